Source: an optimization exercise on an open RTL-to-GDS flow (aim: small area, a short achievable clock period and few clock cycles). Production flows keep margins and buffers that such runs may drop. Where RTL was checked, it was by simulation tests only, not by an equivalence proof against the original. The runs stand in the order in which they began. Some may have run side by side, so a run need not build on the results above it, and the first need not be the original design. The series may have gaps, and a smaller design here may also do less where the tests do not look. The RTL of runs 1 to 4 was laid out without a check of its function. The clock input has no modelled driver; a real chip could not lean on it and would need a root buffer or a full tree. Power is estimated from default activity; no workload was simulated.

### flow/run.sh
#!/bin/bash
# synth_recipe.tcl (not shown) runs the flow's synth.tcl, then flattens the netlist and writes it again
# the make line also repeats each setting of config.mk as NAME=value (left out here)
make -C /OpenROAD-flow-scripts/flow DESIGN_CONFIG=/design/flow/config.mk WORK_HOME=/design/flow/orfs CLKGATE_MAP_FILE= SYNTH_SCRIPT=/design/flow/synth_recipe.tcl finish
### flow/config.mk
export PLATFORM = sky130hd
export DESIGN_NAME = brm_matcher
export DESIGN_NICKNAME = brm_matcher
export VERILOG_FILES = /design/flow/design.v
export SDC_FILE = /design/flow/constraint.sdc
export NUM_CORES = 4
export LEC_CHECK = 0
export CAP_MARGIN = 20
export CORE_MARGIN = 2
export CORE_UTILIZATION = 30
export SLEW_MARGIN = 20
### flow/constraint.sdc
create_clock -name core_clock -period 12.0 [get_ports {clk}]
set_input_delay 2.4000 -clock core_clock [delete_from_list [all_inputs] [get_ports {clk}]]
set_output_delay 2.4000 -clock core_clock [all_outputs]
set_load 0.01 [all_outputs]
### flow/design.v
module brm_matcher #(
    parameter M_MAX    = 32,
    parameter K_MAX    = 7,
    parameter BUF_BITS = 1024
) (
    input  wire        clk,
    input  wire        rst,           
    input  wire        cmd_valid,
    output wire        cmd_ready,
    input  wire        cmd_op,        
    input  wire [31:0] cmd_pat,       
    input  wire [6:0]  cmd_m,         
    input  wire [4:0]  cmd_k,         
    input  wire        cmd_so,        
    input  wire        cmd_ins,       
    input  wire        cmd_c,         
    output reg         res_valid,
    output wire [3:0]  res_err,       
    output wire [6:0]  res_level,     
    output wire [6:0]  res_min,       
    output reg         res_any        
);
    assign cmd_ready = 1'b1;
    reg        a_v, a_op;
    reg [31:0] a_pat;                 
    reg [5:0]  a_m;
    reg [2:0]  a_k;
    reg        a_ins;
    reg        a_badlen, a_badk;
    always @(posedge clk) begin
        a_v      <= cmd_valid & ~rst;
        a_op     <= cmd_op;
        a_pat    <= {cmd_pat[31:1], cmd_op ? cmd_c : cmd_pat[0]};
        a_m      <= cmd_m[5:0];
        a_k      <= cmd_k[2:0];
        a_ins    <= cmd_ins;
        a_badlen <= (cmd_m == 7'd0) || (cmd_m > 7'd32);
        a_badk   <= ({2'b00, cmd_k} >= cmd_m) || (cmd_k > 5'd7);
    end
    reg [31:0] pat;                   
    reg [31:0] row [0:7];             
    reg [5:0]  am;
    reg [2:0]  ak;
    reg        ains;
    reg        mv;
    reg [10:0] pos;
    wire a_c     = a_pat[0];
    wire b_e1    = a_op ? ~mv : a_badlen;        
    wire b_e2    = a_op ? pos[10] : a_badk;      
    wire init_ok = a_v & ~a_op & ~a_badlen & ~a_badk;
    wire step_ok = a_v & a_op & mv & ~pos[10];
    wire [31:0] bc = a_c ? pat : ~pat;
    reg [31:0] nrow [0:7];
    integer i;
    always @(*) begin
        nrow[0] = {row[0][30:0], 1'b1} & bc;
        for (i = 1; i < 8; i = i + 1)
            nrow[i] = ({row[i][30:0], 1'b1} & bc) | row[i-1]
                    | ({32{ains}} & {row[i-1][30:0] | nrow[i-1][30:0], 1'b1});
    end
    integer r;
    always @(posedge clk) begin
        if (init_ok) begin
            pat  <= a_pat;
            am   <= a_m;
            ak   <= a_k;
            ains <= a_ins;
            pos  <= 11'd0;
            for (r = 0; r < 8; r = r + 1)
                row[r] <= (32'd1 << r) - 32'd1;
        end else if (step_ok) begin
            pos <= pos + 11'd1;
            for (r = 0; r < 8; r = r + 1)
                row[r] <= nrow[r];
        end
        if (rst)
            mv <= 1'b0;
        else if (init_ok)
            mv <= 1'b1;
    end
    reg c_v, c_op, c_e1, c_e2;
    always @(posedge clk) begin
        c_v  <= a_v & ~rst;
        c_op <= a_op;
        c_e1 <= b_e1;
        c_e2 <= b_e2;
    end
    wire c_err  = c_e1 | c_e2;
    wire c_init = c_v & ~c_op & ~c_err;
    wire c_step = c_v &  c_op & ~c_err;
    wire [4:0] top_idx = am[4:0] - 5'd1;
    reg  [7:0] top;
    integer t;
    always @(*) begin
        for (t = 0; t < 8; t = t + 1)
            top[t] = row[t][top_idx] && (t <= ak);
    end
    wire match = row[ak][top_idx];
    reg [2:0] pe;
    integer l;
    always @(*) begin
        pe = 3'd7;
        for (l = 7; l >= 0; l = l - 1)
            if (top[l]) pe = l[2:0];
    end
    wire [5:0] lvl = match ? {3'b000, pe} : am;
    reg [5:0] lastlvl, minlvl;
    reg       e_hi, e_mid, e_lo;      
    always @(posedge clk) begin
        if (rst) begin
            res_valid <= 1'b0;
            lastlvl   <= 6'd0;
            minlvl    <= 6'd0;
            res_any   <= 1'b0;
        end else begin
            res_valid <= c_v;
            if (c_init) begin
                lastlvl <= am;
                minlvl  <= am;
                res_any <= 1'b0;
            end else if (c_step) begin
                lastlvl <= lvl;
                if (lvl < minlvl) minlvl <= lvl;
                if (match) res_any <= 1'b1;
            end
        end
        e_hi  <= c_op & c_err;
        e_mid <= ~c_op & c_err;
        e_lo  <= ~c_e1 & c_e2;
    end
    assign res_err   = {e_hi, e_mid, e_mid, e_lo};
    assign res_level = {1'b0, lastlvl};
    assign res_min   = {1'b0, minlvl};
endmodule
==> run notes, run 1 <==
- The final layout contains routed wiring with a total length of approximately 67 mm.
- The most numerous cell in the Yosys netlist is sky130_fd_sc_hd__dfxtp_1.
- The headroom to the max-slew limit is 0.2688.
- The floorplan step defined a die boundary enclosing slightly below 70,000 µm².
- The initial cell density of the core is 0.3046.
- The routed layout has about 19,000 vias.
- The total clock sinks is 377.
- Once placement completed, the tool counted placed cells totaling 3,020.
- The number of endpoints with negative hold slack in the final report came to 0.
- VDD sags by at most 0.00009494 V.
- The number of instances in the synthesized netlist is between 2,000 and 2,500.
- For this run, the total global-route usage over all layers was measured as 0.1859.
- The count of cells in the finished layout, fillers not included, comes to slightly above 3,000.
- The region available for standard cell placement spans around 66,000 µm².
- The launching element type of the critical path is a flop.
- After detailed routing, the average wire length per cell comes to 21.54 µm.
- Buffers added to address setup during post-CTS repair amount to 0.
- Setup repair after global routing left no endpoint under its margin.
- The clock tree synthesis step divided the H-tree into 2 levels.
- Of all flip-flops after synthesis, the portion carrying an async set or reset was 0.
- Global routing finished with a remaining overflow of 0.
- After clock tree synthesis, the repair step resized 0 gates.
- For this run, the leading register cell type out of synthesis is sky130_fd_sc_hd__dfxtp_1.
- The start-to-end type of the worst setup path is reg2reg.
- After detailed routing, the number of remaining DRC violations is 0.
- The run finished with no timing, DRC or antenna violations.
- Entering global routing, the biggest net connects 150 pins.
- Setup violations remaining at the end of the flow were counted as 0.
- The number of top-level design ports is 72.
- The share of synthesized area in the top cell type comes to 0.3330.
- For the final database, setup skew stands at roughly 23 ps.
- The shortest period the worst path allows is approximately 6000 ps.
- Yosys attributes the largest share of cell area to sky130_fd_sc_hd__dfxtp_1 33%, sky130_fd_sc_hd__mux4_2 8.1%, sky130_fd_sc_hd__a21oi_1 6.3%, sky130_fd_sc_hd__edfxtp_1 6.3%, sky130_fd_sc_hd__a211oi_1 4.8%.
- The root buffer cell chosen for the clock tree is sky130_fd_sc_hd__clkbuf_16.
- The cell area power density is between 100 and 150 nW/µm².
- The fraction of layout instances using a drive strength above 1 is 0.1019.
- STA puts the critical path data arrival time at ~6600 ps.
- Counting flops and latches in the post-synthesis netlist gives around 380.
- At the end of routability-driven placement, the weighted congestion stood at roughly 0.9.
- For this run, the number of Yosys warnings is 3.
- The standard-cell row count is between 90 and 100.
- STA classifies the critical path endpoint as a flop.
- Of the synthesized area, sequential elements account for 0.3957.
- Of the available clock period, the critical path in the final layout requires 0.5127.
- The total count of max-transition violations in the final report is 0.
- Compared with the post-synthesis result, the final layout area differs by 14.55%.
- For the pin with the worst max-slew slack, the measured transition is ~1100 ps.
- The global-route wire length before repair is 105.1 mm.
- At the end of the flow, the number of nets in the layout was 2,265.
- The analysis attributes to cell leakage a power of 0.007986 µW.
- After clock tree synthesis, the clock-pin slew on the worst setup and hold paths is 60 ps.
- The first detailed-routing pass took 6 iterations.
- The x dimension of the die is roughly 260 µm.
- The path class of the tightest hold or removal check is reg2reg.
- The number of maximum-capacitance constraint violations is 0.
- The die outline height is ~260 µm.
- Once detail routing completed, the nets flagged for antenna violations numbered 0.
- The average cell area after synthesis is 9.006 µm².
- The initial antenna violation count is 0.
- The library cell with the largest summed area after synthesis is sky130_fd_sc_hd__dfxtp_1.
- TritonCTS built the clock tree.
- Setup slack closes at ~5800 ps.
- The post-placement setup slack is 5950 ps.
- After synthesis, the most frequently instantiated cells are 335 x sky130_fd_sc_hd__dfxtp_1, 254 x sky130_fd_sc_hd__a21oi_1, 210 x sky130_fd_sc_hd__nor2_1.
- Timing would allow up to roughly 160 MHz.
- After detailed routing, the number of vias per cell comes to slightly above 6.
- The total standard cell area after synthesis is roughly 20,000 µm².
- Fill cells in the final layout number between 6,000 and 7,000.
- Yosys mapped the design onto 74 distinct sky130hd cell types.
- Of all nets on the critical path, the largest fanout is 39.
- The synthesized design contains 42 enable-type register cells.
- The quantity of hold-fixing buffers added after cts is 0.
- The longest clock path from root to sink contains 3 buffers.
- The number of global-route vias before repair is about 18,000.
- The port buffer count is 67.
- The initial detailed-routing violation count is roughly 2,000.
- The clock latency of the later-clocked register in the worst-skew pair is 590 ps.
- Setup total negative slack on the finished layout was measured at 0 ps.
- The number of clock buffers inserted by TritonCTS is 44.
- For the worst setup path, the data required time is 12,460 ps.
- The estimated wirelength of the detail-placed design is ~43 mm.
- 0 antenna diodes ended up in the layout.
-- layout make-up --
cell class                      count  area, µm²  share of cell area
Tap cell                          864       1081             0.04687
Timing Repair Buffer               94      898.4             0.03895
Multi-Input combinational cell   1656      11350              0.4919
Inverter                           29      113.9            0.004936
Clock inverter                     25      374.1             0.01622
Sequential cell                   377       7969              0.3455
Clock buffer                       56       1282             0.05560
-- cells by family (layout without fill, tap and decap cells) --
kind of cell	after synthesis	after routing	share of synthesized area
AOI/OAI and AO/OA	865	865	0.2807
xor gates and xnor gates	48	48	0.02088
adders and majority gates	12	12	0.007456
buffers and inverters	204	204	0.04238
DFF	377	377	0.3957
muxes	133	133	0.1129
other	2	3	0.0003729
and+or+nand+nor	595	595	0.1396
-- where the power goes --
part	internal, µW	total [µW]	leakage (µW)	switching, µW
Clock	952	1520	0.000814	568
Sequential	1370	1520	0.00313	151
Combinational	197	394	0.00404	197
Total	2520	3430	0.00799	916
-- routing by layer --
layer | routed length (µm) | vias to the layer above | GRT usage
li1 | - | 8491 | -
met4 | 3121 | 0 | 0.08371
met1 | 28100 | 9115 | 0.2462
met2 | 30190 | 970 | 0.2921
met5 | 0 | - | 0
met3 | 5392 | 209 | 0.03713
-- critical path, stage by stage (launching register included) --
cell                       delay, ps
sky130_fd_sc_hd__edfxtp_1        320
sky130_fd_sc_hd__buf_4           280
sky130_fd_sc_hd__inv_2           180
sky130_fd_sc_hd__ha_2            990
sky130_fd_sc_hd__buf_4           570
sky130_fd_sc_hd__mux4_2          440
sky130_fd_sc_hd__mux4_2          510
sky130_fd_sc_hd__o211ai_1        400
sky130_fd_sc_hd__nand2b_1        240
sky130_fd_sc_hd__nand2_1         180
sky130_fd_sc_hd__nor2_1          140
sky130_fd_sc_hd__ha_1            250
sky130_fd_sc_hd__a21oi_1         140
sky130_fd_sc_hd__o22ai_1          80
sky130_fd_sc_hd__o21ai_0         220
sky130_fd_sc_hd__nand4b_1        200
sky130_fd_sc_hd__a311oi_4        460
sky130_fd_sc_hd__nor2_2          110
sky130_fd_sc_hd__o41ai_1         310
-- through the flow --
step / hold slack [ps] / cell area (µm²) / power, µW / utilization
6_report: 400.5 / 23070 / 3435 / 0.3490
4_1_cts: 402.0 / 23070 / 3449 / 0.3490
2_1_floorplan: 385.5 / 20140 / 1774 / -
3_5_place_dp: 388.7 / 21410 / 1926 / 0.3239
5_1_grt: 406.9 / 23070 / 3566 / 0.3490
3_3_place_gp: 386.1 / 21410 / 1913 / 0.3239
-- cells in the final DEF, fill, tap and decap left out, types with 25 or more instances in the layout --
cell and count:
sky130_fd_sc_hd__a221oi_1 71, sky130_fd_sc_hd__mux4_2 72, sky130_fd_sc_hd__nor2_1 210, sky130_fd_sc_hd__o221ai_1 30
sky130_fd_sc_hd__xnor2_1 40, sky130_fd_sc_hd__a211oi_1 128, sky130_fd_sc_hd__clkdlybuf4s50_1 67, sky130_fd_sc_hd__nand2b_1 34
sky130_fd_sc_hd__mux2i_1 28, sky130_fd_sc_hd__clkbuf_16 49, sky130_fd_sc_hd__nand2_1 145, sky130_fd_sc_hd__mux2_2 33
sky130_fd_sc_hd__nand3_1 46, sky130_fd_sc_hd__edfxtp_1 42, sky130_fd_sc_hd__nand3b_1 42, sky130_fd_sc_hd__o21ai_0 181
sky130_fd_sc_hd__inv_1 25, sky130_fd_sc_hd__dfxtp_1 334, sky130_fd_sc_hd__a21o_1 29, sky130_fd_sc_hd__nor3_1 61
sky130_fd_sc_hd__buf_4 25, sky130_fd_sc_hd__a21oi_1 254
-- state kept, by name (all words and copies together) (netlist names), 3 cells and up --
signal   cells
am           6
pat         32
row        256
a_pat       32
pos         11
a_k          3
lastlvl      6
minlvl       6
ak           3
a_m          6
-- final timing paths --
check / cells past startpoint / slack, ps / endpoint / from
worst min-delay path: 0 / 400 / pat[8] / a_pat[8]
worst max-delay path: 18 / 5850 / minlvl[3] / am[0]
worst max register to register: 18 / 5850 / minlvl[3] / am[0]
worst min register to register: 0 / 400 / pat[8] / a_pat[8]
==> run 2, diff against run 1 <==
--- a/flow/design.v
+++ b/flow/design.v
@@ -39,7 +39,7 @@
     end
     reg [31:0] pat;                   
     reg [31:0] row [0:7];             
-    reg [5:0]  am;
+    reg [4:0]  idx;                   
     reg [2:0]  ak;
     reg        ains;
     reg        mv;
@@ -62,7 +62,7 @@
     always @(posedge clk) begin
         if (init_ok) begin
             pat  <= a_pat;
-            am   <= a_m;
+            idx  <= a_m[4:0] - 5'd1;
             ak   <= a_k;
             ains <= a_ins;
             pos  <= 11'd0;
@@ -78,6 +78,7 @@
         else if (init_ok)
             mv <= 1'b1;
     end
+    reg [5:0] lastlvl, minlvl;
     reg c_v, c_op, c_e1, c_e2;
     always @(posedge clk) begin
         c_v  <= a_v & ~rst;
@@ -88,23 +89,23 @@
     wire c_err  = c_e1 | c_e2;
     wire c_init = c_v & ~c_op & ~c_err;
     wire c_step = c_v &  c_op & ~c_err;
-    wire [4:0] top_idx = am[4:0] - 5'd1;
+    wire [5:0] am = {1'b0, idx} + 6'd1;
     reg  [7:0] top;
     integer t;
     always @(*) begin
         for (t = 0; t < 8; t = t + 1)
-            top[t] = row[t][top_idx] && (t <= ak);
+            top[t] = row[t][idx];
     end
-    wire match = row[ak][top_idx];
-    reg [2:0] pe;
-    integer l;
+    wire match = top[ak];
+    wire [2:0] pe = {~top[3], (~top[1] & top[3]) | ~top[5],
+                     (~top[0] & top[1]) | (~top[2] & top[3]) | (~top[4] & top[5]) | ~top[6]};
+    reg lt;
+    integer g;
     always @(*) begin
-        pe = 3'd7;
-        for (l = 7; l >= 0; l = l - 1)
-            if (top[l]) pe = l[2:0];
+        lt = 1'b0;
+        for (g = 0; g < 8; g = g + 1)
+            if (top[g] && minlvl > g) lt = 1'b1;
     end
-    wire [5:0] lvl = match ? {3'b000, pe} : am;
-    reg [5:0] lastlvl, minlvl;
     reg       e_hi, e_mid, e_lo;      
     always @(posedge clk) begin
         if (rst) begin
@@ -119,8 +120,8 @@
                 minlvl  <= am;
                 res_any <= 1'b0;
             end else if (c_step) begin
-                lastlvl <= lvl;
-                if (lvl < minlvl) minlvl <= lvl;
+                lastlvl <= match ? {3'b000, pe} : am;
+                if (match && lt) minlvl <= {3'b000, pe};
                 if (match) res_any <= 1'b1;
             end
         end
==> run notes, run 2 <==
- At the end of the flow, the number of nets in the layout was 2,172.
- Entering global routing, the biggest net connects 169 pins.
- The most used flip-flop cell after synthesis is sky130_fd_sc_hd__dfxtp_1.
- The number of H-tree levels is 2.
- The detailed router finished its first iteration with 1,774 violations.
- The routed via count divided by cell count is 5.715.
- During placement, the flow inserted port buffers numbering 67.
- The via total after detailed routing is ~17,000.
- The cell area power density is around 150 nW/µm².
- Setup repair after global routing left no endpoint under its margin.
- The worst-path maximum fanout is a little over 40.
- The average cell area after synthesis is between 8 and 9 µm².
- The power spent charging and discharging nets is roughly 880 µW.
- The worst setup path is launched from a flop.
- By count the netlist is led by 334 x sky130_fd_sc_hd__dfxtp_1, 285 x sky130_fd_sc_hd__a21oi_1, 171 x sky130_fd_sc_hd__o21ai_0.
- Summed over all layers, the routed wires come to around 56 mm.
- The startpoint identified for the worst hold timing path is a_pat[3].
- The initial antenna violation count is 2.
- At the worst endpoint, the required time is 12,430 ps.
- The TritonCTS clock tree is done.
- The top-area cell type share of the netlist area is 0.3518.
- The buffer depth of the longest clock path is 3.
- The shortest period the worst path allows is roughly 4700 ps.
- The total clock sinks is roughly 380.
- Of the total power, the share spent switching nets is 0.2727.
- The buffer cell driving the clock tree root is sky130_fd_sc_hd__clkbuf_16.
- The worst register-to-register path has a setup slack of about 7300 ps.
- The part of the Yosys area used for sequential elements is 0.4166.
- The most common cell in the synthesized netlist is sky130_fd_sc_hd__dfxtp_1.
- The cell-internal power is 2347 µW.
- The number of global-route vias before repair is approximately 16,000.
- The core outline area is roughly 63,000 µm².
- In this run the vertical extent of the chip is 255.7 µm.
- During synthesis, Yosys emitted a total of 3 warnings.
- Once detail routing completed, the nets flagged for antenna violations numbered 0.
- The quantity of hold-fixing buffers added after cts is 0.
- The clock latency of the later-clocked register in the worst-skew pair is about 600 ps.
- The total count of max-transition violations in the final report was 0.
- The register containing the most flip-flops in the final layout is row.
- The die covers 65,390 µm².
- The count of instances resized after the clock tree is built is 0.
- The proportion of synthesized flip-flops having asynchronous set or reset is 0.
- The number of enable flip-flop cells after synthesis is 41.
- Synthesis inferred 375 register bits.
- The number of endpoints with negative hold slack in the final report is 0.
- The leakage power figure is 0.008085 µW.
- The number of clock buffers inserted by TritonCTS is 44.
- In the final layout, the share of cells above drive strength 1 is 0.08380.
- The count of final setup violators is 0.
- The final clock period utilization by the worst path is 0.3884.
- The share of total power dissipated in combinational logic is 0.127.
- The worst pin sits at a relative slew slack of 0.2408.
- In this run the count of I/O pins placed on the die edge is 72.
- The growth of design area from synthesis to finish is 13.45%.
- The register with the most flip-flops in the layout has 256 of them.
- The endpoint kind of the worst setup timing path is a flop.
- The library cell with the largest summed area after synthesis is sky130_fd_sc_hd__dfxtp_1.
- The flow ran to the end and the layout has no timing, DRC or antenna violations.
- The largest registers in the layout are row (256), a_pat (32), pat (32).
- The die is between 200 and 300 µm wide.
- In this run, distinct cell masters in the synthesized netlist total 70.
- The accumulated negative setup slack is 0 ps.
- The share of total power dissipated in sequential elements is 0.455.
- The worst register-to-register path begins at idx[0].
- The type of the most critical hold path is reg2reg.
- Leaving out fill and tap cells, the most frequent cell in the layout is sky130_fd_sc_hd__dfxtp_1.
- The library cells used most frequently in the layout, excluding fill and tap cells, are 333 x sky130_fd_sc_hd__dfxtp_1, 285 x sky130_fd_sc_hd__a21oi_1, 171 x sky130_fd_sc_hd__o21ai_0.
- The total standard cell area after synthesis is approximately 19,000 µm².
- The maximum clock frequency is approximately 210 MHz.
- The cell count after synthesis came out at 2,177.
- The first global-routing pass estimated roughly 92 mm of wire.
- Routability-driven placement finished with a final weighted congestion of roughly 0.9.
- Summed over all nets, the half-perimeter wirelength after detailed placement is roughly 37 mm.
- On the final layout, the worst hold slack is about 400 ps.
- The most critical setup path has its startpoint at idx[0].
- The clock slew at the register clock pins of the worst setup and hold paths is approximately 60 ps.
- The initial utilization of the core area, before any placement, comes to 0.3024.
- Of the total power, the clock network draws 0.418.
- Max-cap violations in this run came to 0.
- Across every metal layer, demand over resource in global routing totals 0.1686.
- In this run the post-CTS setup repair buffer count came out at 0.
- For the final database, setup skew stands at roughly 34 ps.
- The pre-antenna-repair detailed-routing pass consisted of 6 iterations.
- The arrival time reported for the critical path endpoint is ~5100 ps.
- The total overflow left after global routing is 0.
- The transition time at the pin with the least slew margin is 1131 ps.
- The start-to-end type of the worst setup path is reg2reg.
- The standard-cell row count is 92.
- For this run, design rule violations remaining after detail routing come to 0.
- After synthesis, the cell types taking the most area are sky130_fd_sc_hd__dfxtp_1 35%, sky130_fd_sc_hd__a21oi_1 7.5%, sky130_fd_sc_hd__edfxtp_1 6.5%, sky130_fd_sc_hd__o21ai_0 4.5%, sky130_fd_sc_hd__a211oi_1 3.4%.
- The wire length per cell is approximately 19 µm.
- The worst-case IR drop observed on VDD is between 0.00009 and 0.0001 V.
[run 2: cell types whose count changed in the layout (fill, tap and decap cells not counted), sizes merged, moves of 29 or more]
cell     previous run  this run
a221oi             71        23
nor2              211       170
nand3              46        77
o31ai               5        53
mux4               72        34
a211oi            128        85
a2111oi            19        48
mux2i              28        58
a21oi             255       285
a31oi              24        59
nand3b             42         0
[run 2: worst paths after layout]
kind,endpoint,cells past startpoint
setup reg to reg,lastlvl[0],10
hold reg to reg,pat[3],0
hold / removal,pat[3],0
setup / recovery,lastlvl[0],10
[run 2: power by group through the flow]
stage | combinational (µW) | clock, µW | sequential, µW
after floorplan | 307 | 0 | 1450
after global placement | 391 | 0 | 1490
after detailed placement | 401 | 0 | 1490
after CTS | 405 | 1380 | 1460
after global routing | 459 | 1430 | 1480
final | 409 | 1350 | 1470
[run 2: through the flow]
stage          power (µW)  setup WS, ps  area, µm²  cells  utilization
2_1_floorplan        1760          8520      19010   2178            -
3_3_place_gp         1878          7533      20030   2912       0.3186
3_5_place_dp         1892          7403      20030   2912       0.3186
4_1_cts              3251          7418      21480   2993       0.3418
5_1_grt              3372          7035      21560   2995       0.3430
6_report             3226          7339      21560   2996       0.3431
[run 2: cells by family (layout without fill, tap and decap cells)]
logic type / after synthesis / after routing / synth area share
buffers and inverters: 216 / 186 / 0.04963
adders and majority gates: 8 / 8 / 0.005266
muxes: 112 / 112 / 0.08426
AOI/OAI and AO/OA: 863 / 863 / 0.2877
other: 2 / 5 / 0.0003951
DFF: 375 / 375 / 0.4166
xor gates and xnor gates: 45 / 45 / 0.02074
and+or+nand+nor: 556 / 556 / 0.1354
[run 2: critical path, stage by stage (launching register included)]
cell                        delay (ps)
sky130_fd_sc_hd__edfxtp_1          320
sky130_fd_sc_hd__buf_4             480
sky130_fd_sc_hd__buf_4             720
sky130_fd_sc_hd__and3b_1           650
sky130_fd_sc_hd__a22oi_1           250
sky130_fd_sc_hd__a32oi_1           470
sky130_fd_sc_hd__nand3_1           280
sky130_fd_sc_hd__mux4_2            550
sky130_fd_sc_hd__a2bb2oi_4         300
sky130_fd_sc_hd__and2_1            350
sky130_fd_sc_hd__a221oi_2          110
[run 2: final cells by class]
cell class | instances | area (µm²)
Clock inverter | 17 | 160.2
Tap cell | 846 | 1059
Multi-Input combinational cell | 1587 | 10220
Fill cell | 6452 | 41290
Sequential cell | 375 | 7919
Antenna cell | 2 | 5.005
Timing Repair Buffer | 85 | 818.3
Clock buffer | 64 | 1297
Inverter | 20 | 80.08
[run 2: routing by layer]
metal  up-vias  GRT usage  wire, µm
met5         -          0        39
met4         2    0.04938      1299
met3        86    0.03466      4006
met2       603     0.2459     24510
met1      8352     0.2484     26530
li1       8079          -         -
==> run 3, diff against run 2 <==
==> flow/flow/run.sh (new file) <==
#!/bin/bash
set -euo pipefail
bash standard.sh SETUP_SLACK_MARGIN=8.5 finish > standard_make.log 2>&1
==> flow/standard.sh (new file) <==
#!/bin/bash
# synth_recipe.tcl (not shown) runs the flow's synth.tcl, then flattens the netlist and writes it again
# the make line also repeats each setting of config.mk as NAME=value (left out here)
make -C /OpenROAD-flow-scripts/flow DESIGN_CONFIG=/design/flow/config.mk WORK_HOME=/design/flow/orfs CLKGATE_MAP_FILE= SYNTH_SCRIPT=/design/flow/synth_recipe.tcl "${@:-finish}"
removed: flow/run.sh
==> run notes, run 3 <==
- The die is between 200 and 300 µm tall.
- The flow ran to the end and the layout has no timing, DRC or antenna violations.
- The total of fill cells in the finished design is 6,433.
- The initial cell density of the core is 0.3024.
- The clock passes through at most 3 buffers.
- The remaining global-route overflow is 0.
- The top-area cell type share of the netlist area is 0.3518.
- The total number of yosys warnings is 3.
- For flop-to-flop paths, the worst setup slack is about 8600 ps.
- Timing would allow up to just under 300 MHz.
- The detailed router finished its first iteration with ~1,800 violations.
- The leakage power figure is between 0.008 and 0.009 µW.
- The library cells used most frequently in the layout, excluding fill and tap cells, are 323 x sky130_fd_sc_hd__dfxtp_1, 285 x sky130_fd_sc_hd__a21oi_1, 170 x sky130_fd_sc_hd__o21ai_0.
- The cell-internal power is about 2300 µW.
- The family with the most delay on the worst path is flip-flops.
- The growth of design area from synthesis to finish is 15.34%.
- The fraction of layout instances using a drive strength above 1 is 0.1137.
- The total clock sinks is 375.
- Of the total synthesized cell area, the portion taken by XOR and XNOR cells is 0.02074.
- Yosys mapped a number of flops with a built-in enable equal to 41.
- The compound-gate portion of the synthesized area was 0.2877.
- Once detailed placement completed, the half-perimeter wirelength came to 36.59 mm.
- Setup violations remaining at the end of the flow were counted as 0.
- Sorting the synthesized cells by area gives the leading types as sky130_fd_sc_hd__dfxtp_1 35%, sky130_fd_sc_hd__a21oi_1 7.5%, sky130_fd_sc_hd__edfxtp_1 6.5%, sky130_fd_sc_hd__o21ai_0 4.5%, sky130_fd_sc_hd__a211oi_1 3.4%.
- By instance count, the leading cell after synthesis is sky130_fd_sc_hd__dfxtp_1.
- The number of maximum-capacitance constraint violations is 0.
- The number of endpoints with negative hold slack in the final report is 0.
- The combinational family with the most area after synthesis is compound AO/OA/AOI/OAI gates.
- The critical path required time is ~9600 ps.
- The first global-routing pass estimated roughly 93 mm of wire.
- At the pin with the least slew margin, the transition time is approximately 1200 ps.
- The share of total power dissipated in the clock network is 0.419.
- Synthesis inferred around 380 register bits.
- The clock skew is roughly 29 ps.
- The proportion of synthesized flip-flops having asynchronous set or reset is 0.
- The clock slew at the register clock pins of the worst setup and hold paths is about 60 ps.
- The core outline area is 62,850 µm².
- The critical path is of the reg2out type.
- TritonCTS built the clock tree.
- The average cell area after synthesis is around 8.7 µm².
- The worst hold slack after final layout is 401.6 ps.
- In this run the tool buffered the top-level ports with 67 buffer cells.
- The routed via count divided by cell count is around 5.7.
- The shortest period the worst path allows is 3465 ps.
- The register with the most flip-flops in the layout has between 200 and 300 of them.
- The total standard cell area after synthesis is 19,010 µm².
- The critical path goes through buf_6.
- The basic-gate share of the synthesized area counting and, or, nand and nor cells is 0.1354.
- The register containing the most flip-flops in the final layout is row.
- The x dimension of the die is 255.7 µm.
- The first detailed-routing pass ran for 6 iterations.
- In the final layout, the registers with the most flip-flops are row (256), a_pat (32), pat (32).
- The fraction of synthesized area in multiplexers is 0.08426.
- The most frequent standard cell in the layout excluding fill and tap cells is sky130_fd_sc_hd__dfxtp_1.
- The H-tree generated during clock tree synthesis spans 2 levels.
- The buffer and inverter count on the worst path is 1.
- After detailed routing, the average wire length per cell comes to between 15 and 20 µm.
- The sequential cell fraction of total power is 0.453.
- The share of total power dissipated in combinational logic is 0.128.
- The final clock period utilization by the worst path is 0.2888.
- The part of the Yosys area used for sequential elements is 0.4166.
- Measured against its own limit, the worst slew margin works out to 0.2228.
- The distinct cell type count of the synthesized netlist is 70.
- The most used flip-flop cell after synthesis is sky130_fd_sc_hd__dfxtp_1.
- The slowest stage of the critical path is the sky130_fd_sc_hd__dfxtp_4 cell.
- In this design, the stage delay of the slowest critical-path cell is 390 ps.
- The switching fraction of total power is 0.2741.
- The remaining antenna violation count is 0.
- After detailed routing, the number of remaining DRC violations is 0.
- At the end of routability-driven placement, the weighted congestion stood at between 0.9 and 1.
- The power spent charging and discharging nets is between 800 and 900 µW.
- The launching element type of the critical path is a flop.
- The standard-cell row count is approximately 90.
- The synthesized design spends more area on one cell type than any other, namely sky130_fd_sc_hd__dfxtp_1.
- The cell area power density is 147.5 nW/µm².
- The global-route usage over all layers is 0.1713.
- The adder-cell area share of the yosys netlist is 0.005266.
- The number of global-route vias before repair is roughly 16,000.
- At the later pin of the worst-skew pair, clock insertion delay measures about 600 ps.
- The buffer cell driving the clock tree root is sky130_fd_sc_hd__clkbuf_16.
- For the final routed database, the setup TNS stands at 0 ps.
- The number of clock buffers inserted by TritonCTS is between 40 and 50.
- The worst setup path is captured at a primary output.
- Synthesis produced 2,177 cells.
- Data arrives at the worst endpoint at ~1100 ps.
- Setup repair after global routing could not meet its margin everywhere.
- The floorplan die area is roughly 65,000 µm².
- The maximum vdd ir drop is 0.00009017 V.
- Entering global routing, the biggest net connects 169 pins.
- The total count of max-transition violations in the final report is 0.
- The type of the most critical hold path is reg2reg.
- For this block, the routed nets add up to 57.68 mm of wire.
- The worst-path maximum fanout is 6.
- The initial antenna violation count was 2.
- Ranked by instance count, the synthesized netlist is headed by 334 x sky130_fd_sc_hd__dfxtp_1, 285 x sky130_fd_sc_hd__a21oi_1, 171 x sky130_fd_sc_hd__o21ai_0.
- The number of top-level design ports is 72.
- The final layout net count is around 2,200.
- The routed layout has 17,290 vias.
-- run 3: power groups by stage --
stage	Sequential, µW	Clock [µW]	Combinational (µW)
after floorplan	1450	0	307
after global placement	1490	0	391
after detailed placement	1490	0	401
after CTS	1460	1380	405
after global routing	1480	1440	463
final	1470	1350	414
-- run 3: final cells by class --
cell class,count,area [µm²],area share
inverter,20,83.83,0.003824
clock buffer,64,1297,0.05919
sequential,375,7939,0.3621
clock inverter,17,160.2,0.007306
multi-input combinational,1588,10370,0.4732
tap,846,1059,0.04829
antenna,1,2.502,0.0001141
timing repair buffer,100,1007,0.04594
-- run 3: metrics by stage --
step / cell area, µm² / power (µW) / worst slack (ps) / std cells / utilization
6_report: 21920 / 3234 / 8535 / 3011 / 0.3488
2_1_floorplan: 19010 / 1760 / 8520 / 2178 / -
3_5_place_dp: 20030 / 1892 / 7403 / 2912 / 0.3186
3_3_place_gp: 20030 / 1878 / 7533 / 2912 / 0.3186
4_1_cts: 21600 / 3251 / 8497 / 3001 / 0.3437
5_1_grt: 21920 / 3378 / 8405 / 3011 / 0.3488
-- run 3: path summary, 6_finish.rpt --
check | from | endpoint | depth (start not counted)
worst max register to register | a_pat[0] | row[7][26] | 9
worst min-delay path | a_pat[3] | pat[3] | 0
worst min register to register | a_pat[3] | pat[3] | 0
worst max-delay path | minlvl[0] | res_min[0] | 1
-- run 3: cell families (layout without fill, tap and decap cells) --
family | count (synthesis) | after routing
compound gates | 863 | 864
xor+xnor | 45 | 45
fa+ha+maj | 8 | 8
buf+inv | 216 | 201
flops | 375 | 375
mux | 112 | 112
other cells | 2 | 4
simple gates | 556 | 556
-- run 3: layer usage --
layer  track usage  wire length [µm]
met1        0.2525             27130
met4       0.04873              1242
met2        0.2505             25200
met3       0.03516              4092
met5             0                18
-- run 3: timing repair --
item | 4_1_cts | 5_1_grt
hold buffers | 0 | 0
setup endpoints to repair | 33 | 139
gates resized for setup | 104 | 30
pin swaps | 2 | 5
cloned | 3 | 1
setup buffers | 5 | 7
==> run 4, diff against run 3 <==
--- a/flow/design.v
+++ b/flow/design.v
@@ -38,7 +38,7 @@
         a_badk   <= ({2'b00, cmd_k} >= cmd_m) || (cmd_k > 5'd7);
     end
     reg [31:0] pat;                   
-    reg [31:0] row [0:7];             
+    reg [3:0]  col [0:31];            
     reg [4:0]  idx;                   
     reg [2:0]  ak;
     reg        ains;
@@ -50,13 +50,29 @@
     wire init_ok = a_v & ~a_op & ~a_badlen & ~a_badk;
     wire step_ok = a_v & a_op & mv & ~pos[10];
     wire [31:0] bc = a_c ? pat : ~pat;
+    reg [31:0] row [0:7];
+    integer i, j;
+    always @(*) begin
+        for (j = 0; j < 32; j = j + 1)
+            for (i = 0; i < 8; i = i + 1)
+                row[i][j] = (col[j] <= i);
+    end
     reg [31:0] nrow [0:7];
-    integer i;
     always @(*) begin
         nrow[0] = {row[0][30:0], 1'b1} & bc;
         for (i = 1; i < 8; i = i + 1)
             nrow[i] = ({row[i][30:0], 1'b1} & bc) | row[i-1]
                     | ({32{ains}} & {row[i-1][30:0] | nrow[i-1][30:0], 1'b1});
+    end
+    reg [3:0] ncol [0:31];
+    reg [7:0] tc;
+    always @(*) begin
+        for (j = 0; j < 32; j = j + 1) begin
+            for (i = 0; i < 8; i = i + 1)
+                tc[i] = nrow[i][j];
+            ncol[j] = {~tc[7], ~tc[3] & tc[7], (~tc[1] & tc[3]) | (~tc[5] & tc[7]),
+                       (~tc[0] & tc[1]) | (~tc[2] & tc[3]) | (~tc[4] & tc[5]) | (~tc[6] & tc[7])};
+        end
     end
     integer r;
     always @(posedge clk) begin
@@ -66,12 +82,12 @@
             ak   <= a_k;
             ains <= a_ins;
             pos  <= 11'd0;
-            for (r = 0; r < 8; r = r + 1)
-                row[r] <= (32'd1 << r) - 32'd1;
+            for (r = 0; r < 32; r = r + 1)
+                col[r] <= (r < 7) ? r + 1 : 8;       
         end else if (step_ok) begin
             pos <= pos + 11'd1;
-            for (r = 0; r < 8; r = r + 1)
-                row[r] <= nrow[r];
+            for (r = 0; r < 32; r = r + 1)
+                col[r] <= ncol[r];
         end
         if (rst)
             mv <= 1'b0;
@@ -89,24 +105,12 @@
     wire c_err  = c_e1 | c_e2;
     wire c_init = c_v & ~c_op & ~c_err;
     wire c_step = c_v &  c_op & ~c_err;
-    wire [5:0] am = {1'b0, idx} + 6'd1;
-    reg  [7:0] top;
-    integer t;
-    always @(*) begin
-        for (t = 0; t < 8; t = t + 1)
-            top[t] = row[t][idx];
-    end
-    wire match = top[ak];
-    wire [2:0] pe = {~top[3], (~top[1] & top[3]) | ~top[5],
-                     (~top[0] & top[1]) | (~top[2] & top[3]) | (~top[4] & top[5]) | ~top[6]};
-    reg lt;
-    integer g;
-    always @(*) begin
-        lt = 1'b0;
-        for (g = 0; g < 8; g = g + 1)
-            if (top[g] && minlvl > g) lt = 1'b1;
-    end
-    reg       e_hi, e_mid, e_lo;      
+    reg        e_hi, e_mid, e_lo;     
+    wire [5:0] am    = {1'b0, idx} + 6'd1;
+    wire [3:0] ltop  = col[idx];
+    wire       match = ltop <= {1'b0, ak};
+    wire [2:0] pe    = ltop[2:0];
+    wire       lt    = {3'b000, pe} < minlvl;
     always @(posedge clk) begin
         if (rst) begin
             res_valid <= 1'b0;
==> run notes, run 4 <==
- The clock passes through at most 3 buffers.
- The shortest period the worst path allows is 4192 ps.
- Setup repair after global routing could not meet its margin everywhere.
- Across the run, the number of max-cap violations was 0.
- Data arrives at the worst endpoint at about 4700 ps.
- In this run the number of H-tree levels came out at 1.
- The net count of the finished layout is 2,351.
- The pin count of the biggest net entering global routing is 187.
- After detailed routing, the number of remaining DRC violations is 0.
- The worst-case IR drop observed on VDD is approximately 0.00012 V.
- The largest registers in the layout are col (128), a_pat (32), pat (32).
- The number of enable flip-flop cells after synthesis is 41.
- The total count of max-transition violations in the final report is 0.
- The total clock sinks is roughly 250.
- The type of the most critical hold path is reg2reg.
- The count of final setup violators is 0.
- At the end of the flow the core is filled with cells to 0.3515.
- The growth of design area from synthesis to finish is 15.35%.
- The count of non-filler cells in the finished layout is 3,071.
- By count the netlist is led by 235 x sky130_fd_sc_hd__nor2_1, 206 x sky130_fd_sc_hd__a21oi_1, 206 x sky130_fd_sc_hd__dfxtp_1.
- For met1 alone, demand over resource in global routing was 0.2671.
- The number of clock buffers inserted by TritonCTS is 30.
- The flow ran to the end and the layout has no timing, DRC or antenna violations.
- For this run, the total global-route usage over all layers was measured as 0.1992.
- Yosys printed 5 warnings.
- The clock latency of the later-clocked register in the worst-skew pair is 620 ps.
- From left edge to right edge, the die measures 246.5 µm.
- Of the cells placed in the final design, the portion with a size suffix greater than 1 is 0.1123.
- The cell count after placement is between 2,000 and 3,000.
- The number of endpoints with negative hold slack in the final report is 0.
- The final antenna diode count is 0.
- The number of global-route vias before repair is between 15,000 and 20,000.
- The cell-internal power is roughly 1800 µW.
- The overall power consumption is around 2800 µW.
- The critical path is of the reg2reg type.
- The buffer cell driving the clock tree root is sky130_fd_sc_hd__clkbuf_16.
- The HPWL after detailed placement is approximately 44 mm.
- For this run, asynchronously set or reset flops after synthesis account for 0.
- For this run, the leading register cell type out of synthesis is sky130_fd_sc_hd__dfxtp_1.
- The wire length per cell is slightly above 20 µm.
- Of the available clock period, the critical path in the final layout requires 0.3493.
- The netlist uses a little over 90 different library cells.
- By instance count, the leading cell after synthesis is sky130_fd_sc_hd__nor2_1.
- In this run the tool buffered the top-level ports with between 60 and 70 buffer cells.
- In this run the mean area of a mapped cell was 7.548 µm².
- The cell area that synthesis handed to floorplanning was approximately 18,000 µm².
- Hold is met by 402.3 ps.
- TritonCTS built the clock tree.
- The leakage power figure is 0.007137 µW.
- Before antenna repair, the detailed router went through 9 iterations.
- The routed via count divided by cell count is 6.067.
- The remaining global-route overflow is 0.
- Measured along the y axis, the die boundary spans between 200 and 250 µm.
- For met3 alone, demand over resource in global routing was 0.02320.
- The top cell types in the final layout, fill and taps aside, are 233 x sky130_fd_sc_hd__nor2_1, 205 x sky130_fd_sc_hd__a21oi_1, 192 x sky130_fd_sc_hd__dfxtp_1.
- The share of synthesized area in the top cell type comes to 0.2337.
- The library cell with the largest summed area after synthesis is sky130_fd_sc_hd__dfxtp_1.
- The initial cell density of the core is 0.3047.
- The launching element type of the critical path is a flop.
- The initial antenna violation count was 0.
- Clock-pin slew was measured on the worst setup and hold paths at about 60 ps.
- Measured against its own limit, the worst slew margin works out to 0.3095.
- 72 I/O pins were placed.
- The cell area power density is approximately 140 nW/µm².
- The worst-path maximum fanout is 20.
- The clock group share of total power is 0.352.
- The register with the most flip-flops in the layout has 128 of them.
- The accumulated negative setup slack is 0 ps.
- The share of total power dissipated in combinational logic is 0.262.
- The transition time at the pin with the least slew margin is between 1000 and 1500 ps.
- The switching fraction of total power is 0.3620.
- STA puts the critical path data required time at about 12,000 ps.
- The die covers slightly above 60,000 µm².
- met2 is the most crowded layer.
- The library cell used most frequently in the layout, excluding fill and tap cells, is sky130_fd_sc_hd__nor2_1.
- Static timing analysis puts the maximum clock frequency at ~240 MHz.
- STA classifies the critical path endpoint as a flop.
- Ranked by flip-flop count, first place goes to col.
- The routability congestion estimate from global placement is between 0.9 and 1.
- The initial detailed-routing violation count is roughly 2,100.
- After detailed routing, the total wire length is about 63 mm.
- The number of instances in the synthesized netlist is roughly 2,300.
- Counting flops and latches in the post-synthesis netlist gives roughly 250.
- The share of the Yosys chip area taken by registers is 0.3035.
- For this run, global-route usage on met2 was measured as 0.3305.
- The clock arrives with slightly above 50 ps of skew.
- The share of total power dissipated in sequential elements is 0.385.
- The first global-routing pass estimated ~100 mm of wire.
- The floorplan has 88 rows.
- The remaining antenna violation count is 0.
- For this design the total switching power over the nets is slightly above 1000 µW.
- Across all layers, the routed design uses approximately 19,000 vias.
- By area the synthesized netlist is led by sky130_fd_sc_hd__dfxtp_1 23%, sky130_fd_sc_hd__edfxtp_1 7.0%, sky130_fd_sc_hd__a21oi_1 5.8%, sky130_fd_sc_hd__o21ai_0 5.5%, sky130_fd_sc_hd__nor2_1 5.0%.
- In this run the standard cell core region covers around 58,000 µm².
## run 4: cell types whose count changed in the layout (fill, tap and decap cells not counted), moves of 23 or more
| cell | change |
|---|---|
| sky130_fd_sc_hd__a21oi_1 | -80 |
| sky130_fd_sc_hd__mux4_2 | -26 |
| sky130_fd_sc_hd__o21a_1 | +24 |
| sky130_fd_sc_hd__a221oi_1 | +32 |
| sky130_fd_sc_hd__nand2_1 | +53 |
| sky130_fd_sc_hd__o41ai_1 | -25 |
| sky130_fd_sc_hd__dfxtp_1 | -131 |
| sky130_fd_sc_hd__mux2i_1 | -47 |
| sky130_fd_sc_hd__o211ai_1 | +30 |
| sky130_fd_sc_hd__a211oi_1 | -48 |
| sky130_fd_sc_hd__a2111oi_0 | -41 |
| sky130_fd_sc_hd__xor2_1 | +23 |
| sky130_fd_sc_hd__nor2_1 | +64 |
## run 4: area by class of cell
class | count | area, µm²
fill | 6058 | 37560
multi-input combinational | 1841 | 11580
sequential | 247 | 5375
timing repair buffer | 119 | 1194
tap | 765 | 957.2
clock buffer | 39 | 910.9
clock inverter | 17 | 175.2
inverter | 43 | 167.7
## run 4: worst paths after layout
| path | start | end | slack, ps | cells after the start |
|---|---|---|---|---|
| worst max-delay path | idx[0] | minlvl[1] | 7810 | 18 |
| worst min-delay path | a_pat[19] | pat[19] | 400 | 0 |
| worst max register to register | idx[0] | minlvl[1] | 7810 | 18 |
| worst min register to register | a_pat[19] | pat[19] | 400 | 0 |
## run 4: power by group through the flow
stage | registers, µW | clock network, µW | logic, µW
after detailed placement | 1080 | 0 | 682
final | 1070 | 978 | 728
after CTS | 1060 | 1000 | 703
after global placement | 1080 | 0 | 680
after floorplan | 957 | 0 | 606
after global routing | 1080 | 1030 | 800
## run 4: per-stage QoR
stage,setup slack [ps],instance area (µm²)
after CTS,7769,20060
after floorplan,8024,17760
after global routing,7599,20360
final,7808,20360
after global placement,6831,18570
after detailed placement,6774,18570
## run 4: worst max-delay path, cell delays in order, from the launching register on
cell and delay, ps:
sky130_fd_sc_hd__edfxtp_1 550, sky130_fd_sc_hd__ha_4 240, sky130_fd_sc_hd__buf_12 150, sky130_fd_sc_hd__a222oi_1 440, sky130_fd_sc_hd__nor2_1 150, sky130_fd_sc_hd__a2111oi_4 260, sky130_fd_sc_hd__o311ai_2 160, sky130_fd_sc_hd__nor3_4 320
sky130_fd_sc_hd__nor2_4 80, sky130_fd_sc_hd__ha_4 220, sky130_fd_sc_hd__nor2b_1 120, sky130_fd_sc_hd__o21a_1 170, sky130_fd_sc_hd__o21ai_2 190, sky130_fd_sc_hd__nand2_2 80, sky130_fd_sc_hd__a2111oi_4 220, sky130_fd_sc_hd__buf_6 190
sky130_fd_sc_hd__o211a_4 180, sky130_fd_sc_hd__mux2i_2 210, sky130_fd_sc_hd__a211oi_2 80
## run 4: what timing repair did
action | CTS | global route
hold buffers | 0 | 0
gates cloned | 0 | 0
endpoints found under the setup margin | 89 | 50
resized for setup | 126 | 40
setup buffers | 30 | 9
pin swaps | 19 | 18
## run 4: kinds of logic after synthesis
family / Yosys count / synth area share
buffers and inverters: 251 / 0.05977
AND/OR/NAND/NOR: 819 / 0.2248
multiplexers: 28 / 0.01723
flip-flops: 247 / 0.3035
adder cells (fa/ha/maj): 18 / 0.01276
AO/OA/AOI/OAI: 901 / 0.3445
XOR/XNOR: 72 / 0.03701
other: 2 / 0.0004256
## run 4: metal layers
layer | vias up | wire [µm]
met5 | - | 0
met4 | 0 | 1975
met3 | 131 | 4404
met2 | 902 | 29230
met1 | 8913 | 27220
li1 | 8687 | -
==> run 5, diff against run 4 <==
--- a/flow/design.v
+++ b/flow/design.v
@@ -39,7 +39,7 @@
     end
     reg [31:0] pat;                   
     reg [3:0]  col [0:31];            
-    reg [4:0]  idx;                   
+    reg [5:0]  am;
     reg [2:0]  ak;
     reg        ains;
     reg        mv;
@@ -78,7 +78,7 @@
     always @(posedge clk) begin
         if (init_ok) begin
             pat  <= a_pat;
-            idx  <= a_m[4:0] - 5'd1;
+            am   <= a_m;
             ak   <= a_k;
             ains <= a_ins;
             pos  <= 11'd0;
@@ -94,7 +94,6 @@
         else if (init_ok)
             mv <= 1'b1;
     end
-    reg [5:0] lastlvl, minlvl;
     reg c_v, c_op, c_e1, c_e2;
     always @(posedge clk) begin
         c_v  <= a_v & ~rst;
@@ -102,15 +101,30 @@
         c_e1 <= b_e1;
         c_e2 <= b_e2;
     end
-    wire c_err  = c_e1 | c_e2;
-    wire c_init = c_v & ~c_op & ~c_err;
-    wire c_step = c_v &  c_op & ~c_err;
-    reg        e_hi, e_mid, e_lo;     
-    wire [5:0] am    = {1'b0, idx} + 6'd1;
-    wire [3:0] ltop  = col[idx];
+    reg  [3:0] colr [0:31];
+    integer q;
+    always @(*) begin
+        for (q = 0; q < 32; q = q + 1)
+            colr[q] = col[(q + 31) % 32];
+    end
+    wire [3:0] ltop  = colr[am[4:0]];
     wire       match = ltop <= {1'b0, ak};
-    wire [2:0] pe    = ltop[2:0];
-    wire       lt    = {3'b000, pe} < minlvl;
+    reg       d_v, d_op, d_e1, d_e2;
+    reg       d_match;
+    reg [5:0] d_lvl;
+    always @(posedge clk) begin
+        d_v     <= c_v & ~rst;
+        d_op    <= c_op;
+        d_e1    <= c_e1;
+        d_e2    <= c_e2;
+        d_match <= match;
+        d_lvl   <= match ? {3'b000, ltop[2:0]} : am;
+    end
+    wire d_err  = d_e1 | d_e2;
+    wire d_init = d_v & ~d_op & ~d_err;
+    wire d_step = d_v &  d_op & ~d_err;
+    reg [5:0] lastlvl, minlvl;
+    reg       e_hi, e_mid, e_lo;      
     always @(posedge clk) begin
         if (rst) begin
             res_valid <= 1'b0;
@@ -118,20 +132,20 @@
             minlvl    <= 6'd0;
             res_any   <= 1'b0;
         end else begin
-            res_valid <= c_v;
-            if (c_init) begin
-                lastlvl <= am;
-                minlvl  <= am;
+            res_valid <= d_v;
+            if (d_init) begin
+                lastlvl <= d_lvl;
+                minlvl  <= d_lvl;
                 res_any <= 1'b0;
-            end else if (c_step) begin
-                lastlvl <= match ? {3'b000, pe} : am;
-                if (match && lt) minlvl <= {3'b000, pe};
-                if (match) res_any <= 1'b1;
+            end else if (d_step) begin
+                lastlvl <= d_lvl;
+                if (d_match && {3'b000, d_lvl[2:0]} < minlvl) minlvl <= d_lvl;
+                if (d_match) res_any <= 1'b1;
             end
         end
-        e_hi  <= c_op & c_err;
-        e_mid <= ~c_op & c_err;
-        e_lo  <= ~c_e1 & c_e2;
+        e_hi  <= d_op & d_err;
+        e_mid <= ~d_op & d_err;
+        e_lo  <= ~d_e1 & d_e2;
     end
     assign res_err   = {e_hi, e_mid, e_mid, e_lo};
     assign res_level = {1'b0, lastlvl};
--- a/flow/config.mk
+++ b/flow/config.mk
@@ -8,4 +8,6 @@
 export CAP_MARGIN = 20
 export CORE_MARGIN = 2
 export CORE_UTILIZATION = 30
+export CTS_CLUSTER_DIAMETER = 150
+export CTS_CLUSTER_SIZE = 20
 export SLEW_MARGIN = 20
==> run notes, run 5 <==
- Between clock sinks in the finished design, the worst skew comes to roughly 23 ps.
- The root buffer cell chosen for the clock tree is sky130_fd_sc_hd__clkbuf_16.
- CTS built an H-tree with a depth of 1.
- The global-route wire length before repair is 103.8 mm.
- The remaining antenna violation count is 0.
- Of the available clock period, the critical path in the final layout requires 0.2996.
- The post-route worst setup slack is 8405 ps.
- Setup violations remaining at the end of the flow were counted as 0.
- The compound-gate portion of the synthesized area is 0.3260.
- The flow ran to the end and the layout has no timing, DRC or antenna violations.
- The most numerous cell in the Yosys netlist is sky130_fd_sc_hd__nor2_1.
- In this run the worst hold path is classified as reg2reg.
- TritonCTS built the clock tree.
- The pre-antenna-repair detailed-routing pass consisted of 6 iterations.
- After the flow finishes, the layout carries non-filler instances totaling 3,128.
- The largest stage delay on the critical path is roughly 460 ps.
- The number of clock buffers inserted by TritonCTS is 17.
- In the synthesized netlist the async set-or-reset flop fraction comes to 0.
- From left edge to right edge, the die measures around 250 µm.
- In this run, the number of DRC markers left after iteration 0 of detailed routing was 2,166.
- For this design the ratio of total power to cell area is 122.5 nW/µm².
- Entering global routing, the biggest net connects between 150 and 200 pins.
- For the pin with the worst max-slew slack, the measured transition is approximately 1100 ps.
- Synthesis handed over a netlist of 2,405 instances.
- The port buffer count is 67.
- Of the total synthesized cell area, the portion taken by AND, OR, NAND and NOR gates is 0.2440.
- Of the total power, the share spent switching nets is 0.3922.
- The cell-internal power is ~1500 µW.
- The routed design could run at a clock period as short as about 3600 ps.
- The wire length per cell is ~21 µm.
- Ranked by total cell area, the synthesized netlist is headed by sky130_fd_sc_hd__dfxtp_1 24%, sky130_fd_sc_hd__edfxtp_1 6.9%, sky130_fd_sc_hd__a21oi_1 5.8%, sky130_fd_sc_hd__o21ai_0 5.4%, sky130_fd_sc_hd__nor2_1 5.0%.
- The worst hold path depth is 0.
- Of all nets on the critical path, the largest fanout is 17.
- The area taken by flip-flops and latches is roughly 5600 µm².
- The number of endpoints with negative hold slack in the final report came to 0.
- In the final layout, the share of cells above drive strength 1 is 0.1032.
- Prior to clock tree synthesis, the placed netlist has a worst setup slack of between 7000 and 8000 ps.
- The floorplan has 90 rows.
- The floorplan step set the die height to 250.2 µm.
- The part of the Yosys area used for sequential elements is 0.3092.
- Counting flops per register, the top entry is col.
- The number of enable flip-flop cells after synthesis is between 40 and 50.
- The critical path required time is ~12,000 ps.
- The setup path with the least slack is of type reg2reg.
- The total overflow left after global routing is 0.
- STA classifies the critical path startpoint as a flop.
- Across every metal layer, demand over resource in global routing totals 0.2018.
- The total area of multi-input combinational cells is about 12,000 µm².
- The slowest stage cell on the critical path is sky130_fd_sc_hd__a222oi_1.
- The final wirelength is 66.72 mm.
- Leaving out fill and tap cells, the most frequent cell in the layout is sky130_fd_sc_hd__nor2_1.
- The clock group share of total power is 0.248.
- Once layout is complete, the utilization of the core stands at 0.3379.
- Pin placement for this block handled just over 70 I/O pins.
- The estimated wirelength of the detail-placed design is between 40 and 50 mm.
- The accumulated negative setup slack is 0 ps.
- The signal on the critical path passes through buf_12 -> and3b_2 -> buf_4 -> a22o_1 -> a222oi_1 -> nand2_1 -> o22ai_4 -> ha_1 -> a32oi_2 -> a31oi_1 -> o2111ai_1 -> o32a_4 -> mux2_2.
- The core region is approximately 60,000 µm².
- Once placement completed, the tool counted placed cells totaling ~3,100.
- By area, the combinational part of the netlist is dominated by compound AO/OA/AOI/OAI gates.
- In the routed layout, each cell is associated on average with a via count of ~6.
- Yosys printed 6 warnings.
- The fraction of synthesized area in multiplexers is 0.01905.
- After synthesis the cells add up to about 18,000 µm².
- Of the total synthesized cell area, the portion taken by full adders, half adders and majority gates is 0.007566.
- The floorplan die area is approximately 63,000 µm².
- Leaving out fill and tap cells, the most frequent cells in the layout are 241 x sky130_fd_sc_hd__nor2_1, 211 x sky130_fd_sc_hd__nand2_1, 206 x sky130_fd_sc_hd__a21oi_1.
- The initial cell density of the core is 0.3025.
- The maximum clock frequency is about 280 MHz.
- For this design the total switching power over the nets is slightly below 1000 µW.
- The number of maximum-capacitance constraint violations is 0.
- The register with the most flip-flops in the layout has 128 of them.
- The xor/xnor share of the synthesized area is 0.03694.
- The initial antenna violation count was 0.
- The net count of the finished layout is roughly 2,400.
- At the end of routability-driven placement, the weighted congestion stood at approximately 1.
- Setup repair after global routing could not meet its margin everywhere.
- The commonest cells after synthesis are 242 x sky130_fd_sc_hd__nor2_1, 218 x sky130_fd_sc_hd__dfxtp_1, 211 x sky130_fd_sc_hd__nand2_1.
- Synthesis inferred 260 register bits.
- The clock slew at the register clock pins of the worst setup and hold paths is 80 ps.
- The clock latency of the later-clocked register in the worst-skew pair is approximately 560 ps.
- The biggest area contributor in the post-synthesis netlist is sky130_fd_sc_hd__dfxtp_1.
- The total count of max-transition violations in the final report is 0.
- The tightest hold path in the finished design has a slack of about 330 ps.
- The largest registers in the layout are col (128), a_pat (32), pat (32).
- The headroom to the max-slew limit is 0.2878.
- The total clock sinks is 260.
- Among all flip-flop cells after synthesis, the most frequent one is sky130_fd_sc_hd__dfxtp_1.
- The total DRC errors in the routed layout is 0.
- The longest clock path from root to sink contains 3 buffers.
- The flop-to-flop setup slack is between 8000 and 9000 ps.
- The growth of design area from synthesis to finish is 11.70%.
- The distinct cell type count of the synthesized netlist is between 90 and 100.
- The total of fill cells in the finished design is about 6,300.
- The repair_antennas step left the layout with diodes totalling 0.
- STA classifies the critical path endpoint as a flop.
- The worst-case IR drop observed on VDD is ~0.000083 V.
- At the worst endpoint, the arrival time is roughly 4000 ps.
- The sequential cell fraction of total power is 0.450.
- Of the total power, combinational logic draws 0.302.
- Across all layers, the routed design uses between 15,000 and 20,000 vias.
- The share of synthesized area in the top cell type comes to 0.2399.
- The average cell area after synthesis is approximately 7.6 µm².
- For this design the static power due to leakage is 0.007030 µW.
- The number of global-route vias before repair is about 18,000.
- The worst reg-to-reg path cell count is 13.
run 5: repair_timing:
action | 4_1_cts | 5_1_grt
endpoints found under the setup margin | 51 | 23
gates resized for setup | 132 | 33
gates cloned | 3 | 2
pin swaps | 14 | 12
hold buffers | 0 | 0
setup buffers | 21 | 20
run 5: path summary, 6_finish.rpt:
check,to,startpoint
setup / recovery,d_lvl[2],am[1]
hold reg to reg,d_op,c_op
setup reg to reg,d_lvl[2],am[1]
hold / removal,d_op,c_op
run 5: critical path, delay by kind of cell, from the launching register on:
family          cells  cell delay, ps
mux                 1             340
buf+inv             2             350
simple gates        2             400
compound gates      7            1640
fa+ha+maj           1             280
flops               1             450
run 5: cell type report:
cell class,count,area share
timing repair buffer,131,0.06521
sequential,260,0.2778
tap,782,0.04815
multi-input combinational,1900,0.5798
clock inverter,4,0.001663
clock buffer,25,0.02241
inverter,26,0.004926
run 5: cell families after synthesis:
family,count (synthesis)
other,2
buffers and inverters,246
flip-flops,260
AO/OA/AOI/OAI,895
adder cells (fa/ha/maj),11
XOR/XNOR,69
AND/OR/NAND/NOR,890
multiplexers,32
run 5: metrics by stage:
step	power (µW)	area, µm²
floorplan	1629	18200
global placement	1837	19070
detailed placement	1843	19070
CTS	2476	20020
global route	2630	20320
finish	2489	20320
run 5: per-layer routing:
layer | global-route usage | vias up | wire, µm
met1 | 0.2762 | 9277 | 28930
met3 | 0.02619 | 166 | 5327
met5 | 0 | - | 0
met2 | 0.3265 | 908 | 30440
met4 | 0.06895 | 0 | 2022
li1 | - | 8923 | -
run 5: power groups by stage:
stage	Combinational [µW]	Sequential [µW]	Clock (µW)
after global placement	704	1130	0
after floorplan	632	997	0
final	751	1120	618
after CTS	725	1110	638
after detailed placement	709	1130	0
after global routing	829	1130	672
Testbench counts for the RTL of run 5, summed over its fixed seeds: cycles 16,822.
==> run 6, diff against run 5 <==
==> flow/flow/run.sh (replaced) <==
#!/bin/bash
set -euo pipefail
rm -rf scripts_abc
cp -r "$FLOW_HOME/scripts" scripts_abc
cp flow/abc_map.script scripts_abc/abc_speed.script
bash standard.sh SCRIPTS_DIR="$PWD/scripts_abc" SETUP_SLACK_MARGIN=8.5 finish > standard_make.log 2>&1
==> flow/flow/abc_map.script (new file) <==
&get -n
&st
&synch2
&nf -p
&put
==> run notes, run 6 <==
- The start-to-end type of the worst setup path is reg2reg.
- TritonCTS built the clock tree.
- The share of total power dissipated in the clock network is 0.240.
- Setup repair after global routing could not meet its margin everywhere.
- At the pin with the least slew margin, the transition time is between 1000 and 1500 ps.
- The type of the most critical hold path is reg2reg.
- The worst-case IR drop observed on VDD is between 0.00008 and 0.00009 V.
- The top-area cell type share of the netlist area is 0.2728.
- Cell internal power was estimated by the tool at around 1500 µW.
- The switching fraction of total power is 0.3757.
- The worst register-to-register path begins at am[1].
- The cell sitting at the root of the clock tree is a sky130_fd_sc_hd__clkbuf_16.
- The startpoint identified for the worst hold timing path is c_e2.
- The final wirelength is around 56 mm.
- The standard-cell row count is 84.
- The clock slew at the register clock pins of the worst setup and hold paths is about 80 ps.
- For this run, design rule violations remaining after detail routing come to 0.
- The proportion of synthesized flip-flops having asynchronous set or reset is 0.
- For the final database, setup skew stands at roughly 37 ps.
- The x dimension of the die is 234.9 µm.
- Global routing finished with a remaining overflow of 0.
- The cell area after placement is between 15,000 and 20,000 µm².
- The most frequent standard cell in the layout excluding fill and tap cells is sky130_fd_sc_hd__a21oi_1.
- The library cell with the largest summed area after synthesis is sky130_fd_sc_hd__dfxtp_1.
- For this design, the sink count on the clock tree is 260.
- Data on the critical path arrives at its endpoint at between 3000 and 4000 ps.
- The number of endpoints with negative hold slack in the final report came to 0.
- The most numerous cell in the Yosys netlist is sky130_fd_sc_hd__a21oi_1.
- Of the synthesized area, sequential elements account for 0.3516.
- The accumulated negative setup slack is 0 ps.
- In this run the number of H-tree levels came out at 1.
- Of the cells placed in the final design, the portion with a size suffix greater than 1 is 0.08487.
- The share of total power dissipated in sequential elements is 0.459.
- Leaving out fill and tap cells, the most frequent cells in the layout are 242 x sky130_fd_sc_hd__a21oi_1, 212 x sky130_fd_sc_hd__nor2_1, 203 x sky130_fd_sc_hd__dfxtp_1.
- In this run the power spent charging and discharging nets is just under 900 µW.
- The critical path required time is ~12,000 ps.
- The count of final setup violators is 0.
- The number of clock buffers added by TritonCTS is 16.
- The distinct cell type count of the synthesized netlist is 62.
- The region available for standard cell placement spans ~53,000 µm².
- The floorplan die area is around 55,000 µm².
- The average cell area after synthesis is 7.866 µm².
- The port buffer count is 67.
- The remaining antenna violation count is 0.
- The worst-path maximum fanout is 10.
- The first global-routing pass estimated 90.00 mm of wire.
- In the final layout, the registers with the most flip-flops are col (128), a_pat (32), pat (32).
- Subtracting the final worst setup slack from the clock period gives ~3500 ps.
- The run finished with no timing, DRC or antenna violations.
- Measured against its own limit, the worst slew margin works out to 0.3165.
- The Yosys step of the flow raised 6 warnings.
- After synthesis the cells add up to between 15,000 and 20,000 µm².
- Measured along the y axis, the die boundary spans between 200 and 250 µm.
- The wire length per cell is roughly 20 µm.
- The register with the most flip-flops in the layout has 128 of them.
- The number of top-level design ports is 72.
- STA classifies the critical path endpoint as a flop.
- Max-cap violations in this run came to 0.
- The routability congestion estimate from global placement is around 0.95.
- Summing over every cut layer, the via total after detailed routing is roughly 17,000.
- The later pin in the worst-skew pair is clocked with a latency of between 500 and 600 ps.
- The cell area power density is about 130 nW/µm².
- The growth of design area from synthesis to finish is 18.14%.
- The buffer depth of the longest clock path is 3.
- The number of instances in the synthesized netlist is 2,034.
- The timing startpoint of the critical path is am[1].
- Sorting the synthesized cells by area gives the leading types as sky130_fd_sc_hd__dfxtp_1 27%, sky130_fd_sc_hd__a21oi_1 8.1%, sky130_fd_sc_hd__edfxtp_1 7.9%, sky130_fd_sc_hd__o21ai_0 5.9%, sky130_fd_sc_hd__nor2_1 5.0%.
- The initial cell density of the core is 0.3038.
- The HPWL after detailed placement is ~39 mm.
- Entering global routing, the biggest net connects 136 pins.
- In this run, synthesis produced a sequential element count of between 200 and 300.
- The routed via count divided by cell count is 6.079.
- The maximum clock frequency is between 200 and 300 MHz.
- In the synthesized netlist, the cells that appear most often are 259 x sky130_fd_sc_hd__a21oi_1, 218 x sky130_fd_sc_hd__dfxtp_1, 214 x sky130_fd_sc_hd__nor2_1.
- The final clock period utilization by the worst path is 0.2894.
- The total count of max-transition violations in the final report is 0.
- For this run, the total global-route usage over all layers was measured as 0.1943.
- In this run, the number of DRC markers left after iteration 0 of detailed routing was around 1,900.
- For this design the static power due to leakage is about 0.0064 µW.
- The register containing the most flip-flops in the final layout is col.
- The number of global-route vias before repair came to 16,510.
- The repair_antennas step left the layout with diodes totalling 0.
- The number of enable flip-flop cells after synthesis is between 40 and 50.
- The final layout net count is between 2,000 and 2,500.
- The part of the power in combinational logic is 0.300.
- The launching element type of the critical path is a flop.
- Once layout is done, the placed cells without fillers occupy approximately 19,000 µm².
- For this run, the leading register cell type out of synthesis is sky130_fd_sc_hd__dfxtp_1.
- The initial antenna violation count was 0.
- The number of iterations in the first detailed-routing pass is 5.
run 6: logic make-up (layout without fill, tap and decap cells):
family | after synthesis | after routing | synth area share
compound gates | 916 | 916 | 0.3682
simple gates | 729 | 729 | 0.2152
flops | 260 | 260 | 0.3516
xor+xnor | 68 | 68 | 0.03723
buf+inv | 34 | 167 | 0.009619
mux | 14 | 14 | 0.009072
fa+ha+maj | 11 | 11 | 0.008602
other cells | 2 | 3 | 0.0004694
run 6: layout make-up:
| cell class | count | area, µm² |
|---|---|---|
| Timing Repair Buffer | 113 | 1099 |
| Tap cell | 688 | 860.8 |
| Sequential cell | 260 | 5647 |
| Clock buffer | 27 | 462.9 |
| Fill cell | 5502 | 33750 |
| Multi-Input combinational cell | 1741 | 10710 |
| Inverter | 27 | 125.1 |
run 6: path summary, 6_finish.rpt:
| check | cells past startpoint | to | slack, ps |
|---|---|---|---|
| setup / recovery | 13 | d_lvl[1] | 8530 |
| hold / removal | 0 | d_e2 | 330 |
| hold reg to reg | 0 | d_e2 | 330 |
| setup reg to reg | 13 | d_lvl[1] | 8530 |
run 6: what timing repair did:
item,CTS,global route
endpoints found under the setup margin,102,50
pin swaps,8,21
hold buffers,0,0
setup buffers,20,18
gates resized for setup,109,63
hold endpoints to repair,0,0
run 6: critical path, cell delays in order, from the launching register on:
cell	delay, ps
sky130_fd_sc_hd__edfxtp_1	420
sky130_fd_sc_hd__buf_12	180
sky130_fd_sc_hd__and2_1	200
sky130_fd_sc_hd__a22oi_1	370
sky130_fd_sc_hd__o21ai_0	150
sky130_fd_sc_hd__a221oi_1	260
sky130_fd_sc_hd__nand4_1	220
sky130_fd_sc_hd__nor4_4	290
sky130_fd_sc_hd__a21oi_1	170
sky130_fd_sc_hd__ha_1	350
sky130_fd_sc_hd__a21oi_2	180
sky130_fd_sc_hd__a31oi_2	70
sky130_fd_sc_hd__nor2_2	180
sky130_fd_sc_hd__mux2_1	340
run 6: power groups by stage:
| stage | clock [µW] | combinational [µW] | sequential (µW) |
|---|---|---|---|
| finish | 572 | 715 | 1090 |
| CTS | 593 | 686 | 1090 |
| detailed placement | 0 | 672 | 1110 |
| global placement | 0 | 665 | 1110 |
| global route | 626 | 795 | 1110 |
| floorplan | 0 | 507 | 1060 |
run 6: metal layers:
metal  wire length, µm  up-vias  part of all wire  track usage
li1                  -     8226                 -            -
met1             25370     8391              0.45       0.2649
met2             26000      653              0.46       0.3239
met3              3508       92             0.062      0.02314
met4              1323        0             0.024      0.05178
met5                 0        -                 0            0
run 6: metrics by stage:
step | hold slack (ps) | util | instances | power [µW] | setup slack (ps)
2_1_floorplan | 309.6 | - | 2035 | 1569 | 5866
3_3_place_gp | 312.4 | 0.3360 | 2791 | 1774 | 7502
3_5_place_dp | 313.5 | 0.3360 | 2791 | 1781 | 7480
4_1_cts | 332.0 | 0.3518 | 2838 | 2367 | 8491
5_1_grt | 343.0 | 0.3590 | 2856 | 2528 | 8347
6_report | 331.2 | 0.3590 | 2856 | 2382 | 8527
==> run 7, diff against run 6 <==
==> flow/flow/abc_map.script (replaced) <==
&get -n
&st
&dc2
&synch2
&nf -p
&put
==> run notes, run 7 <==
- Entering global routing, the biggest net connects ~110 pins.
- The buffer cell driving the clock tree root is sky130_fd_sc_hd__clkbuf_16.
- In this run the critical register-to-register path is captured at col[27][2].
- By startpoint and endpoint, the worst setup path is classified as reg2out.
- The final wirelength is 59.44 mm.
- Among all stages on the critical path, the largest delay is contributed by sky130_fd_sc_hd__dfxtp_1.
- Of the available clock period, the critical path in the final layout requires 0.2886.
- Detailed placement finished with a half-perimeter wire length of 42.29 mm.
- Leaving out fill and tap cells, the most frequent cell in the layout is sky130_fd_sc_hd__o21ai_0.
- The register containing the most flip-flops in the final layout is col.
- The count of nets left with antenna violations once routing finished came out at 0.
- Among all flip-flop cells after synthesis, the most frequent one is sky130_fd_sc_hd__dfxtp_1.
- Together, buffers and inverters on the worst path number 1.
- For this run, design rule violations remaining after detail routing come to 0.
- The number of H-tree levels is 1.
- For the pin with the worst max-slew slack, the measured transition is roughly 920 ps.
- After detailed routing, the average wire length per cell comes to roughly 21 µm.
- The number of global-route vias before repair is between 15,000 and 20,000.
- The maximum vdd ir drop is 0.0001113 V.
- Of all nets on the critical path, the largest fanout is 2.
- The floorplan die area is approximately 56,000 µm².
- The initial antenna violation count is 0.
- The type of the most critical hold path is reg2reg.
- Across the run, the number of max-cap violations was 0.
- The finished layout holds roughly 2,900 standard cells, fillers aside.
- In the global route stage, overall resource usage came out at 0.2045.
- Input and output buffers added on the ports amount to 67.
- The register with the most flip-flops in the layout has 128 of them.
- The clock skew is roughly 34 ps.
- In this run, distinct cell masters in the synthesized netlist total 65.
- Counting tap cells, the placed design contains a total of 2,818 instances.
- The number of clock buffers inserted by TritonCTS is 16.
- The worst hold path startpoint is c_e1.
- The proportion of synthesized flip-flops having asynchronous set or reset is 0.
- The remaining global-route overflow is 0.
- Power spread over the standard cell area amounts to 127.7 nW/µm².
- The die is between 200 and 250 µm wide.
- The hold path endpoint is d_e1.
- For this configuration, the core starts out at a cell density of 0.3050.
- The largest registers in the layout are col (128), a_pat (32), pat (32).
- After clock tree synthesis, the clock-pin slew on the worst setup and hold paths is about 80 ps.
- The die outline height is around 240 µm.
- Counting every instance in the synthesized netlist gives just over 2,000.
- The worst hold path depth is 0.
- The number of endpoints with negative hold slack in the final report is 0.
- After routing, the total negative slack on setup checks comes to 0 ps.
- The final antenna diode count is 0.
- The run finished with no timing, DRC or antenna violations.
- The reg-to-reg critical path startpoint is a_pat[0].
- Summing every instance area after synthesis gives about 16,000 µm².
- The share of synthesized area in the top cell type comes to 0.2712.
- The headroom to the max-slew limit is 0.3837.
- The library cell with the largest summed area after synthesis is sky130_fd_sc_hd__dfxtp_1.
- The TritonCTS clock tree is done.
- The longest clock path from root to sink contains 3 buffers.
- The worst path in the final design needs a cycle of about 3500 ps, including I/O delays and setup.
- The worst hold slack after final layout is 330.5 ps.
- The worst register-to-register path has a setup slack of around 8600 ps.
- By area the synthesized netlist is led by sky130_fd_sc_hd__dfxtp_1 27%, sky130_fd_sc_hd__o21ai_0 7.9%, sky130_fd_sc_hd__edfxtp_1 7.8%, sky130_fd_sc_hd__a21oi_1 7.5%, sky130_fd_sc_hd__nor2_1 6.2%.
- After the first detailed-routing iteration, the DRC count stood at 1,846.
- The number of enable flip-flop cells after synthesis is 42.
- 72 I/O pins were placed.
- Of the synthesized area, sequential elements account for 0.3496.
- After synthesis the netlist holds a flip-flop and latch count of 260.
- For this design the static power due to leakage is around 0.0063 µW.
- During synthesis, Yosys emitted a total of 6 warnings.
- The worst setup path is launched from a flop.
- Setup violations remaining at the end of the flow were counted as 0.
- The global-route wire length before repair is 93.50 mm.
- Leaving out fill and tap cells, the most frequent cells in the layout are 247 x sky130_fd_sc_hd__o21ai_0, 242 x sky130_fd_sc_hd__nor2_1, 239 x sky130_fd_sc_hd__a21oi_1.
- Setup repair after global routing left no endpoint under its margin.
- The largest stage delay on the critical path is between 300 and 400 ps.
- Of the cells placed in the final design, the portion with a size suffix greater than 1 is 0.06416.
- Using the TritonRoute via totals, the vias-per-cell ratio works out to around 6.
- The routability congestion estimate from global placement is between 0.9 and 1.
- Each instance of the synthesized netlist takes up on average roughly 7.8 µm².
- The first detailed-routing pass ran for 6 iterations.
- By instance count, the leading cell after synthesis is sky130_fd_sc_hd__nor2_1.
- The floorplan has 84 rows.
- Clock latency on the worst-skew pair, taken at its later pin, is approximately 540 ps.
- Broken down by cell family, the worst path's largest delay share belongs to flip-flops.
- The commonest cells after synthesis are 264 x sky130_fd_sc_hd__nor2_1, 254 x sky130_fd_sc_hd__o21ai_0, 240 x sky130_fd_sc_hd__a21oi_1.
- The endpoint kind of the worst setup timing path is a primary output.
- Measured on the finished design, the core utilization comes to 0.3524.
- The total count of max-transition violations in the final report is 0.
- Data arrives at the worst endpoint at around 1100 ps.
- The critical path goes through clkdlybuf4s15_2.
- The via total after detailed routing is ~18,000.
- The maximum clock frequency is 288.8 MHz.
- Relative to the synthesized area, the layout overhead comes to 15.53%.
- The core region is 52,760 µm².
- The clock drives 260 sinks.
- The final layout net count is 2,236.
- The worst reg-to-reg path cell count is 9.
- STA puts the critical path data required time at 9600 ps.
-- run 7: cell count changes after synthesis, moves of 26 or more --
| cell | previous run | this run |
|---|---|---|
| sky130_fd_sc_hd__a211oi_1 | 85 | 31 |
| sky130_fd_sc_hd__nor2_1 | 214 | 264 |
| sky130_fd_sc_hd__a211o_1 | 9 | 40 |
| sky130_fd_sc_hd__nand2_1 | 204 | 152 |
| sky130_fd_sc_hd__a31o_1 | 27 | 1 |
| sky130_fd_sc_hd__o21ai_0 | 190 | 254 |
-- run 7: cell type report --
class                           count  area (µm²)
Multi-Input combinational cell   1767       10570
Tap cell                          688       860.8
Sequential cell                   260        5648
Timing Repair Buffer              105       964.7
Clock buffer                       26       459.2
Fill cell                        5579       34170
Inverter                           24       92.59
-- run 7: logic make-up (layout without fill, tap and decap cells) --
group	after synthesis	after routing	share of synthesized area
XOR/XNOR	64	64	0.03483
AO/OA/AOI/OAI	920	920	0.3614
buffers and inverters	31	155	0.008864
AND/OR/NAND/NOR	758	758	0.2291
other	2	3	0.0004667
multiplexers	11	11	0.007231
adder cells (fa/ha/maj)	11	11	0.008552
flip-flops	260	260	0.3496
-- run 7: power breakdown --
group | switching (µW) | total [µW] | internal (µW)
logic | 431 | 684 | 252
registers | 156 | 1110 | 951
clock network | 319 | 584 | 265
-- run 7: worst max-delay path by stage --
stage               startpoint            to  cells past startpoint
floorplan                 ains    col[30][0]                      7
global placement      a_pat[0]    col[12][1]                      9
detailed placement    a_pat[0]    col[12][1]                      9
CTS                      e_mid    res_err[2]                      1
global route        lastlvl[3]  res_level[3]                      1
finish              lastlvl[4]  res_level[4]                      1
-- run 7: routing by layer --
metal  wire length (µm)  share of wire  track usage
met4               2211          0.037      0.08415
met3               4303          0.072      0.02099
met5                  0              0            0
met1              26310           0.44       0.2802
met2              26620           0.45       0.3282
-- run 7: what timing repair did --
action                     in CTS  in global routing
setup endpoints to repair     102                 77
setup buffers                  10                 16
pin swaps                       3                  1
hold buffers                    0                  0
resized for setup              79                 51
-- run 7: stage by stage --
step	power, µW	setup slack, ps	instance area (µm²)
floorplan	1550	5857	16120
global placement	1766	7697	17710
detailed placement	1769	7682	17710
CTS	2362	8482	18370
global route	2505	8497	18590
finish	2375	8537	18590
==> run 8, diff against run 7 <==
==> flow/flow/run.sh (replaced) <==
#!/bin/bash
set -euo pipefail
rm -rf scripts_abc
cp -r "$FLOW_HOME/scripts" scripts_abc
cp flow/abc_map.script scripts_abc/abc_speed.script
bash standard.sh SCRIPTS_DIR="$PWD/scripts_abc" SETUP_SLACK_MARGIN=8.6 finish > standard_make.log 2>&1
--- a/flow/config.mk
+++ b/flow/config.mk
@@ -7,7 +7,7 @@
 export LEC_CHECK = 0
 export CAP_MARGIN = 20
 export CORE_MARGIN = 2
-export CORE_UTILIZATION = 30
+export CORE_UTILIZATION = 55
 export CTS_CLUSTER_DIAMETER = 150
 export CTS_CLUSTER_SIZE = 20
 export SLEW_MARGIN = 20
==> run notes, run 8 <==
- The estimated wirelength of the detail-placed design is slightly below 40 mm.
- Across all layers, the routed design uses about 18,000 vias.
- Counting instances in the post-synthesis netlist gives the leading cell types as 264 x sky130_fd_sc_hd__nor2_1, 254 x sky130_fd_sc_hd__o21ai_0, 240 x sky130_fd_sc_hd__a21oi_1.
- The final wirelength is 56.15 mm.
- After filler insertion, the fill cell instance count of the layout stands at approximately 2,600.
- 0 antenna diodes ended up in the layout.
- The number of global-route vias before repair is approximately 17,000.
- The clock skew is 20.83 ps.
- The slowest stage of the critical path is the sky130_fd_sc_hd__dfxtp_2 cell.
- In this run the critical register-to-register path is captured at col[8][2].
- After synthesis, the largest family of logic cells by area is compound AO/OA/AOI/OAI gates.
- Together, buffers and inverters on the worst path number 1.
- The type of the most critical hold path is reg2reg.
- Of the total synthesized cell area, the portion taken by XOR and XNOR cells is 0.03483.
- The synthesized netlist occupies a cell area of between 15,000 and 20,000 µm².
- The worst reg-to-reg path cell count is 10.
- The fraction of synthesized area in multiplexers is 0.007231.
- The worst register-to-register path begins at a_pat[0].
- The total area inside the core boundary comes to 28,780 µm².
- The routed via count divided by cell count is 6.955.
- The flop-to-flop setup slack is approximately 8600 ps.
- The library cell with the largest summed area after synthesis is sky130_fd_sc_hd__dfxtp_1.
- The number of enable flip-flop cells after synthesis is 42.
- At the end of the flow, the number of nets in the layout was 2,246.
- sky130_fd_sc_hd__nor2_1 is the most common cell in the netlist.
- By area the synthesized netlist is led by sky130_fd_sc_hd__dfxtp_1 27%, sky130_fd_sc_hd__o21ai_0 7.9%, sky130_fd_sc_hd__edfxtp_1 7.8%, sky130_fd_sc_hd__a21oi_1 7.5%, sky130_fd_sc_hd__nor2_1 6.2%.
- The initial cell density of the core is 0.5592.
- The run finished with no timing, DRC or antenna violations.
- The count of non-filler cells in the finished layout is approximately 2,600.
- The core occupancy in the finished layout is 0.6405.
- The top-area cell type share of the netlist area is 0.2712.
- Of the cells placed in the final design, the portion with a size suffix greater than 1 is 0.07573.
- The compound-gate portion of the synthesized area is 0.3614.
- In this run the core area contains 62 standard-cell rows.
- For this run, the slowest stage of the critical path takes 360 ps.
- The clock latency of the later-clocked register in the worst-skew pair is 530 ps.
- The worst-path maximum fanout is 2.
- Data arrives at the worst endpoint at between 900 and 1000 ps.
- Counting flops and latches in the post-synthesis netlist gives 260.
- The top cell types in the final layout, fill and taps aside, are 246 x sky130_fd_sc_hd__o21ai_0, 242 x sky130_fd_sc_hd__nor2_1, 238 x sky130_fd_sc_hd__a21oi_1.
- The cell family contributing the most delay on the critical path is flip-flops.
- STA classifies the critical path startpoint as a flop.
- Each instance of the synthesized netlist takes up on average 7.823 µm².
- The register containing the most flip-flops in the final layout is col.
- The initial detailed-routing violation count is around 2,500.
- The total count of max-transition violations in the final report is 0.
- The initial antenna violation count came to 1.
- The hold path endpoint is d_op.
- The area taken by flip-flops and latches is about 5600 µm².
- The proportion of synthesized flip-flops having asynchronous set or reset is 0.
- The floorplan step set the die height to 175.1 µm.
- Walking the worst path, the cells encountered are buf_6.
- The worst hold path startpoint is c_op.
- Summing all multi-input logic gate instances after layout gives 10,730 µm².
- The adder-cell area share of the yosys netlist is 0.008552.
- The worst hold path depth is 0.
- The leakage power figure is approximately 0.0064 µW.
- For this design the top-level I/O count stands at 72.
- After routing, the total negative slack on setup checks comes to 0 ps.
- The wire length per cell is around 22 µm.
- The routability congestion estimate from global placement is between 0.9 and 1.
- The flip-flop count of the largest register after layout is 128.
- The number of iterations in the first detailed-routing pass is 6.
- The pin count of the biggest net entering global routing is 121.
- The die covers approximately 31,000 µm².
- The start-to-end type of the worst setup path is reg2out.
- The cell sitting at the root of the clock tree is a sky130_fd_sc_hd__clkbuf_16.
- Of the total synthesized cell area, the portion taken by AND, OR, NAND and NOR gates is 0.2291.
- For the worst setup path, the data required time is 9600 ps.
- The maximum vdd ir drop is 0.0001465 V.
- For this run, the leading register cell type out of synthesis is sky130_fd_sc_hd__dfxtp_1.
- The number of instances in the synthesized netlist is between 2,000 and 2,500.
- The port buffer count is 67.
- Once detail routing completed, the nets flagged for antenna violations numbered 0.
- The number of different library cells used by synthesis comes to between 60 and 70.
- The part of the Yosys area used for sequential elements is 0.3496.
- The x dimension of the die is about 180 µm.
- During synthesis, Yosys emitted a total of 6 warnings.
- The cell area power density is between 100 and 150 nW/µm².
- The clock slew at the register clock pins of the worst setup and hold paths is around 80 ps.
- The largest registers in the layout are col (128), a_pat (32), pat (32).
- The number of hold buffers added after CTS was 0.
- The number of clock buffers inserted by TritonCTS is 16.
- In the routed design, unresolved DRC markers number 0.
- The maximum clock frequency is around 300 MHz.
- Of the available clock period, the critical path in the final layout requires 0.2816.
- Setup repair after global routing could not meet its margin everywhere.
- Global routing finished with a remaining overflow of 0.
- The global-route wire length before repair is ~90 mm.
- The count of final setup violators is 0.
- Leaving out fill and tap cells, the most frequent cell in the layout is sky130_fd_sc_hd__o21ai_0.
- Across every metal layer, demand over resource in global routing totals 0.3569.
- The transition time at the pin with the least slew margin is ~1000 ps.
- Clock tree synthesis found a total of 260 sinks.
- The longest clock path from root to sink contains 3 buffers.
- From synthesis to final layout, the design area changed by 14.54%.
- Including well taps, the total number of placed cells is 2,513.
- The headroom to the max-slew limit is 0.3002.
- TritonCTS built the clock tree.
- The shortest period the worst path allows is around 3400 ps.
- The tool flagged a number of max-cap violations equal to 0.
- The number of endpoints with negative hold slack in the final report is 0.
- The endpoint kind of the worst setup timing path is a primary output.
- The number of H-tree levels is 1.
-- run 8: cell types whose count changed in the layout (fill, tap and decap cells not counted), moves of 3 or more --
cell / previous run / this run
sky130_fd_sc_hd__buf_6: 0 / 5
sky130_fd_sc_hd__nor2_4: 1 / 14
sky130_fd_sc_hd__buf_2: 7 / 14
sky130_fd_sc_hd__nor2_2: 21 / 8
sky130_fd_sc_hd__clkdlybuf4s15_2: 7 / 0
sky130_fd_sc_hd__buf_4: 35 / 43
sky130_fd_sc_hd__ha_1: 11 / 8
sky130_fd_sc_hd__clkdlybuf4s15_1: 3 / 0
-- run 8: repair_timing --
action                                  4_1_cts  5_1_grt
gates resized for setup                     132       41
pin swaps                                     1        5
setup buffers                                22       15
endpoints found under the hold margin         0        0
endpoints found under the setup margin       73       35
-- run 8: worst max path at each step --
stage	startpoint	end	slack [ps]	depth (start not counted)
6_report	minlvl[2]	res_min[2]	8620	1
5_1_grt	a_pat[0]	col[13][2]	8580	10
4_1_cts	minlvl[3]	res_min[3]	8610	1
3_5_place_dp	cmd_k[0]	a_badk	7920	10
3_3_place_gp	cmd_k[0]	a_badk	7940	10
2_1_floorplan	ains	col[30][0]	5860	7
-- run 8: routing by layer --
| layer | up-vias | wire (µm) | global-route usage | part of all wire |
|---|---|---|---|---|
| li1 | 8259 | - | - | - |
| met1 | 8501 | 23670 | 0.4888 | 0.42 |
| met2 | 1016 | 24830 | 0.5649 | 0.44 |
| met3 | 141 | 5522 | 0.05809 | 0.098 |
| met4 | 0 | 2129 | 0.1378 | 0.038 |
| met5 | - | 0 | 0 | 0 |
-- run 8: metrics by stage --
| step | power (µW) | hold WS [ps] | setup WS [ps] | area, µm² |
|---|---|---|---|---|
| global placement | 1750 | 312.2 | 7945 | 17360 |
| finish | 2355 | 331.8 | 8621 | 18430 |
| CTS | 2328 | 336.3 | 8607 | 18090 |
| detailed placement | 1758 | 314.7 | 7916 | 17360 |
| global route | 2477 | 342.6 | 8577 | 18430 |
| floorplan | 1550 | 309.6 | 5857 | 16150 |
-- run 8: cells by family after synthesis --
logic type	Yosys count
fa+ha+maj	11
other cells	2
compound gates	920
simple gates	758
buf+inv	31
flops	260
mux	11
xor+xnor	64
-- run 8: area by class of cell --
class / count / share of cell area
clock buffer: 26 / 0.02491
inverter: 24 / 0.005295
multi-input combinational: 1767 / 0.5823
sequential: 260 / 0.3064
tap: 384 / 0.02607
timing repair buffer: 115 / 0.05505
-- run 8: where the power goes --
| part | leakage (µW) | switching [µW] | total (µW) | internal [µW] |
|---|---|---|---|---|
| combinational | 0.00401 | 427 | 682 | 254 |
| clock | 0.000220 | 304 | 568 | 264 |
| sequential | 0.00218 | 154 | 1110 | 951 |
| total | 0.00642 | 886 | 2360 | 1470 |
-- run 8: worst register-to-register path, stage by stage, from the launching register on --
cell and delay (ps):
sky130_fd_sc_hd__dfxtp_4 370, sky130_fd_sc_hd__buf_4 160, sky130_fd_sc_hd__buf_6 370, sky130_fd_sc_hd__xor2_1 360, sky130_fd_sc_hd__nor2_1 150, sky130_fd_sc_hd__o41ai_2 440, sky130_fd_sc_hd__nor4b_1 410, sky130_fd_sc_hd__o211ai_1 260
sky130_fd_sc_hd__o41a_1 420, sky130_fd_sc_hd__o211ai_1 200, sky130_fd_sc_hd__a21oi_1 80
==> run 9, diff against run 8 <==
==> flow/flow/run.sh (replaced) <==
#!/bin/bash
# The standard ORFS layout (standard.sh) with these changes:
#  - synthesis maps the logic with flow/abc_map.script in place of ORFS's
#    abc_speed.script; the rest of synthesis, and so its registers, are
#    unchanged;
#  - clock tree synthesis runs without dummy loads, and flow/cts_collapse.tcl
#    then removes the tree's root buffer (the clock port drives the two
#    first-level buffers);
set -euo pipefail
rm -rf scripts_abc
cp -r "$FLOW_HOME/scripts" scripts_abc
cp flow/abc_map.script scripts_abc/abc_speed.script
sed -i 's|^log_cmd clock_tree_synthesis {\*}\$cts_args$|&\nsource '"$PWD"'/flow/cts_collapse.tcl|' scripts_abc/cts.tcl
grep -q cts_collapse.tcl scripts_abc/cts.tcl
bash standard.sh SCRIPTS_DIR="$PWD/scripts_abc" SETUP_SLACK_MARGIN=8.7 \
  CTS_ARGS="-sink_clustering_enable -repair_clock_nets -sink_clustering_size 20 -sink_clustering_max_diameter 150 -dont_use_dummy_load" \
  finish > standard_make.log 2>&1
==> flow/flow/cts_collapse.tcl (new file) <==
# Sourced by cts.tcl right after clock_tree_synthesis. Removes the clock
# tree's root buffer, so that the clock port drives the tree's first-level
# buffers (two of them) directly and every register's clock arrives through
# two buffers. The tree stays balanced; the port feeds two cell pins.
proc collapse_clock_root {} {
  set block [ord::get_db_block]
  set n 0
  foreach inst [$block getInsts] {
    if {[$inst getName] ne "clkbuf_0_clk"} { continue }
    set in_net [[$inst findITerm A] getNet]
    set out_net [[$inst findITerm X] getNet]
    set loads 0
    foreach it [$out_net getITerms] {
      if {[$it getInst] == $inst} { continue }
      incr loads
    }
    if {$loads > 4} { puts "collapse_clock_root: root drives $loads pins, kept"; return }
    foreach it [$out_net getITerms] {
      if {[$it getInst] == $inst} { continue }
      $it disconnect
      $it connect $in_net
    }
    odb::dbInst_destroy $inst
    odb::dbNet_destroy $out_net
    incr n
  }
  puts "collapse_clock_root: removed $n buffers"
}
collapse_clock_root
==> run notes, run 9 <==
- Static timing analysis puts the maximum clock frequency at between 300 and 400 MHz.
- The via total after detailed routing is about 18,000.
- The proportion of synthesized flip-flops having asynchronous set or reset is 0.
- Yosys attributes the largest share of cell area to sky130_fd_sc_hd__dfxtp_1 27%, sky130_fd_sc_hd__o21ai_0 7.9%, sky130_fd_sc_hd__edfxtp_1 7.8%, sky130_fd_sc_hd__a21oi_1 7.5%, sky130_fd_sc_hd__nor2_1 6.2%.
- The top cell types in the final layout, fill and taps aside, are 244 x sky130_fd_sc_hd__nor2_1, 244 x sky130_fd_sc_hd__o21ai_0, 236 x sky130_fd_sc_hd__a21oi_1.
- The port buffer count is 67.
- The setup check on the worst reg-to-reg path leaves a slack of 8730 ps.
- The run finished with no timing, DRC or antenna violations.
- The global-route wire length before repair is around 88 mm.
- In this run the horizontal extent of the chip is ~180 µm.
- Once placement finished, the instance area stood at 17,360 µm².
- The initial antenna violation count is 1.
- Between clock sinks in the finished design, the worst skew comes to 18.70 ps.
- The flip-flop and latch count after synthesis is 260.
- IR analysis of the VDD net gives a maximum drop of between 0.0001 and 0.00015 V.
- After legalization and detailed placement, the total HPWL measured 39.69 mm.
- The final antenna diode count is 0.
- The pre-antenna-repair detailed-routing pass consisted of 6 iterations.
- The final wirelength is about 56 mm.
- For the pin with the worst max-slew slack, the measured transition is between 1000 and 1500 ps.
- STA puts the critical path data required time at between 10,000 and 15,000 ps.
- The share of synthesized area in the top cell type comes to 0.2712.
- For hold timing, the worst endpoint is d_e1.
- The most numerous cell in the Yosys netlist is sky130_fd_sc_hd__nor2_1.
- Clock-pin slew was measured on the worst setup and hold paths at 80 ps.
- At the end of the flow, the number of nets in the layout was 2,245.
- The clock period could shrink to around 3300 ps.
- The flip-flop count of the largest register after layout is around 130.
- The clock drives 260 sinks.
- In this run the worst path has a maximum fanout of between 60 and 70.
- Ranked by flip-flop count, first place goes to col.
- In the final timing run, aggregate negative setup slack is 0 ps.
- After technology mapping, the gate count stands at just over 2,000.
- Of the total power, registers draw 0.482.
- Setup repair after global routing could not meet its margin everywhere.
- The capture instance of the worst register-to-register path is col[21][3].
- In the final layout, the share of cells above drive strength 1 is 0.08253.
- The worst setup path is launched from a flop.
- The number of global-route vias before repair came to approximately 16,000.
- The number of maximum-capacitance constraint violations is 0.
- The critical path goes through buf_8 -> buf_12 -> buf_6 -> o31ai_1 -> and4_1 -> o21ai_0 -> o31a_1 -> nor3_1 -> a211o_1.
- The leakage power figure is approximately 0.0064 µW.
- The distinct cell type count of the synthesized netlist is 65.
- The most used flip-flop cell after synthesis is sky130_fd_sc_hd__dfxtp_1.
- The pin count of the biggest net entering global routing is 87.
- The largest stage delay on the critical path is between 500 and 600 ps.
- The mapped netlist covers between 15,000 and 20,000 µm².
- The family with the most delay on the worst path is compound AO/OA/AOI/OAI gates.
- The initial cell density of the core is 0.5592.
- Row generation in the floorplan step produced between 60 and 70 rows.
- The buffer and inverter count on the worst path is 3.
- The die outline height is between 150 and 200 µm.
- After detailed routing, the number of remaining DRC violations is 0.
- At the end of routability-driven placement, the weighted congestion stood at ~1.0.
- In the synthesized netlist, the cells that appear most often are 264 x sky130_fd_sc_hd__nor2_1, 254 x sky130_fd_sc_hd__o21ai_0, 240 x sky130_fd_sc_hd__a21oi_1.
- The tightest min-delay check is of the reg2reg type.
- The largest registers in the layout are col (128), a_pat (32), pat (32).
- After floorplanning, the core was sized to cover about 29,000 µm².
- The worst hold path depth is 0.
- The timing startpoint of the critical path is ains.
- The wire length per cell is 21.81 µm.
- The share of total power dissipated in the clock network is 0.220.
- The cell area power density is 124.8 nW/µm².
- Hold repair after CTS inserted 0 buffers.
- The library cell with the largest summed area after synthesis is sky130_fd_sc_hd__dfxtp_1.
- The slowest stage cell on the critical path is sky130_fd_sc_hd__edfxtp_1.
- In the finished design, the share of the clock period the worst path needs comes to 0.2729.
- The startpoint identified for the worst register-to-register timing path is ains.
- The routed via count divided by cell count is around 7.0.
- The worst hold slack after final layout is between 300 and 400 ps.
- After global routing the overflow that remains totals 0.
- The worst setup path is captured at a flop.
- The die covers slightly above 30,000 µm².
- The worst hold path begins at c_e1.
- The total count of max-transition violations in the final report is 0.
- Of the total power, the share spent switching nets is 0.3766.
- The synthesized design contains 42 enable-type register cells.
- For this run, the number of Yosys warnings is 6.
- The arrival time reported for the critical path endpoint is 3540 ps.
- In this run the power spent charging and discharging nets is 864.7 µW.
- In this run the count of I/O pins placed on the die edge is just over 70.
- The clock latency of the later-clocked register in the worst-skew pair is 370 ps.
- By startpoint and endpoint, the worst setup path is classified as reg2reg.
- The count of final setup violators is 0.
- Of the total power, combinational logic draws 0.298.
- The remaining antenna violation count is 0.
- The part of the Yosys area used for sequential elements is 0.3496.
- The cell-internal power is 1431 µW.
- The headroom to the max-slew limit is 0.2872.
- The growth of design area from synthesis to finish is 14.31%.
- For this run, the total global-route usage over all layers was measured as 0.3505.
- Once layout is done, the placed cells without fillers occupy 18,400 µm².
- The number of endpoints with negative hold slack in the final report was 0.
- The average cell area after synthesis is between 7 and 8 µm².
- The worst reg-to-reg path cell count is 9.
- In this run, the number of DRC markers left after iteration 0 of detailed routing was about 2,500.
run 9: power by group through the flow:
| stage | clock network, µW | logic, µW | registers [µW] |
|---|---|---|---|
| after global routing | 545 | 758 | 1110 |
| after global placement | 0 | 630 | 1120 |
| after floorplan | 0 | 491 | 1060 |
| final | 505 | 684 | 1110 |
| after CTS | 513 | 652 | 1100 |
| after detailed placement | 0 | 638 | 1120 |
run 9: kinds of logic after synthesis:
| group | share of synthesized area |
|---|---|
| compound gates | 0.3614 |
| simple gates | 0.2291 |
| flops | 0.3496 |
| xor+xnor | 0.03483 |
| buf+inv | 0.008864 |
| fa+ha+maj | 0.008552 |
| mux | 0.007231 |
| other cells | 0.0004667 |
run 9: stage by stage:
step / std cells / util / power [µW] / setup slack, ps
after CTS: 2547 / 0.6277 / 2262 / 8633
after global routing: 2565 / 0.6392 / 2416 / 8641
final: 2565 / 0.6392 / 2296 / 8725
after detailed placement: 2514 / 0.6030 / 1756 / 7741
after floorplan: 2058 / - / 1550 / 5857
after global placement: 2514 / 0.6030 / 1747 / 7746
run 9: worst max path at each step:
| stage | to | slack [ps] | depth (start not counted) |
|---|---|---|---|
| global route | col[21][3] | 8640 | 9 |
| CTS | col[28][0] | 8630 | 8 |
| global placement | col[12][1] | 7750 | 9 |
| floorplan | col[30][0] | 5860 | 7 |
| finish | col[21][3] | 8730 | 9 |
| detailed placement | col[12][1] | 7740 | 9 |
run 9: area by class of cell:
type                    instances  area, µm²
multi-input cells            1767      10790
fillers                      2584      10380
flip-flops and latches        260       5647
repair buffers                115       1001
well taps                     384      480.5
clock buffers                  15      375.4
inverters                      24      107.6
run 9: routing by layer:
layer,vias up,wire length (µm),global-route usage
met5,-,0,0
met4,0,1748,0.1111
met3,134,5441,0.05831
met2,1006,25340,0.5708
met1,8515,23420,0.4755
li1,8269,-,-
run 9: repair_timing:
| item | CTS | global route |
|---|---|---|
| cloned | 0 | 0 |
| setup buffers | 18 | 18 |
| resized for setup | 165 | 47 |
| pin swaps | 6 | 15 |
| setup endpoints to repair | 109 | 65 |
==> run 10, diff against run 9 <==
--- a/flow/flow/run.sh
+++ b/flow/flow/run.sh
@@ -3,6 +3,8 @@
 #  - synthesis maps the logic with flow/abc_map.script in place of ORFS's
 #    abc_speed.script; the rest of synthesis, and so its registers, are
 #    unchanged;
+#  - every port still gets a buffer, but inputs get buf_1 and outputs buf_4
+#    (in place of the clkdlybuf4s50_1 that buffer_ports picks by default);
 #  - clock tree synthesis runs without dummy loads, and flow/cts_collapse.tcl
 #    then removes the tree's root buffer (the clock port drives the two
 #    first-level buffers);
@@ -12,6 +14,8 @@
 cp flow/abc_map.script scripts_abc/abc_speed.script
 sed -i 's|^log_cmd clock_tree_synthesis {\*}\$cts_args$|&\nsource '"$PWD"'/flow/cts_collapse.tcl|' scripts_abc/cts.tcl
 grep -q cts_collapse.tcl scripts_abc/cts.tcl
+sed -i 's|^    buffer_ports {\*}\[env_var_or_empty BUFFER_PORTS_ARGS\]$|    buffer_ports -inputs -buffer_cell sky130_fd_sc_hd__buf_1\n    buffer_ports -outputs -buffer_cell sky130_fd_sc_hd__buf_4|' scripts_abc/global_place.tcl
+grep -q "buffer_ports -outputs" scripts_abc/global_place.tcl
 bash standard.sh SCRIPTS_DIR="$PWD/scripts_abc" SETUP_SLACK_MARGIN=8.7 \
   CTS_ARGS="-sink_clustering_enable -repair_clock_nets -sink_clustering_size 20 -sink_clustering_max_diameter 150 -dont_use_dummy_load" \
   finish > standard_make.log 2>&1
==> run notes, run 10 <==
- The total clock sinks is 260.
- Once placement finished, the instance area stood at between 15,000 and 20,000 µm².
- Summed over all cells, the static leakage comes to approximately 0.0062 µW.
- In this run the power spent charging and discharging nets is slightly below 900 µW.
- The clock slew at the register clock pins of the worst setup and hold paths is approximately 80 ps.
- The worst setup path is of the reg2reg kind.
- Counting flops and latches in the post-synthesis netlist gives 260.
- At the pin with the least slew margin, the transition time is 925.5 ps.
- After synthesis, the netlist uses 65 different library cells.
- With fillers left out, the area of the finished cells amounts to approximately 18,000 µm².
- After detailed routing, the total wire length is around 56 mm.
- The share of total power dissipated in combinational logic is 0.295.
- The total standard cell area after synthesis is 16,090 µm².
- The flow ran to the end and the layout has no timing, DRC or antenna violations.
- The final antenna diode count is 0.
- The synthesized design contains 42 enable-type register cells.
- The final layout net count is roughly 2,200.
- The register containing the most flip-flops in the final layout is col.
- In this run the mean area of a mapped cell was between 7 and 8 µm².
- The first global-routing pass estimated about 88 mm of wire.
- The cell-internal power is between 1000 and 1500 µW.
- The library cells used most frequently in the layout, excluding fill and tap cells, are 245 x sky130_fd_sc_hd__o21ai_0, 239 x sky130_fd_sc_hd__nor2_1, 236 x sky130_fd_sc_hd__a21oi_1.
- Dividing the detail-routed wire length by the instance count gives 21.86 µm.
- The critical path required time is roughly 12,000 ps.
- Max-cap violations in this run came to 0.
- Counting cells, the worst reg-to-reg path comes to 14.
- The library cell with the largest summed area after synthesis is sky130_fd_sc_hd__dfxtp_1.
- In the final layout, the share of cells above drive strength 1 is 0.07646.
- Of the total power, the share spent switching nets is 0.3786.
- For this run, the share of the core covered by cells in the final layout is 0.6289.
- The total area inside the core boundary comes to approximately 29,000 µm².
- The type of the most critical hold path is reg2reg.
- Of the total power, the clock network draws 0.222.
- The most frequent standard cell in the layout excluding fill and tap cells is sky130_fd_sc_hd__o21ai_0.
- The initial cell density of the core is 0.5592.
- The remaining antenna violation count is 0.
- The launching element type of the critical path is a flop.
- Headroom to the max-slew limit came out at 0.3830.
- The clock latency of the later-clocked register in the worst-skew pair is ~380 ps.
- The floorplan die area is ~30,000 µm².
- In the routed design, unresolved DRC markers number 0.
- The die outline height is about 180 µm.
- In this run the worst path has a maximum fanout of 5.
- For the final database, setup skew stands at 12.60 ps.
- The global-route usage over all layers is 0.3512.
- Of the synthesized area, sequential elements account for 0.3496.
- Entering global routing, the biggest net connects 150 pins.
- The HPWL after detailed placement is a little under 40 mm.
- The routability congestion estimate from global placement is 1.009.
- The initial antenna violation count is 0.
- sky130_fd_sc_hd__nor2_1 is the most common cell in the netlist.
- The number of endpoints with negative hold slack in the final report is 0.
- The number of iterations in the first detailed-routing pass is 8.
- The total number of yosys warnings is 6.
- Summed over all failing endpoints, the final setup total negative slack is 0 ps.
- After global routing the overflow that remains totals 0.
- Of the post-synthesis cell area, the dominant cell type holds 0.2712.
- The cell area power density is about 130 nW/µm².
- Ranked by total cell area, the synthesized netlist is headed by sky130_fd_sc_hd__dfxtp_1 27%, sky130_fd_sc_hd__o21ai_0 7.9%, sky130_fd_sc_hd__edfxtp_1 7.8%, sky130_fd_sc_hd__a21oi_1 7.5%, sky130_fd_sc_hd__nor2_1 6.2%.
- For this run, the leading register cell type out of synthesis is sky130_fd_sc_hd__dfxtp_1.
- Along the worst hold path, the cell count comes to 0.
- After synthesis, the most frequently instantiated cells are 264 x sky130_fd_sc_hd__nor2_1, 254 x sky130_fd_sc_hd__o21ai_0, 240 x sky130_fd_sc_hd__a21oi_1.
- The x dimension of the die is between 150 and 200 µm.
- The initial detailed-routing violation count is between 2,000 and 2,500.
- Setup repair after global routing could not meet its margin everywhere.
- The number of top-level design ports is slightly above 70.
- Data on the critical path arrives at its endpoint at between 3000 and 4000 ps.
- The number of global-route vias before repair is ~17,000.
- The final clock period utilization by the worst path is 0.2731.
- The shortest period the worst path allows is between 3000 and 4000 ps.
- The standard-cell row count is slightly above 60.
- Buffers inserted to repair hold after CTS numbered 0.
- Relative to the synthesized area, the layout overhead comes to 12.47%.
- During placement, the flow inserted port buffers numbering 67.
- The total of fill cells in the finished design is 2,595.
- The total count of max-transition violations in the final report was 0.
- The register with the most flip-flops in the layout has about 130 of them.
- Hold is met by ~330 ps.
- Setup violations remaining at the end of the flow were counted as 0.
- IR analysis of the VDD net gives a maximum drop of about 0.00015 V.
- The largest registers in the layout are col (128), a_pat (32), pat (32).
- The maximum clock frequency is 305.2 MHz.
- The via total after detailed routing is 17,940.
- After technology mapping, the gate count stands at 2,057.
- The proportion of synthesized flip-flops having asynchronous set or reset is 0.
- Using the TritonRoute via totals, the vias-per-cell ratio works out to between 7 and 8.
- The worst setup path is captured at a flop.
- The sequential cell fraction of total power is 0.483.
[run 10: changes by cell type in the layout (fill, tap and decap cells not counted), sizes merged]
| cell | change |
|---|---|
| dlymetal6s2s | -1 |
| clkdlybuf4s15 | -1 |
| clkdlybuf4s50 | -39 |
| buf | +34 |
| clkinv | +1 |
| dlygate4sd2 | -3 |
| inv | -1 |
[run 10: critical path, stage by stage (launching register included)]
cell	delay, ps
sky130_fd_sc_hd__edfxtp_1	560
sky130_fd_sc_hd__or2_4	350
sky130_fd_sc_hd__buf_4	160
sky130_fd_sc_hd__buf_4	150
sky130_fd_sc_hd__nor2_4	170
sky130_fd_sc_hd__a22oi_1	110
sky130_fd_sc_hd__nand4_1	170
sky130_fd_sc_hd__nor2_1	90
sky130_fd_sc_hd__a21oi_2	180
sky130_fd_sc_hd__ha_1	270
sky130_fd_sc_hd__nor2b_1	150
sky130_fd_sc_hd__o21a_1	170
sky130_fd_sc_hd__o21ai_1	130
sky130_fd_sc_hd__o21a_2	210
sky130_fd_sc_hd__mux2_4	300
[run 10: kinds of logic (layout without fill, tap and decap cells)]
family          after synthesis  count (layout)  synth area share
buf+inv                      31             144          0.008864
xor+xnor                     64              64           0.03483
flops                       260             260            0.3496
simple gates                758             758            0.2291
compound gates              920             920            0.3614
mux                          11              11          0.007231
fa+ha+maj                    11              11          0.008552
other cells                   2               3         0.0004667
[run 10: final cells by class]
cell class	instances	area, µm²	area share
inverter	24	105.1	0.005807
sequential	260	5633	0.3112
multi-input combinational	1767	10820	0.5977
clock buffer	15	375.4	0.02074
tap	384	480.5	0.02654
timing repair buffer	105	688.2	0.03802
[run 10: power groups by stage]
stage | clock [µW] | sequential (µW) | combinational, µW
CTS | 519 | 1100 | 645
global route | 546 | 1110 | 748
global placement | 0 | 1120 | 619
floorplan | 0 | 1060 | 491
detailed placement | 0 | 1120 | 627
finish | 509 | 1110 | 676
[run 10: worst paths after layout]
| path | slack [ps] | to | from |
|---|---|---|---|
| worst max-delay path | 8720 | d_lvl[2] | am[3] |
| worst min-delay path | 330 | d_op | c_op |
| worst max register to register | 8720 | d_lvl[2] | am[3] |
| worst min register to register | 330 | d_op | c_op |
[run 10: per-stage QoR]
step / std cells / total power [µW] / setup slack, ps
2_1_floorplan: 2058 / 1550 / 5857
3_3_place_gp: 2512 / 1736 / 7782
3_5_place_dp: 2512 / 1745 / 7746
4_1_cts: 2546 / 2260 / 8701
5_1_grt: 2555 / 2407 / 8663
6_report: 2555 / 2291 / 8723
[run 10: repair_timing]
| item | in CTS | in global routing |
|---|---|---|
| gates resized for setup | 45 | 66 |
| pin swaps | 2 | 11 |
| endpoints found under the setup margin | 68 | 49 |
| setup buffers | 19 | 9 |
[run 10: layer usage]
layer | global-route usage | vias up | routed length (µm)
met5 | 0 | - | 0
met4 | 0.1156 | 0 | 1849
met3 | 0.05701 | 154 | 5179
met2 | 0.5792 | 1047 | 25500
met1 | 0.4695 | 8490 | 23330
li1 | - | 8249 | -
==> run 11, diff against run 10 <==
--- a/flow/flow/run.sh
+++ b/flow/flow/run.sh
@@ -16,6 +16,6 @@
 grep -q cts_collapse.tcl scripts_abc/cts.tcl
 sed -i 's|^    buffer_ports {\*}\[env_var_or_empty BUFFER_PORTS_ARGS\]$|    buffer_ports -inputs -buffer_cell sky130_fd_sc_hd__buf_1\n    buffer_ports -outputs -buffer_cell sky130_fd_sc_hd__buf_4|' scripts_abc/global_place.tcl
 grep -q "buffer_ports -outputs" scripts_abc/global_place.tcl
-bash standard.sh SCRIPTS_DIR="$PWD/scripts_abc" SETUP_SLACK_MARGIN=8.7 \
+bash standard.sh SCRIPTS_DIR="$PWD/scripts_abc" SETUP_SLACK_MARGIN=8.8 \
   CTS_ARGS="-sink_clustering_enable -repair_clock_nets -sink_clustering_size 20 -sink_clustering_max_diameter 150 -dont_use_dummy_load" \
   finish > standard_make.log 2>&1
==> run notes, run 11 <==
- The type of the most critical hold path is reg2reg.
- For this run, the number of Yosys warnings is 6.
- The proportion of synthesized flip-flops having asynchronous set or reset is 0.
- Of the total synthesized cell area, the portion taken by full adders, half adders and majority gates is 0.008552.
- The x dimension of the die is about 180 µm.
- Wires add up to between 50 and 60 mm.
- The fraction of layout instances using a drive strength above 1 is 0.08712.
- The initial detailed-routing violation count is 2,502.
- Dividing the final minimum period by the clock period gives 0.2683.
- Data arrives at the worst endpoint at 3480 ps.
- Entering global routing, the biggest net connects about 120 pins.
- Across the VDD grid, the largest voltage drop is 0.0001298 V.
- The floorplan has 62 rows.
- The clock latency of the later-clocked register in the worst-skew pair is roughly 380 ps.
- The slowest stage of the critical path is the sky130_fd_sc_hd__edfxtp_1 cell.
- The library cells used most frequently in the layout, excluding fill and tap cells, are 245 x sky130_fd_sc_hd__o21ai_0, 243 x sky130_fd_sc_hd__nor2_1, 236 x sky130_fd_sc_hd__a21oi_1.
- Synthesis instantiated 65 different standard cells from the library.
- The flip-flop and latch count after synthesis is 260.
- The setup check on the worst reg-to-reg path leaves a slack of about 8800 ps.
- Hold repair after CTS inserted 0 buffers.
- The estimated wirelength of the detail-placed design is 38.50 mm.
- The total count of max-transition violations in the final report is 0.
- The repair_antennas step left the layout with diodes totalling 0.
- The tool flagged a number of max-cap violations equal to 0.
- Across every metal layer, demand over resource in global routing totals 0.3461.
- The total of fill cells in the finished design is about 2,600.
- The largest registers in the layout are col (128), a_pat (32), pat (32).
- The xor/xnor share of the synthesized area is 0.03483.
- The remaining antenna violation count is 0.
- For this design, the sink count on the clock tree is between 200 and 300.
- Data on the critical path is required at its endpoint by ~12,000 ps.
- The number of endpoints with negative hold slack in the final report was 0.
- In the routed design, unresolved DRC markers number 0.
- The shortest period the worst path allows is around 3200 ps.
- In the synthesized netlist, the cells that appear most often are 264 x sky130_fd_sc_hd__nor2_1, 254 x sky130_fd_sc_hd__o21ai_0, 240 x sky130_fd_sc_hd__a21oi_1.
- The accumulated negative setup slack is 0 ps.
- The largest single stage delay on the critical path is around 520 ps.
- By area the synthesized netlist is led by sky130_fd_sc_hd__dfxtp_1 27%, sky130_fd_sc_hd__o21ai_0 7.9%, sky130_fd_sc_hd__edfxtp_1 7.8%, sky130_fd_sc_hd__a21oi_1 7.5%, sky130_fd_sc_hd__nor2_1 6.2%.
- Dividing total power by cell area gives a power density of 125.1 nW/µm².
- The port buffer count is 67.
- The critical path goes through buf_4 -> nand2_4 -> nor3_2 -> a22o_1 -> a221oi_2 -> nand3_1 -> nor2_2 -> o2bb2ai_1 -> ha_1 -> nor2b_1 -> o21a_1 -> o21ai_1 -> o21a_2 -> mux2_4.
- The die outline height is around 180 µm.
- The number of global-route vias before repair was ~16,000.
- The via total after detailed routing is 17,840.
- The number of enable flip-flop cells after synthesis is 42.
- The clock slew at the register clock pins of the worst setup and hold paths is approximately 80 ps.
- The average cell area after synthesis is 7.823 µm².
- The first detailed-routing pass ran for 8 iterations.
- The register containing the most flip-flops in the final layout is col.
- The share of synthesized area in the top cell type comes to 0.2712.
- The growth of design area from synthesis to finish is 14.21%.
- After synthesis the cells add up to ~16,000 µm².
- After detailed routing, the average wire length per cell comes to around 22 µm.
- For this run, the post-layout net count is 2,245.
- The leakage power figure is ~0.0063 µW.
- The combinational family with the most area after synthesis is compound AO/OA/AOI/OAI gates.
- Of the post-synthesis cell area, the part taken by muxes is 0.007231.
- The number of instances in the synthesized netlist is between 2,000 and 2,500.
- The transition time at the pin with the least slew margin is 1021 ps.
- The number of top-level design ports is just over 70.
- Setup repair after global routing could not meet its margin everywhere.
- sky130_fd_sc_hd__dfxtp_1 takes more of the synthesized area than any other cell.
- Of the synthesized area, sequential elements account for 0.3496.
- The count of final setup violators is 0.
- At the placement stage, the worst setup path has a slack of ~7700 ps.
- The start-to-end type of the worst setup path is reg2reg.
- The worst-path maximum fanout is 8.
- The flip-flop count of the largest register after layout is roughly 130.
- After floorplanning, the core was sized to cover about 29,000 µm².
- The maximum clock frequency is roughly 310 MHz.
- The worst setup path is captured at a flop.
- The most numerous cell in the Yosys netlist is sky130_fd_sc_hd__nor2_1.
- Across the routed clock network, the largest skew measured is 15.13 ps.
- The headroom to the max-slew limit is 0.3196.
- The compound-gate portion of the synthesized area came to 0.3614.
- The floorplan die area is just over 30,000 µm².
- The post-route worst setup slack is between 8000 and 9000 ps.
- Final hold analysis gives a worst-case slack of 330.1 ps.
- The remaining global-route overflow is 0.
- The first global-routing pass estimated between 80 and 90 mm of wire.
- The initial antenna violation count is 1.
- STA classifies the critical path startpoint as a flop.
- The initial cell density of the core is 0.5592.
- Using the TritonRoute via totals, the vias-per-cell ratio works out to ~7.
- The congestion estimate from routability-driven global placement came to around 1.0.
- The basic-gate share of the synthesized area counting and, or, nand and nor cells is 0.2291.
- The library cell used most frequently in the layout, excluding fill and tap cells, is sky130_fd_sc_hd__o21ai_0.
- The most used flip-flop cell after synthesis is sky130_fd_sc_hd__dfxtp_1.
- The flow ran to the end and the layout has no timing, DRC or antenna violations.
run 11: through the flow:
step	area [µm²]	power, µW	instances	util
after floorplan	16170	1550	2058	-
after global placement	17000	1737	2511	0.5906
after detailed placement	17000	1746	2511	0.5906
after CTS	17900	2268	2552	0.6219
after global routing	18380	2422	2565	0.6386
final	18380	2300	2565	0.6386
run 11: layout make-up:
| cell class | count | area [µm²] | area share |
|---|---|---|---|
| Multi-Input combinational cell | 1767 | 10880 | 0.5921 |
| Clock buffer | 15 | 375.4 | 0.02042 |
| Timing Repair Buffer | 115 | 882.1 | 0.04799 |
| Inverter | 24 | 107.6 | 0.005854 |
| Sequential cell | 260 | 5652 | 0.3075 |
| Tap cell | 384 | 480.5 | 0.02614 |
run 11: kinds of logic (layout without fill, tap and decap cells):
family / after synthesis / count (layout)
AND/OR/NAND/NOR: 758 / 758
flip-flops: 260 / 260
adder cells (fa/ha/maj): 11 / 11
AO/OA/AOI/OAI: 920 / 920
other: 2 / 3
buffers and inverters: 31 / 154
multiplexers: 11 / 11
XOR/XNOR: 64 / 64
run 11: what timing repair did:
item,4_1_cts,5_1_grt
endpoints found under the setup margin,95,96
cloned,0,1
resized for setup,86,66
pin swaps,9,12
setup buffers,26,12
run 11: path summary, 6_finish.rpt:
kind,depth (start not counted),to,startpoint
worst max-delay path,14,d_lvl[1],am[2]
worst min-delay path,0,d_e1,c_e1
worst max register to register,14,d_lvl[1],am[2]
worst min register to register,0,d_e1,c_e1
run 11: metal layers:
metal	GRT usage	up-vias	share of wire
met5	0	-	0
met4	0.1208	0	0.034
met3	0.05657	149	0.099
met2	0.5520	1047	0.45
met1	0.4757	8376	0.42
li1	-	8263	-
run 11: critical path, delay by kind of cell (launching register included):
| kind | cells | cell delay, ps |
|---|---|---|
| compound gates | 6 | 1200 |
| fa+ha+maj | 1 | 190 |
| buf+inv | 1 | 210 |
| flops | 1 | 520 |
| mux | 1 | 310 |
| simple gates | 5 | 690 |
run 11: power by group:
group,switching [µW],leakage (µW),internal (µW)
sequential,154,0.00219,951
clock,284,0.000185,224
combinational,432,0.00397,253
==> run 12, diff against run 11 <==
--- a/flow/design.v
+++ b/flow/design.v
@@ -23,7 +23,7 @@
     assign cmd_ready = 1'b1;
     reg        a_v, a_op;
     reg [31:0] a_pat;                 
-    reg [5:0]  a_m;
+    reg [4:0]  a_m;                   
     reg [2:0]  a_k;
     reg        a_ins;
     reg        a_badlen, a_badk;
@@ -31,7 +31,7 @@
         a_v      <= cmd_valid & ~rst;
         a_op     <= cmd_op;
         a_pat    <= {cmd_pat[31:1], cmd_op ? cmd_c : cmd_pat[0]};
-        a_m      <= cmd_m[5:0];
+        a_m      <= cmd_m[4:0];
         a_k      <= cmd_k[2:0];
         a_ins    <= cmd_ins;
         a_badlen <= (cmd_m == 7'd0) || (cmd_m > 7'd32);
@@ -39,16 +39,17 @@
     end
     reg [31:0] pat;                   
     reg [3:0]  col [0:31];            
-    reg [5:0]  am;
+    reg [4:0]  am5;                   
     reg [2:0]  ak;
     reg        ains;
     reg        mv;
     reg [10:0] pos;
+    reg        full;
     wire a_c     = a_pat[0];
     wire b_e1    = a_op ? ~mv : a_badlen;        
-    wire b_e2    = a_op ? pos[10] : a_badk;      
+    wire b_e2    = a_op ? full : a_badk;         
     wire init_ok = a_v & ~a_op & ~a_badlen & ~a_badk;
-    wire step_ok = a_v & a_op & mv & ~pos[10];
+    wire step_ok = a_v & a_op & mv & ~full;
     wire [31:0] bc = a_c ? pat : ~pat;
     reg [31:0] row [0:7];
     integer i, j;
@@ -78,14 +79,16 @@
     always @(posedge clk) begin
         if (init_ok) begin
             pat  <= a_pat;
-            am   <= a_m;
+            am5  <= a_m;
             ak   <= a_k;
             ains <= a_ins;
-            pos  <= 11'd0;
+            pos  <= 11'd1;
+            full <= 1'b0;
             for (r = 0; r < 32; r = r + 1)
                 col[r] <= (r < 7) ? r + 1 : 8;       
         end else if (step_ok) begin
-            pos <= pos + 11'd1;
+            pos <= {pos[9:0], pos[10] ^ pos[8]};
+            if (pos == 11'h7e0) full <= 1'b1;
             for (r = 0; r < 32; r = r + 1)
                 col[r] <= ncol[r];
         end
@@ -107,7 +110,8 @@
         for (q = 0; q < 32; q = q + 1)
             colr[q] = col[(q + 31) % 32];
     end
-    wire [3:0] ltop  = colr[am[4:0]];
+    wire [5:0] am    = {am5 == 5'd0, am5};
+    wire [3:0] ltop  = colr[am5];
     wire       match = ltop <= {1'b0, ak};
     reg       d_v, d_op, d_e1, d_e2;
     reg       d_match;
--- a/flow/flow/run.sh
+++ b/flow/flow/run.sh
@@ -16,6 +16,6 @@
 grep -q cts_collapse.tcl scripts_abc/cts.tcl
 sed -i 's|^    buffer_ports {\*}\[env_var_or_empty BUFFER_PORTS_ARGS\]$|    buffer_ports -inputs -buffer_cell sky130_fd_sc_hd__buf_1\n    buffer_ports -outputs -buffer_cell sky130_fd_sc_hd__buf_4|' scripts_abc/global_place.tcl
 grep -q "buffer_ports -outputs" scripts_abc/global_place.tcl
-bash standard.sh SCRIPTS_DIR="$PWD/scripts_abc" SETUP_SLACK_MARGIN=8.8 \
+bash standard.sh SCRIPTS_DIR="$PWD/scripts_abc" SETUP_SLACK_MARGIN=8.7 \
   CTS_ARGS="-sink_clustering_enable -repair_clock_nets -sink_clustering_size 20 -sink_clustering_max_diameter 150 -dont_use_dummy_load" \
   finish > standard_make.log 2>&1
==> run notes, run 12 <==
- From left edge to right edge, the die measures 175 µm.
- Of the total synthesized cell area, the portion taken by AND, OR, NAND and NOR gates is 0.2311.
- sky130_fd_sc_hd__o21ai_0 is the most common cell in the netlist.
- Measured in cells, the most critical reg-to-reg path has a length of 14.
- In the synthesized netlist the dominant register cell turns out to be sky130_fd_sc_hd__dfxtp_1.
- The fraction of layout instances using a drive strength above 1 is 0.07675.
- The initialized floorplan defines 62 standard-cell rows.
- The compound-gate portion of the synthesized area is 0.3649.
- Derived from the worst setup path, the maximum achievable clock frequency is about 300 MHz.
- The estimated wirelength of the detail-placed design is between 30 and 40 mm.
- The tree built by TritonCTS fans out to 259 sinks.
- Once routing completed, OpenROAD measured the worst setup slack at 8677 ps.
- The headroom to the max-slew limit is 0.3796.
- The total standard cell area after synthesis is 16,080 µm².
- For this run, global-route usage on met3 was measured as 0.05309.
- The critical path required time is 12,270 ps.
- The most critical setup path has its startpoint at am5[1].
- The cell count after placement is 2,535.
- The leakage power figure is approximately 0.0063 µW.
- The total count of max-transition violations in the final report was 0.
- For this design the ratio of total power to cell area is around 130 nW/µm².
- The power spent charging and discharging nets is about 890 µW.
- The first detailed-routing pass ran for 6 iterations.
- The final antenna diode count is 0.
- The number of instances in the synthesized netlist is between 2,000 and 2,500.
- The largest registers in the layout are col (128), a_pat (32), pat (32).
- The initial antenna violation count is 0.
- The total of fill cells in the finished design is 2,612.
- In the synthesized netlist the async set-or-reset flop fraction comes to 0.
- The worst hold path depth is 0.
- The routed via count divided by cell count is about 6.9.
- Summed over all layers, the routed wires come to 56.09 mm.
- The combinational family with the most area after synthesis is compound AO/OA/AOI/OAI gates.
- The remaining antenna violation count is 0.
- The growth of design area from synthesis to finish is 13.05%.
- Prior to clock tree synthesis, the placed netlist has a worst setup slack of 7800 ps.
- Of the total power, the share spent switching nets is 0.3837.
- After clock tree synthesis, the clock-pin slew on the worst setup and hold paths is about 100 ps.
- The total area of multi-input combinational cells is approximately 11,000 µm².
- The run finished with no timing, DRC or antenna violations.
- The final layout net count is 2,265.
- Counting flops with a built-in enable in the synthesized netlist gives 41.
- The finished layout holds between 2,000 and 3,000 standard cells, fillers aside.
- The initial cell density of the core is 0.5588.
- The worst path in the final design needs a cycle of roughly 3300 ps, including I/O delays and setup.
- After synthesis, the most frequently instantiated cells are 256 x sky130_fd_sc_hd__o21ai_0, 249 x sky130_fd_sc_hd__nor2_1, 237 x sky130_fd_sc_hd__a21oi_1.
- The part of the Yosys area used for sequential elements is 0.3479.
- For the final routed database, the setup TNS stands at 0 ps.
- The core outline area is about 29,000 µm².
- The count of final setup violators is 0.
- The top cell types in the final layout, fill and taps aside, are 244 x sky130_fd_sc_hd__o21ai_0, 233 x sky130_fd_sc_hd__a21oi_1, 226 x sky130_fd_sc_hd__nor2_1.
- Yosys printed 6 warnings.
- Of the total synthesized cell area, the portion taken by full adders, half adders and majority gates is 0.007780.
- The xor/xnor share of the synthesized area is 0.03213.
- The total DRC errors in the routed layout is 0.
- STA classifies the critical path endpoint as a flop.
- For this run, global-route usage on met1 was measured as 0.4739.
- The arrival time reported for the critical path endpoint is about 3600 ps.
- The launching element type of the critical path is a flop.
- The register containing the most flip-flops in the final layout is col.
- In this run the worst hold path is classified as reg2reg.
- Measured along the y axis, the die boundary spans approximately 180 µm.
- Cell internal power was estimated by the tool at roughly 1400 µW.
- The top-area cell type share of the netlist area is 0.2714.
- In the finished design, the share of the clock period the worst path needs comes to 0.2769.
- The transition time at the pin with the least slew margin is about 930 ps.
- The area taken by flip-flops and latches is about 5600 µm².
- The peak-usage layer in the global routing report is met2.
- The reg-to-reg critical path startpoint is am5[1].
- Dividing the detail-routed wire length by the instance count gives around 22 µm.
- The global-route wire length before repair is 89.25 mm.
- In this run the critical register-to-register path is captured at d_lvl[1].
- The number of global-route vias before repair is ~17,000.
- At the end of the flow the core is filled with cells to 0.6318.
- The worst register-to-register path has a setup slack of 8680 ps.
- The number of top-level design ports is 72.
- The register with the most flip-flops in the layout has around 130 of them.
- The remaining global-route overflow is 0.
- The routability congestion estimate from global placement is between 0.9 and 1.
- Sorting the synthesized cells by area gives the leading types as sky130_fd_sc_hd__dfxtp_1 27%, sky130_fd_sc_hd__o21ai_0 8.0%, sky130_fd_sc_hd__edfxtp_1 7.7%, sky130_fd_sc_hd__a21oi_1 7.4%, sky130_fd_sc_hd__nor2_1 5.8%.
- The number of maximum-capacitance constraint violations is 0.
- The via total after detailed routing is ~18,000.
- The flip-flop and latch count after synthesis is around 260.
- The met2 demand-to-capacity share in global routing is 0.5797.
- The pin count of the biggest net entering global routing is 160.
- The global-route usage over all layers is 0.3550.
- Leaving out fill and tap cells, the most frequent cell in the layout is sky130_fd_sc_hd__o21ai_0.
- Counting distinct cell types in the post-synthesis netlist gives 64.
- The number of endpoints with negative hold slack in the final report came to 0.
- Along the worst path, the maximum fanout reaches 7.
- The quantity of hold-fixing buffers added after cts is 0.
- The clock latency of the later-clocked register in the worst-skew pair is approximately 400 ps.
- The clock skew is 37.00 ps.
- Setup repair after global routing could not meet its margin everywhere.
- The library cell with the largest summed area after synthesis is sky130_fd_sc_hd__dfxtp_1.
- The worst-case IR drop observed on VDD is roughly 0.00012 V.
- Port buffering added 67 buffers.
- The worst hold path begins at c_e1.
- The start-to-end type of the worst setup path is reg2reg.
- After synthesis, the share of cell area in mux cells is 0.005913.
- Averaged over all synthesized cells, the footprint is slightly below 8 µm².
- The clock group share of total power is 0.222.
- The floorplan step defined a die boundary enclosing 30,630 µm².
- The initial detailed-routing violation count is 2,302.
- The sequential cell fraction of total power is 0.479.
- For hold timing, the worst endpoint is d_e1.
- The part of the power in combinational logic is 0.299.
-- run 12: metal layers --
layer  up-vias  share of wire
li1       8340              -
met1      8389           0.41
met2      1055           0.46
met3       157          0.099
met4         0          0.033
met5         -              0
-- run 12: cell families (layout without fill, tap and decap cells) --
| family | after synthesis | count (layout) |
|---|---|---|
| AO/OA/AOI/OAI | 930 | 930 |
| other | 2 | 3 |
| XOR/XNOR | 59 | 59 |
| adder cells (fa/ha/maj) | 10 | 10 |
| multiplexers | 9 | 9 |
| buffers and inverters | 35 | 156 |
| flip-flops | 259 | 259 |
| AND/OR/NAND/NOR | 776 | 776 |
-- run 12: repair_timing --
item	4_1_cts	5_1_grt
hold endpoints to repair	0	0
setup buffers	26	10
pin swaps	10	15
gates resized for setup	67	49
endpoints found under the setup margin	75	55
-- run 12: power groups by stage --
stage | Sequential [µW] | Clock (µW) | Combinational [µW]
floorplan | 1060 | 0 | 507
global placement | 1120 | 0 | 634
detailed placement | 1120 | 0 | 646
CTS | 1100 | 524 | 664
global route | 1120 | 549 | 767
finish | 1110 | 515 | 691
-- run 12: worst max-delay path by stage --
stage	endpoint	slack (ps)	depth (start not counted)
floorplan	col[6][0]	5910	7
global placement	col[26][0]	7890	9
detailed placement	col[31][0]	7800	9
CTS	col[31][0]	8670	8
global route	col[31][0]	8560	9
finish	d_lvl[1]	8680	14
-- run 12: layout make-up --
cell class,count,share of cell area
clock buffers,15,0.02064
well taps,384,0.02642
repair buffers,113,0.04232
inverters,28,0.006744
multi-input cells,1787,0.5957
flip-flops and latches,259,0.3081
-- run 12: per-stage QoR --
stage / hold WS [ps] / cell area [µm²] / total power [µW]
final: 332.2 / 18180 / 2313
after global routing: 341.1 / 18180 / 2433
after CTS: 333.0 / 17870 / 2287
after detailed placement: 315.0 / 16990 / 1767
after global placement: 310.3 / 16990 / 1753
after floorplan: 309.6 / 16150 / 1565
-- run 12: critical path: stages, from the launching register on --
cell	delay [ps]
sky130_fd_sc_hd__edfxtp_1	570
sky130_fd_sc_hd__nand2_2	250
sky130_fd_sc_hd__nor3_4	60
sky130_fd_sc_hd__a22o_1	240
sky130_fd_sc_hd__a221oi_2	200
sky130_fd_sc_hd__nand3_1	130
sky130_fd_sc_hd__or4_4	580
sky130_fd_sc_hd__o21ai_4	110
sky130_fd_sc_hd__ha_4	150
sky130_fd_sc_hd__inv_2	30
sky130_fd_sc_hd__a21o_1	170
sky130_fd_sc_hd__a21oi_2	140
sky130_fd_sc_hd__a31oi_2	60
sky130_fd_sc_hd__nor2_2	190
sky130_fd_sc_hd__mux2_4	310
Testbench counts for the RTL of run 12, summed over its fixed seeds: cycles 16,822.
==> run 13, diff against run 12 <==
--- a/flow/design.v
+++ b/flow/design.v
@@ -23,7 +23,7 @@
     assign cmd_ready = 1'b1;
     reg        a_v, a_op;
     reg [31:0] a_pat;                 
-    reg [4:0]  a_m;                   
+    reg [5:0]  a_m;
     reg [2:0]  a_k;
     reg        a_ins;
     reg        a_badlen, a_badk;
@@ -31,7 +31,7 @@
         a_v      <= cmd_valid & ~rst;
         a_op     <= cmd_op;
         a_pat    <= {cmd_pat[31:1], cmd_op ? cmd_c : cmd_pat[0]};
-        a_m      <= cmd_m[4:0];
+        a_m      <= cmd_m[5:0];
         a_k      <= cmd_k[2:0];
         a_ins    <= cmd_ins;
         a_badlen <= (cmd_m == 7'd0) || (cmd_m > 7'd32);
@@ -39,17 +39,16 @@
     end
     reg [31:0] pat;                   
     reg [3:0]  col [0:31];            
-    reg [4:0]  am5;                   
+    reg [5:0]  am;
     reg [2:0]  ak;
     reg        ains;
     reg        mv;
     reg [10:0] pos;
-    reg        full;
     wire a_c     = a_pat[0];
     wire b_e1    = a_op ? ~mv : a_badlen;        
-    wire b_e2    = a_op ? full : a_badk;         
+    wire b_e2    = a_op ? pos[10] : a_badk;      
     wire init_ok = a_v & ~a_op & ~a_badlen & ~a_badk;
-    wire step_ok = a_v & a_op & mv & ~full;
+    wire step_ok = a_v & a_op & mv & ~pos[10];
     wire [31:0] bc = a_c ? pat : ~pat;
     reg [31:0] row [0:7];
     integer i, j;
@@ -79,16 +78,14 @@
     always @(posedge clk) begin
         if (init_ok) begin
             pat  <= a_pat;
-            am5  <= a_m;
+            am   <= a_m;
             ak   <= a_k;
             ains <= a_ins;
-            pos  <= 11'd1;
-            full <= 1'b0;
+            pos  <= 11'd0;
             for (r = 0; r < 32; r = r + 1)
                 col[r] <= (r < 7) ? r + 1 : 8;       
         end else if (step_ok) begin
-            pos <= {pos[9:0], pos[10] ^ pos[8]};
-            if (pos == 11'h7e0) full <= 1'b1;
+            pos <= pos + 11'd1;
             for (r = 0; r < 32; r = r + 1)
                 col[r] <= ncol[r];
         end
@@ -110,8 +107,7 @@
         for (q = 0; q < 32; q = q + 1)
             colr[q] = col[(q + 31) % 32];
     end
-    wire [5:0] am    = {am5 == 5'd0, am5};
-    wire [3:0] ltop  = colr[am5];
+    wire [3:0] ltop  = colr[am[4:0]];
     wire       match = ltop <= {1'b0, ak};
     reg       d_v, d_op, d_e1, d_e2;
     reg       d_match;
--- a/flow/flow/run.sh
+++ b/flow/flow/run.sh
@@ -16,6 +16,6 @@
 grep -q cts_collapse.tcl scripts_abc/cts.tcl
 sed -i 's|^    buffer_ports {\*}\[env_var_or_empty BUFFER_PORTS_ARGS\]$|    buffer_ports -inputs -buffer_cell sky130_fd_sc_hd__buf_1\n    buffer_ports -outputs -buffer_cell sky130_fd_sc_hd__buf_4|' scripts_abc/global_place.tcl
 grep -q "buffer_ports -outputs" scripts_abc/global_place.tcl
-bash standard.sh SCRIPTS_DIR="$PWD/scripts_abc" SETUP_SLACK_MARGIN=8.7 \
+bash standard.sh SCRIPTS_DIR="$PWD/scripts_abc" SETUP_SLACK_MARGIN=8.8 \
   CTS_ARGS="-sink_clustering_enable -repair_clock_nets -sink_clustering_size 20 -sink_clustering_max_diameter 150 -dont_use_dummy_load" \
   finish > standard_make.log 2>&1
--- a/flow/config.mk
+++ b/flow/config.mk
@@ -7,7 +7,7 @@
 export LEC_CHECK = 0
 export CAP_MARGIN = 20
 export CORE_MARGIN = 2
-export CORE_UTILIZATION = 55
+export CORE_UTILIZATION = 65
 export CTS_CLUSTER_DIAMETER = 150
 export CTS_CLUSTER_SIZE = 20
 export SLEW_MARGIN = 20
==> run notes, run 13 <==
- The flow ran to the end and the layout has no timing, DRC or antenna violations.
- The quantity of hold-fixing buffers added after cts is 0.
- The tool flagged a number of max-cap violations equal to 0.
- By area the synthesized netlist is led by sky130_fd_sc_hd__dfxtp_1 27%, sky130_fd_sc_hd__o21ai_0 7.9%, sky130_fd_sc_hd__edfxtp_1 7.8%, sky130_fd_sc_hd__a21oi_1 7.5%, sky130_fd_sc_hd__nor2_1 6.2%.
- The routed via count divided by cell count is ~7.4.
- The endpoint kind of the worst setup timing path is a flop.
- The x dimension of the die is about 160 µm.
- The arrival time reported for the critical path endpoint is between 3000 and 4000 ps.
- The number of instances in the synthesized netlist is 2,057.
- The top cell types in the final layout, fill and taps aside, are 244 x sky130_fd_sc_hd__o21ai_0, 240 x sky130_fd_sc_hd__nor2_1, 237 x sky130_fd_sc_hd__a21oi_1.
- Power comes to ~2300 µW.
- The global-route wire length before repair is a little under 90 mm.
- The initial antenna violation count was 2.
- The clock group share of total power is 0.222.
- The total of fill cells in the finished design is roughly 1,900.
- The final clock period utilization by the worst path is 0.2713.
- The synthesized design contains 42 enable-type register cells.
- The worst-case IR drop observed on VDD is 0.0001440 V.
- The total count of max-transition violations in the final report is 0.
- Leaving out fill and tap cells, the most frequent cell in the layout is sky130_fd_sc_hd__o21ai_0.
- Setup repair after global routing could not meet its margin everywhere.
- The switching fraction of total power is 0.3795.
- After layout, the minimum clock period comes to ~3300 ps.
- Across every metal layer, demand over resource in global routing totals 0.4080.
- The worst register-to-register path has a depth of 15.
- The flop-to-flop setup slack is 8740 ps.
- The hold path endpoint is d_op.
- The worst-path maximum fanout is 7.
- The critical path is of the reg2reg type.
- The remaining global-route overflow is 0.
- The most used flip-flop cell after synthesis is sky130_fd_sc_hd__dfxtp_1.
- The clock skew is between 20 and 30 ps.
- The core outline area is around 24,000 µm².
- For this design the ratio of total power to cell area is between 100 and 150 nW/µm².
- Timing would allow up to a little over 300 MHz.
- The register with the most flip-flops in the final layout is col.
- The library cell with the largest summed area after synthesis is sky130_fd_sc_hd__dfxtp_1.
- The growth of design area from synthesis to finish is 13.22%.
- Once layout is done, the placed cells without fillers occupy 18,220 µm².
- The part of the power in combinational logic is 0.298.
- After routing, the total negative slack on setup checks comes to 0 ps.
- Measured against its own limit, the worst slew margin works out to 0.2838.
- The leakage power figure is approximately 0.0063 µW.
- The clock latency of the later-clocked register in the worst-skew pair is approximately 400 ps.
- The pin count of the biggest net entering global routing is ~160.
- The most numerous cell in the Yosys netlist is sky130_fd_sc_hd__nor2_1.
- Dividing the detail-routed wire length by the instance count gives 22.55 µm.
- Clock-pin slew was measured on the worst setup and hold paths at around 80 ps.
- During synthesis, Yosys emitted a total of 6 warnings.
- The standard-cell row count is 57.
- The number of iterations in the first detailed-routing pass is 6.
- The largest registers in the layout are col (128), a_pat (32), pat (32).
- The worst hold path depth is 0.
- The floorplan die area is about 26,000 µm².
- The final layout contains around 2,200 nets.
- Counting flops with an async set or reset pin after synthesis yields a share of 0.
- The final wirelength is roughly 56 mm.
- Data on the critical path is required at its endpoint by 12,260 ps.
- The worst hold path startpoint is c_op.
- The power spent charging and discharging nets is 872.2 µW.
- After synthesis the netlist holds a flip-flop and latch count of 260.
- The number of global-route vias before repair is about 17,000.
- For this configuration, the core starts out at a cell density of 0.6617.
- The detailed router finished its first iteration with around 3,100 violations.
- The count of buffers added on input and output ports is 67.
- The routability congestion estimate from global placement is roughly 1.0.
- The cell-internal power is about 1400 µW.
- The top-area cell type share of the netlist area is 0.2712.
- The cell area after placement is 16,920 µm².
- The flip-flop count of the largest register after layout is roughly 130.
- The average cell area after synthesis is 7.823 µm².
- The startpoint identified for the worst register-to-register timing path is am[0].
- STA classifies the critical path startpoint as a flop.
- The final antenna diode count is 0.
- The total DRC errors in the routed layout is 0.
- Of the synthesized area, sequential elements account for 0.3496.
- Summing every instance area after synthesis gives between 15,000 and 20,000 µm².
- The final route contains roughly 19,000 vias.
- In this run the count of I/O pins placed on the die edge is 72.
- The count of final setup violators is 0.
- The die outline height is 161.3 µm.
- The number of endpoints with negative hold slack in the final report came to 0.
- Of the cells placed in the final design, the portion with a size suffix greater than 1 is 0.08899.
- The distinct cell type count of the synthesized netlist is between 60 and 70.
- The estimated wirelength of the detail-placed design is between 30 and 40 mm.
- The commonest cells after synthesis are 264 x sky130_fd_sc_hd__nor2_1, 254 x sky130_fd_sc_hd__o21ai_0, 240 x sky130_fd_sc_hd__a21oi_1.
- The sequential cell fraction of total power is 0.481.
- The type of the most critical hold path is reg2reg.
- At the pin with the least slew margin, the transition time is around 1100 ps.
- The total clock sinks is 260.
- The capture instance of the worst register-to-register path is d_lvl[2].
- The count of nets left with antenna violations once routing finished came out at 0.
==> run 13: changes by cell type in the layout (fill, tap and decap cells not counted), moves of 17 or more <==
cell and delta:
sky130_fd_sc_hd__buf_4 -19, sky130_fd_sc_hd__buf_6 +22, sky130_fd_sc_hd__dfxtp_1 -17, sky130_fd_sc_hd__nand2_1 -40
sky130_fd_sc_hd__a22oi_1 -19, sky130_fd_sc_hd__dfxtp_2 +17
==> run 13: worst max-delay path: stages, from the launching register on <==
cell and delay, ps:
sky130_fd_sc_hd__edfxtp_1 500, sky130_fd_sc_hd__buf_6 190, sky130_fd_sc_hd__nand2_1 170, sky130_fd_sc_hd__nor3_2 50
sky130_fd_sc_hd__buf_4 150, sky130_fd_sc_hd__buf_4 130, sky130_fd_sc_hd__a221oi_1 320, sky130_fd_sc_hd__nand3_1 190
sky130_fd_sc_hd__nor2_2 200, sky130_fd_sc_hd__o2bb2ai_2 140, sky130_fd_sc_hd__ha_2 190, sky130_fd_sc_hd__nor2b_1 40
sky130_fd_sc_hd__o21a_1 170, sky130_fd_sc_hd__o21ai_2 170, sky130_fd_sc_hd__o21a_4 210, sky130_fd_sc_hd__mux2_4 300
==> run 13: layout make-up <==
cell class                 count  area (µm²)  area share
inverter                      24       110.1    0.006043
sequential                   260        5654      0.3103
timing repair buffer         114       842.1     0.04621
multi-input combinational   1767       10830      0.5946
tap                          324       405.4     0.02225
clock buffer                  15       375.4     0.02060
==> run 13: how the worst max path moves through the flow <==
stage | startpoint | end | cells past startpoint
2_1_floorplan | ains | col[30][0] | 7
3_3_place_gp | a_pat[0] | col[12][1] | 9
3_5_place_dp | a_pat[0] | col[12][1] | 9
4_1_cts | e_mid | res_err[2] | 1
5_1_grt | am[2] | d_lvl[2] | 15
6_report | am[0] | d_lvl[2] | 15
==> run 13: timing repair <==
item | in CTS | in global routing
endpoints found under the setup margin | 90 | 73
setup buffers | 30 | 7
pin swaps | 11 | 14
gates resized for setup | 101 | 57
gates cloned | 0 | 1
==> run 13: metrics by stage <==
stage                     std cells    util  hold slack (ps)  setup slack [ps]
after CTS                      2496  0.7351            332.7              8773
after floorplan                2058       -            309.6              5857
final                          2504  0.7492            332.2              8744
after global placement         2451  0.6958            310.9              7808
after detailed placement       2451  0.6958            314.3              7810
after global routing           2504  0.7492            340.6              8681
==> run 13: power by group through the flow <==
stage	Sequential, µW	Combinational, µW	Clock (µW)
2_1_floorplan	1060	491	0
3_3_place_gp	1110	608	0
3_5_place_dp	1110	625	0
4_1_cts	1090	645	509
5_1_grt	1110	753	537
6_report	1100	684	509
==> run 13: cells by family after synthesis <==
kind of cell    synth area share
buf+inv                 0.008864
compound gates            0.3614
other cells            0.0004667
flops                     0.3496
xor+xnor                 0.03483
mux                     0.007231
simple gates              0.2291
fa+ha+maj               0.008552
==> run 13: routing by layer <==
metal / vias up / global-route usage / part of all wire
li1: 8270 / - / -
met1: 8559 / 0.5397 / 0.39
met2: 1421 / 0.6533 / 0.45
met3: 250 / 0.07756 / 0.12
met4: 0 / 0.1786 / 0.042
met5: - / 0 / 0
Testbench counts for the RTL of run 13, summed over its fixed seeds: cycles 16,822.
==> run 14, diff against run 13 <==
--- a/flow/config.mk
+++ b/flow/config.mk
@@ -7,7 +7,7 @@
 export LEC_CHECK = 0
 export CAP_MARGIN = 20
 export CORE_MARGIN = 2
-export CORE_UTILIZATION = 65
+export CORE_UTILIZATION = 45
 export CTS_CLUSTER_DIAMETER = 150
 export CTS_CLUSTER_SIZE = 20
 export SLEW_MARGIN = 20
==> run notes, run 14 <==
- Measured in cells, the most critical reg-to-reg path has a length of 13.
- The run finished with no timing, DRC or antenna violations.
- The global routing met3 resource utilization is 0.04000.
- The die outline height is 193.1 µm.
- The number of endpoints with negative hold slack in the final report was 0.
- The basic-gate share of the synthesized area counting and, or, nand and nor cells is 0.2291.
- In this run the worst setup path begins at e_mid.
- The flip-flop count of the largest register after layout is around 130.
- The endpoint kind of the worst setup timing path is a primary output.
- The growth of design area from synthesis to finish is 14.96%.
- Power spread over the standard cell area amounts to ~120 nW/µm².
- The register containing the most flip-flops in the final layout is col.
- For this block, the initial DRC count from the detailed router was between 2,000 and 2,500.
- STA puts the critical path data required time at about 9600 ps.
- The global-route usage over all layers is 0.2999.
- Ranked by total cell area, the synthesized netlist is headed by sky130_fd_sc_hd__dfxtp_1 27%, sky130_fd_sc_hd__o21ai_0 7.9%, sky130_fd_sc_hd__edfxtp_1 7.8%, sky130_fd_sc_hd__a21oi_1 7.5%, sky130_fd_sc_hd__nor2_1 6.2%.
- Subtracting the final worst setup slack from the clock period gives 3226 ps.
- Derived from the worst setup path, the maximum achievable clock frequency is a little over 300 MHz.
- The clock skew is ~16 ps.
- Together, buffers and inverters on the worst path number 1.
- CTS saw 260 sinks.
- The arrival time reported for the critical path endpoint is around 830 ps.
- At the pin with the least slew margin, the transition time is a little under 900 ps.
- The critical path goes through buf_6.
- The analysis attributes to cell leakage a power of approximately 0.0063 µW.
- The first detailed-routing pass took 7 iterations.
- The proportion of synthesized flip-flops having asynchronous set or reset is 0.
- Global routing finished with a remaining overflow of 0.
- The type of the most critical hold path is reg2reg.
- The floorplan step set the die width to between 150 and 200 µm.
- The standard-cell row count is between 60 and 70.
- The congestion estimate from routability-driven global placement came to 0.9595.
- The worst register-to-register path begins at am[2].
- The worst-path maximum fanout is 2.
- The launching element type of the critical path is a flop.
- In this run the number of cells on the critical path is 1.
- Of the post-synthesis cell area, the dominant cell type holds 0.2712.
- The total of fill cells in the finished design is 3,478.
- The final clock period utilization by the worst path is 0.2688.
- The port buffer count is 67.
- In the final layout, the share of cells above drive strength 1 is 0.09224.
- The number of global-route vias before repair is 16,160.
- Of the total synthesized cell area, the portion taken by XOR and XNOR cells is 0.03483.
- The final antenna diode count is 0.
- For this configuration, the core starts out at a cell density of 0.4546.
- The post-placement setup slack is slightly below 8000 ps.
- After synthesis the cells add up to ~16,000 µm².
- The slowest stage cell on the critical path is sky130_fd_sc_hd__dfxtp_2.
- In the final layout, the registers with the most flip-flops are col (128), a_pat (32), pat (32).
- The most used flip-flop cell after synthesis is sky130_fd_sc_hd__dfxtp_1.
- In this run the mean area of a mapped cell was between 7 and 8 µm².
- The initial antenna violation count came to 0.
- The part of the Yosys area used for sequential elements is 0.3496.
- Counting every instance in the synthesized netlist gives 2,057.
- In this run the worst setup path terminates at res_err[1].
- The adder-cell area share of the yosys netlist is 0.008552.
- The library cell with the largest summed area after synthesis is sky130_fd_sc_hd__dfxtp_1.
- The count of final setup violators is 0.
- Entering global routing, the biggest net connects approximately 80 pins.
- Dividing the detail-routed wire length by the instance count gives around 22 µm.
- Headroom to the max-slew limit came out at 0.3975.
- The worst hold slack after final layout is approximately 330 ps.
- For the worst-skew pair, the clock arrives at the later sink with an insertion delay of between 300 and 400 ps.
- The maximum vdd ir drop is about 0.00012 V.
- The floorplan die area is 37,290 µm².
- For this run, the share of the core covered by cells in the final layout is 0.5227.
- The remaining antenna violation count is 0.
- The post-route worst setup slack is 8774 ps.
- In this design, the stage delay of the slowest critical-path cell is approximately 360 ps.
- In the final design database the tool counted 2,243 nets.
- For met1 alone, demand over resource in global routing was 0.4192.
- The final wirelength is around 58 mm.
- The combinational family with the most area after synthesis is compound AO/OA/AOI/OAI gates.
- The most frequent standard cell in the layout excluding fill and tap cells is sky130_fd_sc_hd__o21ai_0.
- The tool flagged a number of max-cap violations equal to 0.
- By count the netlist is led by 264 x sky130_fd_sc_hd__nor2_1, 254 x sky130_fd_sc_hd__o21ai_0, 240 x sky130_fd_sc_hd__a21oi_1.
- The start-to-end type of the worst setup path is reg2out.
- The family with the most delay on the worst path is flip-flops.
- The estimated wirelength of the detail-placed design is just over 40 mm.
- Setup repair after global routing could not meet its margin everywhere.
- The number of enable flip-flop cells after synthesis is 42.
- The first global-routing pass estimated 90.24 mm of wire.
- The distinct cell type count of the synthesized netlist is 65.
- The top cell types in the final layout, fill and taps aside, are 245 x sky130_fd_sc_hd__o21ai_0, 240 x sky130_fd_sc_hd__nor2_1, 238 x sky130_fd_sc_hd__a21oi_1.
- The endpoint identified for the worst register-to-register timing path is d_lvl[2].
- The total count of max-transition violations in the final report was 0.
- The peak-usage layer in the global routing report is met2.
- In this run the count of I/O pins placed on the die edge is 72.
- In the routed layout, each cell is associated on average with a via count of 6.650.
- The flip-flop and latch count after synthesis is 260.
- The met2 demand-to-capacity share in global routing is 0.4929.
- The accumulated negative setup slack is 0 ps.
- The routed layout has roughly 18,000 vias.
- The total DRC errors in the routed layout is 0.
- The flop-to-flop setup slack is roughly 9000 ps.
- Of the post-synthesis cell area, the part taken by muxes is 0.007231.
- The compound-gate portion of the synthesized area is 0.3614.
- After clock tree synthesis, the clock-pin slew on the worst setup and hold paths is ~80 ps.
- The Yosys step of the flow raised 6 warnings.
- The most numerous cell in the Yosys netlist is sky130_fd_sc_hd__nor2_1.
- The quantity of hold-fixing buffers added after cts is 0.
- The core region is about 35,000 µm².
## run 14: per-layer routing
layer | vias to the layer above | part of all wire
met1 | 8415 | 0.44
met5 | - | 0
met4 | 0 | 0.018
li1 | 8246 | -
met3 | 84 | 0.078
met2 | 812 | 0.46
## run 14: worst register-to-register path, stage by stage (launching register included)
cell and delay, ps:
sky130_fd_sc_hd__edfxtp_1 560, sky130_fd_sc_hd__or2_4 210, sky130_fd_sc_hd__buf_4 140, sky130_fd_sc_hd__nor3_2 50, sky130_fd_sc_hd__buf_4 150, sky130_fd_sc_hd__buf_4 140
sky130_fd_sc_hd__a221oi_1 410, sky130_fd_sc_hd__nand4_1 180, sky130_fd_sc_hd__o22a_2 280, sky130_fd_sc_hd__ha_4 230, sky130_fd_sc_hd__o21a_1 100, sky130_fd_sc_hd__o21ai_1 110
sky130_fd_sc_hd__o21a_2 200, sky130_fd_sc_hd__mux2_4 310
## run 14: repair_timing
action / in CTS / in global routing
setup buffers: 22 / 10
gates resized for setup: 105 / 63
endpoints found under the setup margin: 113 / 92
pin swaps: 8 / 17
gates cloned: 1 / 1
## run 14: how the worst min path moves through the flow
stage	start	to	slack (ps)	depth (start not counted)
3_5_place_dp	c_e2	d_e2	310	0
2_1_floorplan	c_e1	d_e1	310	0
6_report	c_e2	d_e2	330	0
5_1_grt	c_e1	d_e1	340	0
3_3_place_gp	c_e1	d_e1	310	0
4_1_cts	c_e1	d_e1	330	0
## run 14: power breakdown
group          switching [µW]  internal, µW
Sequential                158           951
Clock                     291           225
Combinational             434           253
## run 14: cells by family after synthesis
logic type | after synthesis
XOR/XNOR | 64
adder cells (fa/ha/maj) | 11
AO/OA/AOI/OAI | 920
multiplexers | 11
flip-flops | 260
AND/OR/NAND/NOR | 758
other | 2
buffers and inverters | 31
## run 14: layout make-up
cell class | instances | area (µm²) | area share
repair buffers | 112 | 834.6 | 0.04511
well taps | 461 | 576.8 | 0.03118
inverters | 24 | 108.9 | 0.005884
multi-input cells | 1768 | 10950 | 0.5920
flip-flops and latches | 260 | 5653 | 0.3056
clock buffers | 15 | 375.4 | 0.02029
## run 14: metrics by stage
stage / area (µm²) / power, µW / cells
detailed placement: 17110 / 1754 / 2591
finish: 18500 / 2311 / 2640
floorplan: 16170 / 1550 / 2058
global route: 18500 / 2434 / 2640
global placement: 17110 / 1750 / 2591
CTS: 18020 / 2281 / 2629

-- separate check: timing with driven ports --
No port has a modelled driver above. Below, the same layouts with a new extraction and two added sets of constraints. Step 1 assumes that a clkbuf_16 drives the clock port and a buf_2 every other input. Step 2 also shifts input and output timing later by t, the mid clock arrival at the registers, as if the neighbouring blocks saw the same clock. Three values: ideal ports, drivers, drivers and shift; two values: the first two.
| run | t (ns) | setup slack, ns | worst setup path at the end | latest minus earliest clock arrival (ns) |
|---|---|---|---|---|
| run 1 | 0.631 | 5.847 / 5.847 / 5.847 | register to register | 0.027 / 0.027 |
| run 2 | 0.639 | 7.339 / 7.339 / 7.339 | register to register | 0.034 / 0.034 |
| run 3 | 0.641 | 8.535 / 8.471 / 7.984 | input to register | 0.029 / 0.029 |
| run 4 | 0.653 | 7.808 / 7.808 / 7.808 | register to register | 0.051 / 0.051 |
| run 5 | 0.607 | 8.405 / 8.405 / 8.055 | input to register | 0.024 / 0.023 |
| run 6 | 0.570 | 8.527 / 8.479 / 8.084 | input to register | 0.038 / 0.038 |
| run 7 | 0.577 | 8.537 / 8.479 / 8.077 | input to register | 0.036 / 0.036 |
| run 8 | 0.575 | 8.621 / 8.565 / 8.140 | input to register | 0.020 / 0.021 |
| run 9 | 0.430 | 8.725 / 8.704 / 8.344 | input to register | 0.019 / 0.020 |
| run 10 | 0.440 | 8.723 / 8.670 / 8.350 | input to register | 0.012 / 0.013 |
| run 11 | 0.438 | 8.781 / 8.717 / 8.379 | input to register | 0.017 / 0.017 |
| run 12 | 0.450 | 8.677 / 8.661 / 8.324 | input to register | 0.038 / 0.038 |
| run 13 | 0.442 | 8.744 / 8.712 / 8.321 | input to register | 0.026 / 0.026 |
| run 14 | 0.445 | 8.774 / 8.698 / 8.396 | input to register | 0.016 / 0.016 |
After both steps every run listed still meets setup and hold. For run 3, which loses most, drivers alone change the setup slack by -0.064 ns; drivers and shift together by -0.551 ns.
